This design comes from an exercise in tuning for small area on the open sky130 flow, not from production work.
At most, simulation tests tie the RTL to the original design; equivalence was not proved.
The runs stand in the order in which they began. Some may have run side by side, so a run need not build on the results above it, and the first need not be the original design.
Some runs may be left out. An edit can pass the tests and still lose a function that they never use.
Only the layout flow was run in runs 16 to 18; the RTL was not checked for function there.
Power is estimated from default activity; no workload was simulated.

==> flow/run.sh <==
#!/bin/bash
# synth_recipe.tcl (not shown) runs the flow's synth.tcl, then flattens the netlist and writes it again
# the make line also repeats each setting of config.mk as NAME=value (left out here)
make -C /OpenROAD-flow-scripts/flow DESIGN_CONFIG=/design/flow/config.mk WORK_HOME=/design/flow/orfs CLKGATE_MAP_FILE= SYNTH_SCRIPT=/design/flow/synth_recipe.tcl finish
==> flow/config.mk <==
export PLATFORM = sky130hd
export DESIGN_NAME = dm_frame_reader
export DESIGN_NICKNAME = dm_frame_reader
export VERILOG_FILES = /design/flow/design.v
export SDC_FILE = /design/flow/constraint.sdc
export NUM_CORES = 4
export LEC_CHECK = 0
export CAP_MARGIN = 20
export CORE_MARGIN = 2
export CORE_UTILIZATION = 40
export SLEW_MARGIN = 20
==> flow/constraint.sdc <==
create_clock -name core_clock -period 10.0 [get_ports {clk}]
set_input_delay 2.0000 -clock core_clock [delete_from_list [all_inputs] [get_ports {clk}]]
set_output_delay 2.0000 -clock core_clock [all_outputs]
set_load 0.01 [all_outputs]
==> flow/design.v <==
module dm_frame_reader (
    input  wire        clk,
    input  wire        rst,             
    input  wire        cmd_valid,
    output wire        cmd_ready,
    input  wire [31:0] cmd_timeout_ms,
    output wire        rx_req,
    input  wire        rx_valid,
    input  wire        rx_tmo,
    input  wire [7:0]  rx_data,
    input  wire        tick_ms,
    output wire        busy,
    output wire [2:0]  res_code,
    output wire        rd_valid,
    output wire [15:0] r0,
    output wire [15:0] r1,
    output wire [15:0] r2,
    output wire [15:0] r3,
    output wire [15:0] r4,
    output wire [15:0] r5,
    output wire [15:0] r6,
    output wire [15:0] r7,
    output wire [15:0] r8,
    output wire [15:0] r9,
    output wire [15:0] r10,
    output wire [15:0] r11
);
    localparam [2:0] IDLE    = 3'd0;
    localparam [2:0] SEEK1   = 3'd1;
    localparam [2:0] SEEK2   = 3'd2;
    localparam [2:0] LEN_HI  = 3'd3;
    localparam [2:0] LEN_LO  = 3'd4;
    localparam [2:0] PAYLOAD = 3'd5;
    localparam [2:0] CK_HI   = 3'd6;
    localparam [2:0] CK_LO   = 3'd7;
    localparam [2:0] RES_NONE        = 3'd0;
    localparam [2:0] RES_OK          = 3'd1;
    localparam [2:0] RES_TIMEOUT     = 3'd2;
    localparam [2:0] RES_UNSUPPORTED = 3'd3;
    localparam [2:0] RES_TRUNCATED   = 3'd4;
    localparam [2:0] RES_CSUM_BAD    = 3'd5;
    localparam [7:0]  SOF1     = 8'h42;
    localparam [7:0]  SOF2     = 8'h4D;
    localparam [31:0] SOF_SUM  = 32'h0000_008F;
    localparam [15:0] FRAME_LEN = 16'd28;
    reg [2:0]  phase;
    reg [2:0]  result;
    reg [31:0] tmo;
    reg [31:0] elapsed;
    reg [15:0] len;
    reg [4:0]  pcnt;
    reg [7:0]  buf_q [0:25];
    reg [31:0] csum;
    reg [15:0] rxck;
    reg [15:0] rdg [0:11];
    assign busy      = (phase != IDLE);
    assign cmd_ready = (phase == IDLE);
    assign rx_req    = (phase != IDLE);
    assign rd_valid  = (result == RES_OK);
    assign res_code  = result;
    assign r0  = rdg[0];
    assign r1  = rdg[1];
    assign r2  = rdg[2];
    assign r3  = rdg[3];
    assign r4  = rdg[4];
    assign r5  = rdg[5];
    assign r6  = rdg[6];
    assign r7  = rdg[7];
    assign r8  = rdg[8];
    assign r9  = rdg[9];
    assign r10 = rdg[10];
    assign r11 = rdg[11];
    wire        tick_cnt   = tick_ms && (phase != IDLE) && (elapsed != 32'hFFFF_FFFF);
    wire [31:0] elapsed_t  = tick_cnt ? (elapsed + 32'd1) : elapsed;
    wire        deadline   = (elapsed_t > tmo);
    wire        sym        = rx_req && rx_valid;
    wire [31:0] rx_ck      = {16'd0, rxck[15:8], rx_data};
    reg [2:0] phase_n;
    reg [2:0] result_n;
    reg       do_finish;     
    reg       do_start;      
    reg       ld_csum_sof;   
    reg       add_csum;      
    reg       ld_len_hi;
    reg       ld_len_lo;
    reg       ld_payload;
    reg       ld_ck_hi;
    reg       ld_reading;
    task sync_fail;
        input [2:0] next;
        begin
            if (deadline) begin
                do_finish = 1'b1;
                result_n  = RES_TIMEOUT;
                phase_n   = IDLE;
            end else
                phase_n = next;
        end
    endtask
    task finish;
        input [2:0] code;
        begin
            do_finish = 1'b1;
            result_n  = code;
            phase_n   = IDLE;
        end
    endtask
    always @(*) begin
        phase_n     = phase;
        result_n    = result;
        do_finish   = 1'b0;
        do_start    = 1'b0;
        ld_csum_sof = 1'b0;
        add_csum    = 1'b0;
        ld_len_hi   = 1'b0;
        ld_len_lo   = 1'b0;
        ld_payload  = 1'b0;
        ld_ck_hi    = 1'b0;
        ld_reading  = 1'b0;
        if (phase == IDLE) begin
            if (cmd_valid) begin
                do_start = 1'b1;
                result_n = RES_NONE;
                phase_n  = SEEK1;
            end
        end else if (sym) begin
            case (phase)
                SEEK1: begin
                    if (rx_tmo)
                        sync_fail(SEEK1);
                    else if (rx_data == SOF1)
                        sync_fail(SEEK2);
                    else
                        sync_fail(SEEK1);
                end
                SEEK2: begin
                    if (rx_tmo)
                        sync_fail(SEEK2);
                    else if (rx_data == SOF2) begin
                        ld_csum_sof = 1'b1;
                        phase_n     = LEN_HI;
                    end else if (rx_data == SOF1)
                        sync_fail(SEEK2);
                    else
                        sync_fail(SEEK1);
                end
                LEN_HI: begin
                    if (rx_tmo)
                        finish(RES_TRUNCATED);
                    else begin
                        ld_len_hi = 1'b1;
                        add_csum  = 1'b1;
                        phase_n   = LEN_LO;
                    end
                end
                LEN_LO: begin
                    if (rx_tmo)
                        finish(RES_TRUNCATED);
                    else if ({len[15:8], rx_data} == FRAME_LEN) begin
                        ld_len_lo = 1'b1;
                        add_csum  = 1'b1;
                        phase_n   = PAYLOAD;
                    end else
                        finish(RES_UNSUPPORTED);
                end
                PAYLOAD: begin
                    if (rx_tmo)
                        finish(RES_TRUNCATED);
                    else begin
                        ld_payload = 1'b1;
                        add_csum   = 1'b1;
                        if (pcnt == 5'd25)
                            phase_n = CK_HI;
                    end
                end
                CK_HI: begin
                    if (rx_tmo)
                        finish(RES_TRUNCATED);
                    else begin
                        ld_ck_hi = 1'b1;
                        phase_n  = CK_LO;
                    end
                end
                default: begin   
                    if (rx_tmo)
                        finish(RES_TRUNCATED);
                    else if (csum == rx_ck) begin
                        ld_reading = 1'b1;
                        finish(RES_OK);
                    end else
                        finish(RES_CSUM_BAD);
                end
            endcase
        end
    end
    wire clear_frame = rst || do_start || do_finish;
    always @(posedge clk) begin
        if (rst) begin
            phase  <= IDLE;
            result <= RES_NONE;
        end else begin
            phase  <= phase_n;
            result <= result_n;
        end
    end
    always @(posedge clk) begin
        if (rst) begin
            tmo     <= 32'd0;
            elapsed <= 32'd0;
        end else if (do_start) begin
            tmo     <= cmd_timeout_ms;
            elapsed <= 32'd0;
        end else
            elapsed <= elapsed_t;
    end
    always @(posedge clk) begin
        if (clear_frame) begin
            len  <= 16'd0;
            pcnt <= 5'd0;
            csum <= 32'd0;
            rxck <= 16'd0;
        end else begin
            if (ld_csum_sof)
                csum <= SOF_SUM;
            else if (add_csum)
                csum <= csum + {24'd0, rx_data};
            if (ld_len_hi)
                len[15:8] <= rx_data;
            if (ld_len_lo) begin
                len[7:0] <= rx_data;
                pcnt     <= 5'd0;
            end
            if (ld_payload)
                pcnt <= (pcnt == 5'd25) ? 5'd0 : pcnt + 5'd1;
            if (ld_ck_hi)
                rxck[15:8] <= rx_data;
        end
    end
    genvar g;
    generate
        for (g = 0; g < 26; g = g + 1) begin : g_buf
            always @(posedge clk) begin
                if (clear_frame)
                    buf_q[g] <= 8'd0;
                else if (ld_payload && pcnt == g)
                    buf_q[g] <= rx_data;
            end
        end
        for (g = 0; g < 12; g = g + 1) begin : g_rdg
            always @(posedge clk) begin
                if (ld_reading)
                    rdg[g] <= {buf_q[2*g], buf_q[2*g+1]};
            end
        end
    endgenerate
endmodule
==> summary.txt, run 1 <==
Clock network
  • Clock latency on the worst-skew pair: 0.61 ns
  • Clock sink count: 507
  • Cts hold-fix bufs: 0
  • CTS Buf Count: 53
  • Post_cts resized: 0
  • CTS H-tree lvls: 2
  • CTS clk-pin slew, worst paths: 0.06 ns
  • Root buffer cell: clkbuf_16
  • CTS tree: built
  • Post-CTS setup buffer count: 0
  • Maximum root-to-sink buffer count: 3

Floorplan
  • Starting Density: 0.404
  • Die area: 0.0522 mm2
  • DIE HEIGHT: 229 um
  • Die W: 229 um
  • Row count: 82
  • I/O pins: 245
  • Core Region: 0.0500 mm2

Final layout
  • Finished Core Util: 0.498
  • Nets@finish: 2201
  • Most common cell after layout, fill and taps aside: nand2_1
  • Most frequent cells in the layout: 360 x nand2_1, 315 x dfxtp_1, 236 x clkdlybuf4s50_1
  • Ant diodes: 0
  • Layout cell share with drive strength beyond 1: 0.121
  • Area delta synth->final: 23.3%

Detailed routing
  • DRT iter0 DRCs: 1060
  • Routed Antenna Nets: 0
  • Residual DRC: 0
  • DR WL met2: 23200 um
  • DR vias/cell: 5.08
  • Final WL: 48500 um
  • WL/cell: 17.2 um
  • Routed length on met3: 2430 um
  • Drt first pass iters: 5
  • Routed met1 length: 21800 um
  • Top Layer Used: met5
  • Vias: 14300

GRT
  • GRT overflow: 0
  • First-pass GRT wire length: 76400 um
  • Initial antenna violation count: 2
  • Largest net degree at the start of global routing: 193
  • Overall global routing resource usage: 0.182
  • Vias in the first global route: 13700

Worst setup path
  • Most frequent CP cell: nand3_1
  • Crit path arrival time: 6.11 ns
  • Worst R2R Start: phase[1]
  • CP top delay family: buffers and inverters
  • Worst R2R End: csum[11]
  • WS Path Type: in2reg
  • Reg2Reg Depth: 14
  • CP max FO: 80
  • WP buf/inv: 2
  • Crit path largest cell delay: 0.76 ns
  • Critical path depth: 14
  • CP endpoint kind: flip-flop
  • CP startpoint kind: primary input
  • Worst R2R Setup Slack: 5.00 ns
  • Crit-path cells: clkdlybuf4s50_1 > nand2_1 > a211oi_2 > nand3_1 > xnor2_1 > ha_1 > nand3_1 > or4_1 > a21oi_1 > o311a_1 > a21oi_4 > o21ai_4 > buf_4 > nor3_1
  • Slowest cell on crit path: buf_4
  • Worst endpoint required time: 10.43 ns

Timing
  • Clock skew: 0.0332 ns
  • Max_slew headroom: 0.279
  • Setup_tns: 0 ns
  • Hold Vio Cnt, Final: 0
  • Setup Viol. Count Final: 0
  • Final Max Slew Viols: 0
  • RSZ-0062 raised after global routing: false
  • Tcrit/Tclk final: 0.568
  • Worst-margin pin slew: 1.08 ns
  • Min Clock Period, post-route: 5.68 ns
  • F_max: 176 MHz

Min path
  • Hold Crit Depth: 0
  • Sink of the worst hold path: rdg[2][15]
  • Hold/Removal Path Class: reg2reg
  • Worst Hold Launch: buf_q[4][7]

Power and ir drop
  • Clock network power share: 0.432
  • Net Sw Frac: 0.251
  • Comb pwr share: 0.090
  • Leakage: 8.53 nW
  • Max VDD drop: 119 uV
  • Power share of the sequential group: 0.478
  • Pwr Density: 184 mW/mm2
  • Net Sw Power: 1.15 mW
  • Internal power: 3.43 mW

Synth
  • Asr flop ratio synth: 0
  • Cell variety after synth: 69
  • Post-Syn Instances: 1906
  • Post-Synthesis Cell Area: 0.0202 mm2
  • Avg Cell Area, Syn: 10.6 um2
  • Ys flop type: dfxtp_1
  • #FFs+latches synth: 507
  • Sequential-to-total area share from yosys stat: 0.599
  • EDFF count, synth: 192
  • Ys Warns: 3
  • Net Count, Synth: 1999

Placement
  • PortBufs: 244
  • Final HPWL from detailed placement: 30100 um
  • GP Congestion: 0.842

Status
  • Outcome: complete, no violations

Run
  • Max Cap Viol: 0
## kinds of logic (layout without fill, tap and decap cells)
family / count (synthesis) / in the layout / share of synthesized area
flip-flops: 507 / 507 / 0.599
multiplexers: 37 / 37 / 0.0184
buffers and inverters: 172 / 419 / 0.0390
XOR/XNOR: 64 / 64 / 0.0278
AO/OA/AOI/OAI: 313 / 313 / 0.104
AND/OR/NAND/NOR: 766 / 766 / 0.183
adder cells (fa/ha/maj): 47 / 47 / 0.0295
## registers in the layout, indices dropped and copies added (netlist names)
| name | flops |
|---|---|
| rxck | 8 |
| elapsed | 32 |
| result | 3 |
| csum | 32 |
| rdg | 192 |
| len | 8 |
| tmo | 32 |
| buf_q | 192 |
| phase | 3 |
| pcnt | 5 |
## cells in the mapped netlist, types with 36 or more instances
library cell,instances,area share
nand2_1,360,0.067
dfxtp_1,315,0.31
edfxtp_1,192,0.29
nand3_1,158,0.039
a21oi_1,147,0.036
a21oi_2,101,0.044
clkbuf_1,75,0.014
nor2_1,63,0.012
inv_1,50,0.0093
ha_1,46,0.029
xnor2_1,42,0.018
mux2i_1,36,0.018
## cell type report
class	count	area [um2]
clock buffer	68	1460
sequential	507	12100
timing repair buffer	269	2620
inverter	50	188
clock inverter	32	320
multi-input combinational	1227	7370
tap	672	841
fill	4479	25100
## power groups by stage
| stage | registers [mW] | logic, mW | clock network [mW] |
|---|---|---|---|
| floorplan | 2.22 | 0.325 | 0 |
| global placement | 2.23 | 0.408 | 0 |
| global route | 2.19 | 0.454 | 2.11 |
| finish | 2.19 | 0.412 | 1.98 |
| CTS | 2.19 | 0.416 | 2.03 |
| detailed placement | 2.23 | 0.414 | 0 |
## routing by layer
layer  global-route usage  vias to the layer above
met4               0.0517                        4
met1                0.242                     6868
met3               0.0348                       70
li1                     -                     7057
met5                    0                        -
met2                0.302                      348
## per-stage QoR
stage	hold slack [ns]	instances	setup slack, ns	instance area, um2	power (mW)
after global placement	0.411	2724	3.84	23100	2.64
after floorplan	0.408	1906	1.38	20200	2.54
after CTS	0.412	2824	4.32	24900	4.63
final	0.416	2825	4.32	24900	4.58
after detailed placement	0.412	2724	3.70	23100	2.65
after global routing	0.427	2825	4.06	24900	4.75
## worst max-delay path by stage
stage	startpoint	end	slack, ns
after floorplan	rx_data[5]	rdg[0][0]	1.38
after global placement	tick_ms	csum[19]	3.84
after detailed placement	tick_ms	csum[19]	3.70
after CTS	tick_ms	csum[19]	4.32
after global routing	tick_ms	csum[6]	4.06
final	tick_ms	csum[11]	4.32
## worst register-to-register path: stages, from the launching register on
cell and delay [ns]:
dfxtp_1 0.80, or3_1 0.41, nand2_1 0.16, a211oi_2 0.50, nand3_1 0.16, xnor2_1 0.17
ha_1 0.32, nand3_1 0.12, or4_1 0.55, a21oi_1 0.18, o311a_1 0.21, a21oi_4 0.07
o21ai_4 0.21, buf_4 0.76, nor3_1 0.20
==> run 2, diff against run 1 <==
==> flow/design.v (replaced) <==
module dm_frame_reader (
    input  wire        clk,
    input  wire        rst,             
    input  wire        cmd_valid,
    output wire        cmd_ready,
    input  wire [31:0] cmd_timeout_ms,
    output wire        rx_req,
    input  wire        rx_valid,
    input  wire        rx_tmo,
    input  wire [7:0]  rx_data,
    input  wire        tick_ms,
    output wire        busy,
    output wire [2:0]  res_code,
    output wire        rd_valid,
    output wire [15:0] r0,
    output wire [15:0] r1,
    output wire [15:0] r2,
    output wire [15:0] r3,
    output wire [15:0] r4,
    output wire [15:0] r5,
    output wire [15:0] r6,
    output wire [15:0] r7,
    output wire [15:0] r8,
    output wire [15:0] r9,
    output wire [15:0] r10,
    output wire [15:0] r11
);
    localparam [2:0] RES_NONE        = 3'd0;
    localparam [2:0] RES_OK          = 3'd1;
    localparam [2:0] RES_TIMEOUT     = 3'd2;
    localparam [2:0] RES_UNSUPPORTED = 3'd3;
    localparam [2:0] RES_TRUNCATED   = 3'd4;
    localparam [2:0] RES_CSUM_BAD    = 3'd5;
    localparam [4:0] P_SEEK1 = 5'd30;
    localparam [4:0] P_SEEK2 = 5'd31;
    localparam [4:0] P_LENHI = 5'd0;
    localparam [4:0] P_LENLO = 5'd1;
    localparam [4:0] P_CKHI  = 5'd28;
    localparam [4:0] P_CKLO  = 5'd29;
    reg         act;         
    reg  [2:0]  result;
    reg  [4:0]  pos;
    reg  [12:0] csum;
    reg         flag;        
    reg         expd;        
    reg  [191:0] sr;         
    assign busy      = act;
    assign cmd_ready = ~act;
    assign rx_req    = act;
    assign res_code  = result;
    assign rd_valid  = (result == RES_OK);
    assign {r0, r1, r2, r3, r4, r5, r6, r7, r8, r9, r10, r11} = sr;
    wire        sym    = act & rx_valid;
    wire        byte_v = sym & ~rx_tmo;
    wire        seek   = pos[4] & pos[3] & pos[2] & pos[1];
    wire        seek2  = seek & pos[0];
    wire [31:0] rem     = sr[31:0];
    wire        rem_z   = (rem == 32'd0);
    wire        rem_inf = (rem == 32'hFFFF_FFFF);
    wire        tick    = act & seek & tick_ms;
    wire        deadline = expd | (tick & rem_z);
    wire        is_42  = (rx_data == 8'h42);
    wire        is_4d  = (rx_data == 8'h4D);
    wire        in_pay = ~seek & (pos >= 5'd2) & (pos <= 5'd25);
    wire        shift  = byte_v & in_pay;
    reg  [2:0]  result_n;
    reg  [4:0]  pos_n;
    reg         act_n;
    always @(*) begin
        act_n    = act;
        result_n = result;
        pos_n    = pos;
        if (!act) begin
            if (cmd_valid) begin
                act_n    = 1'b1;
                result_n = RES_NONE;
                pos_n    = P_SEEK1;
            end
        end else if (sym) begin
            if (seek) begin
                if (seek2 && !rx_tmo && is_4d)
                    pos_n = P_LENHI;
                else if (deadline) begin
                    act_n    = 1'b0;
                    result_n = RES_TIMEOUT;
                end else if (!rx_tmo && is_42)
                    pos_n = P_SEEK2;
                else if (!rx_tmo)
                    pos_n = P_SEEK1;
            end else if (rx_tmo) begin
                act_n    = 1'b0;
                result_n = RES_TRUNCATED;
            end else if (pos == P_LENLO && !(flag && rx_data == 8'd28)) begin
                act_n    = 1'b0;
                result_n = RES_UNSUPPORTED;
            end else if (pos == P_CKLO) begin
                act_n    = 1'b0;
                result_n = (flag && rx_data == csum[7:0]) ? RES_OK : RES_CSUM_BAD;
            end else
                pos_n = pos + 5'd1;
        end
    end
    always @(posedge clk) begin
        if (rst) begin
            act    <= 1'b0;
            result <= RES_NONE;
        end else begin
            act    <= act_n;
            result <= result_n;
        end
        pos <= pos_n;
    end
    always @(posedge clk) begin
        if (byte_v && !seek) begin
            if (pos == P_LENHI)
                flag <= (rx_data == 8'd0);
            else if (pos == P_CKHI)
                flag <= (rx_data == {3'd0, csum[12:8]});
        end
    end
    always @(posedge clk) begin
        if (byte_v && seek2 && is_4d)
            csum <= 13'h8F;
        else if (byte_v && !seek && pos < P_CKHI)
            csum <= csum + {5'd0, rx_data};
    end
    always @(posedge clk) begin
        if (!act)
            expd <= 1'b0;
        else if (tick && rem_z)
            expd <= 1'b1;
    end
    always @(posedge clk) begin
        if (!act && cmd_valid)
            sr[31:0] <= cmd_timeout_ms;
        else if (shift)
            sr[31:0] <= {sr[23:0], rx_data};
        else if (tick && !rem_inf)
            sr[31:0] <= rem - 32'd1;
    end
    always @(posedge clk) begin
        if (shift)
            sr[191:32] <= sr[183:24];
    end
endmodule
==> summary.txt, run 2 <==
Worst setup path
  • Crit path largest cell delay: 0.89 ns
  • Worst endpoint required time: 10.12 ns
  • WS Path Type: in2reg
  • Crit path arrival time: 5.42 ns
  • CP startpoint kind: primary input
  • Most frequent CP cell: buf_4
  • CP endpoint kind: flip-flop
  • CP max FO: 106
  • Crit-path cells: clkdlybuf4s50_1 > or3_1 > or2_1 > buf_4 > inv_6 > buf_4
  • Slowest cell on crit path: buf_4

Timing
  • Hold Vio Cnt, Final: 0
  • Final Max Slew Viols: 0
  • Worst-margin pin slew: 1.04 ns
  • Tcrit/Tclk final: 0.529
  • F_max: 189 MHz
  • Min Clock Period, post-route: 5.29 ns
  • Setup Viol. Count Final: 0
  • RSZ-0062 raised after global routing: false
  • Max_slew headroom: 0.308
  • Setup_tns: 0 ns
  • Clock skew: 0.00995 ns
  • Worst setup margin: 4.71 ns

GRT
  • Overall global routing resource usage: 0.192
  • First-pass GRT wire length: 35900 um
  • GRT overflow: 0
  • Initial antenna violation count: 0
  • Largest net degree at the start of global routing: 107
  • Vias in the first global route: 6227

Final layout
  • Most frequent cells in the layout: 244 x clkdlybuf4s50_1, 198 x edfxtp_1, 56 x nand2_1
  • Layout cell share with drive strength beyond 1: 0.0622
  • Max reg flops: 192
  • Ant diodes: 0
  • Reg with most FFs: sr
  • Area delta synth->final: 39.8%
  • Nets@finish: 944
  • Largest registers: sr: 192 flops, csum: 13 flops, pos: 5 flops
  • Most common cell after layout, fill and taps aside: clkdlybuf4s50_1

Detailed routing
  • Vias: 6381
  • Residual DRC: 0
  • Drt first pass iters: 5
  • Routed Antenna Nets: 0
  • WL/cell: 19.6 um
  • DR vias/cell: 5.41
  • DRT iter0 DRCs: 450
  • Final WL: 23200 um

Floorplan
  • Die area: 0.0232 mm2
  • Die W: 152 um
  • Row count: 54
  • DIE HEIGHT: 152 um
  • I/O pins: 245
  • Starting Density: 0.406
  • Core Region: 0.0217 mm2

Clock network
  • Cts hold-fix bufs: 0
  • Clock sink count: 216
  • Root buffer cell: clkbuf_16
  • CTS H-tree lvls: 1
  • CTS Buf Count: 24
  • Post_cts resized: 0
  • CTS tree: built
  • CTS clk-pin slew, worst paths: 0.06 ns
  • Clock latency on the worst-skew pair: 0.51 ns
  • Post-CTS setup buffer count: 0
  • Maximum root-to-sink buffer count: 3

Placement
  • Pre-CTS setup slack: 4.12 ns
  • PortBufs: 244
  • Final HPWL from detailed placement: 16300 um
  • GP Congestion: 0.831

Synth
  • Adder-Cell Fraction of Synth Area: 0.0236
  • Ys flop type: edfxtp_1
  • Area fraction in and, or, nand and nor cells after synthesis: 0.118
  • Compound-gate portion of the synthesized area: 0.0824
  • Synth top cells by count: 198 x edfxtp_1, 56 x nand2_1, 51 x o21ai_0
  • Area contributors post-synth: edfxtp_1 67%, dfxtp_1 4.1%, o21ai_0 2.9%
  • Post-synthesis xor/xnor area fraction: 0.0398
  • Post-Synthesis Cell Area: 0.00881 mm2
  • Mux contribution to synthesized area: 0.00241
  • Avg Cell Area, Syn: 13.9 um2
  • #FFs+latches synth: 216
  • Post-Syn Instances: 635
  • Asr flop ratio synth: 0
  • Cell variety after synth: 59
  • Net Count, Synth: 697
  • Ys Warns: 1
  • Most area-hungry cell type in the Yosys netlist: edfxtp_1
  • EDFF count, synth: 198
  • Sequential-to-total area share from yosys stat: 0.716
  • Most frequent cell after synthesis: edfxtp_1
  • Synth top area share: 0.675
  • Largest family of logic cells by synthesized area: simple AND/OR/NAND/NOR gates

Status
  • Outcome: complete, no violations

Power and ir drop
  • Internal power: 1.68 mW
  • Power share of the sequential group: 0.484
  • Max VDD drop: 83.3 uV
  • Clock network power share: 0.385
  • Comb pwr share: 0.131
  • Net Sw Power: 0.566 mW
  • Leakage: 4.12 nW
  • Net Sw Frac: 0.252
  • Pwr Density: 182 mW/mm2

Min path
  • Hold/Removal Path Class: reg2reg

Run
  • Max Cap Viol: 0
-- run 2: cell types whose count changed after synthesis, moves of 35 or more --
cell / change
a21oi_2: -101
dfxtp_1: -297
a21oi_1: -126
clkbuf_1: -52
inv_1: -40
mux2i_1: -35
nand3_1: -148
nand2_1: -304
-- run 2: final cells by class --
| cell class | count | area [um2] |
|---|---|---|
| fill | 1780 | 9370 |
| sequential | 216 | 6310 |
| timing repair buffer | 249 | 2480 |
| multi-input combinational | 379 | 2350 |
| clock buffer | 25 | 626 |
| tap | 280 | 350 |
| clock inverter | 19 | 155 |
| inverter | 12 | 50.0 |
-- run 2: power by group through the flow --
stage          registers (mW)  clock network [mW]  logic (mW)
6_report                 1.09               0.864       0.295
4_1_cts                  1.08               0.886       0.293
2_1_floorplan            1.09                   0       0.176
5_1_grt                  1.09               0.924       0.328
3_5_place_dp             1.10                   0       0.290
3_3_place_gp             1.10                   0       0.285
-- run 2: logic make-up after synthesis --
kind of cell             count (synthesis)
XOR/XNOR                                40
adder cells (fa/ha/maj)                 16
AO/OA/AOI/OAI                          121
AND/OR/NAND/NOR                        200
flip-flops                             216
buffers and inverters                   40
multiplexers                             2
-- run 2: worst paths after layout --
path / startpoint / to / slack [ns] / depth (start not counted)
worst max-delay path: rx_tmo / sr[152] / 4.71 / 6
worst min-delay path: sr[40] / sr[48] / 0.44 / 0
worst max register to register: pos[2] / sr[152] / 6.01 / 6
worst min register to register: sr[40] / sr[48] / 0.44 / 0
-- run 2: metrics by stage --
stage                     instance area [um2]  instances  utilization  hold WS [ns]  total power, mW
after floorplan                          8810        635            -         0.436             1.27
after global placement                  11500       1136        0.532         0.431             1.38
after detailed placement                11500       1136        0.532         0.432             1.39
after CTS                               12300       1180        0.568         0.448             2.26
after global routing                    12300       1180        0.568         0.453             2.34
final                                   12300       1180        0.568         0.445             2.24
-- run 2: worst max-delay path: cells and delay by family --
kind                   cells  cell delay (ns)
buffers and inverters      4             2.31
and+or+nand+nor            2             0.97
-- run 2: per-layer routing --
metal | track usage | routed length (um) | share of wire
met2 | 0.298 | 10500 | 0.45
met4 | 0.0454 | 426 | 0.018
met3 | 0.0495 | 2130 | 0.092
met5 | 0 | 0 | 0
met1 | 0.273 | 10100 | 0.44
==> run 3, diff against run 2 <==
--- a/flow/config.mk
+++ b/flow/config.mk
@@ -9,3 +9,5 @@
 export CORE_MARGIN = 2
 export CORE_UTILIZATION = 40
+export CTS_BUF_LIST = sky130_fd_sc_hd__clkbuf_2
+export CTS_CLUSTER_SIZE = 10
 export SLEW_MARGIN = 20
==> summary.txt, run 3 <==
Timing
  • Setup Viol. Count Final: 0
  • Final Max Slew Viols: 0
  • Min Clock Period, post-route: 5.03 ns
  • Setup_tns: 0 ns
  • Worst setup margin: 4.97 ns
  • Tcrit/Tclk final: 0.503
  • Worst-margin pin slew: 1.02 ns
  • Clock skew: 0.0603 ns
  • RSZ-0062 raised after global routing: false
  • Hold Vio Cnt, Final: 0
  • F_max: 199 MHz
  • Max_slew headroom: 0.320

Worst setup path
  • Worst R2R End: sr[152]
  • Reg2Reg Depth: 6
  • Worst endpoint required time: 10.41 ns
  • WS Path Type: in2reg
  • CP endpoint kind: flip-flop
  • Crit path from: rx_tmo
  • Crit path arrival time: 5.44 ns
  • Worst R2R Start: pos[2]
  • Worst R2R Setup Slack: 5.98 ns
  • CP startpoint kind: primary input
  • CP max FO: 106

Placement
  • GP Congestion: 0.831
  • Pre-CTS setup slack: 4.12 ns
  • PortBufs: 244
  • Cell count after placement: 1136
  • Final HPWL from detailed placement: 16300 um

Min path
  • Sink of the worst hold path: sr[97]
  • Hold Crit Depth: 0
  • Worst Hold Launch: sr[89]
  • Hold/Removal Path Class: reg2reg

Power and ir drop
  • Clock network power share: 0.296
  • Net Sw Frac: 0.285
  • Max VDD drop: 75.2 uV
  • Post-layout power: 1.96 mW
  • Net Sw Power: 0.558 mW
  • Power share of the sequential group: 0.553
  • Internal power: 1.40 mW
  • Leakage: 4.11 nW
  • Comb pwr share: 0.151
  • Pwr Density: 163 mW/mm2

Final layout
  • Fillers: 1851
  • Final cell count without fillers: 1227
  • Ant diodes: 0
  • Max reg flops: 192
  • Most frequent cells in the layout: 244 x clkdlybuf4s50_1, 198 x edfxtp_1, 77 x clkbuf_2
  • Nets@finish: 975
  • Finished Core Util: 0.554
  • Most common cell after layout, fill and taps aside: clkdlybuf4s50_1
  • Area delta synth->final: 36.3%
  • Layout cell share with drive strength beyond 1: 0.105
  • Reg with most FFs: sr
  • Largest registers: sr: 192 flops, csum: 13 flops, pos: 5 flops

Floorplan
  • Core Region: 0.0217 mm2
  • Die W: 152 um
  • I/O pins: 245
  • DIE HEIGHT: 152 um
  • Die area: 0.0232 mm2
  • Starting Density: 0.406
  • Row count: 54

Clock network
  • Root buffer cell: clkbuf_2
  • CTS H-tree lvls: 2
  • CTS Buf Count: 55
  • Maximum root-to-sink buffer count: 3
  • Clock latency on the worst-skew pair: 0.81 ns
  • CTS clk-pin slew, worst paths: 0.11 ns
  • Clock sink count: 216
  • Cts hold-fix bufs: 0
  • Post-CTS setup buffer count: 0
  • Post_cts resized: 0
  • CTS tree: built

Synth
  • Most area-hungry cell type in the Yosys netlist: edfxtp_1
  • Asr flop ratio synth: 0
  • Most frequent cell after synthesis: edfxtp_1
  • Net Count, Synth: 697
  • #FFs+latches synth: 216
  • Post-Synthesis Cell Area: 0.00881 mm2
  • Avg Cell Area, Syn: 13.9 um2
  • Synth top cells by count: 198 x edfxtp_1, 56 x nand2_1, 51 x o21ai_0
  • Ys Warns: 1
  • Cell variety after synth: 59
  • Post-Syn Instances: 635
  • Ys flop type: edfxtp_1
  • Synth top area share: 0.675
  • Area contributors post-synth: edfxtp_1 67%, dfxtp_1 4.1%, o21ai_0 2.9%
  • Sequential-to-total area share from yosys stat: 0.716
  • EDFF count, synth: 198

Detailed routing
  • Drt first pass iters: 4
  • Routed Antenna Nets: 0
  • DR vias/cell: 5.27
  • Routed met1 length: 9980 um
  • Top Layer Used: met4
  • WL/cell: 19.1 um
  • DR WL met2: 10600 um
  • Residual DRC: 0
  • Routed length on met3: 2340 um
  • Vias: 6467
  • Final WL: 23400 um
  • DRT iter0 DRCs: 478

GRT
  • Vias in the first global route: 6484
  • Initial antenna violation count: 0
  • Largest net degree at the start of global routing: 107
  • Overall global routing resource usage: 0.196
  • GRT overflow: 0
  • First-pass GRT wire length: 36400 um

Status
  • Outcome: complete, no violations

Run
  • Max Cap Viol: 0
-- run 3: worst max path at each step --
stage,end,slack [ns],depth (start not counted)
2_1_floorplan,sr[20],4.54,9
3_3_place_gp,sr[188],4.25,6
3_5_place_dp,sr[152],4.12,6
4_1_cts,sr[133],5.06,6
5_1_grt,sr[150],4.80,6
6_report,sr[152],4.97,6
-- run 3: stage by stage --
stage / cell area, um2 / hold WS, ns
4_1_cts: 12000 / 0.440
3_5_place_dp: 11500 / 0.432
6_report: 12000 / 0.441
5_1_grt: 12000 / 0.454
2_1_floorplan: 8810 / 0.436
3_3_place_gp: 11500 / 0.431
-- run 3: cell type report --
| type | count | area (um2) | share of cell area |
|---|---|---|---|
| Inverter | 12 | 50.0 | 0.00417 |
| Clock buffer | 77 | 385 | 0.0321 |
| Sequential cell | 216 | 6310 | 0.525 |
| Multi-Input combinational cell | 379 | 2350 | 0.196 |
| Timing Repair Buffer | 249 | 2480 | 0.206 |
| Clock inverter | 14 | 87.6 | 0.00729 |
| Tap cell | 280 | 350 | 0.0292 |
-- run 3: routing by layer --
layer,up-vias,track usage
li1,3006,-
met5,-,0
met1,3053,0.269
met4,0,0.0666
met2,360,0.301
met3,48,0.0592
-- run 3: cell families (layout without fill, tap and decap cells) --
group	Yosys count	after routing	share of synthesized area
flops	216	216	0.716
simple gates	200	200	0.118
compound gates	121	121	0.0824
xor+xnor	40	40	0.0398
buf+inv	40	352	0.0180
fa+ha+maj	16	16	0.0236
mux	2	2	0.00241
-- run 3: power by group through the flow --
stage / Clock, mW / Combinational, mW / Sequential, mW
floorplan: 0 / 0.176 / 1.09
global placement: 0 / 0.285 / 1.10
detailed placement: 0 / 0.290 / 1.10
CTS: 0.609 / 0.293 / 1.08
global route: 0.657 / 0.328 / 1.09
finish: 0.581 / 0.295 / 1.08
-- run 3: critical path: stages --
cell and delay (ns):
clkdlybuf4s50_1 0.56, or3_1 0.67, or2_1 0.31, buf_4 0.23, inv_6 0.65, buf_4 0.93
==> run 4, diff against run 3 <==
--- a/flow/config.mk
+++ b/flow/config.mk
@@ -9,5 +9,4 @@
 export CORE_MARGIN = 2
 export CORE_UTILIZATION = 40
-export CTS_BUF_LIST = sky130_fd_sc_hd__clkbuf_2
-export CTS_CLUSTER_SIZE = 10
+export CTS_BUF_LIST = sky130_fd_sc_hd__clkbuf_4
 export SLEW_MARGIN = 20
==> summary.txt, run 4 <==
Status
  • Outcome: complete, no violations

Detailed routing
  • Routed met1 length: 10000 um
  • DR WL met2: 10700 um
  • Routed length on met3: 2260 um
  • WL/cell: 19.1 um
  • Vias: 6500
  • DR vias/cell: 5.27
  • Drt first pass iters: 5
  • DRT iter0 DRCs: 491
  • Final WL: 23500 um
  • Top Layer Used: met4
  • Residual DRC: 0
  • Routed Antenna Nets: 0

Timing
  • Clock skew: 0.0219 ns
  • F_max: 194 MHz
  • Min Clock Period, post-route: 5.14 ns
  • Setup Viol. Count Final: 0
  • Hold Vio Cnt, Final: 0
  • Worst-margin pin slew: 1.01 ns
  • Max_slew headroom: 0.324
  • Final Max Slew Viols: 0
  • RSZ-0062 raised after global routing: false
  • Tcrit/Tclk final: 0.514
  • Setup_tns: 0 ns

Final layout
  • Largest registers: sr: 192 flops, csum: 13 flops, pos: 5 flops
  • Multi-input logic area: 0.00235 mm2
  • Nets@finish: 977
  • Layout cell share with drive strength beyond 1: 0.108
  • Reg area: 0.00631 mm2
  • Max reg flops: 192
  • Reg with most FFs: sr
  • Most frequent cells in the layout: 244 x clkdlybuf4s50_1, 198 x edfxtp_1, 80 x clkbuf_4
  • Ant diodes: 0
  • Most common cell after layout, fill and taps aside: clkdlybuf4s50_1
  • Area delta synth->final: 39.3%
  • Fillers: 1824
  • Final cell count without fillers: 1234

Worst setup path
  • CP startpoint kind: primary input
  • Crit path largest cell delay: 0.93 ns
  • Most frequent CP cell: buf_4
  • Crit-path cells: clkdlybuf4s50_1 > or3_1 > or2_1 > buf_4 > inv_6 > buf_4
  • WP buf/inv: 4
  • Worst endpoint required time: 10.27 ns
  • CP top delay family: buffers and inverters
  • CP max FO: 106
  • Slowest cell on crit path: buf_4
  • WS Path Type: in2reg
  • CP endpoint kind: flip-flop
  • Crit path arrival time: 5.41 ns

Placement
  • Cell count after placement: 1136
  • Final HPWL from detailed placement: 16300 um
  • PortBufs: 244
  • GP Congestion: 0.831

Power and ir drop
  • Net Sw Power: 0.569 mW
  • Pwr Density: 176 mW/mm2
  • Net Sw Frac: 0.264
  • Clock network power share: 0.361
  • Power share of the sequential group: 0.503
  • Leakage: 4.17 nW
  • Internal power: 1.59 mW
  • Comb pwr share: 0.136
  • Max VDD drop: 84.9 uV

Synth
  • Net Count, Synth: 697
  • Cell variety after synth: 59
  • Post-Syn Instances: 635
  • Post-Synthesis Cell Area: 0.00881 mm2
  • Most frequent cell after synthesis: edfxtp_1
  • Synth top cells by count: 198 x edfxtp_1, 56 x nand2_1, 51 x o21ai_0
  • Asr flop ratio synth: 0
  • Area contributors post-synth: edfxtp_1 67%, dfxtp_1 4.1%, o21ai_0 2.9%
  • Sequential-to-total area share from yosys stat: 0.716
  • Synth top area share: 0.675
  • Most area-hungry cell type in the Yosys netlist: edfxtp_1
  • Ys Warns: 1
  • Avg Cell Area, Syn: 13.9 um2
  • #FFs+latches synth: 216
  • EDFF count, synth: 198
  • Ys flop type: edfxtp_1

Run
  • Max Cap Viol: 0

Clock network
  • Maximum root-to-sink buffer count: 3
  • Clock sink count: 216
  • CTS tree: built
  • CTS Buf Count: 57
  • Cts hold-fix bufs: 0
  • Clock latency on the worst-skew pair: 0.66 ns
  • CTS clk-pin slew, worst paths: 0.07 ns
  • CTS H-tree lvls: 2
  • Root buffer cell: clkbuf_4
  • Post-CTS setup buffer count: 0
  • Post_cts resized: 0

Floorplan
  • Starting Density: 0.406
  • I/O pins: 245
  • Core Region: 0.0217 mm2
  • Row count: 54
  • Die area: 0.0232 mm2
  • Die W: 152 um
  • DIE HEIGHT: 152 um

GRT
  • Vias in the first global route: 6522
  • Largest net degree at the start of global routing: 107
  • Initial antenna violation count: 0
  • GRT overflow: 0
  • Overall global routing resource usage: 0.197
  • First-pass GRT wire length: 36600 um

Min path
  • Hold/Removal Path Class: reg2reg
==> run 4: cell type report <==
| type | instances | area share |
|---|---|---|
| flip-flops and latches | 216 | 0.514 |
| repair buffers | 249 | 0.202 |
| multi-input cells | 379 | 0.192 |
| clock buffers | 80 | 0.0489 |
| well taps | 280 | 0.0286 |
| clock inverters | 18 | 0.0106 |
| inverters | 12 | 0.00408 |
==> run 4: path summary, 6_finish.rpt <==
check,from,end,slack (ns),cells past startpoint
min,sr[48],sr[56],0.44,0
max reg2reg,pos[2],sr[184],6.01,6
min reg2reg,sr[48],sr[56],0.44,0
max,rx_tmo,sr[184],4.86,6
==> run 4: layer usage <==
| layer | vias to the layer above | track usage |
|---|---|---|
| met3 | 47 | 0.0592 |
| met5 | - | 0 |
| met1 | 3058 | 0.269 |
| met2 | 370 | 0.302 |
| met4 | 0 | 0.0683 |
| li1 | 3025 | - |
==> run 4: stage by stage <==
step | util | hold slack, ns | cell area (um2) | power (mW) | setup slack, ns
2_1_floorplan | - | 0.436 | 8810 | 1.27 | 4.54
3_3_place_gp | 0.532 | 0.431 | 11500 | 1.38 | 4.25
3_5_place_dp | 0.532 | 0.432 | 11500 | 1.39 | 4.12
4_1_cts | 0.566 | 0.432 | 12300 | 2.19 | 4.87
5_1_grt | 0.566 | 0.453 | 12300 | 2.27 | 4.61
6_report | 0.566 | 0.443 | 12300 | 2.16 | 4.86
==> run 4: logic make-up (layout without fill, tap and decap cells) <==
group                    Yosys count  after routing  share of synthesized area
flip-flops                       216            216                      0.716
buffers and inverters             40            359                     0.0180
multiplexers                       2              2                    0.00241
AO/OA/AOI/OAI                    121            121                     0.0824
XOR/XNOR                          40             40                     0.0398
AND/OR/NAND/NOR                  200            200                      0.118
adder cells (fa/ha/maj)           16             16                     0.0236
==> run 4: power groups by stage <==
stage / logic [mW] / registers, mW / clock network [mW]
3_5_place_dp: 0.290 / 1.10 / 0
2_1_floorplan: 0.176 / 1.09 / 0
3_3_place_gp: 0.285 / 1.10 / 0
6_report: 0.295 / 1.09 / 0.779
4_1_cts: 0.293 / 1.08 / 0.810
5_1_grt: 0.328 / 1.09 / 0.854
==> run 5, diff against run 4 <==
==> flow/flow/run.sh (new file) <==
#!/bin/bash
set -euo pipefail
bash standard.sh "BUFFER_PORTS_ARGS=-buffer_cell sky130_fd_sc_hd__buf_1" finish > flow_make.log 2>&1
==> flow/standard.sh (new file) <==
#!/bin/bash
# synth_recipe.tcl (not shown) runs the flow's synth.tcl, then flattens the netlist and writes it again
# the make line also repeats each setting of config.mk as NAME=value (left out here)
make -C /OpenROAD-flow-scripts/flow DESIGN_CONFIG=/design/flow/config.mk WORK_HOME=/design/flow/orfs CLKGATE_MAP_FILE= SYNTH_SCRIPT=/design/flow/synth_recipe.tcl "${@:-finish}"
--- a/flow/config.mk
+++ b/flow/config.mk
@@ -9,4 +9,3 @@
 export CORE_MARGIN = 2
 export CORE_UTILIZATION = 40
-export CTS_BUF_LIST = sky130_fd_sc_hd__clkbuf_4
 export SLEW_MARGIN = 20
removed: flow/run.sh
==> summary.txt, run 5 <==
Status
  • Outcome: complete, no violations

Timing
  • Final Max Slew Viols: 0
  • Setup_tns: 0 ns
  • Hold Vio Cnt, Final: 0
  • RSZ-0062 raised after global routing: false
  • Worst-margin pin slew: 1.05 ns
  • Min Clock Period, post-route: 4.70 ns
  • Worst setup margin: 5.30 ns
  • Hold_ws: 0.430 ns
  • F_max: 213 MHz
  • Setup Viol. Count Final: 0
  • Tcrit/Tclk final: 0.470
  • Max_slew headroom: 0.299
  • Clock skew: 0.0163 ns

Detailed routing
  • Routed Antenna Nets: 0
  • DR vias/cell: 5.28
  • WL/cell: 18.7 um
  • Vias: 6236
  • Final WL: 22100 um
  • Drt first pass iters: 5
  • Residual DRC: 0
  • DRT iter0 DRCs: 391

Final layout
  • Fillers: 1936
  • Reg with most FFs: sr
  • Ant diodes: 0
  • Area delta synth->final: 22.1%
  • Nets@finish: 946
  • Largest registers: sr: 192 flops, csum: 13 flops, pos: 5 flops
  • Most common cell after layout, fill and taps aside: buf_1
  • Max reg flops: 192
  • Layout cell share with drive strength beyond 1: 0.0565
  • Finished Core Util: 0.496
  • Most frequent cells in the layout: 244 x buf_1, 198 x edfxtp_1, 56 x nand2_1

Clock network
  • Cts hold-fix bufs: 0
  • Clock latency on the worst-skew pair: 0.52 ns
  • Post_cts resized: 0
  • Post-CTS setup buffer count: 0
  • CTS tree: built
  • Clock sink count: 216
  • CTS Buf Count: 24
  • CTS H-tree lvls: 1
  • CTS clk-pin slew, worst paths: 0.06 ns
  • Maximum root-to-sink buffer count: 3
  • Root buffer cell: clkbuf_16

Placement
  • Pre-CTS setup slack: 4.77 ns
  • PortBufs: 244
  • GP Congestion: 0.828
  • Final HPWL from detailed placement: 15400 um

Worst setup path
  • WP buf/inv: 4
  • Worst endpoint required time: 10.14 ns
  • Reg2Reg Depth: 6
  • Critical path depth: 6
  • WS Path Type: in2reg
  • CP endpoint kind: flip-flop
  • CP max FO: 95
  • Slowest cell on crit path: buf_4
  • Worst R2R Setup Slack: 6.21 ns
  • CP startpoint kind: primary input
  • Worst R2R End: sr[35]
  • Worst R2R Start: pos[2]
  • Crit path largest cell delay: 0.71 ns
  • CP top delay family: buffers and inverters
  • Crit-path cells: buf_1 > or3_1 > or2_1 > buf_4 > inv_6 > buf_4
  • Crit path arrival time: 4.83 ns
  • Most frequent CP cell: buf_4

Synth
  • Post-Syn Instances: 635
  • Synth top area share: 0.675
  • Cell variety after synth: 59
  • Net Count, Synth: 697
  • Ys Warns: 1
  • Area contributors post-synth: edfxtp_1 67%, dfxtp_1 4.1%, o21ai_0 2.9%
  • Synth top cells by count: 198 x edfxtp_1, 56 x nand2_1, 51 x o21ai_0
  • Avg Cell Area, Syn: 13.9 um2
  • Most frequent cell after synthesis: edfxtp_1
  • EDFF count, synth: 198
  • Sequential-to-total area share from yosys stat: 0.716
  • Most area-hungry cell type in the Yosys netlist: edfxtp_1
  • Post-Synthesis Cell Area: 0.00881 mm2
  • Asr flop ratio synth: 0
  • Ys flop type: edfxtp_1
  • #FFs+latches synth: 216

Run
  • Max Cap Viol: 0

Floorplan
  • Starting Density: 0.406
  • Row count: 54
  • I/O pins: 245
  • DIE HEIGHT: 152 um
  • Die W: 152 um
  • Die area: 0.0232 mm2
  • Core Region: 0.0217 mm2

GRT
  • Overall global routing resource usage: 0.183
  • Vias in the first global route: 5924
  • Largest net degree at the start of global routing: 96
  • GRT overflow: 0
  • Initial antenna violation count: 0
  • First-pass GRT wire length: 34600 um

Power and ir drop
  • Leakage: 3.44 nW
  • Post-layout power: 2.15 mW
  • Pwr Density: 200 mW/mm2
  • Max VDD drop: 112 uV

Min path
  • Worst Hold Launch: sr[98]
  • Sink of the worst hold path: sr[106]
  • Hold/Removal Path Class: reg2reg
  • Hold Crit Depth: 0
==> run 5: cell counts after synthesis <==
Identical to the previous run, type by type.
==> run 5: worst reg2reg max path, cell delays in order, from the launching register on <==
cell and delay [ns]:
edfxtp_1 0.52, and3_1 0.30, or3_1 0.61, or2_1 0.32, buf_4 0.24, inv_6 0.62
buf_4 0.79
==> run 5: how the worst max path moves through the flow <==
stage | from | to | slack (ns)
after floorplan | rx_valid | sr[20] | 4.54
after global placement | rx_tmo | sr[64] | 4.84
after detailed placement | rx_tmo | sr[64] | 4.77
after CTS | rx_tmo | sr[35] | 5.32
after global routing | rx_tmo | sr[35] | 5.09
final | rx_tmo | sr[35] | 5.30
==> run 5: logic make-up after synthesis <==
| logic type | after synthesis | synth area share |
|---|---|---|
| xor+xnor | 40 | 0.0398 |
| simple gates | 200 | 0.118 |
| fa+ha+maj | 16 | 0.0236 |
| buf+inv | 40 | 0.0180 |
| compound gates | 121 | 0.0824 |
| mux | 2 | 0.00241 |
| flops | 216 | 0.716 |
==> run 5: power breakdown <==
part           switching (mW)  total, mW  leakage [nW]  internal, mW
logic                   0.150      0.253          1.13         0.103
clock network           0.349      0.817         0.353         0.468
registers              0.0524       1.08          1.95          1.03
==> run 5: metal layers <==
metal / share of wire / global-route usage / up-vias / wire (um)
li1: - / - / 2922 / -
met4: 0.021 / 0.0423 / 0 / 466
met1: 0.43 / 0.258 / 2955 / 9500
met2: 0.45 / 0.291 / 318 / 9990
met5: 0 / 0 / - / 0
met3: 0.097 / 0.0452 / 41 / 2140
==> run 5: cell type report <==
class / instances / area, um2 / area share
clock buffer: 28 / 616 / 0.0572
multi-input combinational: 379 / 2350 / 0.219
clock inverter: 16 / 116 / 0.0108
inverter: 12 / 50.0 / 0.00465
timing repair buffer: 251 / 968 / 0.0900
tap: 280 / 350 / 0.0326
sequential: 216 / 6310 / 0.586
==> run 5: through the flow <==
stage          cells  area (um2)
2_1_floorplan    635        8810
3_3_place_gp    1138       10000
3_5_place_dp    1138       10000
4_1_cts         1182       10800
5_1_grt         1182       10800
6_report        1182       10800
==> run 6, diff against run 5 <==
==> flow/flow/run.sh (replaced) <==
#!/bin/bash
set -euo pipefail
bash standard.sh "BUFFER_PORTS_ARGS=-buffer_cell sky130_fd_sc_hd__buf_1" "CTS_ARGS=-sink_clustering_enable -repair_clock_nets -dont_use_dummy_load" finish > flow_make.log 2>&1
==> summary.txt, run 6 <==
Final layout
  • Final cell count without fillers: 1162
  • Layout cell share with drive strength beyond 1: 0.0476
  • Reg with most FFs: sr
  • Ant diodes: 0
  • Nets@finish: 946
  • Largest registers: sr: 192 flops, csum: 13 flops, pos: 5 flops
  • Most frequent cells in the layout: 244 x buf_1, 198 x edfxtp_1, 56 x nand2_1
  • Fillers: 1932
  • Area delta synth->final: 20.6%
  • Most common cell after layout, fill and taps aside: buf_1
  • Max reg flops: 192

Clock network
  • Maximum root-to-sink buffer count: 3
  • CTS H-tree lvls: 1
  • Clock sink count: 216
  • CTS tree: built
  • CTS clk-pin slew, worst paths: 0.06 ns
  • Post_cts resized: 0
  • CTS Buf Count: 24
  • Cts hold-fix bufs: 0
  • Post-CTS setup buffer count: 0
  • Root buffer cell: clkbuf_16
  • Clock latency on the worst-skew pair: 0.51 ns

Synth
  • #FFs+latches synth: 216
  • Post-Synthesis Cell Area: 0.00881 mm2
  • Post-Syn Instances: 635
  • Ys Warns: 1
  • Most area-hungry cell type in the Yosys netlist: edfxtp_1
  • Synth top area share: 0.675
  • Net Count, Synth: 697
  • Cell variety after synth: 59
  • Ys flop type: edfxtp_1
  • Avg Cell Area, Syn: 13.9 um2
  • Asr flop ratio synth: 0
  • Sequential-to-total area share from yosys stat: 0.716
  • EDFF count, synth: 198
  • Most frequent cell after synthesis: edfxtp_1
  • Synth top cells by count: 198 x edfxtp_1, 56 x nand2_1, 51 x o21ai_0
  • Area contributors post-synth: edfxtp_1 67%, dfxtp_1 4.1%, o21ai_0 2.9%

Power and ir drop
  • Clock network power share: 0.353
  • Post-layout power: 2.06 mW
  • Comb pwr share: 0.122
  • Pwr Density: 194 mW/mm2
  • Net Sw Frac: 0.248
  • Max VDD drop: 108 uV
  • Power share of the sequential group: 0.525
  • Net Sw Power: 0.511 mW
  • Internal power: 1.55 mW
  • Leakage: 3.38 nW

Worst setup path
  • Critical path depth: 6
  • Worst R2R Setup Slack: 6.23 ns
  • CP max FO: 95
  • Most frequent CP cell: buf_4
  • Worst R2R Start: pos[2]
  • WP buf/inv: 4
  • CP endpoint kind: flip-flop
  • Crit path largest cell delay: 0.71 ns
  • Worst R2R End: sr[35]
  • Reg2Reg Depth: 6
  • Crit path arrival time: 4.83 ns
  • CP startpoint kind: primary input
  • Crit-path cells: buf_1 > or3_1 > or2_1 > buf_4 > inv_6 > buf_4
  • Worst endpoint required time: 10.11 ns
  • CP top delay family: buffers and inverters
  • Slowest cell on crit path: buf_4
  • WS Path Type: in2reg

Timing
  • Max_slew headroom: 0.326
  • Hold Vio Cnt, Final: 0
  • Min Clock Period, post-route: 4.72 ns
  • Setup_tns: 0 ns
  • Tcrit/Tclk final: 0.472
  • F_max: 212 MHz
  • RSZ-0062 raised after global routing: false
  • Clock skew: 0.0396 ns
  • Final Max Slew Viols: 0
  • Setup Viol. Count Final: 0
  • Worst-margin pin slew: 1.01 ns

GRT
  • First-pass GRT wire length: 34500 um
  • Initial antenna violation count: 0
  • Largest net degree at the start of global routing: 96
  • Overall global routing resource usage: 0.183
  • GRT overflow: 0
  • Vias in the first global route: 5877

Placement
  • PortBufs: 244
  • Final HPWL from detailed placement: 15400 um
  • GP Congestion: 0.828
  • Cell count after placement: 1138

Min path
  • Hold/Removal Path Class: reg2reg
  • Worst Hold Launch: sr[98]
  • Hold Crit Depth: 0
  • Sink of the worst hold path: sr[106]

Floorplan
  • Core Region: 0.0217 mm2
  • Die W: 152 um
  • I/O pins: 245
  • DIE HEIGHT: 152 um
  • Die area: 0.0232 mm2
  • Starting Density: 0.406
  • Row count: 54

Detailed routing
  • Routed Antenna Nets: 0
  • DRT iter0 DRCs: 364
  • Vias: 6153
  • Final WL: 22000 um
  • DR vias/cell: 5.30
  • Drt first pass iters: 5
  • Residual DRC: 0
  • WL/cell: 18.9 um

Status
  • Outcome: complete, no violations

Run
  • Max Cap Viol: 0
run 6: worst register-to-register path: cells and delay by family (launching register included):
kind	cells	cell delay, ns
buffers and inverters	3	1.64
AND/OR/NAND/NOR	3	1.23
flip-flops	1	0.52
run 6: per-layer routing:
metal  up-vias  share of wire  GRT usage
met4         0          0.020     0.0406
met1      2923           0.44      0.260
met3        42          0.091     0.0452
met5         -              0          0
met2       294           0.45      0.289
li1       2894              -          -
run 6: logic make-up after synthesis:
logic type               share of synthesized area
AND/OR/NAND/NOR                              0.118
buffers and inverters                       0.0180
adder cells (fa/ha/maj)                     0.0236
flip-flops                                   0.716
multiplexers                               0.00241
AO/OA/AOI/OAI                               0.0824
XOR/XNOR                                    0.0398
run 6: worst max-delay path by stage:
stage / startpoint / endpoint / slack [ns]
2_1_floorplan: rx_valid / sr[20] / 4.54
3_3_place_gp: rx_tmo / sr[64] / 4.84
3_5_place_dp: rx_tmo / sr[64] / 4.77
4_1_cts: rx_tmo / sr[35] / 5.30
5_1_grt: rx_tmo / sr[6] / 5.05
6_report: rx_tmo / sr[35] / 5.28
run 6: power groups by stage:
stage               registers [mW]  clock network [mW]  logic [mW]
floorplan                     1.09                   0       0.176
global placement              1.10                   0       0.246
detailed placement            1.10                   0       0.251
CTS                           1.08               0.750       0.252
global route                  1.09               0.780       0.287
finish                        1.08               0.728       0.252
run 6: final cells by class:
cell class	instances	area [um2]	share of cell area
inverters	12	50.0	0.00471
repair buffers	251	968	0.0911
well taps	280	350	0.0330
flip-flops and latches	216	6310	0.593
clock buffers	24	601	0.0565
multi-input cells	379	2350	0.221
run 6: through the flow:
| step | worst slack (ns) | cell area, um2 | hold WS (ns) | utilization |
|---|---|---|---|---|
| after global placement | 4.84 | 10000 | 0.428 | 0.462 |
| final | 5.28 | 10600 | 0.410 | 0.490 |
| after CTS | 5.30 | 10600 | 0.400 | 0.490 |
| after floorplan | 4.54 | 8810 | 0.436 | - |
| after detailed placement | 4.77 | 10000 | 0.432 | 0.462 |
| after global routing | 5.05 | 10600 | 0.407 | 0.490 |
==> run 7, diff against run 6 <==
==> flow/flow/run.sh (replaced) <==
#!/bin/bash
set -euo pipefail
bash standard.sh "BUFFER_PORTS_ARGS=-buffer_cell sky130_fd_sc_hd__buf_1" "CTS_ARGS=-sink_clustering_enable -repair_clock_nets -dont_use_dummy_load -buf_list sky130_fd_sc_hd__clkbuf_8 -sink_clustering_size 16 -sink_clustering_max_diameter 60" finish > flow_make.log 2>&1
==> summary.txt, run 7 <==
Clock network
  • CTS H-tree lvls: 1
  • Clock sink count: 216
  • CTS Buf Count: 20
  • CTS clk-pin slew, worst paths: 0.10 ns
  • Post-CTS setup buffer count: 0
  • Clock latency on the worst-skew pair: 0.54 ns
  • Maximum root-to-sink buffer count: 3
  • Cts hold-fix bufs: 0
  • CTS tree: built
  • Post_cts resized: 0
  • Root buffer cell: clkbuf_8

Timing
  • Hold Vio Cnt, Final: 0
  • F_max: 214 MHz
  • Tcrit/Tclk final: 0.466
  • RSZ-0062 raised after global routing: false
  • Clock skew: 0.0605 ns
  • Min Clock Period, post-route: 4.66 ns
  • Max_slew headroom: 0.320
  • Hold_ws: 0.406 ns
  • Final Max Slew Viols: 0
  • Setup Viol. Count Final: 0
  • Worst setup margin: 5.34 ns
  • Worst-margin pin slew: 1.01 ns
  • Setup_tns: 0 ns

Synth
  • Post-synthesis xor/xnor area fraction: 0.0398
  • Post-Synthesis Cell Area: 0.00881 mm2
  • Avg Cell Area, Syn: 13.9 um2
  • Post-Syn Instances: 635
  • Most area-hungry cell type in the Yosys netlist: edfxtp_1
  • Most frequent cell after synthesis: edfxtp_1
  • Area contributors post-synth: edfxtp_1 67%, dfxtp_1 4.1%, o21ai_0 2.9%
  • Sequential-to-total area share from yosys stat: 0.716
  • Ys Warns: 1
  • Mux contribution to synthesized area: 0.00241
  • Ys flop type: edfxtp_1
  • Synth top cells by count: 198 x edfxtp_1, 56 x nand2_1, 51 x o21ai_0
  • Largest family of logic cells by synthesized area: simple AND/OR/NAND/NOR gates
  • Asr flop ratio synth: 0
  • Net Count, Synth: 697
  • Synth top area share: 0.675
  • Compound-gate portion of the synthesized area: 0.0824
  • Area fraction in and, or, nand and nor cells after synthesis: 0.118
  • Adder-Cell Fraction of Synth Area: 0.0236
  • #FFs+latches synth: 216
  • Cell variety after synth: 59
  • EDFF count, synth: 198

Detailed routing
  • Drt first pass iters: 5
  • DR vias/cell: 5.29
  • Routed Antenna Nets: 0
  • WL/cell: 18.9 um
  • DRT iter0 DRCs: 381
  • Residual DRC: 0
  • Final WL: 21800 um
  • Vias: 6123

Placement
  • Pre-CTS setup slack: 4.77 ns
  • GP Congestion: 0.828
  • Final HPWL from detailed placement: 15400 um
  • PortBufs: 244
  • Cell count after placement: 1138

Worst setup path
  • Worst endpoint required time: 10.16 ns
  • Worst R2R Start: pos[2]
  • Crit path arrival time: 4.83 ns
  • CP endpoint kind: flip-flop
  • CP max FO: 95
  • Worst R2R End: sr[72]
  • WS Path Type: in2reg
  • CP startpoint kind: primary input
  • Worst R2R Setup Slack: 6.23 ns
  • Worst setup path end: sr[72]
  • Crit path from: rx_tmo
  • Reg2Reg Depth: 6

Power and ir drop
  • Net Sw Power: 0.474 mW
  • Power share of the sequential group: 0.606
  • Internal power: 1.31 mW
  • Clock network power share: 0.253
  • Leakage: 3.23 nW
  • Max VDD drop: 100 uV
  • Comb pwr share: 0.141
  • Net Sw Frac: 0.266
  • Pwr Density: 173 mW/mm2

GRT
  • Vias in the first global route: 5849
  • Overall global routing resource usage: 0.183
  • First-pass GRT wire length: 34200 um
  • GRT overflow: 0
  • Largest net degree at the start of global routing: 96
  • Initial antenna violation count: 0

Final layout
  • Fillers: 1983
  • Largest registers: sr: 192 flops, csum: 13 flops, pos: 5 flops
  • Ant diodes: 0
  • Most frequent cells in the layout: 244 x buf_1, 198 x edfxtp_1, 56 x nand2_1
  • Finished Core Util: 0.475
  • Most common cell after layout, fill and taps aside: buf_1
  • Reg with most FFs: sr
  • Layout cell share with drive strength beyond 1: 0.0433
  • Final cell count without fillers: 1158
  • Nets@finish: 942
  • Max reg flops: 192
  • Area delta synth->final: 16.9%

Floorplan
  • I/O pins: 245
  • Row count: 54
  • Core Region: 0.0217 mm2
  • Die W: 152 um
  • DIE HEIGHT: 152 um
  • Starting Density: 0.406
  • Die area: 0.0232 mm2

Status
  • Outcome: complete, no violations

Min path
  • Hold/Removal Path Class: reg2reg

Run
  • Max Cap Viol: 0
==> run 7: cell counts after synthesis <==
No cell type changed its count.
==> run 7: metrics by stage <==
stage,power (mW),cell area [um2]
6_report,1.79,10300
3_5_place_dp,1.35,10000
2_1_floorplan,1.27,8810
5_1_grt,1.88,10300
3_3_place_gp,1.35,10000
4_1_cts,1.80,10300
==> run 7: how the worst min path moves through the flow <==
stage | start | to | cells past startpoint
final | sr[98] | sr[106] | 0
after floorplan | csum[5] | csum[5] | 2
after CTS | sr[98] | sr[106] | 0
after detailed placement | sr[127] | sr[135] | 0
after global routing | sr[98] | sr[106] | 0
after global placement | sr[60] | sr[68] | 0
==> run 7: area by class of cell <==
type	count	area, um2	area share
Clock buffer	20	275	0.0267
Inverter	12	50.0	0.00486
Multi-Input combinational cell	379	2350	0.228
Sequential cell	216	6310	0.612
Tap cell	280	350	0.0340
Timing Repair Buffer	251	968	0.0940
==> run 7: metal layers <==
layer | wire [um] | part of all wire | vias up | track usage
li1 | - | - | 2889 | -
met1 | 9410 | 0.43 | 2899 | 0.258
met2 | 9820 | 0.45 | 299 | 0.287
met3 | 2160 | 0.099 | 36 | 0.0458
met4 | 452 | 0.021 | 0 | 0.0428
met5 | 0 | 0 | - | 0
==> run 7: cells by family after synthesis <==
logic type / Yosys count
AND/OR/NAND/NOR: 200
XOR/XNOR: 40
adder cells (fa/ha/maj): 16
AO/OA/AOI/OAI: 121
multiplexers: 2
flip-flops: 216
buffers and inverters: 40
==> run 7: worst max-delay path, cell delays in order <==
cell	delay, ns
buf_1	0.19
or3_1	0.67
or2_1	0.32
buf_4	0.24
inv_6	0.61
buf_4	0.71
==> run 7: power groups by stage <==
stage | Sequential [mW] | Clock (mW) | Combinational, mW
after floorplan | 1.09 | 0 | 0.176
after global placement | 1.10 | 0 | 0.246
after detailed placement | 1.10 | 0 | 0.251
after CTS | 1.08 | 0.471 | 0.252
after global routing | 1.09 | 0.501 | 0.287
final | 1.08 | 0.452 | 0.253
==> run 8, diff against run 7 <==
==> flow/flow/run.sh (replaced) <==
#!/bin/bash
set -euo pipefail
bash standard.sh "BUFFER_PORTS_ARGS=-buffer_cell sky130_fd_sc_hd__buf_1" "CTS_ARGS=-sink_clustering_enable -repair_clock_nets -dont_use_dummy_load -sink_clustering_size 30 -sink_clustering_max_diameter 80" finish > flow_make.log 2>&1
==> summary.txt, run 8 <==
Floorplan
  • Starting Density: 0.406
  • Die area: 0.0232 mm2
  • Core Region: 0.0217 mm2
  • Row count: 54
  • Die W: 152 um
  • I/O pins: 245
  • DIE HEIGHT: 152 um

Final layout
  • Reg with most FFs: sr
  • Layout cell share with drive strength beyond 1: 0.0356
  • Area delta synth->final: 17.5%
  • Most frequent cells in the layout: 244 x buf_1, 198 x edfxtp_1, 56 x nand2_1
  • Fillers: 1971
  • Ant diodes: 0
  • Nets@finish: 935
  • Largest registers: sr: 192 flops, csum: 13 flops, pos: 5 flops
  • Max reg flops: 192
  • Most common cell after layout, fill and taps aside: buf_1

Power and ir drop
  • Max VDD drop: 118 uV
  • Net Sw Frac: 0.256
  • Comb pwr share: 0.138
  • Leakage: 3.25 nW
  • Post-layout power: 1.83 mW
  • Clock network power share: 0.273
  • Power share of the sequential group: 0.589
  • Pwr Density: 177 mW/mm2
  • Internal power: 1.37 mW
  • Net Sw Power: 0.470 mW

Detailed routing
  • Residual DRC: 0
  • Drt first pass iters: 5
  • DR vias/cell: 5.31
  • Final WL: 21600 um
  • Vias: 6116
  • WL/cell: 18.8 um
  • DRT iter0 DRCs: 355
  • Routed Antenna Nets: 0

Worst setup path
  • WP buf/inv: 4
  • Worst R2R End: sr[92]
  • CP endpoint kind: flip-flop
  • Crit path largest cell delay: 0.70 ns
  • Slowest cell on crit path: buf_4
  • Crit path arrival time: 4.85 ns
  • Worst endpoint required time: 10.10 ns
  • Most frequent CP cell: buf_4
  • Worst R2R Start: pos[2]
  • Worst R2R Setup Slack: 6.22 ns
  • CP max FO: 95
  • Crit-path cells: buf_1 > or3_1 > or2_1 > buf_4 > inv_6 > buf_4
  • CP top delay family: buffers and inverters
  • WS Path Type: in2reg
  • Reg2Reg Depth: 6
  • CP startpoint kind: primary input

Synth
  • Ys flop type: edfxtp_1
  • Most area-hungry cell type in the Yosys netlist: edfxtp_1
  • Area contributors post-synth: edfxtp_1 67%, dfxtp_1 4.1%, o21ai_0 2.9%
  • #FFs+latches synth: 216
  • Asr flop ratio synth: 0
  • Net Count, Synth: 697
  • Post-Synthesis Cell Area: 0.00881 mm2
  • EDFF count, synth: 198
  • Most frequent cell after synthesis: edfxtp_1
  • Ys Warns: 1
  • Post-Syn Instances: 635
  • Synth top area share: 0.675
  • Cell variety after synth: 59
  • Sequential-to-total area share from yosys stat: 0.716
  • Synth top cells by count: 198 x edfxtp_1, 56 x nand2_1, 51 x o21ai_0
  • Avg Cell Area, Syn: 13.9 um2

GRT
  • Overall global routing resource usage: 0.181
  • First-pass GRT wire length: 34000 um
  • Vias in the first global route: 5759
  • GRT overflow: 0
  • Largest net degree at the start of global routing: 96
  • Initial antenna violation count: 0

Clock network
  • CTS tree: built
  • CTS Buf Count: 13
  • Clock sink count: 216
  • CTS H-tree lvls: 1
  • Root buffer cell: clkbuf_16
  • Clock latency on the worst-skew pair: 0.47 ns
  • CTS clk-pin slew, worst paths: 0.10 ns
  • Cts hold-fix bufs: 0
  • Post-CTS setup buffer count: 0
  • Maximum root-to-sink buffer count: 3
  • Post_cts resized: 0

Status
  • Outcome: complete, no violations

Min path
  • Worst Hold Launch: sr[127]
  • Sink of the worst hold path: sr[135]
  • Hold/Removal Path Class: reg2reg
  • Hold Crit Depth: 0

Timing
  • Worst-margin pin slew: 1.03 ns
  • Final Max Slew Viols: 0
  • Hold Vio Cnt, Final: 0
  • Clock skew: 0.0490 ns
  • Hold_ws: 0.431 ns
  • Min Clock Period, post-route: 4.75 ns
  • Setup_tns: 0 ns
  • RSZ-0062 raised after global routing: false
  • Max_slew headroom: 0.309
  • F_max: 211 MHz
  • Tcrit/Tclk final: 0.475
  • Setup Viol. Count Final: 0

Placement
  • GP Congestion: 0.828
  • PortBufs: 244
  • Final HPWL from detailed placement: 15400 um

Run
  • Max Cap Viol: 0
==> run 8: through the flow <==
step	setup WS, ns	instance area [um2]	std cells	util
floorplan	4.54	8810	635	-
global placement	4.84	10000	1138	0.462
detailed placement	4.77	10000	1138	0.462
CTS	5.30	10400	1151	0.477
global route	5.04	10400	1151	0.477
finish	5.25	10400	1151	0.477
==> run 8: worst reg2reg max path: cells and delay by family (launching register included) <==
| family | cells | cell delay [ns] |
|---|---|---|
| AND/OR/NAND/NOR | 3 | 1.23 |
| flip-flops | 1 | 0.52 |
| buffers and inverters | 3 | 1.63 |
==> run 8: how the worst max path moves through the flow <==
stage	startpoint	endpoint	slack, ns	cells past startpoint
final	rx_tmo	sr[92]	5.25	6
after global routing	rx_tmo	sr[6]	5.04	8
after CTS	rx_tmo	sr[75]	5.30	6
after detailed placement	rx_tmo	sr[64]	4.77	6
after global placement	rx_tmo	sr[64]	4.84	6
after floorplan	rx_valid	sr[20]	4.54	9
==> run 8: power by group through the flow <==
stage                     clock network [mW]  logic [mW]  registers (mW)
final                                  0.501       0.253            1.08
after global routing                   0.552       0.287            1.09
after CTS                              0.522       0.252            1.08
after detailed placement                   0       0.251            1.10
after global placement                     0       0.246            1.10
after floorplan                            0       0.176            1.09
==> run 8: final cells by class <==
type / count / area (um2) / share of cell area
inverters: 12 / 50.0 / 0.00483
repair buffers: 251 / 968 / 0.0935
well taps: 280 / 350 / 0.0338
clock buffers: 13 / 325 / 0.0314
flip-flops and latches: 216 / 6310 / 0.609
multi-input cells: 379 / 2350 / 0.227
==> run 8: metal layers <==
layer	up-vias	global-route usage	share of wire
li1	2878	-	-
met3	29	0.0412	0.10
met1	2899	0.260	0.43
met2	310	0.285	0.45
met4	0	0.0370	0.018
met5	-	0	0
==> run 8: kinds of logic (layout without fill, tap and decap cells) <==
group | Yosys count | in the layout | synth area share
AO/OA/AOI/OAI | 121 | 121 | 0.0824
XOR/XNOR | 40 | 40 | 0.0398
adder cells (fa/ha/maj) | 16 | 16 | 0.0236
buffers and inverters | 40 | 276 | 0.0180
flip-flops | 216 | 216 | 0.716
multiplexers | 2 | 2 | 0.00241
AND/OR/NAND/NOR | 200 | 200 | 0.118
==> run 9, diff against run 8 <==
==> flow/flow/run.sh (replaced) <==
#!/bin/bash
set -euo pipefail
bash standard.sh "BUFFER_PORTS_ARGS=-buffer_cell sky130_fd_sc_hd__buf_1" "CTS_ARGS=-sink_clustering_enable -repair_clock_nets -dont_use_dummy_load -buf_list sky130_fd_sc_hd__clkbuf_8 -sink_clustering_size 20 -sink_clustering_max_diameter 60" finish > flow_make.log 2>&1
--- a/flow/config.mk
+++ b/flow/config.mk
@@ -8,4 +8,4 @@
 export CAP_MARGIN = 20
 export CORE_MARGIN = 2
-export CORE_UTILIZATION = 40
+export CORE_UTILIZATION = 65
 export SLEW_MARGIN = 20
==> summary.txt, run 9 <==
Placement
  • Final HPWL from detailed placement: 14800 um
  • PortBufs: 244
  • Placed Area: 0.00988 mm2
  • GP Congestion: 0.904

GRT
  • Largest net degree at the start of global routing: 128
  • GRT overflow: 0
  • Vias in the first global route: 5796
  • Initial antenna violation count: 0
  • Overall global routing resource usage: 0.271
  • First-pass GRT wire length: 30700 um

Final layout
  • Fillers: 879
  • Nets@finish: 937
  • Post-route cell area: 0.0101 mm2
  • Largest registers: sr: 192 flops, csum: 13 flops, pos: 5 flops
  • Reg area: 0.00631 mm2
  • Max reg flops: 192
  • Reg with most FFs: sr
  • Most common cell after layout, fill and taps aside: buf_1
  • Ant diodes: 0
  • Multi-input logic area: 0.00235 mm2
  • Most frequent cells in the layout: 244 x buf_1, 198 x edfxtp_1, 56 x nand2_1
  • Area delta synth->final: 14.8%
  • Layout cell share with drive strength beyond 1: 0.0367

Floorplan
  • I/O pins: 245
  • Core Region: 0.0132 mm2
  • Row count: 42
  • Starting Density: 0.665
  • Die W: 120 um
  • Die area: 0.0145 mm2
  • DIE HEIGHT: 120 um

Timing
  • Setup Viol. Count Final: 0
  • Hold Vio Cnt, Final: 0
  • Worst-margin pin slew: 1.06 ns
  • F_max: 210 MHz
  • Max_slew headroom: 0.294
  • Setup_tns: 0 ns
  • Tcrit/Tclk final: 0.476
  • Final Max Slew Viols: 0
  • Clock skew: 0.0443 ns
  • RSZ-0062 raised after global routing: false
  • Min Clock Period, post-route: 4.76 ns

Synth
  • Cell variety after synth: 59
  • Area contributors post-synth: edfxtp_1 67%, dfxtp_1 4.1%, o21ai_0 2.9%
  • Post-Synthesis Cell Area: 0.00881 mm2
  • Net Count, Synth: 697
  • EDFF count, synth: 198
  • Most frequent cell after synthesis: edfxtp_1
  • #FFs+latches synth: 216
  • Ys flop type: edfxtp_1
  • Mux contribution to synthesized area: 0.00241
  • Synth top cells by count: 198 x edfxtp_1, 56 x nand2_1, 51 x o21ai_0
  • Sequential-to-total area share from yosys stat: 0.716
  • Area fraction in and, or, nand and nor cells after synthesis: 0.118
  • Largest family of logic cells by synthesized area: simple AND/OR/NAND/NOR gates
  • Most area-hungry cell type in the Yosys netlist: edfxtp_1
  • Post-Syn Instances: 635
  • Adder-Cell Fraction of Synth Area: 0.0236
  • Post-synthesis xor/xnor area fraction: 0.0398
  • Avg Cell Area, Syn: 13.9 um2
  • Compound-gate portion of the synthesized area: 0.0824
  • Synth top area share: 0.675
  • Ys Warns: 1
  • Asr flop ratio synth: 0

Power and ir drop
  • Leakage: 3.20 nW
  • Post-layout power: 1.72 mW
  • Max VDD drop: 106 uV
  • Pwr Density: 170 mW/mm2

Detailed routing
  • Vias: 6274
  • DR vias/cell: 5.98
  • DRT iter0 DRCs: 585
  • Residual DRC: 0
  • Final WL: 20400 um
  • WL/cell: 19.4 um
  • Routed Antenna Nets: 0
  • Drt first pass iters: 5

Run
  • Max Cap Viol: 0

Clock network
  • CTS clk-pin slew, worst paths: 0.11 ns
  • Clock sink count: 216
  • Maximum root-to-sink buffer count: 3
  • CTS Buf Count: 16
  • CTS tree: built
  • Clock latency on the worst-skew pair: 0.48 ns
  • Cts hold-fix bufs: 0
  • Post-CTS setup buffer count: 0
  • Root buffer cell: clkbuf_8
  • Post_cts resized: 0
  • CTS H-tree lvls: 1

Status
  • Outcome: complete, no violations

Worst setup path
  • Crit path arrival time: 4.85 ns
  • Crit path largest cell delay: 0.75 ns
  • CP max FO: 127
  • WS Path Type: in2reg
  • Slowest cell on crit path: inv_6
  • Worst endpoint required time: 10.10 ns
  • Crit-path cells: buf_1 > or3_1 > or2_1 > inv_6 > buf_4
  • CP endpoint kind: flip-flop
  • CP startpoint kind: primary input

Min path
  • Hold/Removal Path Class: reg2reg
run 9: path summary, 6_finish.rpt:
path	startpoint	end	slack, ns	cells after the start
worst max-delay path	rx_tmo	sr[120]	5.24	5
worst min-delay path	sr[41]	sr[49]	0.44	0
worst max register to register	pos[2]	sr[120]	6.22	5
worst min register to register	sr[41]	sr[49]	0.44	0
run 9: area by class of cell:
class                           count  area share
Multi-Input combinational cell    379       0.232
Clock buffer                       16      0.0218
Timing Repair Buffer              250      0.0958
Inverter                           12     0.00495
Sequential cell                   216       0.624
Tap cell                          176      0.0218
run 9: cells by family after synthesis:
logic type	count (synthesis)
compound gates	121
xor+xnor	40
fa+ha+maj	16
buf+inv	40
flops	216
mux	2
simple gates	200
run 9: critical path: cells and delay by family:
| kind | cells | cell delay (ns) |
|---|---|---|
| buffers and inverters | 3 | 1.69 |
| AND/OR/NAND/NOR | 2 | 1.07 |
run 9: metal layers:
metal / routed length (um) / global-route usage
met3: 1950 / 0.0495
met5: 0 / 0
met4: 669 / 0.0916
met2: 9720 / 0.438
met1: 8050 / 0.378
run 9: where the power goes:
| part | total (mW) | leakage, nW | internal (mW) | switching [mW] |
|---|---|---|---|---|
| registers | 1.08 | 1.95 | 1.03 | 0.0517 |
| logic | 0.252 | 1.13 | 0.103 | 0.149 |
| clock network | 0.390 | 0.115 | 0.145 | 0.245 |
| total | 1.72 | 3.20 | 1.28 | 0.445 |
run 9: per-stage QoR:
step | hold slack [ns] | utilization | setup slack [ns] | cells
2_1_floorplan | 0.436 | - | 4.54 | 635
3_3_place_gp | 0.430 | 0.746 | 4.45 | 1032
3_5_place_dp | 0.431 | 0.746 | 4.33 | 1032
4_1_cts | 0.442 | 0.763 | 4.86 | 1048
5_1_grt | 0.445 | 0.764 | 5.04 | 1049
6_report | 0.441 | 0.764 | 5.24 | 1049
==> run 10, diff against run 9 <==
--- a/flow/design.v
+++ b/flow/design.v
@@ -32,16 +32,16 @@
     localparam [2:0] RES_TRUNCATED   = 3'd4;
     localparam [2:0] RES_CSUM_BAD    = 3'd5;
-    localparam [4:0] P_SEEK1 = 5'd30;
-    localparam [4:0] P_SEEK2 = 5'd31;
-    localparam [4:0] P_LENHI = 5'd0;
-    localparam [4:0] P_LENLO = 5'd1;
-    localparam [4:0] P_CKHI  = 5'd28;
-    localparam [4:0] P_CKLO  = 5'd29;
-    reg         act;         
-    reg  [2:0]  result;
-    reg  [4:0]  pos;
-    reg  [12:0] csum;
-    reg         flag;        
-    reg         expd;        
+    localparam [4:0] P_SEEK1 = 5'd4;
+    localparam [4:0] P_SEEK2 = 5'd5;
+    localparam [4:0] P_LENHI = 5'd6;
+    localparam [4:0] P_LENLO = 5'd7;
+    localparam [4:0] P_CKHI  = 5'd2;
+    localparam [4:0] P_CKLO  = 5'd3;
+    reg          act;        
+    reg  [2:0]   result;
+    reg  [4:0]   pos;
+    reg  [12:0]  csum;       
+    reg          flag;       
+    reg          expd;       
     reg  [191:0] sr;         
     assign busy      = act;
@@ -51,17 +51,19 @@
     assign rd_valid  = (result == RES_OK);
     assign {r0, r1, r2, r3, r4, r5, r6, r7, r8, r9, r10, r11} = sr;
+    wire        start  = ~act & cmd_valid;
     wire        sym    = act & rx_valid;
     wire        byte_v = sym & ~rx_tmo;
-    wire        seek   = pos[4] & pos[3] & pos[2] & pos[1];
+    wire        seek   = (pos[4:1] == 4'b0010);
     wire        seek2  = seek & pos[0];
-    wire [31:0] rem     = sr[31:0];
-    wire        rem_z   = (rem == 32'd0);
-    wire        rem_inf = (rem == 32'hFFFF_FFFF);
-    wire        tick    = act & seek & tick_ms;
-    wire        deadline = expd | (tick & rem_z);
+    wire        shift  = byte_v & (pos[4] | pos[3]);
+    wire        summed = ~(pos[4:3] == 2'b00 & (pos[2] ^ pos[1]));
     wire        is_42  = (rx_data == 8'h42);
     wire        is_4d  = (rx_data == 8'h4D);
-    wire        in_pay = ~seek & (pos >= 5'd2) & (pos <= 5'd25);
-    wire        shift  = byte_v & in_pay;
+    wire [31:0] rem     = sr[31:0];
+    wire        rem_inf = &rem;
+    wire        tick    = act & seek & tick_ms;
+    wire [32:0] bz;                      
+    assign bz[0] = 1'b1;
+    wire        deadline = expd | (tick & bz[32]);
     reg  [2:0]  result_n;
     reg  [4:0]  pos_n;
@@ -112,5 +114,5 @@
     end
     always @(posedge clk) begin
-        if (byte_v && !seek) begin
+        if (byte_v) begin
             if (pos == P_LENHI)
                 flag <= (rx_data == 8'd0);
@@ -122,5 +124,5 @@
         if (byte_v && seek2 && is_4d)
             csum <= 13'h8F;
-        else if (byte_v && !seek && pos < P_CKHI)
+        else if (byte_v && summed && !seek)
             csum <= csum + {5'd0, rx_data};
     end
@@ -128,15 +130,19 @@
         if (!act)
             expd <= 1'b0;
-        else if (tick && rem_z)
+        else if (tick && bz[32])
             expd <= 1'b1;
     end
-    always @(posedge clk) begin
-        if (!act && cmd_valid)
-            sr[31:0] <= cmd_timeout_ms;
-        else if (shift)
-            sr[31:0] <= {sr[23:0], rx_data};
-        else if (tick && !rem_inf)
-            sr[31:0] <= rem - 32'd1;
-    end
+    genvar g;
+    generate
+        for (g = 0; g < 32; g = g + 1) begin : g_rem
+            assign bz[g+1] = bz[g] & ~rem[g];
+            wire prev = (g < 8) ? rx_data[g % 8] : sr[(g < 8) ? 0 : g - 8];
+            wire en   = start | shift | (tick & ~rem_inf & bz[g]);
+            wire d    = start ? cmd_timeout_ms[g] : shift ? prev : ~rem[g];
+            always @(posedge clk)
+                if (en)
+                    sr[g] <= d;
+        end
+    endgenerate
     always @(posedge clk) begin
         if (shift)
==> summary.txt, run 10 <==
Worst setup path
  • Crit path from: rx_valid
  • Reg2Reg Depth: 6
  • WS Path Type: in2reg
  • CP max FO: 93
  • Worst R2R Setup Slack: 6.86 ns
  • Crit path arrival time: 4.19 ns
  • Worst R2R Start: act
  • Worst endpoint required time: 10.12 ns
  • CP startpoint kind: primary input
  • Worst R2R End: sr[180]
  • CP endpoint kind: flip-flop

Synth
  • Area fraction in and, or, nand and nor cells after synthesis: 0.0831
  • Adder-Cell Fraction of Synth Area: 0.0202
  • #FFs+latches synth: 216
  • Cell variety after synth: 48
  • Post-synthesis xor/xnor area fraction: 0.0156
  • Sequential-to-total area share from yosys stat: 0.749
  • Mux contribution to synthesized area: 0.00476
  • Most frequent cell after synthesis: edfxtp_1
  • Largest family of logic cells by synthesized area: compound AO/OA/AOI/OAI gates
  • Area contributors post-synth: edfxtp_1 71%, dfxtp_1 4.3%, a21oi_1 2.7%
  • Avg Cell Area, Syn: 15.1 um2
  • Ys flop type: edfxtp_1
  • Post-Synthesis Cell Area: 0.00842 mm2
  • EDFF count, synth: 198
  • Synth top area share: 0.706
  • Post-Syn Instances: 558
  • Synth top cells by count: 198 x edfxtp_1, 46 x a21oi_1, 36 x nand2_1
  • Ys Warns: 1
  • Compound-gate portion of the synthesized area: 0.0942
  • Net Count, Synth: 617
  • Most area-hungry cell type in the Yosys netlist: edfxtp_1
  • Asr flop ratio synth: 0

Power and ir drop
  • Leakage: 3.06 nW
  • Max VDD drop: 120 uV
  • Pwr Density: 178 mW/mm2

Placement
  • PortBufs: 244
  • GP Congestion: 0.877
  • Cell count after placement: 937
  • Final HPWL from detailed placement: 13300 um

Final layout
  • Most frequent cells in the layout: 244 x buf_1, 198 x edfxtp_1, 46 x a21oi_1
  • Reg with most FFs: sr
  • Final cell count without fillers: 954
  • Most common cell after layout, fill and taps aside: buf_1
  • Nets@finish: 843
  • Max reg flops: 192
  • Area delta synth->final: 13.9%
  • Largest registers: sr: 192 flops, csum: 13 flops, pos: 5 flops
  • Ant diodes: 0
  • Layout cell share with drive strength beyond 1: 0.0448

Timing
  • Setup Viol. Count Final: 0
  • Hold Vio Cnt, Final: 0
  • Tcrit/Tclk final: 0.408
  • Hold_ws: 0.453 ns
  • Clock skew: 0.0391 ns
  • Max_slew headroom: 0.455
  • Min Clock Period, post-route: 4.08 ns
  • F_max: 245 MHz
  • Worst-margin pin slew: 0.817 ns
  • Setup_tns: 0 ns
  • RSZ-0062 raised after global routing: false
  • Final Max Slew Viols: 0

Clock network
  • CTS Buf Count: 15
  • CTS tree: built
  • Post_cts resized: 0
  • Maximum root-to-sink buffer count: 3
  • Root buffer cell: clkbuf_8
  • CTS clk-pin slew, worst paths: 0.10 ns
  • CTS H-tree lvls: 1
  • Clock latency on the worst-skew pair: 0.49 ns
  • Cts hold-fix bufs: 0
  • Post-CTS setup buffer count: 0
  • Clock sink count: 216

Floorplan
  • Die area: 0.0139 mm2
  • DIE HEIGHT: 118 um
  • Core Region: 0.0126 mm2
  • Die W: 118 um
  • Row count: 41
  • Starting Density: 0.667
  • I/O pins: 245

GRT
  • First-pass GRT wire length: 28600 um
  • GRT overflow: 0
  • Initial antenna violation count: 0
  • Overall global routing resource usage: 0.259
  • Largest net degree at the start of global routing: 94
  • Vias in the first global route: 5252

Status
  • Outcome: complete, no violations

Detailed routing
  • DRT iter0 DRCs: 521
  • Drt first pass iters: 4
  • Routed Antenna Nets: 0
  • Top Layer Used: met4
  • DR WL met2: 9330 um
  • Residual DRC: 0
  • DR vias/cell: 5.92
  • Final WL: 18400 um
  • Routed length on met3: 1490 um
  • Routed met1 length: 7300 um
  • Vias: 5647
  • WL/cell: 19.3 um

Run
  • Max Cap Viol: 0

Min path
  • Worst Hold Launch: sr[72]
  • Sink of the worst hold path: sr[80]
  • Hold Crit Depth: 0
  • Hold/Removal Path Class: reg2reg
==> run 10: cell count changes in the layout (fill, tap and decap cells not counted), sizes merged, moves of 7 or more <==
| cell | change |
|---|---|
| xnor2 | -24 |
| o21ai | -35 |
| a21oi | +26 |
| o211ai | -7 |
| o22ai | +31 |
| nand2 | -19 |
| nor2 | -32 |
==> run 10: worst max path at each step <==
stage,end,slack (ns)
final,sr[180],5.92
after global routing,sr[186],5.68
after CTS,sr[14],5.61
after detailed placement,sr[14],5.10
after global placement,sr[24],5.30
after floorplan,sr[25],2.91
==> run 10: cells by family after synthesis <==
family	count (synthesis)
flops	216
buf+inv	49
xor+xnor	15
simple gates	130
compound gates	131
fa+ha+maj	13
mux	4
==> run 10: area by class of cell <==
cell class                 count  area (um2)
clock buffer                  15         206
timing repair buffer         249         973
multi-input combinational    293        1850
inverter                       9        38.8
sequential                   216        6310
fill                         866        3030
tap                          172         215
==> run 10: layer usage <==
| metal | up-vias | global-route usage |
|---|---|---|
| li1 | 2589 | - |
| met1 | 2747 | 0.349 |
| met2 | 285 | 0.448 |
| met3 | 26 | 0.0470 |
| met4 | 0 | 0.0572 |
| met5 | - | 0 |
==> run 10: through the flow <==
step	instance area (um2)	util	setup WS [ns]	total power [mW]
after global routing	9590	0.760	5.68	1.79
after global placement	9340	0.740	5.30	1.33
final	9590	0.760	5.92	1.71
after CTS	9550	0.757	5.61	1.72
after detailed placement	9340	0.740	5.10	1.34
after floorplan	8420	-	2.91	1.28
==> run 10: power by group <==
group          internal, mW  total [mW]  switching (mW)
logic                0.0987       0.244           0.145
registers              1.04        1.09          0.0494
clock network         0.136       0.380           0.244
total                  1.27        1.71           0.439
==> run 10: critical path: stages <==
cell     delay, ns
buf_1         0.08
nand2_1       0.13
nor2_1        0.23
o21ai_2       0.07
buf_4         0.25
inv_6         0.58
buf_4         0.78
==> run 11, diff against run 10 <==
==> flow/flow/run.sh (replaced) <==
#!/bin/bash
set -euo pipefail
bash standard.sh "BUFFER_PORTS_ARGS=-buffer_cell sky130_fd_sc_hd__buf_1" "CTS_ARGS=-sink_clustering_enable -repair_clock_nets -dont_use_dummy_load -buf_list sky130_fd_sc_hd__clkbuf_4 -sink_clustering_size 10 -sink_clustering_max_diameter 40" finish > flow_make.log 2>&1
==> summary.txt, run 11 <==
Detailed routing
  • Final WL: 18600 um
  • WL/cell: 19.2 um
  • Routed Antenna Nets: 0
  • Residual DRC: 0
  • DR vias/cell: 5.90
  • DRT iter0 DRCs: 596
  • Vias: 5710
  • Drt first pass iters: 7

GRT
  • Top Usage Layer GRT: met2
  • Largest net degree at the start of global routing: 94
  • First-pass GRT wire length: 29100 um
  • Overall global routing resource usage: 0.264
  • Met1 usage: 0.354
  • Met2 Usage GRT: 0.441
  • GRT overflow: 0
  • Initial antenna violation count: 0
  • Vias in the first global route: 5353
  • Met3 global-route usage: 0.0480

Final layout
  • Largest registers: sr: 192 flops, csum: 13 flops, pos: 5 flops
  • Most common cell after layout, fill and taps aside: buf_1
  • Nets@finish: 857
  • Ant diodes: 0
  • Max reg flops: 192
  • Reg with most FFs: sr
  • Layout cell share with drive strength beyond 1: 0.0616
  • Multi-input logic area: 0.00185 mm2
  • Fillers: 879
  • Reg area: 0.00631 mm2
  • Most frequent cells in the layout: 244 x buf_1, 198 x edfxtp_1, 46 x a21oi_1
  • Area delta synth->final: 14.0%
  • Post-route cell area: 0.00960 mm2

Floorplan
  • I/O pins: 245
  • DIE HEIGHT: 118 um
  • Row count: 41
  • Core Region: 0.0126 mm2
  • Die W: 118 um
  • Starting Density: 0.667
  • Die area: 0.0139 mm2

Timing
  • Hold_ws: 0.418 ns
  • Hold Vio Cnt, Final: 0
  • Setup Viol. Count Final: 0
  • Tcrit/Tclk final: 0.399
  • RSZ-0062 raised after global routing: false
  • Worst-margin pin slew: 0.822 ns
  • Final Max Slew Viols: 0
  • Clock skew: 0.0547 ns
  • F_max: 251 MHz
  • Max_slew headroom: 0.452
  • Worst setup margin: 6.01 ns
  • Min Clock Period, post-route: 3.99 ns
  • Setup_tns: 0 ns

Worst setup path
  • WS Path Type: in2reg
  • Crit-path cells: buf_1 > nand2_1 > nor2_1 > o21ai_2 > buf_4 > inv_6 > buf_4
  • WP buf/inv: 4
  • Crit path largest cell delay: 0.76 ns
  • CP startpoint kind: primary input
  • Crit path from: rx_valid
  • CP top delay family: buffers and inverters
  • Slowest cell on crit path: buf_4
  • CP max FO: 93
  • Reg2Reg Depth: 6
  • Worst R2R Setup Slack: 6.81 ns
  • Worst endpoint required time: 10.24 ns
  • Most frequent CP cell: buf_4
  • Crit path arrival time: 4.22 ns
  • Worst R2R Start: act
  • CP endpoint kind: flip-flop
  • Worst R2R End: sr[86]

Placement
  • GP Congestion: 0.877
  • Pre-CTS setup slack: 5.10 ns
  • PortBufs: 244
  • Placed Area: 0.00934 mm2
  • Final HPWL from detailed placement: 13300 um

Synth
  • Area fraction in and, or, nand and nor cells after synthesis: 0.0831
  • #FFs+latches synth: 216
  • Most frequent cell after synthesis: edfxtp_1
  • Post-synthesis xor/xnor area fraction: 0.0156
  • Asr flop ratio synth: 0
  • Ys Warns: 1
  • Area contributors post-synth: edfxtp_1 71%, dfxtp_1 4.3%, a21oi_1 2.7%
  • Most area-hungry cell type in the Yosys netlist: edfxtp_1
  • Ys flop type: edfxtp_1
  • Mux contribution to synthesized area: 0.00476
  • Adder-Cell Fraction of Synth Area: 0.0202
  • Cell variety after synth: 48
  • Synth top area share: 0.706
  • Net Count, Synth: 617
  • Synth top cells by count: 198 x edfxtp_1, 46 x a21oi_1, 36 x nand2_1
  • Compound-gate portion of the synthesized area: 0.0942
  • Post-Synthesis Cell Area: 0.00842 mm2
  • Largest family of logic cells by synthesized area: compound AO/OA/AOI/OAI gates
  • Sequential-to-total area share from yosys stat: 0.749
  • Avg Cell Area, Syn: 15.1 um2
  • Post-Syn Instances: 558
  • EDFF count, synth: 198

Min path
  • Hold Crit Depth: 0
  • Worst Hold Launch: sr[48]
  • Hold/Removal Path Class: reg2reg
  • Sink of the worst hold path: sr[56]

Clock network
  • CTS clk-pin slew, worst paths: 0.10 ns
  • CTS tree: built
  • Post_cts resized: 0
  • Clock sink count: 216
  • Maximum root-to-sink buffer count: 3
  • CTS H-tree lvls: 1
  • Clock latency on the worst-skew pair: 0.63 ns
  • Cts hold-fix bufs: 0
  • Post-CTS setup buffer count: 0
  • Root buffer cell: clkbuf_4
  • CTS Buf Count: 29

Power and ir drop
  • Pwr Density: 179 mW/mm2
  • Max VDD drop: 108 uV
  • Leakage: 3.08 nW

Status
  • Outcome: complete, no violations

Run
  • Max Cap Viol: 0
## run 11: how the worst max path moves through the flow
stage	endpoint	cells after the start
detailed placement	sr[14]	7
global route	sr[110]	7
floorplan	sr[25]	7
finish	sr[86]	7
CTS	sr[14]	7
global placement	sr[24]	7
## run 11: layout make-up
cell class | instances | area share
inverter | 9 | 0.00404
sequential | 216 | 0.657
timing repair buffer | 249 | 0.101
tap | 172 | 0.0224
clock buffer | 29 | 0.0227
multi-input combinational | 293 | 0.193
## run 11: metrics by stage
| step | power (mW) | std cells | util |
|---|---|---|---|
| 6_report | 1.72 | 968 | 0.761 |
| 5_1_grt | 1.80 | 968 | 0.761 |
| 4_1_cts | 1.72 | 966 | 0.758 |
| 3_5_place_dp | 1.34 | 937 | 0.740 |
| 3_3_place_gp | 1.33 | 937 | 0.740 |
| 2_1_floorplan | 1.28 | 558 | - |
## run 11: cell families after synthesis
group / count (synthesis)
mux: 4
buf+inv: 49
simple gates: 130
compound gates: 131
fa+ha+maj: 13
xor+xnor: 15
flops: 216
## run 11: where the power goes
part / internal, mW / leakage (nW) / switching (mW) / total, mW
clock network: 0.133 / 0.133 / 0.258 / 0.390
registers: 1.04 / 1.96 / 0.0491 / 1.09
logic: 0.0987 / 0.993 / 0.145 / 0.244
## run 11: metal layers
metal	vias up	share of wire
met5	-	0
met4	0	0.028
met3	36	0.082
met2	302	0.50
met1	2745	0.39
li1	2627	-
==> run 12, diff against run 11 <==
==> flow/flow/run.sh (replaced) <==
#!/bin/bash
set -euo pipefail
bash standard.sh "BUFFER_PORTS_ARGS=-buffer_cell sky130_fd_sc_hd__buf_1" "CTS_ARGS=-sink_clustering_enable -repair_clock_nets -dont_use_dummy_load -buf_list sky130_fd_sc_hd__clkbuf_4 -sink_clustering_size 12 -sink_clustering_max_diameter 40" finish > flow_make.log 2>&1
--- a/flow/config.mk
+++ b/flow/config.mk
@@ -8,4 +8,4 @@
 export CAP_MARGIN = 20
 export CORE_MARGIN = 2
-export CORE_UTILIZATION = 65
+export CORE_UTILIZATION = 70
 export SLEW_MARGIN = 20
==> summary.txt, run 12 <==
Worst setup path
  • CP endpoint kind: flip-flop
  • Most frequent CP cell: buf_4
  • CP startpoint kind: primary input
  • CP max FO: 81
  • Worst endpoint required time: 10.25 ns
  • Slowest cell on crit path: buf_4
  • Crit-path cells: buf_1 > nand2_1 > nor2_1 > o21ai_2 > buf_4 > inv_6 > buf_4
  • WP buf/inv: 4
  • Critical path depth: 7
  • CP top delay family: buffers and inverters
  • WS Path Type: in2reg
  • Reg2Reg Depth: 6
  • Crit path arrival time: 4.30 ns
  • Crit path largest cell delay: 0.86 ns

Synth
  • Most area-hungry cell type in the Yosys netlist: edfxtp_1
  • Synth top area share: 0.706
  • Sequential-to-total area share from yosys stat: 0.749
  • Synth top cells by count: 198 x edfxtp_1, 46 x a21oi_1, 36 x nand2_1
  • Most frequent cell after synthesis: edfxtp_1
  • Net Count, Synth: 617
  • Ys flop type: edfxtp_1
  • EDFF count, synth: 198
  • Asr flop ratio synth: 0
  • Ys Warns: 1
  • Cell variety after synth: 48
  • Avg Cell Area, Syn: 15.1 um2
  • Area contributors post-synth: edfxtp_1 71%, dfxtp_1 4.3%, a21oi_1 2.7%
  • #FFs+latches synth: 216
  • Post-Synthesis Cell Area: 0.00842 mm2
  • Post-Syn Instances: 558

GRT
  • Vias in the first global route: 5236
  • First-pass GRT wire length: 27500 um
  • Largest net degree at the start of global routing: 82
  • Overall global routing resource usage: 0.272
  • Initial antenna violation count: 0
  • GRT overflow: 0

Final layout
  • Multi-input logic area: 0.00185 mm2
  • Reg with most FFs: sr
  • Largest registers: sr: 192 flops, csum: 13 flops, pos: 5 flops
  • Max reg flops: 192
  • Nets@finish: 855
  • Most common cell after layout, fill and taps aside: buf_1
  • Area delta synth->final: 13.5%
  • Fillers: 718
  • Layout cell share with drive strength beyond 1: 0.0592
  • Ant diodes: 0
  • Most frequent cells in the layout: 244 x buf_1, 198 x edfxtp_1, 46 x a21oi_1
  • Reg area: 0.00631 mm2

Floorplan
  • Core Region: 0.0119 mm2
  • DIE HEIGHT: 114 um
  • Die area: 0.0129 mm2
  • Row count: 40
  • Die W: 114 um
  • Starting Density: 0.710
  • I/O pins: 245

Detailed routing
  • Residual DRC: 0
  • Drt first pass iters: 7
  • Top Layer Used: met4
  • DRT iter0 DRCs: 684
  • Final WL: 18200 um
  • DR vias/cell: 6.14
  • DR WL met2: 9190 um
  • Routed met1 length: 6820 um
  • Routed length on met3: 1900 um
  • Vias: 5780
  • WL/cell: 19.4 um
  • Routed Antenna Nets: 0

Placement
  • PortBufs: 244
  • Final HPWL from detailed placement: 13000 um
  • GP Congestion: 0.924

Clock network
  • Cts hold-fix bufs: 0
  • CTS H-tree lvls: 1
  • Clock latency on the worst-skew pair: 0.65 ns
  • CTS tree: built
  • CTS clk-pin slew, worst paths: 0.12 ns
  • Maximum root-to-sink buffer count: 3
  • Clock sink count: 216
  • Post-CTS setup buffer count: 0
  • Root buffer cell: clkbuf_4
  • Post_cts resized: 0
  • CTS Buf Count: 28

Timing
  • Tcrit/Tclk final: 0.405
  • RSZ-0062 raised after global routing: false
  • Min Clock Period, post-route: 4.05 ns
  • Worst-margin pin slew: 0.973 ns
  • Final Max Slew Viols: 0
  • Clock skew: 0.0495 ns
  • Hold Vio Cnt, Final: 0
  • Max_slew headroom: 0.351
  • Setup_tns: 0 ns
  • Setup Viol. Count Final: 0
  • F_max: 247 MHz

Power and ir drop
  • Pwr Density: 179 mW/mm2
  • Post-layout power: 1.71 mW
  • Leakage: 3.07 nW
  • Max VDD drop: 142 uV

Min path
  • Hold/Removal Path Class: reg2reg
  • Hold Crit Depth: 0

Run
  • Max Cap Viol: 0

Status
  • Outcome: complete, no violations
==> run 12: through the flow <==
stage	std cells	hold slack (ns)	area [um2]	utilization	setup WS (ns)
final	941	0.398	9550	0.805	5.95
after global routing	941	0.408	9550	0.805	5.82
after CTS	940	0.404	9520	0.803	5.80
after detailed placement	912	0.431	9310	0.785	5.13
after global placement	912	0.427	9310	0.785	5.33
after floorplan	558	0.436	8420	-	2.91
==> run 12: final timing paths <==
kind,startpoint,endpoint,slack [ns]
hold / removal,sr[70],sr[78],0.40
setup / recovery,rx_valid,sr[40],5.95
setup reg to reg,act,sr[40],6.82
hold reg to reg,sr[70],sr[78],0.40
==> run 12: layer usage <==
metal  GRT usage  up-vias
li1            -     2618
met1       0.377     2761
met2       0.444      369
met3      0.0600       32
met4      0.0805        0
met5           0        -
==> run 12: power breakdown <==
group / internal, mW / switching, mW / total, mW
logic: 0.0978 / 0.143 / 0.241
registers: 1.04 / 0.0490 / 1.09
clock network: 0.128 / 0.259 / 0.388
==> run 12: area by class of cell <==
cell class	count	area share
inverters	9	0.00406
clock buffers	28	0.0220
repair buffers	248	0.101
multi-input cells	293	0.193
flip-flops and latches	216	0.660
well taps	147	0.0193
==> run 12: cell families after synthesis <==
group           Yosys count  synth area share
compound gates          131            0.0942
xor+xnor                 15            0.0156
fa+ha+maj                13            0.0202
buf+inv                  49            0.0331
flops                   216             0.749
mux                       4           0.00476
simple gates            130            0.0831
==> run 12: worst register-to-register path, stage by stage (launching register included) <==
cell and delay (ns):
dfxtp_1 0.53, nand2_1 0.22, nor2_1 0.26, o21ai_2 0.09
buf_4 0.25, inv_6 0.57, buf_4 0.87
==> run 13, diff against run 12 <==
==> flow/flow/run.sh (replaced) <==
#!/bin/bash
set -euo pipefail
bash standard.sh "BUFFER_PORTS_ARGS=-buffer_cell sky130_fd_sc_hd__buf_1" "CTS_ARGS=-sink_clustering_enable -repair_clock_nets -dont_use_dummy_load -buf_list sky130_fd_sc_hd__clkbuf_16 -sink_clustering_size 30 -sink_clustering_max_diameter 50" finish > flow_make.log 2>&1
--- a/flow/config.mk
+++ b/flow/config.mk
@@ -8,4 +8,4 @@
 export CAP_MARGIN = 20
 export CORE_MARGIN = 2
-export CORE_UTILIZATION = 70
+export CORE_UTILIZATION = 65
 export SLEW_MARGIN = 20
==> summary.txt, run 13 <==
Synth
  • Avg Cell Area, Syn: 15.1 um2
  • Ys flop type: edfxtp_1
  • #FFs+latches synth: 216
  • Area contributors post-synth: edfxtp_1 71%, dfxtp_1 4.3%, a21oi_1 2.7%
  • Cell variety after synth: 48
  • Most area-hungry cell type in the Yosys netlist: edfxtp_1
  • Ys Warns: 1
  • Synth top area share: 0.706
  • Post-Syn Instances: 558
  • EDFF count, synth: 198
  • Sequential-to-total area share from yosys stat: 0.749
  • Asr flop ratio synth: 0
  • Most frequent cell after synthesis: edfxtp_1
  • Synth top cells by count: 198 x edfxtp_1, 46 x a21oi_1, 36 x nand2_1
  • Net Count, Synth: 617
  • Post-Synthesis Cell Area: 0.00842 mm2

Detailed routing
  • Final WL: 18800 um
  • Residual DRC: 0
  • Drt first pass iters: 6
  • Routed Antenna Nets: 0
  • WL/cell: 19.7 um
  • Vias: 5702
  • DR vias/cell: 5.97
  • DRT iter0 DRCs: 555

Timing
  • Hold Vio Cnt, Final: 0
  • Clock skew: 0.0301 ns
  • Max_slew headroom: 0.450
  • Final Max Slew Viols: 0
  • F_max: 241 MHz
  • Hold_ws: 0.425 ns
  • Setup_tns: 0 ns
  • Worst-margin pin slew: 0.824 ns
  • Min Clock Period, post-route: 4.16 ns
  • Setup Viol. Count Final: 0
  • RSZ-0062 raised after global routing: false
  • Tcrit/Tclk final: 0.416

Clock network
  • Maximum root-to-sink buffer count: 3
  • CTS tree: built
  • CTS clk-pin slew, worst paths: 0.08 ns
  • Clock latency on the worst-skew pair: 0.47 ns
  • Root buffer cell: clkbuf_16
  • Cts hold-fix bufs: 0
  • Clock sink count: 216
  • Post-CTS setup buffer count: 0
  • Post_cts resized: 0
  • CTS H-tree lvls: 1
  • CTS Buf Count: 17

Worst setup path
  • Crit path largest cell delay: 0.78 ns
  • Worst R2R End: sr[78]
  • CP endpoint kind: flip-flop
  • Reg2Reg Depth: 6
  • WS Path Type: in2reg
  • Crit path arrival time: 4.22 ns
  • Slowest cell on crit path: buf_4
  • Worst R2R Start: act
  • CP top delay family: buffers and inverters
  • WP buf/inv: 4
  • Worst R2R Setup Slack: 6.83 ns
  • Most frequent CP cell: buf_4
  • CP startpoint kind: primary input
  • Crit-path cells: buf_1 > nand2_1 > nor2_1 > o21ai_2 > buf_4 > inv_6 > buf_4
  • Worst endpoint required time: 10.06 ns
  • CP max FO: 93

Min path
  • Hold/Removal Path Class: reg2reg
  • Hold Crit Depth: 0
  • Sink of the worst hold path: sr[56]
  • Worst Hold Launch: sr[48]

Power and ir drop
  • Post-layout power: 1.90 mW
  • Max VDD drop: 168 uV
  • Pwr Density: 194 mW/mm2
  • Leakage: 3.16 nW

Final layout
  • Nets@finish: 844
  • Fillers: 834
  • Layout cell share with drive strength beyond 1: 0.0460
  • Area delta synth->final: 16.4%
  • Most common cell after layout, fill and taps aside: buf_1
  • Reg with most FFs: sr
  • Max reg flops: 192
  • Most frequent cells in the layout: 244 x buf_1, 198 x edfxtp_1, 46 x a21oi_1
  • Largest registers: sr: 192 flops, csum: 13 flops, pos: 5 flops
  • Ant diodes: 0
  • Final cell count without fillers: 955

Floorplan
  • Core Region: 0.0126 mm2
  • DIE HEIGHT: 118 um
  • I/O pins: 245
  • Die area: 0.0139 mm2
  • Row count: 41
  • Die W: 118 um
  • Starting Density: 0.667

GRT
  • Vias in the first global route: 5298
  • Overall global routing resource usage: 0.265
  • Met2 Usage GRT: 0.447
  • GRT overflow: 0
  • First-pass GRT wire length: 29100 um
  • Met3 global-route usage: 0.0509
  • Top Usage Layer GRT: met2
  • Largest net degree at the start of global routing: 94
  • Initial antenna violation count: 0
  • Met1 usage: 0.359

Placement
  • PortBufs: 244
  • Final HPWL from detailed placement: 13300 um
  • GP Congestion: 0.877
  • Cell count after placement: 937

Status
  • Outcome: complete, no violations

Run
  • Max Cap Viol: 0
==> run 13: cell counts after synthesis <==
No cell type changed its count.
==> run 13: final cells by class <==
class	count	area, um2	area share
tap	172	215	0.0220
inverter	9	38.8	0.00396
timing repair buffer	248	966	0.0986
multi-input combinational	293	1850	0.189
clock buffer	17	425	0.0434
sequential	216	6310	0.644
==> run 13: metal layers <==
layer | wire, um | vias up
li1 | - | 2593
met1 | 7340 | 2759
met2 | 9410 | 313
met3 | 1620 | 37
met4 | 434 | 0
met5 | 0 | -
==> run 13: kinds of logic after synthesis <==
logic type               after synthesis  share of synthesized area
adder cells (fa/ha/maj)               13                     0.0202
buffers and inverters                 49                     0.0331
multiplexers                           4                    0.00476
XOR/XNOR                              15                     0.0156
flip-flops                           216                      0.749
AO/OA/AOI/OAI                        131                     0.0942
AND/OR/NAND/NOR                      130                     0.0831
==> run 13: stage by stage <==
step / instance area (um2) / util / worst slack [ns]
6_report: 9800 / 0.777 / 5.84
5_1_grt: 9800 / 0.777 / 5.60
4_1_cts: 9770 / 0.774 / 5.56
3_5_place_dp: 9340 / 0.740 / 5.10
3_3_place_gp: 9340 / 0.740 / 5.30
2_1_floorplan: 8420 / - / 2.91
==> run 13: worst max-delay path by stage <==
stage,from,end,depth (start not counted)
detailed placement,rx_tmo,sr[14],7
global placement,rx_tmo,sr[24],7
floorplan,rx_tmo,sr[25],7
finish,rx_valid,sr[78],7
CTS,rx_tmo,sr[14],7
global route,rx_valid,sr[86],7
==> run 13: report_power, final <==
part / switching [mW] / internal [mW]
Sequential: 0.0493 / 1.04
Clock: 0.268 / 0.301
Combinational: 0.146 / 0.0984
==> run 13: worst reg2reg max path, cell delays in order (launching register included) <==
cell     delay (ns)
dfxtp_1        0.55
nand2_1        0.22
nor2_1         0.24
o21ai_2        0.07
buf_4          0.25
inv_6          0.62
buf_4          0.79
==> run 14, diff against run 13 <==
==> flow/flow/run.sh (replaced) <==
#!/bin/bash
set -euo pipefail
bash standard.sh "BUFFER_PORTS_ARGS=-buffer_cell sky130_fd_sc_hd__buf_1" "CTS_ARGS=-sink_clustering_enable -repair_clock_nets -dont_use_dummy_load -buf_list sky130_fd_sc_hd__clkbuf_8 -sink_clustering_size 14 -sink_clustering_max_diameter 45" finish > flow_make.log 2>&1
==> summary.txt, run 14 <==
Status
  • Outcome: complete, no violations

Worst setup path
  • CP top delay family: buffers and inverters
  • Worst setup path end: sr[86]
  • Worst endpoint required time: 10.14 ns
  • CP startpoint kind: primary input
  • WP buf/inv: 4
  • Most frequent CP cell: buf_4
  • Worst R2R Setup Slack: 6.79 ns
  • WS Path Type: in2reg
  • Worst R2R End: sr[86]
  • Slowest cell on crit path: buf_4
  • Worst R2R Start: act
  • CP max FO: 93
  • Reg2Reg Depth: 6
  • Crit path arrival time: 4.24 ns
  • Crit-path cells: buf_1 > nand2_1 > nor2_1 > o21ai_2 > buf_4 > inv_6 > buf_4
  • CP endpoint kind: flip-flop
  • Critical path depth: 7
  • Crit path from: rx_valid
  • Crit path largest cell delay: 0.77 ns

GRT
  • Vias in the first global route: 5327
  • First-pass GRT wire length: 29100 um
  • Top Usage Layer GRT: met2
  • Initial antenna violation count: 0
  • Met1 usage: 0.352
  • Largest net degree at the start of global routing: 94
  • GRT overflow: 0
  • Met2 Usage GRT: 0.451
  • Overall global routing resource usage: 0.265
  • Met3 global-route usage: 0.0581

Synth
  • Most area-hungry cell type in the Yosys netlist: edfxtp_1
  • Post-Syn Instances: 558
  • Cell variety after synth: 48
  • #FFs+latches synth: 216
  • Avg Cell Area, Syn: 15.1 um2
  • Post-Synthesis Cell Area: 0.00842 mm2
  • Synth top cells by count: 198 x edfxtp_1, 46 x a21oi_1, 36 x nand2_1
  • EDFF count, synth: 198
  • Ys flop type: edfxtp_1
  • Ys Warns: 1
  • Area contributors post-synth: edfxtp_1 71%, dfxtp_1 4.3%, a21oi_1 2.7%
  • Most frequent cell after synthesis: edfxtp_1
  • Net Count, Synth: 617
  • Asr flop ratio synth: 0
  • Sequential-to-total area share from yosys stat: 0.749
  • Synth top area share: 0.706

Final layout
  • Max reg flops: 192
  • Nets@finish: 851
  • Largest registers: sr: 192 flops, csum: 13 flops, pos: 5 flops
  • Most frequent cells in the layout: 244 x buf_1, 198 x edfxtp_1, 46 x a21oi_1
  • Layout cell share with drive strength beyond 1: 0.0544
  • Reg with most FFs: sr
  • Most common cell after layout, fill and taps aside: buf_1
  • Area delta synth->final: 15.2%
  • Ant diodes: 0

Power and ir drop
  • Internal power: 1.34 mW
  • Max VDD drop: 116 uV
  • Net Sw Frac: 0.257
  • Leakage: 3.12 nW
  • Pwr Density: 186 mW/mm2
  • Net Sw Power: 0.464 mW
  • Clock network power share: 0.260
  • Comb pwr share: 0.137
  • Power share of the sequential group: 0.602

Floorplan
  • Starting Density: 0.667
  • I/O pins: 245
  • DIE HEIGHT: 118 um
  • Row count: 41
  • Core Region: 0.0126 mm2
  • Die area: 0.0139 mm2
  • Die W: 118 um

Detailed routing
  • Drt first pass iters: 5
  • Vias: 5734
  • WL/cell: 19.6 um
  • Residual DRC: 0
  • Final WL: 18800 um
  • DRT iter0 DRCs: 555
  • Routed Antenna Nets: 0
  • DR vias/cell: 5.96

Timing
  • Min Clock Period, post-route: 4.10 ns
  • Setup_tns: 0 ns
  • Hold_ws: 0.428 ns
  • Hold Vio Cnt, Final: 0
  • Setup Viol. Count Final: 0
  • Worst-margin pin slew: 0.816 ns
  • Tcrit/Tclk final: 0.410
  • Clock skew: 0.0719 ns
  • RSZ-0062 raised after global routing: false
  • Final Max Slew Viols: 0
  • F_max: 244 MHz
  • Max_slew headroom: 0.456

Clock network
  • Clock latency on the worst-skew pair: 0.54 ns
  • Post_cts resized: 0
  • CTS tree: built
  • CTS Buf Count: 23
  • Clock sink count: 216
  • Root buffer cell: clkbuf_8
  • CTS clk-pin slew, worst paths: 0.09 ns
  • Post-CTS setup buffer count: 0
  • CTS H-tree lvls: 1
  • Cts hold-fix bufs: 0
  • Maximum root-to-sink buffer count: 3

Placement
  • GP Congestion: 0.877
  • Final HPWL from detailed placement: 13300 um
  • PortBufs: 244

Run
  • Max Cap Viol: 0

Min path
  • Hold/Removal Path Class: reg2reg
## run 14: cell counts after synthesis
Identical to the previous run, type by type.
## run 14: logic make-up after synthesis
group / count (synthesis) / share of synthesized area
AOI/OAI and AO/OA: 131 / 0.0942
xor gates and xnor gates: 15 / 0.0156
adders and majority gates: 13 / 0.0202
buffers and inverters: 49 / 0.0331
DFF: 216 / 0.749
muxes: 4 / 0.00476
and+or+nand+nor: 130 / 0.0831
## run 14: worst register-to-register path: cells and delay by family, from the launching register on
family | cells | cell delay (ns)
compound gates | 1 | 0.08
buf+inv | 3 | 1.67
flops | 1 | 0.57
simple gates | 2 | 0.48
## run 14: power groups by stage
stage / Combinational, mW / Sequential [mW] / Clock (mW)
after floorplan: 0.179 / 1.10 / 0
after global placement: 0.227 / 1.10 / 0
after detailed placement: 0.238 / 1.10 / 0
after CTS: 0.241 / 1.09 / 0.478
after global routing: 0.272 / 1.09 / 0.512
final: 0.247 / 1.09 / 0.470
## run 14: through the flow
stage               setup WS (ns)  std cells   util  power [mW]  area (um2)
floorplan                    2.91        558      -        1.28        8420
global placement             5.30        937  0.740        1.33        9340
detailed placement           5.10        937  0.740        1.34        9340
CTS                          5.61        960  0.766        1.81        9660
global route                 5.71        962  0.768        1.88        9700
finish                       5.90        962  0.768        1.80        9700
## run 14: worst min path at each step
stage | startpoint | end | slack (ns) | depth (start not counted)
4_1_cts | sr[48] | sr[56] | 0.43 | 0
2_1_floorplan | csum[4] | csum[4] | 0.44 | 2
3_3_place_gp | sr[174] | sr[182] | 0.43 | 0
6_report | sr[48] | sr[56] | 0.43 | 0
5_1_grt | sr[83] | sr[91] | 0.43 | 0
3_5_place_dp | sr[104] | sr[112] | 0.43 | 0
## run 14: final cells by class
| cell class | count | area, um2 |
|---|---|---|
| tap | 172 | 215 |
| sequential | 216 | 6310 |
| fill | 843 | 2920 |
| multi-input combinational | 293 | 1850 |
| inverter | 9 | 38.8 |
| timing repair buffer | 249 | 973 |
| clock buffer | 23 | 317 |
## run 14: metal layers
layer | wire [um] | up-vias
li1 | - | 2609
met1 | 7440 | 2789
met2 | 9460 | 304
met3 | 1600 | 32
met4 | 339 | 0
met5 | 0 | -
==> run 15, diff against run 14 <==
==> flow/flow/run.sh (replaced) <==
#!/bin/bash
set -euo pipefail
bash standard.sh "BUFFER_PORTS_ARGS=-buffer_cell sky130_fd_sc_hd__buf_1" "CTS_ARGS=-sink_clustering_enable -repair_clock_nets -dont_use_dummy_load -buf_list sky130_fd_sc_hd__clkbuf_4 -sink_clustering_size 12 -sink_clustering_max_diameter 35" finish > flow_make.log 2>&1
--- a/flow/config.mk
+++ b/flow/config.mk
@@ -8,4 +8,4 @@
 export CAP_MARGIN = 20
 export CORE_MARGIN = 2
-export CORE_UTILIZATION = 65
+export CORE_UTILIZATION = 75
 export SLEW_MARGIN = 20
==> summary.txt, run 15 <==
Synth
  • Post-synthesis xor/xnor area fraction: 0.0156
  • Cell variety after synth: 48
  • Largest family of logic cells by synthesized area: compound AO/OA/AOI/OAI gates
  • Avg Cell Area, Syn: 15.1 um2
  • Net Count, Synth: 617
  • Synth top cells by count: 198 x edfxtp_1, 46 x a21oi_1, 36 x nand2_1
  • #FFs+latches synth: 216
  • Post-Synthesis Cell Area: 0.00842 mm2
  • EDFF count, synth: 198
  • Synth top area share: 0.706
  • Area contributors post-synth: edfxtp_1 71%, dfxtp_1 4.3%, a21oi_1 2.7%
  • Most area-hungry cell type in the Yosys netlist: edfxtp_1
  • Sequential-to-total area share from yosys stat: 0.749
  • Most frequent cell after synthesis: edfxtp_1
  • Asr flop ratio synth: 0
  • Mux contribution to synthesized area: 0.00476
  • Post-Syn Instances: 558
  • Adder-Cell Fraction of Synth Area: 0.0202
  • Area fraction in and, or, nand and nor cells after synthesis: 0.0831
  • Ys flop type: edfxtp_1
  • Ys Warns: 1
  • Compound-gate portion of the synthesized area: 0.0942

Placement
  • Cell count after placement: 905
  • Final HPWL from detailed placement: 13800 um
  • PortBufs: 244
  • Pre-CTS setup slack: 5.12 ns
  • GP Congestion: 0.928

Worst setup path
  • CP endpoint kind: flip-flop
  • CP startpoint kind: primary input
  • Worst R2R Setup Slack: 6.78 ns
  • Worst setup path end: sr[40]
  • Worst R2R Start: act
  • Worst endpoint required time: 10.23 ns
  • Reg2Reg Depth: 6
  • Crit path from: rx_valid
  • CP max FO: 84
  • WS Path Type: in2reg
  • Worst R2R End: sr[40]
  • Crit path arrival time: 4.27 ns

Power and ir drop
  • Leakage: 3.08 nW
  • Max VDD drop: 146 uV
  • Pwr Density: 180 mW/mm2

Clock network
  • Maximum root-to-sink buffer count: 3
  • Post_cts resized: 0
  • Clock sink count: 216
  • Clock latency on the worst-skew pair: 0.65 ns
  • Post-CTS setup buffer count: 0
  • CTS clk-pin slew, worst paths: 0.12 ns
  • CTS H-tree lvls: 1
  • Root buffer cell: clkbuf_4
  • CTS tree: built
  • CTS Buf Count: 29
  • Cts hold-fix bufs: 0

Final layout
  • Reg with most FFs: sr
  • Ant diodes: 0
  • Most common cell after layout, fill and taps aside: buf_1
  • Area delta synth->final: 13.4%
  • Nets@finish: 856
  • Max reg flops: 192
  • Most frequent cells in the layout: 244 x buf_1, 198 x edfxtp_1, 46 x a21oi_1
  • Layout cell share with drive strength beyond 1: 0.0604
  • Final cell count without fillers: 935
  • Largest registers: sr: 192 flops, csum: 13 flops, pos: 5 flops
  • Fillers: 492
  • Finished Core Util: 0.877

GRT
  • GRT overflow: 0
  • Vias in the first global route: 5418
  • First-pass GRT wire length: 28300 um
  • Largest net degree at the start of global routing: 85
  • Overall global routing resource usage: 0.311
  • Initial antenna violation count: 0

Detailed routing
  • Drt first pass iters: 5
  • DRT iter0 DRCs: 868
  • Routed Antenna Nets: 0
  • Residual DRC: 0
  • WL/cell: 21.1 um
  • DR vias/cell: 6.41
  • Final WL: 19700 um
  • Vias: 5994

Floorplan
  • Starting Density: 0.773
  • I/O pins: 245
  • DIE HEIGHT: 110 um
  • Row count: 38
  • Core Region: 0.0109 mm2
  • Die W: 110 um
  • Die area: 0.0121 mm2

Timing
  • Hold Vio Cnt, Final: 0
  • Worst-margin pin slew: 1.02 ns
  • Setup Viol. Count Final: 0
  • F_max: 247 MHz
  • RSZ-0062 raised after global routing: false
  • Min Clock Period, post-route: 4.04 ns
  • Tcrit/Tclk final: 0.404
  • Setup_tns: 0 ns
  • Max_slew headroom: 0.322
  • Final Max Slew Viols: 0
  • Clock skew: 0.0543 ns
  • Worst setup margin: 5.96 ns

Run
  • Max Cap Viol: 0

Min path
  • Hold/Removal Path Class: reg2reg

Status
  • Outcome: complete, no violations
==> run 15: cell counts after synthesis <==
Identical to the previous run, type by type.
==> run 15: worst min-delay path by stage <==
stage | cells past startpoint | to | slack, ns | startpoint
global route | 0 | sr[104] | 0.43 | sr[96]
finish | 0 | sr[104] | 0.41 | sr[96]
floorplan | 2 | csum[4] | 0.44 | csum[4]
detailed placement | 0 | sr[190] | 0.43 | sr[182]
global placement | 0 | sr[184] | 0.43 | sr[176]
CTS | 0 | sr[104] | 0.41 | sr[96]
==> run 15: cell families after synthesis <==
logic type / after synthesis
XOR/XNOR: 15
multiplexers: 4
flip-flops: 216
AO/OA/AOI/OAI: 131
buffers and inverters: 49
adder cells (fa/ha/maj): 13
AND/OR/NAND/NOR: 130
==> run 15: cell type report <==
class,instances,area [um2],share of cell area
multi-input combinational,293,1850,0.193
timing repair buffer,248,966,0.101
sequential,216,6310,0.660
clock buffer,29,218,0.0228
inverter,9,38.8,0.00406
tap,140,175,0.0183
==> run 15: report_power, final <==
group	switching (mW)	internal [mW]	total, mW
Sequential	0.0508	1.04	1.09
Clock	0.257	0.133	0.390
Combinational	0.147	0.0980	0.245
==> run 15: metrics by stage <==
step	total power [mW]	hold WS, ns	instance area (um2)
2_1_floorplan	1.28	0.436	8420
3_3_place_gp	1.33	0.428	9300
3_5_place_dp	1.34	0.432	9300
4_1_cts	1.72	0.414	9520
5_1_grt	1.79	0.427	9550
6_report	1.72	0.415	9550
==> run 15: worst max-delay path: stages <==
cell	delay, ns
buf_1	0.09
nand2_1	0.13
nor2_1	0.24
o21ai_2	0.09
buf_4	0.25
inv_6	0.49
buf_4	0.90
==> run 15: metal layers <==
metal,vias up,wire length (um),global-route usage
met5,-,0,0
met4,0,787,0.121
met3,81,2200,0.0729
met2,456,9780,0.511
met1,2823,6950,0.408
li1,2634,-,-
==> run 16, diff against run 15 <==
--- a/flow/design.v
+++ b/flow/design.v
@@ -121,9 +121,20 @@
         end
     end
+    wire [13:0] cs_c;
+    wire [12:0] cs_s;
+    assign cs_c[0] = 1'b0;
+    genvar k;
+    generate
+        for (k = 0; k < 13; k = k + 1) begin : g_cs
+            wire b = (k < 8) ? rx_data[k % 8] : 1'b0;
+            assign cs_s[k]   = csum[k] ^ b ^ cs_c[k];
+            assign cs_c[k+1] = (csum[k] & b) | (csum[k] & cs_c[k]) | (b & cs_c[k]);
+        end
+    endgenerate
     always @(posedge clk) begin
         if (byte_v && seek2 && is_4d)
             csum <= 13'h8F;
-        else if (byte_v && summed && !seek)
-            csum <= csum + {5'd0, rx_data};
+        else if (byte_v && summed)
+            csum <= cs_s;
     end
     always @(posedge clk) begin
==> flow/flow/run.sh (replaced) <==
#!/bin/bash
set -euo pipefail
bash standard.sh "BUFFER_PORTS_ARGS=-buffer_cell sky130_fd_sc_hd__buf_1" "CTS_ARGS=-sink_clustering_enable -repair_clock_nets -dont_use_dummy_load -buf_list sky130_fd_sc_hd__clkbuf_4 -sink_clustering_size 10 -sink_clustering_max_diameter 40" finish > flow_make.log 2>&1
--- a/flow/config.mk
+++ b/flow/config.mk
@@ -8,4 +8,4 @@
 export CAP_MARGIN = 20
 export CORE_MARGIN = 2
-export CORE_UTILIZATION = 75
+export CORE_UTILIZATION = 65
 export SLEW_MARGIN = 20
==> summary.txt, run 16 <==
Status
  • Outcome: complete, no violations

Run
  • Max Cap Viol: 0

Final layout
  • Most common cell after layout, fill and taps aside: buf_1
  • Ant diodes: 0
  • Fillers: 832
  • Reg area: 0.00631 mm2
  • Max reg flops: 192
  • Layout cell share with drive strength beyond 1: 0.0720
  • Nets@finish: 849
  • Reg with most FFs: sr
  • Multi-input logic area: 0.00189 mm2
  • Largest registers: sr: 192 flops, csum: 13 flops, pos: 5 flops
  • Area delta synth->final: 13.5%
  • Most frequent cells in the layout: 244 x buf_1, 198 x edfxtp_1, 43 x a21oi_1

Worst setup path
  • WS Path Type: in2reg
  • Most frequent CP cell: fa_1
  • Crit path from: rx_data[0]
  • Crit path largest cell delay: 0.40 ns
  • Crit path arrival time: 5.97 ns
  • CP top delay family: adder cells
  • CP startpoint kind: primary input
  • WP buf/inv: 3
  • Slowest cell on crit path: fa_1
  • CP max FO: 6
  • Worst endpoint required time: 10.46 ns
  • Crit-path cells: buf_1 > ha_1 > inv_1 > fa_1 > inv_1 > fa_1 > fa_1 > fa_1 > fa_1 > fa_1 > fa_1 > ha_1 > ha_1 > ha_1 > ha_1 > nand2_1 > xor2_1 > nor2_1
  • Worst R2R Start: csum[0]
  • CP endpoint kind: flip-flop

Placement
  • GP Congestion: 0.909
  • PortBufs: 244
  • Final HPWL from detailed placement: 13000 um

Clock network
  • CTS tree: built
  • CTS H-tree lvls: 1
  • Clock sink count: 216
  • Clock latency on the worst-skew pair: 0.62 ns
  • Root buffer cell: clkbuf_4
  • Cts hold-fix bufs: 0
  • Post_cts resized: 0
  • Maximum root-to-sink buffer count: 3
  • Post-CTS setup buffer count: 0
  • CTS clk-pin slew, worst paths: 0.09 ns
  • CTS Buf Count: 29

Timing
  • Clock skew: 0.0427 ns
  • F_max: 182 MHz
  • Setup_tns: 0 ns
  • Hold_ws: 0.420 ns
  • Min Clock Period, post-route: 5.51 ns
  • RSZ-0062 raised after global routing: false
  • Setup Viol. Count Final: 0
  • Max_slew headroom: 0.443
  • Final Max Slew Viols: 0
  • Worst-margin pin slew: 0.835 ns
  • Hold Vio Cnt, Final: 0
  • Tcrit/Tclk final: 0.551

Power and ir drop
  • Power share of the sequential group: 0.655
  • Net Sw Frac: 0.252
  • Comb pwr share: 0.111
  • Internal power: 1.24 mW
  • Clock network power share: 0.233
  • Net Sw Power: 0.420 mW
  • Pwr Density: 173 mW/mm2
  • Max VDD drop: 110 uV
  • Leakage: 3.11 nW

Floorplan
  • Die area: 0.0140 mm2
  • Core Region: 0.0127 mm2
  • DIE HEIGHT: 118 um
  • Row count: 41
  • Starting Density: 0.669
  • Die W: 118 um
  • I/O pins: 245

Synth
  • Cell variety after synth: 54
  • Synth top area share: 0.701
  • Post-synthesis xor/xnor area fraction: 0.00827
  • Ys flop type: edfxtp_1
  • Most frequent cell after synthesis: edfxtp_1
  • Mux contribution to synthesized area: 0.00266
  • Synth top cells by count: 198 x edfxtp_1, 44 x a21oi_1, 43 x nand2_1
  • Post-Syn Instances: 544
  • Area fraction in and, or, nand and nor cells after synthesis: 0.0863
  • Sequential-to-total area share from yosys stat: 0.744
  • EDFF count, synth: 198
  • Largest family of logic cells by synthesized area: simple AND/OR/NAND/NOR gates
  • Adder-Cell Fraction of Synth Area: 0.0401
  • Post-Synthesis Cell Area: 0.00848 mm2
  • Most area-hungry cell type in the Yosys netlist: edfxtp_1
  • #FFs+latches synth: 216
  • Avg Cell Area, Syn: 15.6 um2
  • Ys Warns: 1
  • Asr flop ratio synth: 0
  • Net Count, Synth: 613
  • Compound-gate portion of the synthesized area: 0.0831
  • Area contributors post-synth: edfxtp_1 70%, dfxtp_1 4.3%, a21oi_1 2.6%

GRT
  • Top Usage Layer GRT: met2
  • Met1 usage: 0.338
  • Met3 global-route usage: 0.0594
  • GRT overflow: 0
  • Vias in the first global route: 5233
  • First-pass GRT wire length: 27900 um
  • Overall global routing resource usage: 0.253
  • Met2 Usage GRT: 0.414
  • Largest net degree at the start of global routing: 100
  • Initial antenna violation count: 0

Detailed routing
  • DR vias/cell: 5.85
  • Vias: 5562
  • WL/cell: 18.9 um
  • Routed Antenna Nets: 0
  • Residual DRC: 0
  • DRT iter0 DRCs: 548
  • Drt first pass iters: 5
  • Final WL: 17900 um

Min path
  • Worst Hold Launch: sr[36]
  • Hold/Removal Path Class: reg2reg
[run 16: changes by cell type in the layout (fill, tap and decap cells not counted), moves of 5 or more]
cell | before | now
xor2_1 | 11 | 6
fa_1 | 1 | 7
o21ai_0 | 23 | 9
nand2_1 | 35 | 42
nand3_1 | 13 | 7
[run 16: power groups by stage]
stage                     clock (mW)  combinational [mW]  sequential, mW
final                          0.388               0.186            1.09
after global placement             0               0.176            1.11
after floorplan                    0               0.132            1.10
after global routing           0.440               0.213            1.10
after CTS                      0.403               0.187            1.09
after detailed placement           0               0.186            1.11
[run 16: layout make-up]
class / count / area share
clock buffers: 29 / 0.0226
flip-flops and latches: 216 / 0.656
well taps: 172 / 0.0224
repair buffers: 248 / 0.0987
inverters: 10 / 0.00442
multi-input cells: 275 / 0.196
[run 16: cells by family (layout without fill, tap and decap cells)]
family	after synthesis	in the layout
flip-flops	216	216
AND/OR/NAND/NOR	129	129
AO/OA/AOI/OAI	113	113
buffers and inverters	53	287
adder cells (fa/ha/maj)	23	23
XOR/XNOR	8	8
multiplexers	2	2
[run 16: path summary, 6_finish.rpt]
kind	to	slack, ns	cells after the start
max	csum[12]	4.49	18
max reg2reg	csum[12]	5.75	17
min reg2reg	sr[44]	0.42	0
min	sr[44]	0.42	0
[run 16: through the flow]
step,power (mW),utilization,area (um2),worst slack (ns),cells
3_5_place_dp,1.30,0.741,9390,3.85,921
4_1_cts,1.68,0.759,9610,4.49,950
3_3_place_gp,1.28,0.741,9390,3.99,921
6_report,1.67,0.759,9620,4.49,950
2_1_floorplan,1.24,-,8480,2.98,544
5_1_grt,1.75,0.759,9620,4.32,950
[run 16: per-layer routing]
layer  wire (um)  vias up
li1            -     2550
met1        7030     2677
met2        8910      291
met3        1480       44
met4         527        0
met5           0        -
==> run 17, diff against run 16 <==
--- a/flow/design.v
+++ b/flow/design.v
@@ -38,6 +38,5 @@
     localparam [4:0] P_CKHI  = 5'd2;
     localparam [4:0] P_CKLO  = 5'd3;
-    reg          act;        
-    reg  [2:0]   result;
+    reg  [2:0]   st;         
     reg  [4:0]   pos;
     reg  [12:0]  csum;       
@@ -45,9 +44,12 @@
     reg          expd;       
     reg  [191:0] sr;         
+    localparam [2:0] ST_BUSY = 3'd7;
+    wire         act    = (st == ST_BUSY);
+    wire [2:0]   result = act ? RES_NONE : st;
     assign busy      = act;
     assign cmd_ready = ~act;
     assign rx_req    = act;
     assign res_code  = result;
-    assign rd_valid  = (result == RES_OK);
+    assign rd_valid  = (st == RES_OK);
     assign {r0, r1, r2, r3, r4, r5, r6, r7, r8, r9, r10, r11} = sr;
     wire        start  = ~act & cmd_valid;
@@ -66,15 +68,12 @@
     assign bz[0] = 1'b1;
     wire        deadline = expd | (tick & bz[32]);
-    reg  [2:0]  result_n;
+    reg  [2:0]  st_n;
     reg  [4:0]  pos_n;
-    reg         act_n;
     always @(*) begin
-        act_n    = act;
-        result_n = result;
+        st_n     = st;
         pos_n    = pos;
         if (!act) begin
             if (cmd_valid) begin
-                act_n    = 1'b1;
-                result_n = RES_NONE;
+                st_n     = ST_BUSY;
                 pos_n    = P_SEEK1;
             end
@@ -84,6 +83,5 @@
                     pos_n = P_LENHI;
                 else if (deadline) begin
-                    act_n    = 1'b0;
-                    result_n = RES_TIMEOUT;
+                    st_n     = RES_TIMEOUT;
                 end else if (!rx_tmo && is_42)
                     pos_n = P_SEEK2;
@@ -91,12 +89,9 @@
                     pos_n = P_SEEK1;
             end else if (rx_tmo) begin
-                act_n    = 1'b0;
-                result_n = RES_TRUNCATED;
+                st_n     = RES_TRUNCATED;
             end else if (pos == P_LENLO && !(flag && rx_data == 8'd28)) begin
-                act_n    = 1'b0;
-                result_n = RES_UNSUPPORTED;
+                st_n     = RES_UNSUPPORTED;
             end else if (pos == P_CKLO) begin
-                act_n    = 1'b0;
-                result_n = (flag && rx_data == csum[7:0]) ? RES_OK : RES_CSUM_BAD;
+                st_n     = (flag && rx_data == csum[7:0]) ? RES_OK : RES_CSUM_BAD;
             end else
                 pos_n = pos + 5'd1;
@@ -104,11 +99,8 @@
     end
     always @(posedge clk) begin
-        if (rst) begin
-            act    <= 1'b0;
-            result <= RES_NONE;
-        end else begin
-            act    <= act_n;
-            result <= result_n;
-        end
+        if (rst)
+            st <= RES_NONE;
+        else
+            st <= st_n;
         pos <= pos_n;
     end
@@ -121,20 +113,9 @@
         end
     end
-    wire [13:0] cs_c;
-    wire [12:0] cs_s;
-    assign cs_c[0] = 1'b0;
-    genvar k;
-    generate
-        for (k = 0; k < 13; k = k + 1) begin : g_cs
-            wire b = (k < 8) ? rx_data[k % 8] : 1'b0;
-            assign cs_s[k]   = csum[k] ^ b ^ cs_c[k];
-            assign cs_c[k+1] = (csum[k] & b) | (csum[k] & cs_c[k]) | (b & cs_c[k]);
-        end
-    endgenerate
     always @(posedge clk) begin
         if (byte_v && seek2 && is_4d)
             csum <= 13'h8F;
-        else if (byte_v && summed)
-            csum <= cs_s;
+        else if (byte_v && summed && !seek)
+            csum <= csum + {5'd0, rx_data};
     end
     always @(posedge clk) begin
==> summary.txt, run 17 <==
Synth
  • #FFs+latches synth: 215
  • Avg Cell Area, Syn: 15.0 um2
  • Asr flop ratio synth: 0
  • Synth top area share: 0.702
  • Post-synthesis xor/xnor area fraction: 0.0155
  • Ys flop type: edfxtp_1
  • Post-Syn Instances: 565
  • EDFF count, synth: 198
  • Most area-hungry cell type in the Yosys netlist: edfxtp_1
  • Most frequent cell after synthesis: edfxtp_1
  • Compound-gate portion of the synthesized area: 0.101
  • Cell variety after synth: 56
  • Area fraction in and, or, nand and nor cells after synthesis: 0.0840
  • Mux contribution to synthesized area: 0.00236
  • Ys Warns: 1
  • Largest family of logic cells by synthesized area: compound AO/OA/AOI/OAI gates
  • Sequential-to-total area share from yosys stat: 0.742
  • Adder-Cell Fraction of Synth Area: 0.0201
  • Area contributors post-synth: edfxtp_1 70%, dfxtp_1 4.0%, a21oi_1 2.7%
  • Post-Synthesis Cell Area: 0.00847 mm2
  • Synth top cells by count: 198 x edfxtp_1, 45 x a21oi_1, 34 x o22ai_1
  • Net Count, Synth: 624

Worst setup path
  • CP endpoint kind: output port
  • CP max FO: 15
  • Crit path largest cell delay: 0.44 ns
  • Crit path arrival time: 2.17 ns
  • Slowest cell on crit path: nand3_1
  • Worst endpoint required time: 8.00 ns
  • CP startpoint kind: flip-flop
  • WS Path Type: reg2out
  • Crit-path cells: nand3_1 > inv_1 > buf_1

Timing
  • Min Clock Period, post-route: 4.17 ns
  • Final Max Slew Viols: 0
  • Max_slew headroom: 0.444
  • RSZ-0062 raised after global routing: false
  • Setup Viol. Count Final: 0
  • Setup_tns: 0 ns
  • Clock skew: 0.0537 ns
  • Hold Vio Cnt, Final: 0
  • F_max: 240 MHz
  • Worst-margin pin slew: 0.835 ns
  • Tcrit/Tclk final: 0.417

Power and ir drop
  • Comb pwr share: 0.078
  • Internal power: 1.18 mW
  • Power share of the sequential group: 0.668
  • Net Sw Power: 0.353 mW
  • Clock network power share: 0.254
  • Leakage: 3.05 nW
  • Max VDD drop: 108 uV
  • Net Sw Frac: 0.231
  • Pwr Density: 159 mW/mm2

Clock network
  • Clock latency on the worst-skew pair: 0.63 ns
  • CTS Buf Count: 29
  • Cts hold-fix bufs: 0
  • Maximum root-to-sink buffer count: 3
  • Root buffer cell: clkbuf_4
  • CTS clk-pin slew, worst paths: 0.09 ns
  • Post_cts resized: 0
  • Clock sink count: 215
  • CTS tree: built
  • CTS H-tree lvls: 1
  • Post-CTS setup buffer count: 0

Final layout
  • Reg with most FFs: sr
  • Post-route cell area: 0.00963 mm2
  • Most frequent cells in the layout: 244 x buf_1, 198 x edfxtp_1, 45 x a21oi_1
  • Nets@finish: 861
  • Most common cell after layout, fill and taps aside: buf_1
  • Area delta synth->final: 13.6%
  • Ant diodes: 0
  • Largest registers: sr: 192 flops, csum: 13 flops, pos: 5 flops
  • Max reg flops: 192
  • Layout cell share with drive strength beyond 1: 0.0625

Placement
  • Placed Area: 0.00939 mm2
  • PortBufs: 244
  • GP Congestion: 0.892
  • Final HPWL from detailed placement: 13400 um

Floorplan
  • DIE HEIGHT: 118 um
  • Starting Density: 0.669
  • I/O pins: 245
  • Die area: 0.0140 mm2
  • Core Region: 0.0127 mm2
  • Die W: 118 um
  • Row count: 41

GRT
  • Vias in the first global route: 5380
  • Initial antenna violation count: 0
  • First-pass GRT wire length: 28400 um
  • Overall global routing resource usage: 0.259
  • Largest net degree at the start of global routing: 101
  • GRT overflow: 0

Detailed routing
  • Residual DRC: 0
  • Final WL: 18500 um
  • Vias: 5714
  • WL/cell: 19.0 um
  • Drt first pass iters: 6
  • DR vias/cell: 5.88
  • DRT iter0 DRCs: 532
  • Routed Antenna Nets: 0

Min path
  • Hold/Removal Path Class: reg2reg

Status
  • Outcome: complete, no violations

Run
  • Max Cap Viol: 0
run 17: cell count changes in the layout (fill, tap and decap cells not counted), moves of 3 or more:
cell | previous run | this run
o21ai_0 | 9 | 24
nand2_1 | 42 | 30
nand3_1 | 7 | 15
fa_1 | 7 | 1
nor2_1 | 14 | 20
ha_1 | 16 | 12
nand2b_1 | 1 | 5
or3_1 | 4 | 8
xnor2_1 | 2 | 6
a211oi_1 | 2 | 5
inv_1 | 8 | 11
or4_1 | 5 | 2
xor2_1 | 6 | 9
run 17: cell families after synthesis:
family,after synthesis
fa+ha+maj,13
flops,215
simple gates,130
compound gates,137
xor+xnor,15
buf+inv,53
mux,2
run 17: critical path, delay by kind of cell, from the launching register on:
kind / cells / cell delay (ns)
flip-flops: 1 / 0.40
AND/OR/NAND/NOR: 1 / 0.44
buffers and inverters: 2 / 0.69
run 17: stage by stage:
stage	instances	power [mW]	hold WS, ns	setup slack [ns]	util
after global routing	972	1.60	0.426	5.63	0.760
after floorplan	565	1.13	0.436	2.93	-
after CTS	971	1.54	0.418	5.75	0.758
after detailed placement	942	1.16	0.431	5.10	0.741
final	972	1.53	0.423	5.83	0.760
after global placement	942	1.15	0.427	5.35	0.741
run 17: final cells by class:
class / count / area [um2]
clock buffers: 29 / 218
repair buffers: 247 / 955
flip-flops and latches: 215 / 6290
fillers: 832 / 3040
multi-input cells: 297 / 1910
inverters: 12 / 50.0
well taps: 172 / 215
run 17: path summary, 6_finish.rpt:
path         startpoint  endpoint  slack, ns  cells after the start
max               st[1]    rx_req       5.83                      3
max reg2reg       st[1]    sr[46]       6.82                      6
min             sr[103]   sr[111]       0.42                      0
min reg2reg     sr[103]   sr[111]       0.42                      0
run 17: power groups by stage:
stage               combinational [mW]  clock, mW  sequential, mW
global route                     0.133      0.437            1.02
global placement                 0.113          0            1.04
floorplan                       0.0905          0            1.03
finish                           0.119      0.387            1.02
CTS                              0.118      0.400            1.02
detailed placement               0.117          0            1.04
run 17: per-layer routing:
metal | GRT usage | wire [um] | vias to the layer above
li1 | - | - | 2656
met2 | 0.432 | 9010 | 314
met4 | 0.0813 | 442 | 0
met1 | 0.341 | 7350 | 2700
met5 | 0 | 0 | -
met3 | 0.0598 | 1660 | 44
==> run 18, diff against run 17 <==
--- a/flow/design.v
+++ b/flow/design.v
@@ -38,18 +38,17 @@
     localparam [4:0] P_CKHI  = 5'd2;
     localparam [4:0] P_CKLO  = 5'd3;
-    reg  [2:0]   st;         
+    reg          act;        
+    reg  [2:0]   result;
     reg  [4:0]   pos;
     reg  [12:0]  csum;       
-    reg          flag;       
-    reg          expd;       
+    reg          aux;        
+    wire         expd = aux;
+    wire         flag = aux;
     reg  [191:0] sr;         
-    localparam [2:0] ST_BUSY = 3'd7;
-    wire         act    = (st == ST_BUSY);
-    wire [2:0]   result = act ? RES_NONE : st;
     assign busy      = act;
     assign cmd_ready = ~act;
     assign rx_req    = act;
     assign res_code  = result;
-    assign rd_valid  = (st == RES_OK);
+    assign rd_valid  = (result == RES_OK);
     assign {r0, r1, r2, r3, r4, r5, r6, r7, r8, r9, r10, r11} = sr;
     wire        start  = ~act & cmd_valid;
@@ -68,12 +67,15 @@
     assign bz[0] = 1'b1;
     wire        deadline = expd | (tick & bz[32]);
-    reg  [2:0]  st_n;
+    reg  [2:0]  result_n;
     reg  [4:0]  pos_n;
+    reg         act_n;
     always @(*) begin
-        st_n     = st;
+        act_n    = act;
+        result_n = result;
         pos_n    = pos;
         if (!act) begin
             if (cmd_valid) begin
-                st_n     = ST_BUSY;
+                act_n    = 1'b1;
+                result_n = RES_NONE;
                 pos_n    = P_SEEK1;
             end
@@ -83,5 +85,6 @@
                     pos_n = P_LENHI;
                 else if (deadline) begin
-                    st_n     = RES_TIMEOUT;
+                    act_n    = 1'b0;
+                    result_n = RES_TIMEOUT;
                 end else if (!rx_tmo && is_42)
                     pos_n = P_SEEK2;
@@ -89,9 +92,12 @@
                     pos_n = P_SEEK1;
             end else if (rx_tmo) begin
-                st_n     = RES_TRUNCATED;
+                act_n    = 1'b0;
+                result_n = RES_TRUNCATED;
             end else if (pos == P_LENLO && !(flag && rx_data == 8'd28)) begin
-                st_n     = RES_UNSUPPORTED;
+                act_n    = 1'b0;
+                result_n = RES_UNSUPPORTED;
             end else if (pos == P_CKLO) begin
-                st_n     = (flag && rx_data == csum[7:0]) ? RES_OK : RES_CSUM_BAD;
+                act_n    = 1'b0;
+                result_n = (flag && rx_data == csum[7:0]) ? RES_OK : RES_CSUM_BAD;
             end else
                 pos_n = pos + 5'd1;
@@ -99,17 +105,22 @@
     end
     always @(posedge clk) begin
-        if (rst)
-            st <= RES_NONE;
-        else
-            st <= st_n;
+        if (rst) begin
+            act    <= 1'b0;
+            result <= RES_NONE;
+        end else begin
+            act    <= act_n;
+            result <= result_n;
+        end
         pos <= pos_n;
     end
     always @(posedge clk) begin
-        if (byte_v) begin
-            if (pos == P_LENHI)
-                flag <= (rx_data == 8'd0);
-            else if (pos == P_CKHI)
-                flag <= (rx_data == {3'd0, csum[12:8]});
-        end
+        if (!act)
+            aux <= 1'b0;
+        else if (tick && bz[32])
+            aux <= 1'b1;
+        else if (byte_v && pos == P_LENHI)
+            aux <= (rx_data == 8'd0);
+        else if (byte_v && pos == P_CKHI)
+            aux <= (rx_data == {3'd0, csum[12:8]});
     end
     always @(posedge clk) begin
@@ -118,10 +129,4 @@
         else if (byte_v && summed && !seek)
             csum <= csum + {5'd0, rx_data};
-    end
-    always @(posedge clk) begin
-        if (!act)
-            expd <= 1'b0;
-        else if (tick && bz[32])
-            expd <= 1'b1;
     end
     genvar g;
==> summary.txt, run 18 <==
Final layout
  • Fillers: 841
  • Most common cell after layout, fill and taps aside: buf_1
  • Reg with most FFs: sr
  • Ant diodes: 0
  • Area delta synth->final: 13.7%
  • Most frequent cells in the layout: 244 x buf_1, 197 x edfxtp_1, 47 x a21oi_1
  • Final cell count without fillers: 975
  • Nets@finish: 864
  • Max reg flops: 192
  • Largest registers: sr: 192 flops, csum: 13 flops, pos: 5 flops
  • Layout cell share with drive strength beyond 1: 0.0660

GRT
  • Vias in the first global route: 5418
  • Largest net degree at the start of global routing: 88
  • Overall global routing resource usage: 0.264
  • Initial antenna violation count: 0
  • GRT overflow: 0
  • First-pass GRT wire length: 29200 um

Synth
  • Net Count, Synth: 626
  • Ys flop type: edfxtp_1
  • Area contributors post-synth: edfxtp_1 70%, dfxtp_1 4.2%, a21oi_1 2.8%
  • Most area-hungry cell type in the Yosys netlist: edfxtp_1
  • Adder-Cell Fraction of Synth Area: 0.0200
  • Mux contribution to synthesized area: 0.00236
  • Post-Syn Instances: 567
  • Synth top cells by count: 197 x edfxtp_1, 47 x a21oi_1, 35 x nand2_1
  • Post-synthesis xor/xnor area fraction: 0.0134
  • #FFs+latches synth: 215
  • Sequential-to-total area share from yosys stat: 0.738
  • Cell variety after synth: 59
  • Area fraction in and, or, nand and nor cells after synthesis: 0.0876
  • Asr flop ratio synth: 0
  • Synth top area share: 0.696
  • Most frequent cell after synthesis: edfxtp_1
  • Avg Cell Area, Syn: 15.0 um2
  • Compound-gate portion of the synthesized area: 0.103
  • Post-Synthesis Cell Area: 0.00850 mm2
  • Ys Warns: 1
  • EDFF count, synth: 197
  • Largest family of logic cells by synthesized area: compound AO/OA/AOI/OAI gates

Power and ir drop
  • Post-layout power: 1.72 mW
  • Max VDD drop: 186 uV
  • Pwr Density: 178 mW/mm2
  • Leakage: 3.06 nW

Timing
  • Setup Viol. Count Final: 0
  • Min Clock Period, post-route: 4.20 ns
  • Hold Vio Cnt, Final: 0
  • Tcrit/Tclk final: 0.420
  • Clock skew: 0.0655 ns
  • Setup_tns: 0 ns
  • Max_slew headroom: 0.313
  • Final Max Slew Viols: 0
  • Worst-margin pin slew: 1.03 ns
  • RSZ-0062 raised after global routing: false
  • F_max: 238 MHz
  • Worst setup margin: 5.80 ns

Detailed routing
  • Residual DRC: 0
  • Routed Antenna Nets: 0
  • Drt first pass iters: 5
  • WL/cell: 19.2 um
  • DR vias/cell: 5.97
  • DRT iter0 DRCs: 634
  • Vias: 5819
  • Final WL: 18700 um

Placement
  • PortBufs: 244
  • Final HPWL from detailed placement: 13400 um
  • GP Congestion: 0.849
  • Pre-CTS setup slack: 5.05 ns
  • Cell count after placement: 944

Floorplan
  • Core Region: 0.0127 mm2
  • Row count: 41
  • Die W: 118 um
  • I/O pins: 245
  • Die area: 0.0140 mm2
  • Starting Density: 0.671
  • DIE HEIGHT: 118 um

Clock network
  • CTS tree: built
  • Clock sink count: 215
  • CTS H-tree lvls: 1
  • CTS clk-pin slew, worst paths: 0.10 ns
  • Post_cts resized: 0
  • Post-CTS setup buffer count: 0
  • CTS Buf Count: 30
  • Root buffer cell: clkbuf_4
  • Maximum root-to-sink buffer count: 3
  • Clock latency on the worst-skew pair: 0.63 ns
  • Cts hold-fix bufs: 0

Worst setup path
  • CP max FO: 87
  • Worst endpoint required time: 10.23 ns
  • Crit path arrival time: 4.43 ns
  • CP startpoint kind: primary input
  • WS Path Type: in2reg
  • CP endpoint kind: flip-flop

Run
  • Max Cap Viol: 0

Min path
  • Hold/Removal Path Class: reg2reg

Status
  • Outcome: complete, no violations
## run 18: cell types whose count changed after synthesis, moves of 3 or more
| cell | change |
|---|---|
| o31ai_1 | +3 |
| nor4_1 | -4 |
| nand4_1 | +3 |
| a31oi_1 | +4 |
| nor2b_1 | +3 |
| clkbuf_1 | -3 |
| nand2b_1 | -3 |
| o21a_1 | +5 |
| or2_2 | +3 |
| nand3_1 | -8 |
| nand3b_1 | +3 |
| nand2_1 | +4 |
| xor2_1 | -4 |
## run 18: path summary, 6_finish.rpt
path | startpoint | endpoint | slack [ns] | cells after the start
min | sr[37] | sr[45] | 0.39 | 0
max | rx_valid | sr[161] | 5.80 | 7
min reg2reg | sr[37] | sr[45] | 0.39 | 0
max reg2reg | act | sr[161] | 6.58 | 6
## run 18: cell families after synthesis
kind of cell	count (synthesis)
adders and majority gates	13
and+or+nand+nor	129
xor gates and xnor gates	13
DFF	215
AOI/OAI and AO/OA	141
buffers and inverters	54
muxes	2
## run 18: worst max-delay path, cell delays in order
cell	delay [ns]
buf_1	0.15
nand2_1	0.18
nor2_1	0.27
o21ai_2	0.08
buf_4	0.26
inv_6	0.51
buf_4	0.89
## run 18: cell type report
| cell class | count | area (um2) | area share |
|---|---|---|---|
| Sequential cell | 215 | 6280 | 0.649 |
| Multi-Input combinational cell | 298 | 1940 | 0.200 |
| Timing Repair Buffer | 247 | 958 | 0.0992 |
| Clock buffer | 30 | 225 | 0.0233 |
| Tap cell | 172 | 215 | 0.0223 |
| Inverter | 13 | 53.8 | 0.00557 |
## run 18: stage by stage
| stage | hold WS (ns) | instance area (um2) | util |
|---|---|---|---|
| after floorplan | 0.436 | 8500 | - |
| after global placement | 0.428 | 9410 | 0.743 |
| after detailed placement | 0.433 | 9410 | 0.743 |
| after CTS | 0.400 | 9640 | 0.760 |
| after global routing | 0.411 | 9670 | 0.763 |
| final | 0.394 | 9670 | 0.763 |
## run 18: power breakdown
group	leakage (nW)	total, mW	internal [mW]	switching, mW
sequential	1.95	1.08	1.03	0.0501
combinational	0.976	0.247	0.0996	0.148
clock	0.138	0.392	0.137	0.255
total	3.06	1.72	1.27	0.453
## run 18: routing by layer
metal	vias to the layer above	wire, um	global-route usage
li1	2669	-	-
met1	2796	7420	0.371
met2	329	9190	0.423
met3	25	1770	0.0618
met4	0	329	0.0633
met5	-	0	0
==> run 19, diff against run 18 <==
--- a/flow/design.v
+++ b/flow/design.v
@@ -42,7 +42,6 @@
     reg  [4:0]   pos;
     reg  [12:0]  csum;       
-    reg          aux;        
-    wire         expd = aux;
-    wire         flag = aux;
+    reg          flag;       
+    reg          expd;       
     reg  [191:0] sr;         
     assign busy      = act;
@@ -115,12 +114,10 @@
     end
     always @(posedge clk) begin
-        if (!act)
-            aux <= 1'b0;
-        else if (tick && bz[32])
-            aux <= 1'b1;
-        else if (byte_v && pos == P_LENHI)
-            aux <= (rx_data == 8'd0);
-        else if (byte_v && pos == P_CKHI)
-            aux <= (rx_data == {3'd0, csum[12:8]});
+        if (byte_v) begin
+            if (pos == P_LENHI)
+                flag <= (rx_data == 8'd0);
+            else if (pos == P_CKHI)
+                flag <= (rx_data == {3'd0, csum[12:8]});
+        end
     end
     always @(posedge clk) begin
@@ -129,4 +126,10 @@
         else if (byte_v && summed && !seek)
             csum <= csum + {5'd0, rx_data};
+    end
+    always @(posedge clk) begin
+        if (!act)
+            expd <= 1'b0;
+        else if (tick && bz[32])
+            expd <= 1'b1;
     end
     genvar g;
==> flow/run.sh (new file) <==
#!/bin/bash
# synth_recipe.tcl (not shown) runs the flow's synth.tcl, then flattens the netlist and writes it again
# the make line also repeats each setting of config.mk as NAME=value (left out here)
make -C /OpenROAD-flow-scripts/flow DESIGN_CONFIG=/design/flow/config.mk WORK_HOME=/design/flow/orfs CLKGATE_MAP_FILE= SYNTH_SCRIPT=/design/flow/synth_recipe.tcl finish
--- a/flow/config.mk
+++ b/flow/config.mk
@@ -9,3 +9,6 @@
 export CORE_MARGIN = 2
 export CORE_UTILIZATION = 65
+export CTS_BUF_LIST = sky130_fd_sc_hd__clkbuf_8
+export CTS_CLUSTER_DIAMETER = 45
+export CTS_CLUSTER_SIZE = 14
 export SLEW_MARGIN = 20
removed: flow/flow/run.sh
removed: flow/standard.sh
==> summary.txt, run 19 <==
Synth
  • Post-Synthesis Cell Area: 0.00842 mm2
  • Avg Cell Area, Syn: 15.1 um2
  • Most frequent cell after synthesis: edfxtp_1
  • Net Count, Synth: 617
  • Mux contribution to synthesized area: 0.00476
  • Sequential-to-total area share from yosys stat: 0.749
  • Adder-Cell Fraction of Synth Area: 0.0202
  • EDFF count, synth: 198
  • #FFs+latches synth: 216
  • Cell variety after synth: 48
  • Compound-gate portion of the synthesized area: 0.0942
  • Synth top area share: 0.706
  • Post-Syn Instances: 558
  • Asr flop ratio synth: 0
  • Most area-hungry cell type in the Yosys netlist: edfxtp_1
  • Ys flop type: edfxtp_1
  • Post-synthesis xor/xnor area fraction: 0.0156
  • Area fraction in and, or, nand and nor cells after synthesis: 0.0831
  • Area contributors post-synth: edfxtp_1 71%, dfxtp_1 4.3%, a21oi_1 2.7%
  • Synth top cells by count: 198 x edfxtp_1, 46 x a21oi_1, 36 x nand2_1
  • Ys Warns: 1
  • Largest family of logic cells by synthesized area: compound AO/OA/AOI/OAI gates

Worst setup path
  • CP endpoint kind: flip-flop
  • CP max FO: 99
  • Worst setup path end: sr[76]
  • Worst endpoint required time: 10.15 ns
  • WP buf/inv: 4
  • Crit path arrival time: 4.52 ns
  • Worst R2R Start: act
  • Worst R2R Setup Slack: 6.89 ns
  • CP startpoint kind: primary input
  • Crit path from: rx_valid
  • Reg2Reg Depth: 6
  • Crit-path cells: clkdlybuf4s50_1 > nand2_1 > nor2_1 > o21ai_2 > buf_4 > inv_6 > buf_6
  • Worst R2R End: sr[76]
  • CP top delay family: buffers and inverters
  • Critical path depth: 7
  • WS Path Type: in2reg
  • Slowest cell on crit path: buf_6
  • Crit path largest cell delay: 0.71 ns

Detailed routing
  • Residual DRC: 0
  • WL/cell: 24.7 um
  • DRT iter0 DRCs: 844
  • Drt first pass iters: 6
  • Routed Antenna Nets: 0
  • Vias: 6182
  • DR vias/cell: 6.34
  • Final WL: 24100 um

Timing
  • Min Clock Period, post-route: 4.38 ns
  • Max_slew headroom: 0.415
  • Final Max Slew Viols: 0
  • RSZ-0062 raised after global routing: false
  • Setup_tns: 0 ns
  • Clock skew: 0.0236 ns
  • Hold_ws: 0.453 ns
  • Hold Vio Cnt, Final: 0
  • Worst setup margin: 5.62 ns
  • Setup Viol. Count Final: 0
  • Tcrit/Tclk final: 0.438
  • F_max: 228 MHz
  • Worst-margin pin slew: 0.877 ns

Power and ir drop
  • Pwr Density: 170 mW/mm2
  • Leakage: 3.84 nW
  • Max VDD drop: 169 uV

Clock network
  • CTS clk-pin slew, worst paths: 0.10 ns
  • Post_cts resized: 0
  • Maximum root-to-sink buffer count: 3
  • CTS tree: built
  • Clock sink count: 216
  • Root buffer cell: clkbuf_8
  • CTS Buf Count: 22
  • CTS H-tree lvls: 1
  • Post-CTS setup buffer count: 0
  • Cts hold-fix bufs: 0
  • Clock latency on the worst-skew pair: 0.53 ns

Run
  • Max Cap Viol: 0

GRT
  • First-pass GRT wire length: 35900 um
  • Largest net degree at the start of global routing: 100
  • Vias in the first global route: 5933
  • Initial antenna violation count: 0
  • Overall global routing resource usage: 0.336
  • GRT overflow: 0

Final layout
  • Most common cell after layout, fill and taps aside: clkdlybuf4s50_1
  • Max reg flops: 192
  • Most frequent cells in the layout: 244 x clkdlybuf4s50_1, 198 x edfxtp_1, 46 x a21oi_1
  • Reg with most FFs: sr
  • Post-route cell area: 0.0113 mm2
  • Fillers: 525
  • Nets@finish: 850
  • Largest registers: sr: 192 flops, csum: 13 flops, pos: 5 flops
  • Layout cell share with drive strength beyond 1: 0.0635
  • Area delta synth->final: 34.7%
  • Ant diodes: 0

Floorplan
  • I/O pins: 245
  • Core Region: 0.0126 mm2
  • DIE HEIGHT: 118 um
  • Die area: 0.0139 mm2
  • Row count: 41
  • Die W: 118 um
  • Starting Density: 0.667

Min path
  • Hold/Removal Path Class: reg2reg

Placement
  • Final HPWL from detailed placement: 15000 um
  • Pre-CTS setup slack: 4.82 ns
  • Placed Area: 0.0109 mm2
  • PortBufs: 244
  • GP Congestion: 0.902

Status
  • Outcome: complete, no violations
-- run 19: cell types whose count changed after synthesis, sizes merged, moves of 5 or more --
cell	delta
nand3	+6
clkbuf	+5
nor2	-5
xor2	+6
or3	-5
buf	-6
-- run 19: worst min path at each step --
stage                     endpoint     from  slack [ns]  cells past startpoint
after floorplan            csum[4]  csum[4]        0.44                      2
after global placement      sr[47]   sr[39]        0.43                      0
after detailed placement   sr[160]  sr[152]        0.43                      0
after CTS                  sr[131]  sr[123]        0.45                      0
after global routing       sr[160]  sr[152]        0.46                      0
final                      sr[119]  sr[111]        0.45                      0
-- run 19: area by class of cell --
| type | count | area, um2 | share of cell area |
|---|---|---|---|
| flip-flops and latches | 216 | 6310 | 0.556 |
| repair buffers | 249 | 2520 | 0.222 |
| multi-input cells | 293 | 1850 | 0.163 |
| clock buffers | 24 | 330 | 0.0291 |
| well taps | 172 | 215 | 0.0190 |
| clock inverters | 12 | 82.6 | 0.00728 |
| inverters | 9 | 38.8 | 0.00342 |
-- run 19: metal layers --
| metal | GRT usage | vias up | wire [um] |
|---|---|---|---|
| met5 | 0 | - | 0 |
| met2 | 0.587 | 535 | 12400 |
| li1 | - | 2615 | - |
| met1 | 0.434 | 2965 | 8460 |
| met3 | 0.0669 | 67 | 2600 |
| met4 | 0.0881 | 0 | 629 |
-- run 19: kinds of logic after synthesis --
logic type / Yosys count
compound gates: 131
xor+xnor: 15
fa+ha+maj: 13
buf+inv: 49
flops: 216
mux: 4
simple gates: 130
-- run 19: worst register-to-register path: cells and delay by family, from the launching register on --
family,cells,cell delay (ns)
buffers and inverters,3,1.48
AND/OR/NAND/NOR,2,0.49
flip-flops,1,0.59
AO/OA/AOI/OAI,1,0.09
-- run 19: per-stage QoR --
stage | util | power (mW) | std cells
detailed placement | 0.861 | 1.39 | 937
floorplan | - | 1.28 | 558
global placement | 0.861 | 1.37 | 937
CTS | 0.894 | 1.92 | 973
finish | 0.898 | 1.93 | 975
global route | 0.898 | 1.99 | 975
-- run 19: power breakdown --
group / switching, mW / leakage, nW / internal (mW) / total (mW)
clock network: 0.314 / 0.217 / 0.229 / 0.542
logic: 0.158 / 1.66 / 0.141 / 0.300
registers: 0.0540 / 1.96 / 1.04 / 1.09
total: 0.526 / 3.84 / 1.41 / 1.93

-- re-timing with driven ports --
Ports are ideal in the flow. The routed layouts listed here were re-timed in OpenROAD.
Step 1 assumes that a clkbuf_16 drives the clock port and a buf_2 every other input.
Step 2, shift: input delay + t, output delay - t, t = (earliest + latest rising clock arrival at the registers) / 2. This alone moves slack from input paths to output paths.
Slacks: ideal ports / drivers / drivers and shift; pairs: ideal ports / drivers.
| run | shift t [ns] | slack for setup (ns) | worst slew at a driven data input, ns |
|---|---|---|---|
| run 1 | 0.655 | 4.320 / 4.355 / 3.699 | 0.06 |
| run 2 | 0.549 | 4.708 / 4.731 / 4.182 | 0.05 |
| run 3 | 0.820 | 4.970 / 4.981 / 4.161 | 0.05 |
| run 4 | 0.692 | 4.858 / 4.873 / 4.182 | 0.05 |
| run 5 | 0.553 | 5.302 / 5.326 / 4.773 | 0.05 |
| run 6 | 0.532 | 5.277 / 5.299 / 4.767 | 0.05 |
| run 7 | 0.547 | 5.336 / 5.353 / 4.806 | 0.05 |
| run 8 | 0.496 | 5.254 / 5.278 / 4.782 | 0.05 |
| run 9 | 0.499 | 5.244 / 5.253 / 4.753 | 0.04 |
| run 10 | 0.508 | 5.925 / 5.937 / 5.429 | 0.05 |
| run 11 | 0.641 | 6.012 / 6.023 / 5.382 | 0.05 |
| run 12 | 0.652 | 5.952 / 5.960 / 5.308 | 0.05 |
| run 13 | 0.498 | 5.842 / 5.858 / 5.360 | 0.05 |
| run 14 | 0.538 | 5.902 / 5.913 / 5.375 | 0.06 |
| run 15 | 0.653 | 5.959 / 5.968 / 5.315 | 0.06 |
| run 16 | 0.635 | 4.493 / 4.507 / 3.872 | 0.05 |
| run 17 | 0.651 | 5.828 / 5.794 / 5.434 | 0.05 |
| run 18 | 0.637 | 5.798 / 5.794 / 5.156 | 0.05 |
| run 19 | 0.550 | 5.621 / 5.631 / 5.080 | 0.05 |
After both steps every run listed still meets setup and hold. The setup slack of run 3, which loses most, moves by +0.011 ns with the drivers and by -0.809 ns with both steps.
